Background: an optimization exercise with open tools, aiming at small area, a short achievable clock period and few clock cycles. Do not read the settings as production practice.
RTL that was checked went through simulation tests only; none was proved equivalent to the original.
Order is by start time. A run may have started before the one above it ended, and the first run may already hold edits.
Some runs may be left out. An edit can pass the tests and still lose a function that they never use.
Function not checked in runs 6, 7, 13 and 14: the RTL went through the layout flow alone.
Power is estimated from default activity; no workload was simulated.

[design.v]
module crc8_step #(
    parameter [7:0] POLY = 8'h07
) (
    input  wire [7:0] crc_in,
    input  wire [7:0] data,
    output reg  [7:0] crc_out
);
    integer k;
    reg [7:0] x;
    always @* begin
        x = crc_in ^ data;
        for (k = 0; k < 8; k = k + 1)
            x = x[7] ? ((x << 1) ^ POLY) : (x << 1);
        crc_out = x;
    end
endmodule
module frame_rx #(
    parameter       ACC_MAX  = 64,
    parameter       AW       = 7,       
    parameter [7:0] CRC_POLY = 8'h07,
    parameter [7:0] CRC_INIT = 8'h00
) (
    input  wire        clk,
    input  wire        rst,
    input  wire        rx_valid,
    input  wire [7:0]  rx_data,
    output wire        rx_ready,
    output wire        msg_valid,
    input  wire        msg_ready,
    output wire [7:0]  msg_data,
    output wire        msg_first,
    output wire        msg_last,
    output wire        rx_idle,
    output reg  [31:0] cnt_msg,
    output reg  [31:0] cnt_cobs_err,
    output reg  [31:0] cnt_short,
    output reg  [31:0] cnt_crc_err,
    output reg  [31:0] cnt_acc_ovf
);
    localparam [1:0] S_ACC = 2'd0, S_CHECK = 2'd1, S_SEND = 2'd2;
    reg [1:0]    state;
    reg [7:0]    acc_mem [0:ACC_MAX-1];
    reg [AW-1:0] acc_len;
    reg [AW-1:0] pos;         
    reg [7:0]    run_left;    
    reg          at_start;    
    reg          prev_ff;     
    reg [AW-1:0] dec_cnt;     
    reg [AW-1:0] dec_len;     
    reg [7:0]    crc;
    wire [7:0] cur      = acc_mem[pos[AW-2:0]];
    wire       at_end   = (pos == acc_len);
    wire       is_code  = (run_left == 8'd0);
    wire       produce  = !at_end && (is_code ? (!at_start && !prev_ff) : 1'b1);
    wire [7:0] dec_byte = is_code ? 8'h00 : cur;
    wire       overrun  = is_code && ({2'b00, pos} + {1'b0, cur} > {2'b00, acc_len});
    wire [7:0] crc_next;
    crc8_step #(.POLY(CRC_POLY)) u_crc (.crc_in(crc), .data(dec_byte), .crc_out(crc_next));
    wire deliver = (state == S_SEND) && produce && (dec_cnt < dec_len - 1'b1);
    wire advance = !deliver || msg_ready;
    assign rx_ready  = (state == S_ACC);
    assign rx_idle   = (state == S_ACC);
    assign msg_valid = deliver;
    assign msg_data  = dec_byte;
    assign msg_first = (dec_cnt == {AW{1'b0}});
    assign msg_last  = (dec_cnt == dec_len - 2'd2);
    always @(posedge clk) begin
        if (rst) begin
            state        <= S_ACC;
            acc_len      <= {AW{1'b0}};
            pos          <= {AW{1'b0}};
            run_left     <= 8'd0;
            at_start     <= 1'b1;
            prev_ff      <= 1'b0;
            dec_cnt      <= {AW{1'b0}};
            dec_len      <= {AW{1'b0}};
            crc          <= CRC_INIT;
            cnt_msg      <= 32'd0;
            cnt_cobs_err <= 32'd0;
            cnt_short    <= 32'd0;
            cnt_crc_err  <= 32'd0;
            cnt_acc_ovf  <= 32'd0;
        end else begin
            case (state)
                S_ACC: begin
                    if (rx_valid) begin
                        if (rx_data == 8'h00) begin
                            if (acc_len != {AW{1'b0}}) begin
                                state    <= S_CHECK;
                                pos      <= {AW{1'b0}};
                                run_left <= 8'd0;
                                at_start <= 1'b1;
                                prev_ff  <= 1'b0;
                                dec_cnt  <= {AW{1'b0}};
                                crc      <= CRC_INIT;
                            end
                        end else if (acc_len == ACC_MAX) begin
                            acc_len     <= {AW{1'b0}};
                            cnt_acc_ovf <= cnt_acc_ovf + 32'd1;
                        end else begin
                            acc_mem[acc_len[AW-2:0]] <= rx_data;
                            acc_len <= acc_len + 1'b1;
                        end
                    end
                end
                S_CHECK: begin
                    if (at_end) begin
                        if (dec_cnt < 3) begin
                            state     <= S_ACC;
                            acc_len   <= {AW{1'b0}};
                            cnt_short <= cnt_short + 32'd1;
                        end else if (crc != 8'h00) begin
                            state       <= S_ACC;
                            acc_len     <= {AW{1'b0}};
                            cnt_crc_err <= cnt_crc_err + 32'd1;
                        end else begin
                            state    <= S_SEND;
                            dec_len  <= dec_cnt;
                            pos      <= {AW{1'b0}};
                            run_left <= 8'd0;
                            at_start <= 1'b1;
                            prev_ff  <= 1'b0;
                            dec_cnt  <= {AW{1'b0}};
                        end
                    end else if (overrun) begin
                        state        <= S_ACC;
                        acc_len      <= {AW{1'b0}};
                        cnt_cobs_err <= cnt_cobs_err + 32'd1;
                    end else begin
                        pos <= pos + 1'b1;
                        if (is_code) begin
                            run_left <= cur - 8'd1;
                            at_start <= 1'b0;
                            prev_ff  <= (cur == 8'hFF);
                        end else begin
                            run_left <= run_left - 8'd1;
                        end
                        if (produce) begin
                            dec_cnt <= dec_cnt + 1'b1;
                            crc     <= crc_next;
                        end
                    end
                end
                S_SEND: begin
                    if (deliver && msg_ready && msg_last) begin
                        state   <= S_ACC;
                        acc_len <= {AW{1'b0}};
                        cnt_msg <= cnt_msg + 32'd1;
                    end else if (advance) begin
                        pos <= pos + 1'b1;
                        if (is_code) begin
                            run_left <= cur - 8'd1;
                            at_start <= 1'b0;
                            prev_ff  <= (cur == 8'hFF);
                        end else begin
                            run_left <= run_left - 8'd1;
                        end
                        if (produce)
                            dec_cnt <= dec_cnt + 1'b1;
                    end
                end
                default: state <= S_ACC;
            endcase
        end
    end
endmodule
module frame_tx #(
    parameter       MSG_MAX  = 64,      
    parameter       AW       = 7,       
    parameter [7:0] CRC_POLY = 8'h07,
    parameter [7:0] CRC_INIT = 8'h00
) (
    input  wire       clk,
    input  wire       rst,
    input  wire       tx_valid,
    input  wire [7:0] tx_data,
    input  wire       tx_last,
    output wire       tx_ready,
    output wire       wire_valid,
    input  wire       wire_ready,
    output wire [7:0] wire_data
);
    localparam [2:0] T_LOAD = 3'd0, T_CRC = 3'd1, T_SCAN = 3'd2,
                     T_CODE = 3'd3, T_DATA = 3'd4, T_DELIM = 3'd5;
    reg [2:0]    state;
    reg [7:0]    buf_mem [0:MSG_MAX-1];
    reg [AW-1:0] cnt;         
    reg [AW-1:0] msg_len;     
    reg [7:0]    crc;
    reg [AW-1:0] run_start;   
    reg [AW-1:0] run_end;     
    reg [AW-1:0] ptr;
    wire [7:0] cur = buf_mem[ptr[AW-2:0]];
    wire [7:0] crc_next;
    crc8_step #(.POLY(CRC_POLY)) u_crc (.crc_in(crc), .data(tx_data), .crc_out(crc_next));
    wire [AW-1:0] run_len = run_end - run_start;
    assign tx_ready   = (state == T_LOAD);
    assign wire_valid = (state == T_CODE) || (state == T_DATA) || (state == T_DELIM);
    assign wire_data  = (state == T_CODE) ? ({{(8-AW){1'b0}}, run_len} + 8'd1) :
                        (state == T_DATA) ? cur : 8'h00;
    always @(posedge clk) begin
        if (rst) begin
            state     <= T_LOAD;
            cnt       <= {AW{1'b0}};
            msg_len   <= {AW{1'b0}};
            crc       <= CRC_INIT;
            run_start <= {AW{1'b0}};
            run_end   <= {AW{1'b0}};
            ptr       <= {AW{1'b0}};
        end else begin
            case (state)
                T_LOAD: begin
                    if (tx_valid) begin
                        buf_mem[cnt[AW-2:0]] <= tx_data;
                        crc <= crc_next;
                        cnt <= cnt + 1'b1;
                        if (tx_last) begin
                            msg_len <= cnt + 2'd2;
                            state   <= T_CRC;
                        end
                    end
                end
                T_CRC: begin
                    buf_mem[cnt[AW-2:0]] <= crc;
                    run_start <= {AW{1'b0}};
                    ptr       <= {AW{1'b0}};
                    state     <= T_SCAN;
                end
                T_SCAN: begin
                    if (ptr == msg_len || cur == 8'h00) begin
                        run_end <= ptr;
                        ptr     <= run_start;
                        state   <= T_CODE;
                    end else begin
                        ptr <= ptr + 1'b1;
                    end
                end
                T_CODE: begin
                    if (wire_ready) begin
                        if (run_end != run_start) begin
                            state <= T_DATA;
                        end else if (run_end != msg_len) begin
                            run_start <= run_end + 1'b1;
                            ptr       <= run_end + 1'b1;
                            state     <= T_SCAN;
                        end else begin
                            state <= T_DELIM;
                        end
                    end
                end
                T_DATA: begin
                    if (wire_ready) begin
                        ptr <= ptr + 1'b1;
                        if (ptr + 1'b1 == run_end) begin
                            if (run_end != msg_len) begin
                                run_start <= run_end + 1'b1;
                                ptr       <= run_end + 1'b1;
                                state     <= T_SCAN;
                            end else begin
                                state <= T_DELIM;
                            end
                        end
                    end
                end
                T_DELIM: begin
                    if (wire_ready) begin
                        cnt   <= {AW{1'b0}};
                        crc   <= CRC_INIT;
                        state <= T_LOAD;
                    end
                end
                default: state <= T_LOAD;
            endcase
        end
    end
endmodule
module esp32_frame_link (
    input  wire        clk,
    input  wire        rst,
    input  wire        rx_valid,
    input  wire [7:0]  rx_data,
    output wire        rx_ready,
    output wire        msg_valid,
    input  wire        msg_ready,
    output wire [7:0]  msg_data,
    output wire        msg_first,
    output wire        msg_last,
    output wire        rx_idle,
    output wire [31:0] cnt_msg,
    output wire [31:0] cnt_cobs_err,
    output wire [31:0] cnt_short,
    output wire [31:0] cnt_crc_err,
    output wire [31:0] cnt_acc_ovf,
    input  wire        tx_valid,
    input  wire [7:0]  tx_data,
    input  wire        tx_last,
    output wire        tx_ready,
    output wire        wire_valid,
    input  wire        wire_ready,
    output wire [7:0]  wire_data
);
    frame_rx #(.ACC_MAX(64), .AW(7)) u_rx (
        .clk(clk), .rst(rst),
        .rx_valid(rx_valid), .rx_data(rx_data), .rx_ready(rx_ready),
        .msg_valid(msg_valid), .msg_ready(msg_ready), .msg_data(msg_data),
        .msg_first(msg_first), .msg_last(msg_last), .rx_idle(rx_idle),
        .cnt_msg(cnt_msg), .cnt_cobs_err(cnt_cobs_err), .cnt_short(cnt_short),
        .cnt_crc_err(cnt_crc_err), .cnt_acc_ovf(cnt_acc_ovf)
    );
    frame_tx #(.MSG_MAX(64), .AW(7)) u_tx (
        .clk(clk), .rst(rst),
        .tx_valid(tx_valid), .tx_data(tx_data), .tx_last(tx_last), .tx_ready(tx_ready),
        .wire_valid(wire_valid), .wire_ready(wire_ready), .wire_data(wire_data)
    );
endmodule
[run.sh]
#!/bin/bash
# synth_recipe.tcl (not shown) runs the flow's synth.tcl, then flattens the netlist and writes it again
# the make line also repeats each setting of config.mk as NAME=value (left out here)
make -C /OpenROAD-flow-scripts/flow DESIGN_CONFIG=/design/flow/config.mk WORK_HOME=/design/flow/orfs CLKGATE_MAP_FILE= SYNTH_SCRIPT=/design/flow/synth_recipe.tcl finish
[config.mk]
export PLATFORM = sky130hd
export DESIGN_NAME = esp32_frame_link
export DESIGN_NICKNAME = esp32_frame_link
export VERILOG_FILES = /design/flow/design.v
export SDC_FILE = /design/flow/constraint.sdc
export NUM_CORES = 4
export LEC_CHECK = 0
export CAP_MARGIN = 20
export CORE_MARGIN = 2
export CORE_UTILIZATION = 40
export SLEW_MARGIN = 20
[constraint.sdc]
create_clock -name core_clock -period 10.0 [get_ports {clk}]
set_input_delay 2.0000 -clock core_clock [delete_from_list [all_inputs] [get_ports {clk}]]
set_output_delay 2.0000 -clock core_clock [all_outputs]
set_load 0.01 [all_outputs]
==> results.json, run 1 <==
{
  "synth-edff-count": 1024,
  "clkPwrFrac_pct": 41.9,
  "pwr_density_cell_nw_per_um2": 189,
  "yosys.area.top_type": "edfxtp_1",
  "crit_fanout": 68,
  "slew_headroom_pct": 21.7,
  "htreeDepth": 4,
  "ys_seq_area_share_pct": 66.3,
  "cp_top_family": "compound AO/OA/AOI/OAI gates",
  "cts_sinks": 1290,
  "hold_buffers": 0,
  "grtUsageTotal_pct": 19.4,
  "io_pins": 206,
  "crit_cells": 22,
  "peakVddDrop_mv": 0.132,
  "critPathBufInv": 1,
  "wire_per_inst_um": 23.9,
  "swShare_pct": 23.4,
  "fin_skew_ns": 0.0304,
  "drc": 0,
  "placed_area_um2": 58500,
  "rows": 135,
  "dieArea_um2": 139000,
  "slew_violations": 0,
  "numPortBuffers": 205,
  "coreArea_um2": 135000,
  "crit_type": "register to register",
  "cts_buffer_depth": 3,
  "outcome": "no timing/DRC/antenna violations",
  "cts_tree": "done",
  "grt_pass1_wl_mm": 204,
  "worstPathRequired_ns": 10.62,
  "design_area_um2": 62900,
  "reg2reg_depth": 22,
  "setup_viol": 0,
  "vias_per_cell": 5.60,
  "yosys.area.top_type_share_pct": 56.5,
  "avgSynthCellArea_um2": 15.4,
  "drt_iter0_drc": 3284,
  "cts-resized-gates": 0,
  "cp_slowest_stage_delay_ns": 0.87,
  "rrSetupSlack_ns": 2.25,
  "crit_chain": "buf_12 -> mux4_2 -> mux4_2 -> nand2b_1 -> o21ai_0 -> nor2_1 -> ha_1 -> a21oi_1 -> o21bai_1 -> a21o_1 -> a21oi_1 -> xnor2_1 -> ha_1 -> and4_1 -> nand4_1 -> nand2_1 -> o21ai_1 -> a2111oi_0 -> a211oi_1 -> nand3_1 -> o21ai_0 -> nor2_1",
  "clk_latency_ns": 0.77,
  "p_comb_share_pct": 7.6,
  "ant_nets": 0,
  "fin_nets": 3871,
  "p_leak_nw": 19.8,
  "fin_crit_sh_pct": 77.5,
  "clock-root-buffer": "clkbuf_16",
  "p_int_mw": 9.12,
  "rsz0062_at_grt": "false",
  "layout-drive-gt1-share_pct": 16.1,
  "vias": 31798,
  "switching_power_mw": 2.78,
  "netlist_instances": 3545,
  "synthTopCellsByCount": "edfxtp_1, nor2_1, mux4_2",
  "die_y_um": 373,
  "cp_slowest_cell": "dfxtp_4",
  "first_pass_iters": 5,
  "r2r-end": "u_rx.acc_len[1]",
  "worstMarginPinSlew_ns": 1.17,
  "grt-ovfl-total": 0,
  "antenna_found_initial": 1,
  "post_cts_buffers": 0,
  "start_kind": "register",
  "globalplace.congestion": 0.841,
  "cp-endpoint": "u_rx.acc_len[1]",
  "cts.reportedPaths.clkPinSlew_ns": 0.06,
  "syn-num-nets": 3623,
  "ys_warn_count": 3,
  "cts_inserted_buffers": 140,
  "yosysMostFrequentCell": "edfxtp_1",
  "grt_pass1_vias": 31058,
  "async_reset_ff_share_pct": 0,
  "use_met3_pct": 3.51,
  "hold_class": "register to register",
  "end_kind": "register",
  "syn_area_um2": 54400,
  "start_util_pct": 40.2,
  "arrival_ns": 8.38,
  "cap_violations": 0,
  "hold_viol_final": 0,
  "tns_ns": 0,
  "netlist_top_cells_area": "edfxtp_1, mux4_2, dfxtp_1",
  "synthFlopType": "edfxtp_1",
  "die_w_um": 373,
  "grt_max_degree": 132,
  "fmax_mhz": 129,
  "ys_ff_latch": 1290,
  "grt_use_met2_pct": 29.8,
  "routed_wl_mm": 136,
  "grt_busiest_layer": "met2",
  "syn2layout_area_growth_pct": 15.6,
  "n_antenna_cell": 0,
  "p_seq_share_pct": 50.5,
  "grtUsageMet1_pct": 28.3,
  "dpl.hpwl_mm": 86.9,
  "yosys.cell_types.count": 83,
  "fin_crit_ns": 7.75
}
==> cells in the final DEF (no fill, tap or decap), drive strengths merged, types with 63 or more instances in the layout <==
cell type | netlist | layout
clkdlybuf4s50 | 0 | 196
xnor2 | 113 | 113
o21ai | 82 | 82
dfxtp | 266 | 266
xor2 | 120 | 120
nor2 | 353 | 353
buf | 68 | 80
nor3 | 63 | 63
inv | 61 | 70
edfxtp | 1024 | 1024
nand2 | 183 | 183
clkbuf | 103 | 180
nand3 | 109 | 109
mux4 | 288 | 288
a21oi | 114 | 114
==> cell families after synthesis <==
group                      Yosys count  share of synthesized area (%)
DFF                               1290                           66.3
and+or+nand+nor                   1010                           8.98
muxes                              359                           13.3
AOI/OAI and AO/OA                  358                           4.23
xor gates and xnor gates           238                           3.96
buffers and inverters              235                           1.96
adders and majority gates           55                           1.29
==> worst min path at each step <==
stage               slack, ns           endpoint               from  cells after the start
finish                   0.48       u_rx.prev_ff       u_rx.prev_ff                      2
global route             0.50  u_tx.run_start[5]  u_tx.run_start[5]                      2
CTS                      0.48       u_rx.prev_ff       u_rx.prev_ff                      2
detailed placement       0.47       u_rx.prev_ff       u_rx.prev_ff                      2
global placement         0.46   u_rx.cnt_msg[31]   u_rx.cnt_msg[31]                      2
floorplan                0.44  u_tx.run_start[2]  u_tx.run_start[2]                      2
==> layer usage <==
metal | share of wire (%) | vias up
met5 | 0 | -
met4 | 2.4 | 0
met3 | 6.9 | 222
li1 | - | 14231
met2 | 46 | 1168
met1 | 45 | 16177
==> through the flow <==
stage / util, % / worst slack, ns / power [mW] / cells / hold WS [ns]
after floorplan: - / 4.39 / 6.69 / 3545 / 0.445
after global placement: 43.2 / 2.41 / 7.02 / 5427 / 0.463
after detailed placement: 43.2 / 2.33 / 7.03 / 5431 / 0.470
after CTS: 46.5 / 2.30 / 12.0 / 5680 / 0.477
after global routing: 46.5 / 1.81 / 12.3 / 5681 / 0.505
final: 46.5 / 2.25 / 11.9 / 5681 / 0.476
==> layout make-up <==
class / instances / area [um2]
fill: 11660 / 72400
inverter: 64 / 240
multi-input combinational: 2020 / 17400
sequential: 1290 / 36100
clock buffer: 179 / 3730
tap: 1781 / 2230
timing repair buffer: 277 / 2600
clock inverter: 70 / 643
==> worst register-to-register path, cell delays in order, from the launching register on <==
cell and delay, ns:
dfxtp_4 0.87, buf_12 0.55, mux4_2 0.62, mux4_2 0.48
nand2b_1 0.19, o21ai_0 0.32, nor2_1 0.24, ha_1 0.38
a21oi_1 0.14, o21bai_1 0.11, a21o_1 0.19, a21oi_1 0.17
xnor2_1 0.15, ha_1 0.27, and4_1 0.18, nand4_1 0.13
nand2_1 0.08, o21ai_1 0.58, a2111oi_0 0.14, a211oi_1 0.72
nand3_1 0.38, o21ai_0 0.64, nor2_1 0.10
==> flip-flops by register name (all words and copies together) (netlist names), 3 cells and up, named ones only <==
| signal | count |
|---|---|
| u_tx.msg_len | 7 |
| u_rx.dec_cnt | 7 |
| u_tx.run_start | 7 |
| u_tx.state | 3 |
| u_rx.cnt_msg | 32 |
| u_tx.cnt | 7 |
| u_tx.run_end | 7 |
| u_rx.cnt_crc_err | 32 |
| u_tx.crc | 8 |
| u_rx.cnt_cobs_err | 32 |
| u_tx.ptr | 7 |
| u_rx.dec_len | 7 |
| u_rx.cnt_acc_ovf | 32 |
| u_rx.acc_len | 7 |
| u_rx.run_left | 8 |
| u_rx.acc_mem | 512 |
| u_rx.cnt_short | 32 |
| u_rx.pos | 7 |
| u_tx.buf_mem | 512 |
| u_rx.crc | 8 |
==> power by group through the flow <==
stage | clock network [mW] | logic, mW | registers [mW]
final | 4.98 | 0.900 | 6.01
after global placement | 0 | 0.889 | 6.13
after CTS | 5.08 | 0.905 | 6.01
after global routing | 5.29 | 0.977 | 6.02
after detailed placement | 0 | 0.902 | 6.13
after floorplan | 0 | 0.605 | 6.08
Testbench counts, summed over its fixed seeds: cycles 93,391.
==> inputs of run 2 (changes only) <==
==> design.v (replaced) <==
module crc8_step #(
    parameter [7:0] POLY = 8'h07
) (
    input  wire [7:0] crc_in,
    input  wire [7:0] data,
    output reg  [7:0] crc_out
);
    integer k;
    reg [7:0] x;
    always @* begin
        x = crc_in ^ data;
        for (k = 0; k < 8; k = k + 1)
            x = x[7] ? ((x << 1) ^ POLY) : (x << 1);
        crc_out = x;
    end
endmodule
module frame_rx #(
    parameter       QD       = 4,       
    parameter [7:0] CRC_POLY = 8'h07,
    parameter [7:0] CRC_INIT = 8'h00
) (
    input  wire        clk,
    input  wire        rst,
    input  wire        rx_valid,
    input  wire [7:0]  rx_data,
    output wire        rx_ready,
    output wire        msg_valid,
    input  wire        msg_ready,
    output wire [7:0]  msg_data,
    output wire        msg_first,
    output wire        msg_last,
    output wire        rx_idle,
    output reg  [31:0] cnt_msg,
    output reg  [31:0] cnt_cobs_err,
    output reg  [31:0] cnt_short,
    output reg  [31:0] cnt_crc_err,
    output reg  [31:0] cnt_acc_ovf
);
    reg       rdy;
    reg       s_v;
    reg [7:0] s_b;
    reg       s_z;
    wire      xfer = rx_valid & rdy;
    reg [6:0] enc;        
    reg [5:0] rl;         
    reg       doom;       
    reg [1:0] dsat;       
    reg [7:0] crc;
    reg [7:0] mem [0:63];
    reg [6:0] wp;         
    reg [6:0] fs;         
    reg [6:0] rp;         
    wire is_code = (rl == 6'd0);
    wire f_empty = (enc == 7'd0);
    wire f_full  = enc[6];                      
    wire judge   = s_v & s_z & !f_empty;
    wire ovf     = s_v & !s_z & f_full;
    wire acc     = s_v & !s_z & !f_full;
    wire prod    = acc & (!is_code | !f_empty);
    wire [7:0] x = is_code ? 8'h00 : s_b;
    wire [7:0] crc_next;
    crc8_step #(.POLY(CRC_POLY)) u_crc (.crc_in(crc), .data(x), .crc_out(crc_next));
    wire cobs_bad = doom | !is_code;
    wire short_f  = (dsat != 2'd3);
    wire crc_bad  = (crc != 8'h00);
    wire e_cobs   = judge & cobs_bad;
    wire e_short  = judge & !cobs_bad & short_f;
    wire e_crc    = judge & !cobs_bad & !short_f & crc_bad;
    wire commit   = judge & !cobs_bad & !short_f & !crc_bad;
    wire drop     = ovf | (judge & !commit);
    wire [6:0] wpm1 = wp - 7'd1;
    reg  [5:0] q [0:QD-1];
    reg  [2:0] qn;
    reg        ov, of, ol, nf;
    reg  [7:0] od;
    wire       can   = (qn != 3'd0);
    wire       ld    = can & (!ov | msg_ready);
    wire [5:0] rpn   = rp[5:0] + 6'd1;
    wire       lastb = (rpn == q[0]);
    wire       pop   = ld & lastb;
    wire [2:0] qidx  = qn - {2'b00, pop};
    wire [6:0] occ = wp - rp;
    wire       room = ({1'b0, occ} + {7'd0, prod} + {7'd0, xfer}) <= 8'd63;
    wire       qroom = ({1'b0, qn} + {3'd0, commit} + {3'd0, xfer & (rx_data == 8'h00)}) <= QD - 1;
    assign rx_ready  = rdy;
    assign msg_valid = ov;
    assign msg_data  = od;
    assign msg_first = of;
    assign msg_last  = ol;
    assign rx_idle   = !s_v & !can & !ov;
    integer i;
    always @(posedge clk) begin
        s_b <= rx_data;
        s_z <= (rx_data == 8'h00);
        if (prod)
            mem[wp[5:0]] <= x;
        if (ld) begin
            od <= mem[rp[5:0]];
            of <= nf;
            ol <= lastb;
        end
        for (i = 0; i < QD; i = i + 1) begin
            if (pop && i < QD - 1)
                q[i] <= q[(i < QD - 1) ? i + 1 : i];
            if (commit && qidx == i)
                q[i] <= wpm1[5:0];
        end
        if (rst) begin
            rdy  <= 1'b1;
            s_v  <= 1'b0;
            enc  <= 7'd0;
            rl   <= 6'd0;
            doom <= 1'b0;
            dsat <= 2'd0;
            crc  <= CRC_INIT;
            wp   <= 7'd0;
            fs   <= 7'd0;
            rp   <= 7'd0;
            qn   <= 3'd0;
            ov   <= 1'b0;
            nf   <= 1'b1;
            cnt_msg      <= 32'd0;
            cnt_cobs_err <= 32'd0;
            cnt_short    <= 32'd0;
            cnt_crc_err  <= 32'd0;
            cnt_acc_ovf  <= 32'd0;
        end else begin
            rdy <= room & qroom;
            s_v <= xfer;
            if (judge | ovf) begin
                enc  <= 7'd0;
                rl   <= 6'd0;
                doom <= 1'b0;
                dsat <= 2'd0;
                crc  <= CRC_INIT;
            end else if (acc) begin
                enc <= enc + 7'd1;
                if (is_code) begin
                    rl <= s_b[5:0] - 6'd1;
                    if (s_b[7] | (s_b[6] & (s_b[5:0] != 6'd0)))
                        doom <= 1'b1;
                end else begin
                    rl <= rl - 6'd1;
                end
                if (prod) begin
                    crc  <= crc_next;
                    dsat <= dsat + {1'b0, dsat != 2'd3};
                end
            end
            if (commit) begin
                wp <= wpm1;
                fs <= wpm1;
            end else if (drop) begin
                wp <= fs;
            end else if (prod) begin
                wp <= wp + 7'd1;
            end
            qn <= qn + {2'b00, commit} - {2'b00, pop};
            if (ld) begin
                ov <= 1'b1;
                nf <= lastb;
                rp <= rp + 7'd1;
            end else if (msg_ready) begin
                ov <= 1'b0;
            end
            if (commit)  cnt_msg      <= cnt_msg + 32'd1;
            if (e_cobs)  cnt_cobs_err <= cnt_cobs_err + 32'd1;
            if (e_short) cnt_short    <= cnt_short + 32'd1;
            if (e_crc)   cnt_crc_err  <= cnt_crc_err + 32'd1;
            if (ovf)     cnt_acc_ovf  <= cnt_acc_ovf + 32'd1;
        end
    end
endmodule
module frame_tx #(
    parameter       CD       = 2,       
    parameter [7:0] CRC_POLY = 8'h07,
    parameter [7:0] CRC_INIT = 8'h00
) (
    input  wire       clk,
    input  wire       rst,
    input  wire       tx_valid,
    input  wire [7:0] tx_data,
    input  wire       tx_last,
    output wire       tx_ready,
    output wire       wire_valid,
    input  wire       wire_ready,
    output wire [7:0] wire_data
);
    localparam [1:0] R_START = 2'd0, R_DATA = 2'd1, R_CODE = 2'd2, R_DELIM = 2'd3;
    reg       rdy;
    reg       s_v, s_l, s_z;
    reg [7:0] s_d;
    reg       nb;         
    wire      xfer = tx_valid & rdy;
    reg       fin1;       
    reg       fin2;       
    reg       fr;         
    reg [6:0] L;          
    reg [5:0] sl;         
    reg [7:0] crc;
    reg [7:0] mem [0:63];
    reg [6:0] wp;         
    reg [6:0] cp;         
    reg [6:0] rp;         
    wire [6:0] occ  = wp - rp;
    wire       full = occ[6];
    wire       f1go = fin1 & !full;
    wire [7:0] x    = fin1 ? crc : s_d;
    wire       xz   = fin1 ? (crc == 8'h00) : s_z;
    wire       step = s_v | f1go;               
    wire       cls  = (step & xz) | fin2;       
    wire [7:0] code = {fin2, L + 7'd1};
    wire       c0push = cls & fr;
    wire [7:0] crc_next;
    crc8_step #(.POLY(CRC_POLY)) u_crc (.crc_in(crc), .data(s_d), .crc_out(crc_next));
    reg  [7:0] c0 [0:CD-1];
    reg  [2:0] c0n;       
    reg  [2:0] c0r;       
    reg  [2:0] mc;        
    reg  [1:0] st;
    reg  [6:0] left;
    reg        lr;
    reg        wv;
    reg  [7:0] wd;
    wire       adv  = !wv | wire_ready;
    wire [7:0] mr   = mem[rp[5:0]];
    wire [7:0] cb   = (st == R_START) ? c0[0] : mr;
    wire       have = (st == R_START) ? (c0n != 3'd0) & (mc != 3'd0) :
                      (st == R_CODE)  ? (rp != cp) : 1'b1;
    wire       go   = adv & have;
    wire       pop  = go & (st == R_START);
    wire [2:0] cidx = c0n - {2'b00, pop};
    wire room  = ({1'b0, occ} + {7'd0, step} + {7'd0, xfer}) <= 8'd63;
    wire nb_n  = xfer ? tx_last : nb;
    wire croom = !nb_n || (c0r + {2'b00, xfer & nb}) < CD;
    assign tx_ready   = rdy;
    assign wire_valid = wv;
    assign wire_data  = wd;
    integer i;
    always @(posedge clk) begin
        s_d <= tx_data;
        s_l <= tx_last;
        s_z <= (tx_data == 8'h00);
        if (step & !xz)
            mem[wp[5:0]] <= x;
        else if (cls & !fr)
            mem[sl] <= code;
        for (i = 0; i < CD; i = i + 1) begin
            if (pop && i < CD - 1)
                c0[i] <= c0[(i < CD - 1) ? i + 1 : i];
            if (c0push && cidx == i)
                c0[i] <= code;
        end
        if (step & xz)
            sl <= wp[5:0];
        if (rst) begin
            rdy  <= 1'b1;
            s_v  <= 1'b0;
            nb   <= 1'b1;
            fin1 <= 1'b0;
            fin2 <= 1'b0;
            fr   <= 1'b1;
            L    <= 7'd0;
            crc  <= CRC_INIT;
            wp   <= 7'd0;
            cp   <= 7'd0;
            rp   <= 7'd0;
            c0n  <= 3'd0;
            c0r  <= 3'd0;
            mc   <= 3'd0;
            st   <= R_START;
            wv   <= 1'b0;
        end else begin
            rdy <= !(xfer & tx_last) & !(s_v & s_l) & !(fin1 & full) & room & croom;
            s_v <= xfer;
            nb  <= nb_n;
            if (s_v)
                crc <= crc_next;
            else if (f1go)
                crc <= CRC_INIT;
            fin1 <= (s_v & s_l) | (fin1 & full);
            fin2 <= f1go;
            if (step) begin
                wp <= wp + 7'd1;
                if (xz) begin
                    L  <= 7'd0;
                    fr <= 1'b0;
                    cp <= wp;
                end else begin
                    L <= L + 7'd1;
                end
            end
            if (fin2) begin
                L  <= 7'd0;
                fr <= 1'b1;
                cp <= wp;
            end
            c0n <= c0n + {2'b00, c0push} - {2'b00, pop};
            c0r <= c0r + {2'b00, xfer & nb} - {2'b00, pop};
            mc  <= mc + {2'b00, xfer & tx_last} - {2'b00, pop};
            if (adv)
                wv <= have;
            if (go) begin
                case (st)
                    R_START, R_CODE: begin
                        wd   <= {1'b0, cb[6:0]};
                        left <= cb[6:0] - 7'd1;
                        lr   <= cb[7];
                        if (st == R_CODE)
                            rp <= rp + 7'd1;
                        if (cb[6:0] == 7'd1)
                            st <= cb[7] ? R_DELIM : R_CODE;
                        else
                            st <= R_DATA;
                    end
                    R_DATA: begin
                        wd   <= mr;
                        rp   <= rp + 7'd1;
                        left <= left - 7'd1;
                        if (left == 7'd1)
                            st <= lr ? R_DELIM : R_CODE;
                    end
                    default: begin
                        wd <= 8'h00;
                        st <= R_START;
                    end
                endcase
            end
        end
    end
endmodule
module esp32_frame_link (
    input  wire        clk,
    input  wire        rst,
    input  wire        rx_valid,
    input  wire [7:0]  rx_data,
    output wire        rx_ready,
    output wire        msg_valid,
    input  wire        msg_ready,
    output wire [7:0]  msg_data,
    output wire        msg_first,
    output wire        msg_last,
    output wire        rx_idle,
    output wire [31:0] cnt_msg,
    output wire [31:0] cnt_cobs_err,
    output wire [31:0] cnt_short,
    output wire [31:0] cnt_crc_err,
    output wire [31:0] cnt_acc_ovf,
    input  wire        tx_valid,
    input  wire [7:0]  tx_data,
    input  wire        tx_last,
    output wire        tx_ready,
    output wire        wire_valid,
    input  wire        wire_ready,
    output wire [7:0]  wire_data
);
    frame_rx u_rx (
        .clk(clk), .rst(rst),
        .rx_valid(rx_valid), .rx_data(rx_data), .rx_ready(rx_ready),
        .msg_valid(msg_valid), .msg_ready(msg_ready), .msg_data(msg_data),
        .msg_first(msg_first), .msg_last(msg_last), .rx_idle(rx_idle),
        .cnt_msg(cnt_msg), .cnt_cobs_err(cnt_cobs_err), .cnt_short(cnt_short),
        .cnt_crc_err(cnt_crc_err), .cnt_acc_ovf(cnt_acc_ovf)
    );
    frame_tx u_tx (
        .clk(clk), .rst(rst),
        .tx_valid(tx_valid), .tx_data(tx_data), .tx_last(tx_last), .tx_ready(tx_ready),
        .wire_valid(wire_valid), .wire_ready(wire_ready), .wire_data(wire_data)
    );
endmodule
==> run 2 against run 1 <==
Still clean on timing, DRC and antenna. Synthesized area rose by 4.5%. Combinational power is 82% higher. Via count shrank 0.45%. Die area up 4.4%. Clock-buffer cell count grew 12. Register-to-register slack better by 2.4 ns. Sequential share of layout area increased by 1.3 points. Setup slack better by 2.4 ns. Worst hold slack got worse by 0.034 ns.
==> results.json, run 2 <==
{
  "outcome": "no timing/DRC/antenna violations",
  "clk_latency_ns": 0.78,
  "grt_busiest_layer": "met2",
  "grtUsageTotal_pct": 19.1,
  "die_w_um": 381,
  "dieArea_um2": 145000,
  "rsz0062_at_grt": "false",
  "ys_ff_latch": 1387,
  "placed_area_um2": 61100,
  "synthFlopType": "edfxtp_1",
  "worstMarginPinSlew_ns": 1.16,
  "n_antenna_cell": 0,
  "first_pass_iters": 5,
  "regArea_um2": 38800,
  "numPortBuffers": 205,
  "start_kind": "register",
  "slew_violations": 0,
  "final_cell_mix": "edfxtp_1, nor2_1, mux4_2",
  "cts_buffer_depth": 3,
  "reg2reg_depth": 15,
  "end_kind": "register",
  "hold_buffers": 0,
  "crit_type": "register to register",
  "cts-resized-gates": 0,
  "peakVddDrop_mv": 0.144,
  "drc": 0,
  "syn2layout_area_growth_pct": 16.2,
  "cts_sinks": 1387,
  "async_reset_ff_share_pct": 0,
  "holdPathEnd": "u_rx.of",
  "netlist_top_cells_area": "edfxtp_1, mux4_2, dfxtp_1",
  "multi_input_area_um2": 17500,
  "vias": 31655,
  "netlist_instances": 3621,
  "yosys.cell_types.count": 69,
  "grt_pass1_vias": 31402,
  "cap_violations": 0,
  "critPathBufInv": 4,
  "design_area_um2": 66000,
  "grt-ovfl-total": 0,
  "ys_seq_area_share_pct": 68.1,
  "tns_ns": 0,
  "grtUsageMet1_pct": 25.8,
  "yosysMostFrequentCell": "edfxtp_1",
  "crit_top_cell": "a21oi_1",
  "grt_max_degree": 98,
  "cp_slowest_stage_delay_ns": 0.96,
  "ys_warn_count": 5,
  "min_from": "u_rx.nf",
  "worstPathRequired_ns": 10.39,
  "grt_use_met2_pct": 31.3,
  "syn-num-nets": 3705,
  "vias_per_cell": 5.41,
  "antenna_found_initial": 0,
  "cts_inserted_buffers": 146,
  "io_pins": 206,
  "drt_iter0_drc": 2796,
  "fin_skew_ns": 0.0368,
  "reg2reg_from": "u_tx.wp[0]",
  "start_util_pct": 40.3,
  "routed_wl_mm": 139,
  "globalplace.congestion": 0.817,
  "layout-drive-gt1-share_pct": 16.9,
  "wire_per_inst_um": 23.8,
  "avgSynthCellArea_um2": 15.7,
  "min_path_cells": 0,
  "dp_cells": 5591,
  "final_common_cell": "edfxtp_1",
  "coreArea_um2": 141000,
  "cts_tree": "done",
  "rows": 138,
  "yosys.area.top_type": "edfxtp_1",
  "pwr_density_cell_nw_per_um2": 206,
  "ant_nets": 0,
  "p_leak_nw": 20.8,
  "cp_slowest_cell": "nor3_1",
  "htreeDepth": 4,
  "hold_class": "register to register",
  "holdWs_ns": 0.442,
  "post_cts_buffers": 0,
  "fin_cells": 5856,
  "fin_util_pct": 46.8,
  "setup_viol": 0,
  "crit_fanout": 32,
  "slew_headroom_pct": 20.6,
  "dpl.hpwl_mm": 88.1,
  "cts.reportedPaths.clkPinSlew_ns": 0.06,
  "fin_crit_sh_pct": 53.7,
  "final.fill_count": 12226,
  "fmax_mhz": 186,
  "synthTopCellsByCount": "edfxtp_1, nor2_1, mux4_2",
  "clock-root-buffer": "clkbuf_16",
  "r2r-end": "u_tx.mem[38][6]",
  "cp_top_family": "buffers and inverters",
  "yosys.area.top_type_share_pct": 57.9,
  "hold_viol_final": 0,
  "crit_chain": "inv_1 -> ha_1 -> inv_1 -> fa_1 -> a21o_1 -> a21oi_1 -> o21bai_1 -> a21oi_1 -> xor2_1 -> a21oi_1 -> buf_4 -> o211ai_4 -> buf_4 -> mux2_2 -> nor3_1",
  "arrival_ns": 5.76,
  "rrSetupSlack_ns": 4.63,
  "use_met3_pct": 3.59,
  "grt_pass1_wl_mm": 208,
  "fin_crit_ns": 5.37,
  "fin_nets": 3939,
  "syn_area_um2": 56900,
  "die_y_um": 381,
  "synth-edff-count": 1096
}
-- run 2: worst register-to-register path: cells and delay by family (launching register included) --
| family | cells | cell delay, ns |
|---|---|---|
| mux | 1 | 0.71 |
| flops | 1 | 0.36 |
| compound gates | 6 | 1.06 |
| xor+xnor | 1 | 0.27 |
| simple gates | 1 | 0.96 |
| buf+inv | 4 | 1.06 |
| fa+ha+maj | 2 | 0.57 |
-- run 2: metrics by stage --
stage | total power, mW | worst slack (ns)
final | 13.6 | 4.63
after global routing | 14.1 | 4.28
after CTS | 13.7 | 4.56
after detailed placement | 8.47 | 4.59
after global placement | 8.45 | 4.63
after floorplan | 7.90 | 4.59
-- run 2: area by class of cell --
class	count	area share [%]
Multi-Input combinational cell	1985	26.5
Clock buffer	191	6.08
Inverter	81	0.462
Clock inverter	68	0.974
Timing Repair Buffer	254	3.75
Sequential cell	1387	58.7
Tap cell	1890	3.58
-- run 2: cells by family (layout without fill, tap and decap cells) --
family          after synthesis  after routing  synth area share, %
buf+inv                     249            594                 1.81
fa+ha+maj                    61             61                 1.42
compound gates              276            276                 2.81
xor+xnor                    249            249                 3.84
mux                         383            383                 13.3
flops                      1387           1387                 68.1
simple gates               1016           1016                 8.65
-- run 2: where the power goes --
part           switching [mW]  total [mW]  internal (mW)  leakage (nW)
logic                    1.02        1.64          0.621          6.20
registers               0.139        6.70           6.56          12.3
clock network            2.28        5.29           3.01          2.27
total                    3.44        13.6           10.2          20.8
-- run 2: worst max-delay path by stage --
stage	startpoint	to	slack, ns	cells after the start
detailed placement	u_tx.wp[0]	u_tx.mem[14][6]	4.59	15
floorplan	u_tx.wp[0]	u_tx.mem[0][5]	4.59	16
global placement	u_tx.wp[0]	u_tx.mem[30][0]	4.63	15
finish	u_tx.wp[0]	u_tx.mem[38][6]	4.63	15
CTS	u_tx.wp[0]	u_tx.mem[14][4]	4.56	15
global route	u_tx.wp[0]	u_tx.mem[22][3]	4.28	15
-- run 2: metal layers --
layer | share of wire, % | up-vias
li1 | - | 14320
met1 | 42 | 16128
met2 | 49 | 1005
met3 | 6.4 | 202
met4 | 2.5 | 0
met5 | 0 | -
Testbench counts for the RTL of run 2, summed over its fixed seeds: cycles 34,232.
==> inputs of run 3 (changes only) <==
--- a/design.v
+++ b/design.v
@@ -15,7 +15,7 @@
     end
 endmodule
 module frame_rx #(
-    parameter       QD       = 4,       
+    parameter       QD       = 3,       
     parameter [7:0] CRC_POLY = 8'h07,
     parameter [7:0] CRC_INIT = 8'h00
 ) (
@@ -53,7 +53,7 @@
     wire is_code = (rl == 6'd0);
     wire f_empty = (enc == 7'd0);
     wire f_full  = enc[6];                      
-    wire judge   = s_v & s_z & !f_empty;
+    wire dlm     = s_v & s_z & !f_empty;
     wire ovf     = s_v & !s_z & f_full;
     wire acc     = s_v & !s_z & !f_full;
     wire prod    = acc & (!is_code | !f_empty);
@@ -63,6 +63,9 @@
     wire cobs_bad = doom | !is_code;
     wire short_f  = (dsat != 2'd3);
     wire crc_bad  = (crc != 8'h00);
+    wire good     = !cobs_bad & !short_f & !crc_bad;
+    wire hold     = dlm & good & qfull;
+    wire judge    = dlm & !hold;
     wire e_cobs   = judge & cobs_bad;
     wire e_short  = judge & !cobs_bad & short_f;
     wire e_crc    = judge & !cobs_bad & !short_f & crc_bad;
@@ -80,8 +83,9 @@
     wire       pop   = ld & lastb;
     wire [2:0] qidx  = qn - {2'b00, pop};
     wire [6:0] occ = wp - rp;
-    wire       room = ({1'b0, occ} + {7'd0, prod} + {7'd0, xfer}) <= 8'd63;
-    wire       qroom = ({1'b0, qn} + {3'd0, commit} + {3'd0, xfer & (rx_data == 8'h00)}) <= QD - 1;
+    wire       qfull = (qn == QD);
+    wire       room  = ({1'b0, occ} + {7'd0, prod} + {7'd0, xfer}) <= 8'd63;
+    wire       qroom = !(xfer & (rx_data == 8'h00) & (({1'b0, qn} + {3'd0, commit}) >= QD));
     assign rx_ready  = rdy;
     assign msg_valid = ov;
     assign msg_data  = od;
@@ -90,8 +94,10 @@
     assign rx_idle   = !s_v & !can & !ov;
     integer i;
     always @(posedge clk) begin
-        s_b <= rx_data;
-        s_z <= (rx_data == 8'h00);
+        if (!hold) begin
+            s_b <= rx_data;
+            s_z <= (rx_data == 8'h00);
+        end
         if (prod)
             mem[wp[5:0]] <= x;
         if (ld) begin
@@ -125,8 +131,9 @@
             cnt_crc_err  <= 32'd0;
             cnt_acc_ovf  <= 32'd0;
         end else begin
-            rdy <= room & qroom;
-            s_v <= xfer;
+            rdy <= room & qroom & !hold;
+            if (!hold)
+                s_v <= xfer;
             if (judge | ovf) begin
                 enc  <= 7'd0;
                 rl   <= 6'd0;
@@ -172,7 +179,7 @@
     end
 endmodule
 module frame_tx #(
-    parameter       CD       = 2,       
+    parameter       CD       = 4,       
     parameter [7:0] CRC_POLY = 8'h07,
     parameter [7:0] CRC_INIT = 8'h00
 ) (
@@ -186,130 +193,124 @@
     input  wire       wire_ready,
     output wire [7:0] wire_data
 );
-    localparam [1:0] R_START = 2'd0, R_DATA = 2'd1, R_CODE = 2'd2, R_DELIM = 2'd3;
+    localparam [2:0] R_START = 3'd0, R_DATA = 3'd1, R_CODE = 3'd2,
+                     R_T1 = 3'd3, R_T2 = 3'd4, R_DELIM = 3'd5;
+    localparam CW = (CD > 2) ? 2 : 1;   
     reg       rdy;
     reg       s_v, s_l, s_z;
     reg [7:0] s_d;
-    reg       nb;         
     wire      xfer = tx_valid & rdy;
-    reg       fin1;       
-    reg       fin2;       
-    reg       fr;         
-    reg [6:0] L;          
-    reg [5:0] sl;         
-    reg [7:0] crc;
-    reg [7:0] mem [0:63];
-    reg [6:0] wp;         
-    reg [6:0] cp;         
-    reg [6:0] rp;         
-    wire [6:0] occ  = wp - rp;
-    wire       full = occ[6];
-    wire       f1go = fin1 & !full;
-    wire [7:0] x    = fin1 ? crc : s_d;
-    wire       xz   = fin1 ? (crc == 8'h00) : s_z;
-    wire       step = s_v | f1go;               
-    wire       cls  = (step & xz) | fin2;       
-    wire [7:0] code = {fin2, L + 7'd1};
-    wire       c0push = cls & fr;
-    wire [7:0] crc_next;
-    crc8_step #(.POLY(CRC_POLY)) u_crc (.crc_in(crc), .data(s_d), .crc_out(crc_next));
-    reg  [7:0] c0 [0:CD-1];
-    reg  [2:0] c0n;       
-    reg  [2:0] c0r;       
-    reg  [2:0] mc;        
-    reg  [1:0] st;
+    reg          fr;      
+    reg  [6:0]   L;       
+    reg  [5:0]   sl;      
+    reg  [7:0]   crc;
+    reg  [7:0]   mem [0:63];
+    reg  [6:0]   wp;      
+    reg  [6:0]   rp;      
+    reg  [CW-1:0] wi;     
+    wire [7:0] ck;        
+    crc8_step #(.POLY(CRC_POLY)) u_crc (.crc_in(crc), .data(s_d), .crc_out(ck));
+    wire       ckz  = (ck == 8'h00);
+    wire [1:0] nin  = s_z ? 2'd0 : (ckz ? 2'd1 : 2'd2);
+    wire [7:0] t1   = !s_z ? s_d : (ckz ? 8'h01 : 8'h02);
+    wire [7:0] t2   = ckz ? 8'h01 : ck;
+    wire       mid  = s_v & !s_l;                  
+    wire       cls  = s_v & (s_l | s_z);           
+    wire [7:0] code = s_l ? {1'b1, L + 7'd1 + {5'd0, nin}} : {1'b0, L + 7'd1};
+    reg  [7:0] qc [0:CD-1];    
+    reg  [7:0] q1 [0:CD-1];    
+    reg  [7:0] q2 [0:CD-1];
+    reg  [1:0] qn [0:CD-1];    
+    reg  [CW:0] alloc;         
+    reg  [CW:0] mc;            
+    reg  [CW-1:0] ri;          
+    reg  [2:0] st;
     reg  [6:0] left;
     reg        lr;
     reg        wv;
     reg  [7:0] wd;
     wire       adv  = !wv | wire_ready;
     wire [7:0] mr   = mem[rp[5:0]];
-    wire [7:0] cb   = (st == R_START) ? c0[0] : mr;
-    wire       have = (st == R_START) ? (c0n != 3'd0) & (mc != 3'd0) :
-                      (st == R_CODE)  ? (rp != cp) : 1'b1;
+    wire [7:0] cb   = (st == R_START) ? qc[ri] : mr;
+    wire [6:0] cl   = cb[6:0] - 7'd1 - (cb[7] ? {5'd0, qn[ri]} : 7'd0);
+    wire       have = (st != R_START) | (mc != 0);
     wire       go   = adv & have;
-    wire       pop  = go & (st == R_START);
-    wire [2:0] cidx = c0n - {2'b00, pop};
-    wire room  = ({1'b0, occ} + {7'd0, step} + {7'd0, xfer}) <= 8'd63;
-    wire nb_n  = xfer ? tx_last : nb;
-    wire croom = !nb_n || (c0r + {2'b00, xfer & nb}) < CD;
+    wire       done = go & (st == R_DELIM);
+    wire [6:0] occ  = wp - rp;
+    wire       room = ({1'b0, occ} + {7'd0, mid} + {7'd0, xfer}) <= 8'd63;
+    reg        nb;        
+    wire       nb_n = xfer ? tx_last : nb;
+    wire       aroom = !nb_n || (alloc + {{CW{1'b0}}, xfer & nb}) < CD;
     assign tx_ready   = rdy;
     assign wire_valid = wv;
     assign wire_data  = wd;
-    integer i;
     always @(posedge clk) begin
         s_d <= tx_data;
         s_l <= tx_last;
         s_z <= (tx_data == 8'h00);
-        if (step & !xz)
-            mem[wp[5:0]] <= x;
+        if (mid & !s_z)
+            mem[wp[5:0]] <= s_d;
         else if (cls & !fr)
             mem[sl] <= code;
-        for (i = 0; i < CD; i = i + 1) begin
-            if (pop && i < CD - 1)
-                c0[i] <= c0[(i < CD - 1) ? i + 1 : i];
-            if (c0push && cidx == i)
-                c0[i] <= code;
+        if (cls & fr)
+            qc[wi] <= code;
+        if (s_v & s_l) begin
+            q1[wi] <= t1;
+            q2[wi] <= t2;
+            qn[wi] <= nin;
         end
-        if (step & xz)
+        if (mid & s_z)
             sl <= wp[5:0];
         if (rst) begin
-            rdy  <= 1'b1;
-            s_v  <= 1'b0;
-            nb   <= 1'b1;
-            fin1 <= 1'b0;
-            fin2 <= 1'b0;
-            fr   <= 1'b1;
-            L    <= 7'd0;
-            crc  <= CRC_INIT;
-            wp   <= 7'd0;
-            cp   <= 7'd0;
-            rp   <= 7'd0;
-            c0n  <= 3'd0;
-            c0r  <= 3'd0;
-            mc   <= 3'd0;
-            st   <= R_START;
-            wv   <= 1'b0;
+            rdy   <= 1'b1;
+            s_v   <= 1'b0;
+            nb    <= 1'b1;
+            fr    <= 1'b1;
+            L     <= 7'd0;
+            crc   <= CRC_INIT;
+            wp    <= 7'd0;
+            rp    <= 7'd0;
+            wi    <= {CW{1'b0}};
+            ri    <= {CW{1'b0}};
+            alloc <= {(CW+1){1'b0}};
+            mc    <= {(CW+1){1'b0}};
+            st    <= R_START;
+            wv    <= 1'b0;
         end else begin
-            rdy <= !(xfer & tx_last) & !(s_v & s_l) & !(fin1 & full) & room & croom;
+            rdy <= room & aroom;
             s_v <= xfer;
             nb  <= nb_n;
-            if (s_v)
-                crc <= crc_next;
-            else if (f1go)
-                crc <= CRC_INIT;
-            fin1 <= (s_v & s_l) | (fin1 & full);
-            fin2 <= f1go;
-            if (step) begin
-                wp <= wp + 7'd1;
-                if (xz) begin
-                    L  <= 7'd0;
-                    fr <= 1'b0;
-                    cp <= wp;
+            if (s_v) begin
+                if (s_l) begin
+                    crc <= CRC_INIT;
+                    fr  <= 1'b1;
+                    L   <= 7'd0;
+                    wi  <= (wi == CD - 1) ? {CW{1'b0}} : wi + 1'b1;
                 end else begin
-                    L <= L + 7'd1;
+                    crc <= ck;
+                    wp  <= wp + 7'd1;
+                    if (s_z) begin
+                        fr <= 1'b0;
+                        L  <= 7'd0;
+                    end else begin
+                        L <= L + 7'd1;
+                    end
                 end
             end
-            if (fin2) begin
-                L  <= 7'd0;
-                fr <= 1'b1;
-                cp <= wp;
-            end
-            c0n <= c0n + {2'b00, c0push} - {2'b00, pop};
-            c0r <= c0r + {2'b00, xfer & nb} - {2'b00, pop};
-            mc  <= mc + {2'b00, xfer & tx_last} - {2'b00, pop};
+            alloc <= alloc + {{CW{1'b0}}, xfer & nb} - {{CW{1'b0}}, done};
+            mc    <= mc + {{CW{1'b0}}, s_v & s_l} - {{CW{1'b0}}, go & (st == R_START)};
             if (adv)
                 wv <= have;
             if (go) begin
                 case (st)
                     R_START, R_CODE: begin
                         wd   <= {1'b0, cb[6:0]};
-                        left <= cb[6:0] - 7'd1;
+                        left <= cl;
                         lr   <= cb[7];
                         if (st == R_CODE)
                             rp <= rp + 7'd1;
-                        if (cb[6:0] == 7'd1)
-                            st <= cb[7] ? R_DELIM : R_CODE;
+                        if (cl == 7'd0)
+                            st <= cb[7] ? R_T1 : R_CODE;
                         else
                             st <= R_DATA;
                     end
@@ -318,11 +319,20 @@
                         rp   <= rp + 7'd1;
                         left <= left - 7'd1;
                         if (left == 7'd1)
-                            st <= lr ? R_DELIM : R_CODE;
+                            st <= lr ? R_T1 : R_CODE;
+                    end
+                    R_T1: begin
+                        wd <= q1[ri];
+                        st <= R_T2;
+                    end
+                    R_T2: begin
+                        wd <= q2[ri];
+                        st <= R_DELIM;
                     end
                     default: begin
                         wd <= 8'h00;
                         st <= R_START;
+                        ri <= (ri == CD - 1) ? {CW{1'b0}} : ri + 1'b1;
                     end
                 endcase
             end
==> run 3 against run 2 <==
Largest cell class unchanged. Still clean. Critical path depth increased by 1. Clock-buffer cell count is 8 higher. Cell count grew 2.5%. Wire length grew 1.6%. Sequential share of layout area is 1.2 points higher. Final area up 4.2%. Critical endpoint is now u_tx.st[0]. Critical path type unchanged. Register-to-register slack worse by 0.02 ns. Maximum frequency shrank 0.37%. Non-clock buffer count fell by 8. Setup slack got worse by 0.020 ns. Global-route usage down 0.69 points.
==> results.json, run 3 <==
{
  "outcome": "no timing/DRC/antenna violations",
  "peakVddDrop_mv": 0.169,
  "grt_use_met2_pct": 30.0,
  "cap_violations": 0,
  "arrival_ns": 6.04,
  "die_w_um": 390,
  "synth_fa_ha_area_share_pct": 1.32,
  "ys_warn_count": 4,
  "cp_slowest_stage_delay_ns": 0.89,
  "globalplace.congestion": 0.819,
  "tns_ns": 0,
  "yosys.area.top_type": "edfxtp_1",
  "netlist_top_cells_area": "edfxtp_1, mux4_2, dfxtp_1",
  "min_from": "u_rx.nf",
  "synthMuxAreaShare_pct": 13.3,
  "synth_compound_gate_area_share_pct": 3.02,
  "synthTopCellsByCount": "edfxtp_1, nor2_1, mux4_2",
  "start_kind": "register",
  "layout-drive-gt1-share_pct": 15.3,
  "start_util_pct": 40.4,
  "drc": 0,
  "wire_per_inst_um": 23.6,
  "fin_crit_sh_pct": 53.9,
  "cts.reportedPaths.clkPinSlew_ns": 0.06,
  "syn-num-nets": 3804,
  "grt_pass1_vias": 32341,
  "fin_crit_ns": 5.39,
  "cts_tree": "done",
  "clk_latency_ns": 0.77,
  "pwr_density_cell_nw_per_um2": 210,
  "crit_chain": "buf_4 -> mux4_2 -> mux4_2 -> mux4_2 -> nand2_1 -> nand2_2 -> nand2_1 -> ha_1 -> inv_1 -> fa_1 -> inv_1 -> a221oi_1 -> nand4_1 -> a22o_1 -> o211ai_1 -> a31o_1",
  "fin_skew_ns": 0.0361,
  "crit_type": "register to register",
  "hold_class": "register to register",
  "ys_ff_latch": 1464,
  "avgSynthCellArea_um2": 16.0,
  "final_common_cell": "edfxtp_1",
  "coreArea_um2": 148000,
  "first_pass_iters": 5,
  "io_pins": 206,
  "ys_seq_area_share_pct": 69.0,
  "numPortBuffers": 205,
  "antenna_found_initial": 2,
  "synth_comb_area_leader": "multiplexers",
  "htreeDepth": 4,
  "hold_buffers": 0,
  "routed_wl_mm": 142,
  "worstPathRequired_ns": 10.65,
  "synth-edff-count": 1187,
  "grtUsageMet1_pct": 24.7,
  "cts_buffer_depth": 3,
  "slew_violations": 0,
  "ant_nets": 0,
  "yosys.cell_types.count": 72,
  "regArea_um2": 41200,
  "fin_nets": 4037,
  "cts_inserted_buffers": 154,
  "slew_headroom_pct": 24.9,
  "grt_busiest_layer": "met2",
  "yosysMostFrequentCell": "edfxtp_1",
  "fmax_mhz": 186,
  "yosys.area.top_type_share_pct": 59.7,
  "grt-ovfl-total": 0,
  "post_cts_buffers": 0,
  "end_kind": "register",
  "holdWs_ns": 0.431,
  "synth-simple-area-share_pct": 8.01,
  "synthFlopType": "edfxtp_1",
  "synthXorXnorAreaFrac_pct": 3.61,
  "clock-root-buffer": "clkbuf_16",
  "vias": 32651,
  "p_leak_nw": 21.7,
  "syn2layout_area_growth_pct": 15.2,
  "use_met3_pct": 3.72,
  "worstMarginPinSlew_ns": 1.13,
  "vias_per_cell": 5.44,
  "dpl.hpwl_mm": 89.7,
  "final_cell_mix": "edfxtp_1, nor2_1, mux4_2",
  "netlist_instances": 3722,
  "crit_fanout": 40,
  "hold_viol_final": 0,
  "grtUsageTotal_pct": 18.4,
  "cts-resized-gates": 0,
  "cp_slowest_cell": "dfxtp_4",
  "grt_max_degree": 91,
  "die_y_um": 390,
  "cts_sinks": 1464,
  "rsz0062_at_grt": "false",
  "dieArea_um2": 152000,
  "async_reset_ff_share_pct": 0,
  "crit_top_cell": "mux4_2",
  "grt_pass1_wl_mm": 210,
  "drt_iter0_drc": 2968,
  "syn_area_um2": 59700,
  "final.fill_count": 12642,
  "power_mw": 14.4,
  "multi_input_area_um2": 17500,
  "setup_viol": 0,
  "rows": 141
}
## run 3: worst max-delay path, delay by kind of cell, from the launching register on
family / cells / cell delay [ns]
mux: 3 / 1.71
buf+inv: 3 / 0.97
flops: 1 / 0.89
fa+ha+maj: 2 / 0.63
compound gates: 4 / 0.56
simple gates: 4 / 0.44
## run 3: report_power, final
part           total (mW)  switching (mW)  internal (mW)
clock                5.61            2.39           3.23
sequential           7.07           0.140           6.93
combinational        1.76            1.11          0.653
total                14.4            3.63           10.8
## run 3: routing by layer
metal	wire length (um)	vias to the layer above
li1	-	14784
met1	59900	16646
met2	69100	980
met3	8570	237
met4	4020	4
met5	24	-
## run 3: area by class of cell
cell class	instances	area share [%]
Tap cell	1930	3.51
Timing Repair Buffer	246	3.45
Inverter	78	0.431
Clock buffer	199	5.90
Clock inverter	75	1.32
Antenna cell	1	0.00364
Multi-Input combinational cell	2011	25.5
Sequential cell	1464	59.9
## run 3: final timing paths
kind                                   end  slack [ns]  cells after the start
worst max-delay path            u_tx.st[0]        4.61                     16
worst min-delay path               u_rx.of        0.43                      0
worst min register to register     u_rx.of        0.43                      0
worst max register to register  u_tx.st[0]        4.61                     16
## run 3: cells by family after synthesis
logic type,after synthesis
XOR/XNOR,246
flip-flops,1464
multiplexers,390
AO/OA/AOI/OAI,295
AND/OR/NAND/NOR,1021
buffers and inverters,247
adder cells (fa/ha/maj),59
## run 3: stage by stage
step	setup WS, ns	instances	cell area [um2]	util [%]
after global placement	4.45	5728	63800	43.1
after global routing	4.28	6003	68800	46.5
after floorplan	5.57	3722	59700	-
final	4.61	6004	68800	46.5
after detailed placement	4.34	5729	63800	43.1
after CTS	4.55	6003	68800	46.5
Testbench counts for the RTL of run 3, summed over its fixed seeds: cycles 32,866.
==> inputs of run 4 (changes only) <==
--- a/config.mk
+++ b/config.mk
@@ -5,7 +5,9 @@
 export SDC_FILE = /design/flow/constraint.sdc
 export NUM_CORES = 4
 export LEC_CHECK = 0
+export ABC_CLOCK_PERIOD_IN_PS = 3000
 export CAP_MARGIN = 20
 export CORE_MARGIN = 2
 export CORE_UTILIZATION = 40
+export SETUP_SLACK_MARGIN = 5
 export SLEW_MARGIN = 20
==> run 4 against run 3 <==
Setup slack improved by 0.54 ns. Sequential share of layout area fell by 0.065 points. Critical path type unchanged. Synthesized cell count did not move.
==> results.json, run 4 <==
{
  "numPortBuffers": 205,
  "place_ws_ns": 4.34,
  "first_pass_iters": 7,
  "vias": 32774,
  "antenna_found_initial": 2,
  "die_y_um": 390,
  "p_seq_share_pct": 48.8,
  "fin_crit_sh_pct": 48.5,
  "switching_power_mw": 3.64,
  "ys_seq_area_share_pct": 69.0,
  "worstMarginPinSlew_ns": 1.18,
  "rsz0062_at_grt": "true",
  "design_area_um2": 68900,
  "layout-drive-gt1-share_pct": 15.4,
  "grt-ovfl-total": 0,
  "syn_area_um2": 59700,
  "p_comb_share_pct": 12.4,
  "swShare_pct": 25.2,
  "arrival_ns": 5.51,
  "yosys.area.top_type": "edfxtp_1",
  "ant_nets": 0,
  "p_int_mw": 10.8,
  "ys_ff_latch": 1464,
  "cp_slowest_stage_delay_ns": 0.62,
  "cts_inserted_buffers": 154,
  "fmax_mhz": 206,
  "drt_iter0_drc": 3018,
  "dieArea_um2": 152000,
  "clk_latency_ns": 0.77,
  "htreeDepth": 4,
  "placed_area_um2": 63800,
  "final_cell_mix": "edfxtp_1, nor2_1, mux4_2",
  "clock-root-buffer": "clkbuf_16",
  "slew_headroom_pct": 20.6,
  "cts_sinks": 1464,
  "rrSetupSlack_ns": 5.15,
  "wire_per_inst_um": 23.7,
  "setup_slack_ns": 5.15,
  "routed_wl_mm": 142,
  "holdWs_ns": 0.432,
  "cts.reportedPaths.clkPinSlew_ns": 0.06,
  "synthTopCellsByCount": "edfxtp_1, nor2_1, mux4_2",
  "outcome": "no timing/DRC/antenna violations",
  "yosys.area.top_type_share_pct": 59.7,
  "synth-edff-count": 1187,
  "ys_warn_count": 4,
  "syn2layout_area_growth_pct": 15.3,
  "hold_class": "register to register",
  "worstPathRequired_ns": 10.65,
  "start_kind": "register",
  "rows": 141,
  "cap_violations": 0,
  "p_leak_nw": 21.8,
  "end_kind": "register",
  "avgSynthCellArea_um2": 16.0,
  "async_reset_ff_share_pct": 0,
  "fin_cells": 6006,
  "netlist_instances": 3722,
  "netlist_top_cells_area": "edfxtp_1, mux4_2, dfxtp_1",
  "holdPathEnd": "u_rx.of",
  "coreArea_um2": 148000,
  "fin_util_pct": 46.5,
  "cts_tree": "done",
  "die_w_um": 390,
  "fin_crit_ns": 4.85,
  "start_util_pct": 40.4,
  "synthFlopType": "edfxtp_1",
  "vias_per_cell": 5.46,
  "setup_viol": 0,
  "clkPwrFrac_pct": 38.8,
  "cts_buffer_depth": 3,
  "crit_fanout": 40,
  "peakVddDrop_mv": 0.170,
  "grtUsageTotal_pct": 18.4,
  "crit_top_cell": "mux4_2",
  "crit_chain": "buf_4 -> mux4_2 -> mux4_2 -> mux4_2 -> nand2_1 -> nand2_2 -> nand2_1 -> ha_1 -> inv_1 -> fa_1 -> inv_1 -> a221oi_1 -> nand4_1 -> a22o_1 -> o211ai_1 -> a31o_1",
  "globalplace.congestion": 0.819,
  "tns_ns": 0,
  "slew_violations": 0,
  "grt_pass1_wl_mm": 210,
  "dp_cells": 5729,
  "final.fill_count": 12639,
  "min_from": "u_rx.nf",
  "io_pins": 206,
  "multi_input_area_um2": 17500,
  "yosysMostFrequentCell": "edfxtp_1",
  "grt_pass1_vias": 32358,
  "cp_slowest_cell": "dfxtp_4",
  "fin_nets": 4039,
  "hold_viol_final": 0,
  "regArea_um2": 41200,
  "crit_type": "register to register",
  "syn-num-nets": 3804,
  "grt_max_degree": 91,
  "min_path_cells": 0,
  "dpl.hpwl_mm": 89.7,
  "reg2reg_depth": 16,
  "final_common_cell": "edfxtp_1",
  "power_mw": 14.5,
  "fin_skew_ns": 0.0325,
  "r2r-end": "u_tx.st[0]",
  "hold_buffers": 0,
  "yosys.cell_types.count": 72,
  "pwr_density_cell_nw_per_um2": 210,
  "drc": 0
}
-- run 4: cell types whose count changed in the layout (fill, tap and decap cells not counted), sizes merged --
cell      before  now
buf           41   43
clkinvlp       5    6
clkinv        59   58
-- run 4: cells by family (layout without fill, tap and decap cells) --
kind of cell	count (synthesis)	count (layout)	synth area share, %
flip-flops	1464	1464	69.0
AND/OR/NAND/NOR	1021	1021	8.01
multiplexers	390	390	13.3
AO/OA/AOI/OAI	295	295	3.02
buffers and inverters	247	600	1.78
XOR/XNOR	246	246	3.61
adder cells (fa/ha/maj)	59	59	1.32
other	0	1	0
-- run 4: power groups by stage --
stage                     sequential, mW  combinational (mW)  clock, mW
after floorplan                     7.12                1.25          0
after global placement              7.20                1.73          0
after detailed placement            7.20                1.76          0
after CTS                           7.06                1.79       5.73
after global routing                7.07                1.96       5.96
final                               7.06                1.80       5.61
-- run 4: timing repair --
action                     in CTS  in global routing
resized for setup               2                  7
setup endpoints to repair       6                 88
setup buffers                   1                  1
-- run 4: worst max path at each step --
stage / endpoint / slack, ns / depth (start not counted)
4_1_cts: u_tx.st[0] / 5.03 / 16
2_1_floorplan: u_tx.mem[0][0] / 5.57 / 5
3_3_place_gp: u_rx.q[0][1] / 4.45 / 11
6_report: u_tx.st[0] / 5.15 / 16
5_1_grt: u_tx.st[0] / 4.95 / 16
3_5_place_dp: u_rx.q[0][2] / 4.34 / 11
-- run 4: worst max-delay path: cells and delay by family (launching register included) --
family / cells / cell delay, ns
AOI/OAI and AO/OA: 4 / 0.56
adders and majority gates: 2 / 0.63
buffers and inverters: 3 / 0.84
DFF: 1 / 0.62
muxes: 3 / 1.59
and+or+nand+nor: 4 / 0.45
-- run 4: cell type report --
type	count	area share, %
flip-flops and latches	1464	59.8
multi-input cells	2011	25.5
clock buffers	199	5.89
repair buffers	248	3.54
well taps	1930	3.51
clock inverters	75	1.32
inverters	78	0.436
diodes	1	0.00363
-- run 4: routing by layer --
metal	vias up	part of all wire [%]	GRT usage, %
li1	14772	-	-
met1	16719	42	24.7
met2	1020	49	30.1
met3	259	6.0	3.72
met4	4	3.0	6.14
met5	-	0.017	0
==> inputs of run 5 (changes only) <==
--- a/config.mk
+++ b/config.mk
@@ -5,7 +5,6 @@
 export SDC_FILE = /design/flow/constraint.sdc
 export NUM_CORES = 4
 export LEC_CHECK = 0
-export ABC_CLOCK_PERIOD_IN_PS = 3000
 export CAP_MARGIN = 20
 export CORE_MARGIN = 2
 export CORE_UTILIZATION = 40
==> run 5 against run 4 <==
Clock skew stayed put. Synthesized area stayed put. Register-to-register slack hardly changed. Combinational power hardly changed. First-iteration DRC count stayed put.
==> results.json, run 5 <==
{
  "worstPathRequired_ns": 10.65,
  "cts.reportedPaths.clkPinSlew_ns": 0.06,
  "clock-root-buffer": "clkbuf_16",
  "vias_per_cell": 5.46,
  "die_y_um": 390,
  "vias": 32774,
  "coreArea_um2": 148000,
  "die_w_um": 390,
  "crit_fanout": 40,
  "start_util_pct": 40.4,
  "crit_top_cell": "mux4_2",
  "fin_crit_sh_pct": 48.5,
  "cts_sinks": 1464,
  "syn2layout_area_growth_pct": 15.3,
  "cts_buffer_depth": 3,
  "syn_area_um2": 59700,
  "grt_pass1_wl_mm": 210,
  "rows": 141,
  "netlist_instances": 3722,
  "grt_pass1_vias": 32358,
  "clk_latency_ns": 0.77,
  "avgSynthCellArea_um2": 16.0,
  "end_kind": "register",
  "slew_violations": 0,
  "final_common_cell": "edfxtp_1",
  "ys_ff_latch": 1464,
  "cts_tree": "done",
  "yosysMostFrequentCell": "edfxtp_1",
  "worstMarginPinSlew_ns": 1.18,
  "slew_headroom_pct": 20.6,
  "first_pass_iters": 7,
  "crit_chain": "buf_4 -> mux4_2 -> mux4_2 -> mux4_2 -> nand2_1 -> nand2_2 -> nand2_1 -> ha_1 -> inv_1 -> fa_1 -> inv_1 -> a221oi_1 -> nand4_1 -> a22o_1 -> o211ai_1 -> a31o_1",
  "dieArea_um2": 152000,
  "htreeDepth": 4,
  "setup_slack_ns": 5.15,
  "power_mw": 14.5,
  "io_pins": 206,
  "arrival_ns": 5.51,
  "yosys.area.top_type": "edfxtp_1",
  "hold_viol_final": 0,
  "outcome": "no timing/DRC/antenna violations",
  "ys_seq_area_share_pct": 69.0,
  "setup_viol": 0,
  "tns_ns": 0,
  "ys_warn_count": 4,
  "layout-drive-gt1-share_pct": 15.4,
  "fmax_mhz": 206,
  "drt_iter0_drc": 3018,
  "ant_nets": 0,
  "dpl.hpwl_mm": 89.7,
  "netlist_top_cells_area": "edfxtp_1, mux4_2, dfxtp_1",
  "crit_type": "register to register",
  "synth-edff-count": 1187,
  "synthFlopType": "edfxtp_1",
  "yosys.area.top_type_share_pct": 59.7,
  "synthTopCellsByCount": "edfxtp_1, nor2_1, mux4_2",
  "p_leak_nw": 21.8,
  "grt-ovfl-total": 0,
  "globalplace.congestion": 0.819,
  "hold_class": "register to register",
  "async_reset_ff_share_pct": 0,
  "rsz0062_at_grt": "true",
  "cp_slowest_stage_delay_ns": 0.62,
  "grt_max_degree": 91,
  "antenna_found_initial": 2,
  "peakVddDrop_mv": 0.170,
  "start_kind": "register",
  "syn-num-nets": 3804,
  "fin_nets": 4039,
  "yosys.cell_types.count": 72,
  "fin_crit_ns": 4.85,
  "routed_wl_mm": 142,
  "pwr_density_cell_nw_per_um2": 210,
  "cp_slowest_cell": "dfxtp_4",
  "place_ws_ns": 4.34,
  "cap_violations": 0,
  "hold_buffers": 0,
  "grtUsageTotal_pct": 18.4,
  "numPortBuffers": 205,
  "wire_per_inst_um": 23.7,
  "cts_inserted_buffers": 154,
  "final.fill_count": 12639,
  "final_cell_mix": "edfxtp_1, nor2_1, mux4_2",
  "drc": 0,
  "fin_skew_ns": 0.0325
}
## run 5: final timing paths
path	from	end	slack (ns)	depth (start not counted)
worst max-delay path	register	u_tx.st[0]	5.15	16
worst min-delay path	u_rx.nf	u_rx.of	0.43	0
worst max register to register	register	u_tx.st[0]	5.15	16
worst min register to register	u_rx.nf	u_rx.of	0.43	0
## run 5: kinds of logic (layout without fill, tap and decap cells)
family	Yosys count	in the layout	synth area share, %
simple gates	1021	1021	8.01
buf+inv	247	600	1.78
xor+xnor	246	246	3.61
compound gates	295	295	3.02
flops	1464	1464	69.0
fa+ha+maj	59	59	1.32
mux	390	390	13.3
other cells	0	1	0
## run 5: where the power goes
part	internal (mW)	switching, mW
combinational	0.667	1.13
sequential	6.93	0.126
clock	3.23	2.38
total	10.8	3.64
## run 5: metrics by stage
| stage | area [um2] | instances | hold slack, ns | utilization (%) |
|---|---|---|---|---|
| finish | 68900 | 6006 | 0.432 | 46.5 |
| global route | 68900 | 6005 | 0.454 | 46.5 |
| CTS | 68800 | 6004 | 0.432 | 46.5 |
| detailed placement | 63800 | 5729 | 0.418 | 43.1 |
| global placement | 63800 | 5728 | 0.423 | 43.1 |
| floorplan | 59700 | 3722 | 0.409 | - |
## run 5: final cells by class
cell class / count / area, um2 / share of cell area, %
clock inverters: 75 / 910 / 1.32
flip-flops and latches: 1464 / 41200 / 59.8
diodes: 1 / 2.50 / 0.00363
inverters: 78 / 300 / 0.436
repair buffers: 248 / 2440 / 3.54
clock buffers: 199 / 4060 / 5.89
well taps: 1930 / 2410 / 3.51
multi-input cells: 2011 / 17500 / 25.5
## run 5: what timing repair did
| item | in CTS | in global routing |
|---|---|---|
| setup endpoints to repair | 6 | 88 |
| pin swaps | 0 | 0 |
| hold endpoints to repair | 0 | 0 |
| gates resized for setup | 2 | 7 |
| setup buffers | 1 | 1 |
## run 5: critical path: cells and delay by family (launching register included)
| kind | cells | cell delay, ns |
|---|---|---|
| mux | 3 | 1.59 |
| buf+inv | 3 | 0.84 |
| compound gates | 4 | 0.56 |
| flops | 1 | 0.62 |
| fa+ha+maj | 2 | 0.63 |
| simple gates | 4 | 0.45 |
## run 5: routing by layer
layer	GRT usage, %	wire [um]
met4	6.14	4240
met3	3.72	8570
met1	24.7	60000
met2	30.1	69300
met5	0	24
==> inputs of run 6 (changes only) <==
--- a/design.v
+++ b/design.v
@@ -75,6 +75,7 @@
     reg  [5:0] q [0:QD-1];
     reg  [2:0] qn;
     reg        ov, of, ol, nf;
+    reg        idle;
     reg  [7:0] od;
     wire       can   = (qn != 3'd0);
     wire       ld    = can & (!ov | msg_ready);
@@ -91,7 +92,7 @@
     assign msg_data  = od;
     assign msg_first = of;
     assign msg_last  = ol;
-    assign rx_idle   = !s_v & !can & !ov;
+    assign rx_idle   = idle;
     integer i;
     always @(posedge clk) begin
         if (!hold) begin
@@ -125,6 +126,7 @@
             qn   <= 3'd0;
             ov   <= 1'b0;
             nf   <= 1'b1;
+            idle <= 1'b1;
             cnt_msg      <= 32'd0;
             cnt_cobs_err <= 32'd0;
             cnt_short    <= 32'd0;
@@ -163,6 +165,8 @@
                 wp <= wp + 7'd1;
             end
             qn <= qn + {2'b00, commit} - {2'b00, pop};
+            idle <= !(hold ? s_v : xfer) & (qn + {2'b00, commit} == {2'b00, pop}) &
+                    !(ld | (ov & !msg_ready));
             if (ld) begin
                 ov <= 1'b1;
                 nf <= lastb;
@@ -210,7 +214,7 @@
     reg  [CW-1:0] wi;     
     wire [7:0] ck;        
     crc8_step #(.POLY(CRC_POLY)) u_crc (.crc_in(crc), .data(s_d), .crc_out(ck));
-    wire       ckz  = (ck == 8'h00);
+    wire       ckz  = (crc == s_d);
     wire [1:0] nin  = s_z ? 2'd0 : (ckz ? 2'd1 : 2'd2);
     wire [7:0] t1   = !s_z ? s_d : (ckz ? 8'h01 : 8'h02);
     wire [7:0] t2   = ckz ? 8'h01 : ck;
@@ -225,14 +229,16 @@
     reg  [CW:0] mc;            
     reg  [CW-1:0] ri;          
     reg  [2:0] st;
-    reg  [6:0] left;
+    reg  [6:0] left;      
+    reg  [1:0] nel;       
     reg        lr;
     reg        wv;
     reg  [7:0] wd;
     wire       adv  = !wv | wire_ready;
     wire [7:0] mr   = mem[rp[5:0]];
     wire [7:0] cb   = (st == R_START) ? qc[ri] : mr;
-    wire [6:0] cl   = cb[6:0] - 7'd1 - (cb[7] ? {5'd0, qn[ri]} : 7'd0);
+    wire [1:0] ne   = cb[7] ? qn[ri] : 2'd0;     
+    wire       nod  = (cb[6:0] == {5'd0, ne} + 7'd1);    
     wire       have = (st != R_START) | (mc != 0);
     wire       go   = adv & have;
     wire       done = go & (st == R_DELIM);
@@ -305,11 +311,12 @@
                 case (st)
                     R_START, R_CODE: begin
                         wd   <= {1'b0, cb[6:0]};
-                        left <= cl;
+                        left <= cb[6:0];
+                        nel  <= ne;
                         lr   <= cb[7];
                         if (st == R_CODE)
                             rp <= rp + 7'd1;
-                        if (cl == 7'd0)
+                        if (nod)
                             st <= cb[7] ? R_T1 : R_CODE;
                         else
                             st <= R_DATA;
@@ -318,7 +325,7 @@
                         wd   <= mr;
                         rp   <= rp + 7'd1;
                         left <= left - 7'd1;
-                        if (left == 7'd1)
+                        if (left == {5'd0, nel} + 7'd2)
                             st <= lr ? R_T1 : R_CODE;
                     end
                     R_T1: begin
==> flow/run.sh (new file) <==
#!/bin/bash
set -o pipefail
export SETUP_SLACK_MARGIN=6.0
bash standard.sh > flow_standard.log 2>&1
==> standard.sh (new file) <==
#!/bin/bash
# synth_recipe.tcl (not shown) runs the flow's synth.tcl, then flattens the netlist and writes it again
# the make line also repeats each setting of config.mk as NAME=value (left out here)
make -C /OpenROAD-flow-scripts/flow DESIGN_CONFIG=/design/flow/config.mk WORK_HOME=/design/flow/orfs CLKGATE_MAP_FILE= SYNTH_SCRIPT=/design/flow/synth_recipe.tcl "${@:-finish}"
--- a/config.mk
+++ b/config.mk
@@ -8,5 +8,4 @@
 export CAP_MARGIN = 20
 export CORE_MARGIN = 2
 export CORE_UTILIZATION = 40
-export SETUP_SLACK_MARGIN = 5
 export SLEW_MARGIN = 20
removed: run.sh
==> run 6 against run 5 <==
Worst hold slack improved by 0.028 ns. Synthesized cell count grew 1.5%. Non-clock buffer count grew 10. Register-to-register slack gained 0.78 ns. Clock power fell by 1%. Critical path type unchanged. Largest cell class unchanged.
==> results.json, run 6 <==
{
  "outcome": "no timing/DRC/antenna violations",
  "io_pins": 206,
  "min_from": "u_rx.fs[5]",
  "synthTopCellsByCount": "edfxtp_1, nor2_1, mux4_2",
  "placed_area_um2": 64000,
  "yosysMostFrequentCell": "edfxtp_1",
  "vias_per_cell": 5.52,
  "wire_per_inst_um": 24.4,
  "start_util_pct": 40.4,
  "r2r-end": "u_tx.mem[32][0]",
  "rows": 141,
  "rrSetupSlack_ns": 5.93,
  "crit_fanout": 26,
  "fin_nets": 4097,
  "worstMarginPinSlew_ns": 1.15,
  "coreArea_um2": 148000,
  "antenna_found_initial": 3,
  "numPortBuffers": 205,
  "tns_ns": 0,
  "hold_buffers": 0,
  "fmax_mhz": 245,
  "cap_violations": 0,
  "cts_tree": "done",
  "fin_skew_ns": 0.0259,
  "reg2reg_from": "u_tx.s_z",
  "crit_type": "register to register",
  "vias": 33527,
  "start_kind": "register",
  "p_leak_nw": 22.0,
  "cp_slowest_cell": "nor2_1",
  "yosys.area.top_type": "edfxtp_1",
  "syn-num-nets": 3857,
  "ys_ff_latch": 1467,
  "ys_warn_count": 4,
  "netlist_top_cells_area": "edfxtp_1, mux4_2, dfxtp_1",
  "drt_iter0_drc": 2980,
  "final_cell_mix": "edfxtp_1, nor2_1, mux4_2",
  "power_mw": 14.6,
  "pwr_density_cell_nw_per_um2": 210,
  "yosys.cell_types.count": 73,
  "design_area_um2": 69400,
  "globalplace.congestion": 0.905,
  "netlist_instances": 3778,
  "crit_chain": "o21ai_0 -> nor2_2 -> buf_4 -> mux2i_1 -> nand2_1 -> nor2_1",
  "final_common_cell": "edfxtp_1",
  "layout-drive-gt1-share_pct": 16.4,
  "reg2reg_depth": 6,
  "syn_area_um2": 59800,
  "grt_pass1_vias": 33259,
  "dpl.hpwl_mm": 91.9,
  "end_kind": "register",
  "final.fill_count": 12716,
  "ant_nets": 0,
  "first_pass_iters": 7,
  "setup_viol": 0,
  "synthFlopType": "edfxtp_1",
  "avgSynthCellArea_um2": 15.8,
  "grt_pass1_wl_mm": 220,
  "die_y_um": 391,
  "cts_buffer_depth": 3,
  "die_w_um": 391,
  "hold_viol_final": 0,
  "slew_headroom_pct": 22.8,
  "fin_crit_sh_pct": 40.7,
  "htreeDepth": 4,
  "routed_wl_mm": 148,
  "grt_max_degree": 86,
  "cts_inserted_buffers": 152,
  "synth-edff-count": 1189,
  "grt-ovfl-total": 0,
  "min_path_cells": 2,
  "dieArea_um2": 153000,
  "async_reset_ff_share_pct": 0,
  "fin_crit_ns": 4.07,
  "holdPathEnd": "u_rx.fs[5]",
  "hold_class": "register to register",
  "ys_seq_area_share_pct": 69.0,
  "rsz0062_at_grt": "true",
  "clk_latency_ns": 0.78,
  "cp_slowest_stage_delay_ns": 0.86,
  "drc": 0,
  "cts.reportedPaths.clkPinSlew_ns": 0.06,
  "arrival_ns": 4.45,
  "syn2layout_area_growth_pct": 16.0,
  "cts_sinks": 1467,
  "grtUsageTotal_pct": 19.2,
  "clock-root-buffer": "clkbuf_16",
  "slew_violations": 0,
  "peakVddDrop_mv": 0.173,
  "yosys.area.top_type_share_pct": 59.7,
  "worstPathRequired_ns": 10.38
}
run 6: worst max-delay path by stage:
stage / from / to
6_report: u_tx.s_z / u_tx.mem[32][0]
5_1_grt: u_tx.s_l / u_tx.mem[8][7]
4_1_cts: u_tx.s_d[6] / u_tx.mem[39][5]
3_5_place_dp: msg_ready / u_rx.q[1][3]
3_3_place_gp: msg_ready / u_rx.q[1][1]
2_1_floorplan: msg_ready / u_rx.q[1][0]
run 6: cells by family after synthesis:
logic type,count (synthesis),synth area share [%]
AO/OA/AOI/OAI,324,3.48
XOR/XNOR,249,3.67
adder cells (fa/ha/maj),56,1.23
buffers and inverters,262,1.70
flip-flops,1467,69.0
multiplexers,396,12.9
AND/OR/NAND/NOR,1024,8.04
run 6: power by group:
part           switching [mW]  internal, mW
combinational            1.24         0.715
clock                    2.37          3.19
sequential              0.108          6.97
total                    3.72          10.9
run 6: worst max-delay path: cells and delay by family (launching register included):
| kind | cells | cell delay (ns) |
|---|---|---|
| multiplexers | 1 | 0.83 |
| flip-flops | 1 | 0.72 |
| AO/OA/AOI/OAI | 1 | 0.27 |
| AND/OR/NAND/NOR | 3 | 1.52 |
| buffers and inverters | 1 | 0.31 |
run 6: final cells by class:
type,count,area (um2),share of cell area [%]
Sequential cell,1467,41300,59.5
Inverter,90,350,0.505
Tap cell,1930,2410,3.48
Timing Repair Buffer,258,2660,3.84
Clock buffer,218,4220,6.07
Antenna cell,1,2.50,0.00361
Multi-Input combinational cell,2049,17800,25.7
Clock inverter,62,656,0.945
run 6: timing repair:
action                                  4_1_cts  5_1_grt
cloned                                        1        1
setup buffers                                10        2
gates resized for setup                      24       62
endpoints found under the setup margin      332      748
pin swaps                                     2        0
run 6: per-stage QoR:
| stage | setup WS (ns) | cells | hold WS [ns] | utilization [%] |
|---|---|---|---|---|
| after global routing | 5.70 | 6074 | 0.472 | 46.8 |
| after global placement | 5.19 | 5780 | 0.445 | 43.2 |
| after CTS | 5.98 | 6071 | 0.458 | 46.6 |
| after detailed placement | 5.13 | 5780 | 0.439 | 43.2 |
| final | 5.93 | 6075 | 0.460 | 46.8 |
| after floorplan | 6.01 | 3778 | 0.409 | - |
run 6: layer usage:
metal  up-vias  track usage, %  part of all wire (%)
met5         -               0                 0.017
met4         4            6.82                   3.4
met2      1069            30.7                    48
met3       259            3.62                   6.1
met1     17201            26.2                    43
li1      14994               -                     -
==> inputs of run 7 (changes only) <==
==> flow/run.sh (replaced) <==
#!/bin/bash
set -o pipefail
export SETUP_SLACK_MARGIN=6.7
bash standard.sh > flow_standard.log 2>&1
==> run 7 against run 6 <==
Total power rose by 1.5%. Worst hold slack got worse by 0.035 ns. Global-route usage rose by 0.32 points. Cell count rose by 2.7%. Final area rose by 4.0%. Maximum frequency rose by 13%. Clock skew rose by 0.0024 ns. Non-clock buffer count rose by 168. Wire length rose by 2.2%. Critical endpoint is now u_tx.st[1]. Largest power group unchanged.
==> results.json, run 7 <==
{
  "hold_viol_final": 0,
  "drt_iter0_drc": 2851,
  "first_pass_iters": 5,
  "cts_inserted_buffers": 151,
  "power_mw": 14.8,
  "synth-edff-count": 1189,
  "slew_headroom_pct": 15.7,
  "die_y_um": 391,
  "grtUsageTotal_pct": 19.5,
  "coreArea_um2": 148000,
  "antenna_found_initial": 0,
  "grt_max_degree": 86,
  "grt-ovfl-total": 0,
  "synthFlopType": "edfxtp_1",
  "final_common_cell": "edfxtp_1",
  "fin_crit_sh_pct": 36.0,
  "worstPathRequired_ns": 10.70,
  "final_cell_mix": "edfxtp_1, nor2_1, mux4_2",
  "multi_input_area_um2": 18900,
  "dieArea_um2": 153000,
  "clk_latency_ns": 0.78,
  "holdPathEnd": "u_rx.of",
  "n_antenna_cell": 0,
  "cts.reportedPaths.clkPinSlew_ns": 0.06,
  "min_path_cells": 0,
  "fin_crit_ns": 3.60,
  "cp_slowest_stage_delay_ns": 0.52,
  "rsz0062_at_grt": "true",
  "hold_buffers": 0,
  "peakVddDrop_mv": 0.137,
  "netlist_top_cells_area": "edfxtp_1, mux4_2, dfxtp_1",
  "netlist_instances": 3778,
  "arrival_ns": 4.30,
  "start_kind": "register",
  "rows": 141,
  "layout-drive-gt1-share_pct": 31.6,
  "start_util_pct": 40.4,
  "rrSetupSlack_ns": 6.40,
  "end_kind": "register",
  "syn2layout_area_growth_pct": 20.6,
  "fmax_mhz": 278,
  "worstMarginPinSlew_ns": 1.26,
  "crit_type": "register to register",
  "fin_skew_ns": 0.0283,
  "yosys.area.top_type_share_pct": 59.7,
  "ys_ff_latch": 1467,
  "yosys.area.top_type": "edfxtp_1",
  "async_reset_ff_share_pct": 0,
  "fin_nets": 4266,
  "crit_chain": "buf_16 -> mux4_2 -> a221oi_2 -> o2111ai_2 -> a31oi_4 -> buf_12 -> nor2b_4 -> ha_4 -> xnor2_2 -> o21ai_1 -> a32oi_1 -> nand4_1 -> nor4_2 -> a32o_1",
  "cp_top_family": "compound AO/OA/AOI/OAI gates",
  "yosys.cell_types.count": 73,
  "ys_seq_area_share_pct": 69.0,
  "cp_slowest_cell": "mux4_2",
  "grt_pass1_wl_mm": 224,
  "avgSynthCellArea_um2": 15.8,
  "wire_per_inst_um": 24.2,
  "drc": 0,
  "io_pins": 206,
  "routed_wl_mm": 151,
  "grt_pass1_vias": 34064,
  "clock-root-buffer": "clkbuf_16",
  "vias": 34485,
  "outcome": "no timing/DRC/antenna violations",
  "cts_buffer_depth": 3,
  "tns_ns": 0,
  "hold_class": "register to register",
  "cts_sinks": 1467,
  "regArea_um2": 41600,
  "r2r-end": "u_tx.st[1]",
  "syn_area_um2": 59800,
  "setup_viol": 0,
  "yosysMostFrequentCell": "edfxtp_1",
  "critPathBufInv": 2,
  "globalplace.congestion": 0.865,
  "p_leak_nw": 23.7,
  "syn-num-nets": 3857,
  "numPortBuffers": 205,
  "reg2reg_depth": 14,
  "cap_violations": 0,
  "min_from": "u_rx.nf",
  "vias_per_cell": 5.53,
  "die_w_um": 391,
  "cts_tree": "done",
  "ant_nets": 0,
  "dpl.hpwl_mm": 91.1,
  "pwr_density_cell_nw_per_um2": 205,
  "slew_violations": 0,
  "ys_warn_count": 4,
  "synthTopCellsByCount": "edfxtp_1, nor2_1, mux4_2",
  "final.fill_count": 12442,
  "htreeDepth": 4,
  "crit_fanout": 7
}
-- run 7: through the flow --
step / cell area, um2 / setup slack, ns / hold slack, ns / util, % / std cells
finish: 72100 / 6.40 / 0.425 / 48.7 / 6236
global route: 72100 / 6.29 / 0.451 / 48.7 / 6236
CTS: 71200 / 6.42 / 0.442 / 48.1 / 6202
detailed placement: 64200 / 5.07 / 0.417 / 43.3 / 5786
global placement: 64200 / 5.17 / 0.429 / 43.3 / 5785
floorplan: 60100 / 6.26 / 0.409 / - / 3778
-- run 7: cell families after synthesis --
logic type / after synthesis / synth area share, %
flip-flops: 1467 / 69.0
AND/OR/NAND/NOR: 1024 / 8.04
multiplexers: 396 / 12.9
AO/OA/AOI/OAI: 324 / 3.48
buffers and inverters: 262 / 1.70
XOR/XNOR: 249 / 3.67
adder cells (fa/ha/maj): 56 / 1.23
-- run 7: cell type report --
class | instances | area share, %
clock buffer | 191 | 5.59
clock inverter | 81 | 1.17
inverter | 90 | 0.501
multi-input combinational | 2051 | 26.2
sequential | 1467 | 57.7
tap | 1930 | 3.35
timing repair buffer | 426 | 5.45
-- run 7: power breakdown --
part / total [mW] / internal (mW) / switching (mW)
registers: 7.07 / 6.95 / 0.117
clock network: 5.60 / 3.25 / 2.35
logic: 2.14 / 0.839 / 1.30
total: 14.8 / 11.0 / 3.77
-- run 7: worst max-delay path by stage --
stage	depth (start not counted)	end	startpoint
after global placement	13	u_tx.st[1]	register
after floorplan	12	u_rx.q[1][4]	msg_ready
final	14	u_tx.st[1]	register
after global routing	16	u_tx.st[1]	register
after CTS	13	u_tx.st[1]	register
after detailed placement	13	u_tx.st[1]	register
-- run 7: repair_timing --
action                                  4_1_cts  5_1_grt
endpoints found under the setup margin     1586     1309
setup buffers                               135       31
resized for setup                          1314      134
pin swaps                                    15       27
gates cloned                                  9        3
-- run 7: per-layer routing --
layer / up-vias / global-route usage, % / part of all wire, %
li1: 15355 / - / -
met1: 17730 / 26.7 / 42
met2: 1130 / 31.8 / 49
met3: 270 / 3.28 / 5.8
met4: 0 / 6.09 / 2.9
met5: - / 0 / 0
==> inputs of run 8 (changes only) <==
--- a/design.v
+++ b/design.v
@@ -164,7 +164,10 @@
             end else if (prod) begin
                 wp <= wp + 7'd1;
             end
-            qn <= qn + {2'b00, commit} - {2'b00, pop};
+            if (commit & !pop)
+                qn <= qn + 3'd1;
+            else if (!commit & pop)
+                qn <= qn - 3'd1;
             idle <= !(hold ? s_v : xfer) & (qn + {2'b00, commit} == {2'b00, pop}) &
                     !(ld | (ov & !msg_ready));
             if (ld) begin
@@ -197,14 +200,12 @@
     input  wire       wire_ready,
     output wire [7:0] wire_data
 );
-    localparam [2:0] R_START = 3'd0, R_DATA = 3'd1, R_CODE = 3'd2,
-                     R_T1 = 3'd3, R_T2 = 3'd4, R_DELIM = 3'd5;
+    localparam [2:0] R_CODE = 3'd0, R_DATA = 3'd1, R_T1 = 3'd2, R_T2 = 3'd3, R_DELIM = 3'd4;
     localparam CW = (CD > 2) ? 2 : 1;   
     reg       rdy;
     reg       s_v, s_l, s_z;
     reg [7:0] s_d;
     wire      xfer = tx_valid & rdy;
-    reg          fr;      
     reg  [6:0]   L;       
     reg  [5:0]   sl;      
     reg  [7:0]   crc;
@@ -218,10 +219,8 @@
     wire [1:0] nin  = s_z ? 2'd0 : (ckz ? 2'd1 : 2'd2);
     wire [7:0] t1   = !s_z ? s_d : (ckz ? 8'h01 : 8'h02);
     wire [7:0] t2   = ckz ? 8'h01 : ck;
-    wire       mid  = s_v & !s_l;                  
     wire       cls  = s_v & (s_l | s_z);           
     wire [7:0] code = s_l ? {1'b1, L + 7'd1 + {5'd0, nin}} : {1'b0, L + 7'd1};
-    reg  [7:0] qc [0:CD-1];    
     reg  [7:0] q1 [0:CD-1];    
     reg  [7:0] q2 [0:CD-1];
     reg  [1:0] qn [0:CD-1];    
@@ -229,6 +228,7 @@
     reg  [CW:0] mc;            
     reg  [CW-1:0] ri;          
     reg  [2:0] st;
+    reg        first;     
     reg  [6:0] left;      
     reg  [1:0] nel;       
     reg        lr;
@@ -236,14 +236,14 @@
     reg  [7:0] wd;
     wire       adv  = !wv | wire_ready;
     wire [7:0] mr   = mem[rp[5:0]];
-    wire [7:0] cb   = (st == R_START) ? qc[ri] : mr;
-    wire [1:0] ne   = cb[7] ? qn[ri] : 2'd0;     
-    wire       nod  = (cb[6:0] == {5'd0, ne} + 7'd1);    
-    wire       have = (st != R_START) | (mc != 0);
+    wire [1:0] ne   = mr[7] ? qn[ri] : 2'd0;      
+    wire [1:0] qn1  = qn[ri] + 2'd1;
+    wire       nod  = (mr[6:2] == 5'd0) & (mr[1:0] == (mr[7] ? qn1 : 2'd1));
+    wire       have = !(st == R_CODE && first) | (mc != 0);
     wire       go   = adv & have;
     wire       done = go & (st == R_DELIM);
     wire [6:0] occ  = wp - rp;
-    wire       room = ({1'b0, occ} + {7'd0, mid} + {7'd0, xfer}) <= 8'd63;
+    wire       room = ({1'b0, occ} + {7'd0, s_v} + {7'd0, xfer}) <= 8'd63;
     reg        nb;        
     wire       nb_n = xfer ? tx_last : nb;
     wire       aroom = !nb_n || (alloc + {{CW{1'b0}}, xfer & nb}) < CD;
@@ -254,70 +254,69 @@
         s_d <= tx_data;
         s_l <= tx_last;
         s_z <= (tx_data == 8'h00);
-        if (mid & !s_z)
+        if (s_v & !s_l & !s_z)
             mem[wp[5:0]] <= s_d;
-        else if (cls & !fr)
+        else if (cls)
             mem[sl] <= code;
-        if (cls & fr)
-            qc[wi] <= code;
         if (s_v & s_l) begin
             q1[wi] <= t1;
             q2[wi] <= t2;
             qn[wi] <= nin;
         end
-        if (mid & s_z)
+        if (cls)
             sl <= wp[5:0];
         if (rst) begin
             rdy   <= 1'b1;
             s_v   <= 1'b0;
             nb    <= 1'b1;
-            fr    <= 1'b1;
             L     <= 7'd0;
             crc   <= CRC_INIT;
-            wp    <= 7'd0;
+            sl    <= 6'd0;
+            wp    <= 7'd1;        
             rp    <= 7'd0;
             wi    <= {CW{1'b0}};
             ri    <= {CW{1'b0}};
             alloc <= {(CW+1){1'b0}};
             mc    <= {(CW+1){1'b0}};
-            st    <= R_START;
+            st    <= R_CODE;
+            first <= 1'b1;
             wv    <= 1'b0;
         end else begin
             rdy <= room & aroom;
             s_v <= xfer;
             nb  <= nb_n;
             if (s_v) begin
+                wp <= wp + 7'd1;
                 if (s_l) begin
                     crc <= CRC_INIT;
-                    fr  <= 1'b1;
                     L   <= 7'd0;
                     wi  <= (wi == CD - 1) ? {CW{1'b0}} : wi + 1'b1;
                 end else begin
                     crc <= ck;
-                    wp  <= wp + 7'd1;
-                    if (s_z) begin
-                        fr <= 1'b0;
-                        L  <= 7'd0;
-                    end else begin
-                        L <= L + 7'd1;
-                    end
+                    L   <= s_z ? 7'd0 : L + 7'd1;
                 end
             end
-            alloc <= alloc + {{CW{1'b0}}, xfer & nb} - {{CW{1'b0}}, done};
-            mc    <= mc + {{CW{1'b0}}, s_v & s_l} - {{CW{1'b0}}, go & (st == R_START)};
+            if ((xfer & nb) & !done)
+                alloc <= alloc + 1'b1;
+            else if (!(xfer & nb) & done)
+                alloc <= alloc - 1'b1;
+            if ((s_v & s_l) & !(go & (st == R_CODE) & first))
+                mc <= mc + 1'b1;
+            else if (!(s_v & s_l) & (go & (st == R_CODE) & first))
+                mc <= mc - 1'b1;
             if (adv)
                 wv <= have;
             if (go) begin
                 case (st)
-                    R_START, R_CODE: begin
-                        wd   <= {1'b0, cb[6:0]};
-                        left <= cb[6:0];
-                        nel  <= ne;
-                        lr   <= cb[7];
-                        if (st == R_CODE)
-                            rp <= rp + 7'd1;
+                    R_CODE: begin
+                        wd    <= {1'b0, mr[6:0]};
+                        left  <= mr[6:0];
+                        nel   <= ne;
+                        lr    <= mr[7];
+                        first <= 1'b0;
+                        rp    <= rp + 7'd1;
                         if (nod)
-                            st <= cb[7] ? R_T1 : R_CODE;
+                            st <= mr[7] ? R_T1 : R_CODE;
                         else
                             st <= R_DATA;
                     end
@@ -337,9 +336,10 @@
                         st <= R_DELIM;
                     end
                     default: begin
-                        wd <= 8'h00;
-                        st <= R_START;
-                        ri <= (ri == CD - 1) ? {CW{1'b0}} : ri + 1'b1;
+                        wd    <= 8'h00;
+                        st    <= R_CODE;
+                        first <= 1'b1;
+                        ri    <= (ri == CD - 1) ? {CW{1'b0}} : ri + 1'b1;
                     end
                 endcase
             end
==> flow/run.sh (replaced) <==
#!/bin/bash
set -o pipefail
export SETUP_SLACK_MARGIN=7.0
bash standard.sh > flow_standard.log 2>&1
==> run 8 against run 7 <==
Maximum frequency is 1.6% higher. Largest cell class unchanged. Total power is 2.2% higher. Critical path depth is 13 lower. Worst hold slack better by 0.011 ns. Critical path type is now register to output pin. Non-clock buffer count is 117 higher. Still clean. First-iteration DRC count is 9.5% higher. Critical endpoint is now msg_last. Die area is 2.4% lower. Clock power is 3% lower. Final area is 0.92% higher.
==> results.json, run 8 <==
{
  "outcome": "no timing/DRC/antenna violations",
  "cts.reportedPaths.clkPinSlew_ns": 0.07,
  "cp_top_family": "flip-flops",
  "grt-ovfl-total": 0,
  "design_area_um2": 72800,
  "netlist_instances": 3656,
  "worstMarginPinSlew_ns": 1.20,
  "yosys.area.top_type": "edfxtp_1",
  "crit_chain": "buf_6",
  "htreeDepth": 4,
  "routed_wl_mm": 148,
  "hold_class": "register to register",
  "synthFlopType": "edfxtp_1",
  "fin_crit_sh_pct": 35.4,
  "pwr_density_cell_nw_per_um2": 208,
  "slew_violations": 0,
  "ant_nets": 0,
  "io_pins": 206,
  "grtUsageTotal_pct": 19.7,
  "worstPathRequired_ns": 8.00,
  "rows": 140,
  "vias_per_cell": 5.44,
  "peakVddDrop_mv": 0.193,
  "fin_skew_ns": 0.0236,
  "start_util_pct": 40.2,
  "cp_slowest_cell": "edfxtp_1",
  "cp_slowest_stage_delay_ns": 0.57,
  "drt_iter0_drc": 3123,
  "coreArea_um2": 145000,
  "crit_type": "register to output pin",
  "holdPathEnd": "u_rx.of",
  "arrival_ns": 1.54,
  "cts_inserted_buffers": 146,
  "grt_pass1_wl_mm": 219,
  "end_kind": "output pin",
  "syn_area_um2": 58400,
  "setup_viol": 0,
  "yosys.cell_types.count": 74,
  "ys_warn_count": 4,
  "globalplace.congestion": 0.825,
  "async_reset_ff_share_pct": 0,
  "cap_violations": 0,
  "clock-root-buffer": "clkbuf_16",
  "power_mw": 15.1,
  "rrSetupSlack_ns": 6.80,
  "cts_buffer_depth": 3,
  "final_cell_mix": "edfxtp_1, nor2_1, mux4_2",
  "fin_crit_ns": 3.54,
  "reg2reg_depth": 9,
  "die_w_um": 386,
  "wire_per_inst_um": 23.8,
  "start_kind": "register",
  "drc": 0,
  "clk_latency_ns": 0.77,
  "die_y_um": 386,
  "dieArea_um2": 149000,
  "first_pass_iters": 5,
  "min_path_cells": 0,
  "rsz0062_at_grt": "true",
  "cts_tree": "done",
  "holdWs_ns": 0.436,
  "grt_pass1_vias": 33472,
  "setup_slack_ns": 6.46,
  "grt_max_degree": 109,
  "min_from": "u_rx.nf",
  "yosys.area.top_type_share_pct": 59.2,
  "layout-drive-gt1-share_pct": 36.0,
  "tns_ns": 0,
  "critPathBufInv": 1,
  "antenna_found_initial": 2,
  "yosysMostFrequentCell": "edfxtp_1",
  "ys_ff_latch": 1435,
  "dpl.hpwl_mm": 87.3,
  "final_common_cell": "edfxtp_1",
  "r2r-end": "u_tx.st[0]",
  "syn2layout_area_growth_pct": 24.7,
  "crit_fanout": 1,
  "hold_viol_final": 0,
  "numPortBuffers": 205,
  "netlist_top_cells_area": "edfxtp_1, mux4_2, dfxtp_1",
  "fin_nets": 4255,
  "synth-edff-count": 1151,
  "place_ws_ns": 5.07,
  "avgSynthCellArea_um2": 16.0,
  "fmax_mhz": 282,
  "placed_area_um2": 62900,
  "vias": 33823,
  "slew_headroom_pct": 20.0,
  "ys_seq_area_share_pct": 68.9,
  "syn-num-nets": 3731,
  "cts_sinks": 1435,
  "synthTopCellsByCount": "edfxtp_1, nor2_1, mux4_2",
  "p_leak_nw": 24.0
}
[run 8: changes by cell type after synthesis, sizes merged, moves of 10 or more]
cell / before / now
xor2: 136 / 150
inv: 86 / 68
o21ai: 74 / 60
nand3: 83 / 93
a22oi: 25 / 14
nand2: 168 / 210
edfxtp: 1189 / 1151
and2: 21 / 8
mux2i: 73 / 45
nand4: 62 / 37
clkbuf: 112 / 101
mux4: 299 / 313
[run 8: final cells by class]
type,instances,area [um2]
fillers,11972,72600
flip-flops and latches,1435,40700
multi-input cells,1985,19000
repair buffers,543,5700
clock buffers,193,4050
well taps,1917,2400
clock inverters,72,722
inverters,69,284
diodes,1,2.50
[run 8: where the power goes]
group	total [mW]	switching [mW]	internal, mW	leakage [nW]
Clock	5.46	2.28	3.19	2.31
Combinational	2.61	1.55	1.06	8.82
Sequential	7.06	0.156	6.91	12.9
Total	15.1	3.98	11.2	24.0
[run 8: worst register-to-register path, cell delays in order, from the launching register on]
cell and delay, ns:
dfxtp_4 0.40, buf_16 0.16, buf_16 0.16, mux4_2 0.50
mux4_2 0.54, mux4_2 0.55, nor4_4 0.26, nand4_1 0.21
nor3_1 0.21, a21oi_1 0.09
[run 8: logic make-up after synthesis]
| family | share of synthesized area, % |
|---|---|
| AOI/OAI and AO/OA | 2.74 |
| xor gates and xnor gates | 3.95 |
| adders and majority gates | 1.19 |
| buffers and inverters | 1.68 |
| DFF | 68.9 |
| muxes | 13.2 |
| and+or+nand+nor | 8.31 |
[run 8: per-stage QoR]
stage | util [%] | std cells
3_3_place_gp | 43.2 | 5648
6_report | 50.1 | 6215
2_1_floorplan | - | 3656
4_1_cts | 49.0 | 6126
3_5_place_dp | 43.2 | 5648
5_1_grt | 50.1 | 6214
[run 8: what timing repair did]
item                        CTS  global route
setup endpoints to repair  1577          1606
setup buffers               204            84
hold buffers                  0             0
pin swaps                    43            41
gates cloned                  9             4
resized for setup          1502           170
[run 8: how the worst max path moves through the flow]
| stage | from | endpoint | slack, ns | depth (start not counted) |
|---|---|---|---|---|
| 2_1_floorplan | msg_ready | u_rx.q[1][3] | 6.16 | 11 |
| 3_3_place_gp | register | u_tx.st[0] | 5.05 | 9 |
| 3_5_place_dp | msg_ready | u_rx.q[0][2] | 5.07 | 11 |
| 4_1_cts | u_rx.ol | msg_last | 6.42 | 1 |
| 5_1_grt | u_rx.ol | msg_last | 6.44 | 1 |
| 6_report | u_rx.ol | msg_last | 6.46 | 1 |
[run 8: routing by layer]
layer	part of all wire, %	up-vias	GRT usage, %
met3	8.0	195	5.17
met5	0.020	-	0
met2	48	1137	31.2
li1	-	15055	-
met4	1.9	4	5.06
met1	42	17432	26.9
Testbench counts for the RTL of run 8, summed over its fixed seeds: cycles 32,866.
==> inputs of run 9 (changes only) <==
==> flow/run.sh (replaced) <==
#!/bin/bash
set -o pipefail
export SETUP_SLACK_MARGIN=7.4
bash standard.sh > flow_standard.log 2>&1
==> run 9 against run 8 <==
Final area is 7.9% higher. Total power up 7.8%. Maximum frequency up 2.0%. Critical path type unchanged. Setup slack better by 0.069 ns. Still clean on timing, DRC and antenna. Largest cell class unchanged. Clock-buffer cell count grew 5. Critical endpoint unchanged.
==> results.json, run 9 <==
{
  "outcome": "no timing/DRC/antenna violations",
  "cts_inserted_buffers": 153,
  "die_w_um": 386,
  "crit_path_start": "u_rx.ol",
  "critPathBufInv": 1,
  "ys_ff_latch": 1435,
  "cts_sinks": 1435,
  "final_common_cell": "edfxtp_1",
  "die_y_um": 386,
  "first_pass_iters": 5,
  "syn_area_um2": 58400,
  "clock-root-buffer": "clkbuf_16",
  "pwr_density_cell_nw_per_um2": 208,
  "grt_max_degree": 80,
  "place_ws_ns": 5.12,
  "cp_top_family": "flip-flops",
  "grt_pass1_vias": 34473,
  "grt_pass1_wl_mm": 227,
  "peakVddDrop_mv": 0.155,
  "grtUsageTotal_pct": 20.6,
  "async_reset_ff_share_pct": 0,
  "io_pins": 206,
  "ys_seq_area_share_pct": 68.9,
  "hold_viol_final": 0,
  "clk_latency_ns": 0.80,
  "netlist_top_cells_area": "edfxtp_1, mux4_2, dfxtp_1",
  "worstMarginPinSlew_ns": 1.09,
  "drc": 0,
  "cap_violations": 0,
  "layout-drive-gt1-share_pct": 43.9,
  "fin_skew_ns": 0.0700,
  "ys_warn_count": 4,
  "use_met3_pct": 3.66,
  "holdWs_ns": 0.439,
  "ant_nets": 0,
  "reg2reg_depth": 10,
  "fin_util_pct": 54.1,
  "yosys.area.top_type_share_pct": 59.2,
  "globalplace.congestion": 0.804,
  "cp_slowest_cell": "edfxtp_1",
  "start_kind": "register",
  "worstPathRequired_ns": 8.00,
  "synth-simple-area-share_pct": 8.31,
  "fin_crit_sh_pct": 34.7,
  "fin_cells": 6484,
  "arrival_ns": 1.47,
  "numPortBuffers": 205,
  "cts_tree": "done",
  "synth-edff-count": 1151,
  "placed_area_um2": 63000,
  "crit_type": "register to output pin",
  "cp_slowest_stage_delay_ns": 0.49,
  "crit_fanout": 1,
  "synth_comb_area_leader": "multiplexers",
  "cts.reportedPaths.clkPinSlew_ns": 0.06,
  "rsz0062_at_grt": "true",
  "setup_viol": 0,
  "tns_ns": 0,
  "rrSetupSlack_ns": 6.78,
  "cts_buffer_depth": 3,
  "r2r-end": "u_tx.st[0]",
  "fin_nets": 4511,
  "fmax_mhz": 288,
  "final_cell_mix": "edfxtp_1, buf_4, mux4_2",
  "p_leak_nw": 26.5,
  "routed_wl_mm": 160,
  "yosys.area.top_type": "edfxtp_1",
  "grtUsageMet1_pct": 27.5,
  "synthFlopType": "edfxtp_1",
  "grt-ovfl-total": 0,
  "hold_class": "register to register",
  "htreeDepth": 4,
  "vias_per_cell": 5.49,
  "avgSynthCellArea_um2": 16.0,
  "cp-endpoint": "msg_last",
  "coreArea_um2": 145000,
  "synthXorXnorAreaFrac_pct": 3.95,
  "start_util_pct": 40.2,
  "grt_busiest_layer": "met2",
  "crit_cells": 1,
  "slew_violations": 0,
  "rows": 140,
  "dieArea_um2": 149000,
  "design_area_um2": 78600,
  "yosysMostFrequentCell": "edfxtp_1",
  "crit_chain": "buf_6",
  "grt_use_met2_pct": 33.8,
  "hold_buffers": 0,
  "synth_fa_ha_area_share_pct": 1.19,
  "setup_slack_ns": 6.53,
  "drt_iter0_drc": 3485,
  "synth_compound_gate_area_share_pct": 2.74,
  "syn2layout_area_growth_pct": 34.6,
  "antenna_found_initial": 4,
  "synthMuxAreaShare_pct": 13.2,
  "wire_per_inst_um": 24.7,
  "fin_crit_ns": 3.47,
  "synthTopCellsByCount": "edfxtp_1, nor2_1, mux4_2",
  "dpl.hpwl_mm": 84.7,
  "dp_cells": 5641,
  "slew_headroom_pct": 27.3,
  "vias": 35596,
  "power_mw": 16.3,
  "netlist_instances": 3656,
  "end_kind": "output pin",
  "yosys.cell_types.count": 74,
  "syn-num-nets": 3731
}
[run 9: cell counts after synthesis]
No cell type changed its count.
[run 9: power by group]
| group | switching (mW) | internal (mW) | leakage [nW] | total (mW) |
|---|---|---|---|---|
| Clock | 2.43 | 3.37 | 2.51 | 5.80 |
| Sequential | 0.140 | 6.91 | 12.9 | 7.05 |
| Combinational | 1.89 | 1.58 | 11.1 | 3.47 |
[run 9: layout make-up]
| class | count | area, um2 |
|---|---|---|
| Inverter | 69 | 328 |
| Antenna cell | 2 | 5.00 |
| Multi-Input combinational cell | 1989 | 20400 |
| Clock inverter | 86 | 1030 |
| Clock buffer | 198 | 4140 |
| Timing Repair Buffer | 788 | 9610 |
| Tap cell | 1917 | 2400 |
| Sequential cell | 1435 | 40700 |
| Fill cell | 11238 | 66800 |
[run 9: how the worst min path moves through the flow]
stage | from | end | slack (ns) | cells past startpoint
after detailed placement | u_rx.nf | u_rx.of | 0.42 | 0
after global placement | u_rx.nf | u_rx.of | 0.41 | 0
after CTS | u_rx.nf | u_rx.of | 0.44 | 0
after global routing | u_rx.nf | u_rx.of | 0.46 | 0
final | u_rx.nf | u_rx.of | 0.44 | 0
after floorplan | u_rx.nf | u_rx.of | 0.40 | 0
[run 9: worst reg2reg max path, delay by kind of cell (launching register included)]
family                 cells  cell delay [ns]
buffers and inverters      3             0.40
and+or+nand+nor            3             0.63
AOI/OAI and AO/OA          1             0.09
muxes                      3             1.60
DFF                        1             0.39
[run 9: layer usage]
metal	wire (um)	share of wire (%)	vias to the layer above
met1	64800	40	18286
met2	79100	49	1331
met4	6110	3.8	2
li1	-	-	15648
met5	13	0.0081	-
met3	10300	6.4	329
[run 9: logic make-up after synthesis]
kind of cell	Yosys count
AO/OA/AOI/OAI	258
XOR/XNOR	260
adder cells (fa/ha/maj)	52
buffers and inverters	238
flip-flops	1435
multiplexers	377
AND/OR/NAND/NOR	1036
[run 9: what timing repair did]
action,4_1_cts,5_1_grt
setup buffers,342,144
gates resized for setup,1785,299
gates cloned,49,22
setup endpoints to repair,1803,1959
pin swaps,130,142
==> inputs of run 10 (changes only) <==
==> flow/run.sh (replaced) <==
#!/bin/bash
set -o pipefail
export SETUP_SLACK_MARGIN=7.0
bash standard.sh > flow_standard.log 2>&1
--- a/config.mk
+++ b/config.mk
@@ -7,5 +7,6 @@
 export LEC_CHECK = 0
 export CAP_MARGIN = 20
 export CORE_MARGIN = 2
-export CORE_UTILIZATION = 40
+export CORE_UTILIZATION = 65
+export CTS_BUF_LIST = sky130_fd_sc_hd__clkbuf_8
 export SLEW_MARGIN = 20
==> run 10 against run 9 <==
Final area down 9.8%. Cell count down 14%. Sequential power about the same. Global-route usage up 10 points.
==> results.json, run 10 <==
{
  "cts_buffer_depth": 3,
  "die_w_um": 304,
  "tns_ns": 0,
  "crit_type": "register to output pin",
  "grt_pass1_wl_mm": 215,
  "vias": 35236,
  "worstPathRequired_ns": 8.00,
  "drt_iter0_drc": 4104,
  "dp_cells": 4889,
  "grt-ovfl-total": 0,
  "worstMarginPinSlew_ns": 1.09,
  "cts_inserted_buffers": 215,
  "start_util_pct": 65.9,
  "dpl.hpwl_mm": 83.3,
  "async_reset_ff_share_pct": 0,
  "peakVddDrop_mv": 0.173,
  "drc": 0,
  "fin_crit_sh_pct": 34.9,
  "fin_crit_ns": 3.49,
  "netlist_top_cells_area": "edfxtp_1, mux4_2, dfxtp_1",
  "syn2layout_area_growth_pct": 21.3,
  "netlist_instances": 3656,
  "routed_wl_mm": 146,
  "final_cell_mix": "edfxtp_1, nor2_1, mux4_2",
  "start_kind": "register",
  "yosys.cell_types.count": 74,
  "min_from": "u_rx.nf",
  "cp_top_family": "flip-flops",
  "synthFlopType": "edfxtp_1",
  "final_common_cell": "edfxtp_1",
  "p_comb_share_pct": 19.0,
  "final.fill_count": 4727,
  "die_y_um": 304,
  "switching_power_mw": 3.97,
  "swShare_pct": 27.9,
  "io_pins": 206,
  "crit_chain": "buf_2",
  "rsz0062_at_grt": "true",
  "syn_area_um2": 58400,
  "cts.reportedPaths.clkPinSlew_ns": 0.06,
  "first_pass_iters": 5,
  "fin_cells": 5592,
  "yosys.area.top_type": "edfxtp_1",
  "avgSynthCellArea_um2": 16.0,
  "slew_headroom_pct": 26.8,
  "syn-num-nets": 3731,
  "outcome": "no timing/DRC/antenna violations",
  "critPathBufInv": 1,
  "yosys.area.top_type_share_pct": 59.2,
  "grt_pass1_vias": 35241,
  "p_int_mw": 10.3,
  "cp_slowest_stage_delay_ns": 0.44,
  "cap_violations": 0,
  "dieArea_um2": 92300,
  "ys_warn_count": 4,
  "setup_viol": 0,
  "antenna_found_initial": 3,
  "arrival_ns": 1.49,
  "wire_per_inst_um": 26.1,
  "slew_violations": 0,
  "synth-edff-count": 1151,
  "yosysMostFrequentCell": "edfxtp_1",
  "clk_latency_ns": 0.88,
  "p_seq_share_pct": 49.6,
  "cts_tree": "done",
  "numPortBuffers": 205,
  "fin_nets": 4320,
  "end_kind": "output pin",
  "ant_nets": 0,
  "htreeDepth": 4,
  "fin_skew_ns": 0.0315,
  "vias_per_cell": 6.30,
  "cp_slowest_cell": "edfxtp_1",
  "p_leak_nw": 24.0,
  "grtUsageTotal_pct": 31.0,
  "fmax_mhz": 287,
  "ys_seq_area_share_pct": 68.9,
  "coreArea_um2": 88600,
  "synthTopCellsByCount": "edfxtp_1, nor2_1, mux4_2",
  "rows": 109,
  "grt_max_degree": 125,
  "layout-drive-gt1-share_pct": 36.5,
  "pwr_density_cell_nw_per_um2": 201,
  "globalplace.congestion": 0.855,
  "hold_viol_final": 0,
  "clock-root-buffer": "clkbuf_8",
  "clkPwrFrac_pct": 31.5,
  "crit_fanout": 1,
  "crit_path_start": "u_rx.od[7]",
  "hold_class": "register to register",
  "ys_ff_latch": 1435,
  "cts_sinks": 1435
}
## run 10: changes by cell type in the layout (fill, tap and decap cells not counted), sizes merged, moves of 3 or more
cell,before,now
buf,751,507
bufinv,17,3
clkbuf,212,248
clkdlybuf4s50,13,18
clkinv,61,79
clkinvlp,8,5
dlymetal6s2s,5,0
inv,69,141
## run 10: routing by layer
metal / vias up / track usage [%] / share of wire [%]
met5: - / 0 / 0.019
met1: 17856 / 45.1 / 39
met3: 268 / 7.51 / 11
li1: 15219 / - / -
met2: 1889 / 47.9 / 47
met4: 4 / 8.47 / 2.4
## run 10: logic make-up after synthesis
logic type / synth area share, %
xor gates and xnor gates: 3.95
DFF: 68.9
muxes: 13.2
AOI/OAI and AO/OA: 2.74
and+or+nand+nor: 8.31
adders and majority gates: 1.19
buffers and inverters: 1.68
## run 10: through the flow
stage          power (mW)  area (um2)  hold WS [ns]  util (%)  worst slack, ns
2_1_floorplan        8.71       58800         0.402         -             6.16
3_3_place_gp         9.30       61900         0.416      69.8             5.16
3_5_place_dp         9.40       61900         0.413      69.8             5.10
4_1_cts              14.1       69000         0.427      77.9             6.44
5_1_grt              14.7       70900         0.438      79.9             6.47
6_report             14.2       70900         0.430      79.9             6.51
## run 10: final cells by class
| cell class | instances | area [um2] | share of cell area, % |
|---|---|---|---|
| clock inverters | 159 | 749 | 1.06 |
| inverters | 69 | 280 | 0.395 |
| multi-input cells | 1985 | 19000 | 26.8 |
| well taps | 1165 | 1460 | 2.06 |
| repair buffers | 539 | 5500 | 7.75 |
| diodes | 2 | 5.00 | 0.00706 |
| clock buffers | 238 | 3280 | 4.62 |
| flip-flops and latches | 1435 | 40600 | 57.3 |
## run 10: power groups by stage
stage	sequential [mW]	clock [mW]	combinational, mW
2_1_floorplan	7.13	0	1.58
3_3_place_gp	7.24	0	2.06
3_5_place_dp	7.25	0	2.15
4_1_cts	7.06	4.52	2.50
5_1_grt	7.06	4.78	2.87
6_report	7.05	4.48	2.70
## run 10: what timing repair did
action / 4_1_cts / 5_1_grt
pin swaps: 26 / 37
cloned: 6 / 12
gates resized for setup: 1405 / 208
setup buffers: 200 / 86
setup endpoints to repair: 1540 / 1781
hold endpoints to repair: 0 / 0
hold buffers: 0 / 0
## run 10: worst paths after layout
check                      to  cells after the start  slack [ns]
setup reg to reg   u_tx.st[1]                      9        6.85
hold / removal        u_rx.of                      0        0.43
hold reg to reg       u_rx.of                      0        0.43
setup / recovery  msg_data[7]                      1        6.51
==> inputs of run 11 (changes only) <==
==> flow/run.sh (replaced) <==
#!/bin/bash
set -o pipefail
export SETUP_SLACK_MARGIN=6.7
bash standard.sh > flow_standard.log 2>&1
--- a/config.mk
+++ b/config.mk
@@ -9,4 +9,5 @@
 export CORE_MARGIN = 2
 export CORE_UTILIZATION = 65
 export CTS_BUF_LIST = sky130_fd_sc_hd__clkbuf_8
+export CTS_CLUSTER_SIZE = 16
 export SLEW_MARGIN = 20
==> run 11 against run 10 <==
Die area unchanged. Flip-flop and latch count unchanged. Worst hold slack better by 0.015 ns. Critical path type unchanged. Clock-buffer cell count grew 1. Largest cell class unchanged. Setup slack worse by 0.13 ns. Clock power about the same. Utilization decreased by 1.3 points. Sequential power barely moved. Critical path depth unchanged. Cell count shrank 0.79%. Still clean on timing, DRC and antenna. Non-clock buffer count shrank 49. First-iteration DRC count is 5.0% higher.
==> results.json, run 11 <==
{
  "fin_crit_sh_pct": 36.2,
  "regArea_um2": 40600,
  "fmax_mhz": 277,
  "slew_violations": 0,
  "coreArea_um2": 88600,
  "numPortBuffers": 205,
  "start_kind": "register",
  "grtUsageTotal_pct": 31.5,
  "critPathBufInv": 1,
  "yosys.cell_types.count": 74,
  "wire_per_inst_um": 26.4,
  "cp_slowest_stage_delay_ns": 0.52,
  "dieArea_um2": 92300,
  "holdPathEnd": "u_rx.of",
  "rows": 109,
  "outcome": "no timing/DRC/antenna violations",
  "hold_buffers": 0,
  "cap_violations": 0,
  "cts_tree": "done",
  "die_w_um": 304,
  "first_pass_iters": 6,
  "crit_type": "register to output pin",
  "grt_max_degree": 98,
  "cp_slowest_cell": "edfxtp_1",
  "min_path_cells": 0,
  "reg2reg_depth": 7,
  "die_y_um": 304,
  "cts_sinks": 1435,
  "place_ws_ns": 5.01,
  "worstPathRequired_ns": 8.00,
  "crit_chain": "buf_2",
  "crit_fanout": 1,
  "worstMarginPinSlew_ns": 1.08,
  "grt-ovfl-total": 0,
  "drc": 0,
  "layout-drive-gt1-share_pct": 33.9,
  "pwr_density_cell_nw_per_um2": 201,
  "fin_crit_ns": 3.62,
  "peakVddDrop_mv": 0.188,
  "yosys.area.top_type_share_pct": 59.2,
  "globalplace.congestion": 0.872,
  "async_reset_ff_share_pct": 0,
  "final_common_cell": "edfxtp_1",
  "cts_buffer_depth": 3,
  "arrival_ns": 1.62,
  "cp_top_family": "flip-flops",
  "antenna_found_initial": 9,
  "p_leak_nw": 23.5,
  "avgSynthCellArea_um2": 16.0,
  "syn-num-nets": 3731,
  "grt_pass1_wl_mm": 217,
  "cts_inserted_buffers": 217,
  "clk_latency_ns": 0.90,
  "yosysMostFrequentCell": "edfxtp_1",
  "end_kind": "output pin",
  "ant_nets": 0,
  "hold_viol_final": 0,
  "setup_viol": 0,
  "vias_per_cell": 6.36,
  "vias": 35293,
  "ys_warn_count": 4,
  "fin_cells": 5548,
  "io_pins": 206,
  "slew_headroom_pct": 28.0,
  "ys_ff_latch": 1435,
  "cts.reportedPaths.clkPinSlew_ns": 0.06,
  "synth-edff-count": 1151,
  "syn2layout_area_growth_pct": 19.3,
  "fin_skew_ns": 0.0447,
  "r2r-end": "u_tx.mem[50][0]",
  "rrSetupSlack_ns": 6.71,
  "final.fill_count": 4843,
  "yosys.area.top_type": "edfxtp_1",
  "dpl.hpwl_mm": 87.7,
  "syn_area_um2": 58400,
  "dp_cells": 4887,
  "clock-root-buffer": "clkbuf_8",
  "netlist_instances": 3656,
  "htreeDepth": 4,
  "tns_ns": 0,
  "synthTopCellsByCount": "edfxtp_1, nor2_1, mux4_2",
  "fin_nets": 4271,
  "reg2reg_from": "u_tx.s_v",
  "final_cell_mix": "edfxtp_1, nor2_1, mux4_2",
  "hold_class": "register to register",
  "setup_slack_ns": 6.38,
  "ys_seq_area_share_pct": 68.9,
  "netlist_top_cells_area": "edfxtp_1, mux4_2, dfxtp_1",
  "synthFlopType": "edfxtp_1",
  "routed_wl_mm": 147,
  "start_util_pct": 65.9,
  "grt_pass1_vias": 35399,
  "rsz0062_at_grt": "true",
  "drt_iter0_drc": 4308,
  "multi_input_area_um2": 18400,
  "min_from": "u_rx.nf"
}
## run 11: where the power goes
group          leakage [nW]  total [mW]  internal (mW)  switching (mW)
Clock                  2.36        4.50           2.23            2.27
Sequential             12.9        7.07           6.92           0.143
Combinational          8.30        2.48          0.953            1.52
Total                  23.5        14.0           10.1            3.93
## run 11: logic make-up after synthesis
group,Yosys count,share of synthesized area [%]
fa+ha+maj,52,1.19
buf+inv,238,1.68
simple gates,1036,8.31
flops,1435,68.9
xor+xnor,260,3.95
compound gates,258,2.74
mux,377,13.2
## run 11: layout make-up
type | count | area share (%)
clock buffers | 239 | 4.72
well taps | 1165 | 2.09
flip-flops and latches | 1435 | 58.3
inverters | 69 | 0.391
clock inverters | 161 | 1.11
repair buffers | 490 | 7.03
multi-input cells | 1983 | 26.4
diodes | 6 | 0.0215
## run 11: how the worst max path moves through the flow
| stage | start | to | slack, ns | cells past startpoint |
|---|---|---|---|---|
| finish | u_rx.ol | msg_last | 6.38 | 1 |
| global placement | msg_ready | u_rx.q[0][3] | 5.11 | 11 |
| detailed placement | msg_ready | u_rx.q[0][3] | 5.01 | 11 |
| floorplan | msg_ready | u_rx.q[1][3] | 6.16 | 11 |
| CTS | u_rx.ol | msg_last | 6.30 | 1 |
| global route | u_rx.ol | msg_last | 6.34 | 1 |
## run 11: layer usage
metal  routed length, um  up-vias  GRT usage, %
met5                  10        -             0
li1                    -    15112             -
met3               14500      296          6.18
met2               70900     1958          49.6
met4                5240        2          12.2
met1               55900    17925          44.3
## run 11: per-stage QoR
stage	hold WS [ns]	utilization [%]	power (mW)	area (um2)
2_1_floorplan	0.402	-	8.69	58600
3_3_place_gp	0.414	69.6	9.30	61700
3_5_place_dp	0.436	69.6	9.39	61700
4_1_cts	0.433	77.1	14.0	68400
5_1_grt	0.437	78.6	14.5	69700
6_report	0.444	78.6	14.0	69700
## run 11: what timing repair did
action | in CTS | in global routing
setup endpoints to repair | 1560 | 1406
gates cloned | 4 | 4
setup buffers | 171 | 76
resized for setup | 1369 | 124
pin swaps | 8 | 24
==> inputs of run 12 (changes only) <==
==> flow/run.sh (replaced) <==
#!/bin/bash
set -o pipefail
export SETUP_SLACK_MARGIN=7.0
bash standard.sh > flow_standard.log 2>&1
==> run 12 against run 11 <==
Still clean on timing, DRC and antenna. Clock-buffer cell count fell by 3. Worst hold slack got worse by 0.015 ns. Setup slack improved by 0.13 ns. Synthesized cell count did not move. Critical endpoint is now msg_data[0]. Wire length fell by 0.59%. Clock power fell by 0.9%. Maximum frequency rose by 3.8%. Die area did not move. Sequential power barely moved. Clock skew fell by 0.010 ns. Flip-flop and latch count did not move. First-iteration DRC count fell by 7.1%.
==> results.json, run 12 <==
{
  "outcome": "no timing/DRC/antenna violations",
  "hold_viol_final": 0,
  "synthTopCellsByCount": "edfxtp_1, nor2_1, mux4_2",
  "crit_chain": "buf_2",
  "rows": 109,
  "slew_headroom_pct": 26.6,
  "syn-num-nets": 3731,
  "numPortBuffers": 205,
  "critPathBufInv": 1,
  "yosysMostFrequentCell": "edfxtp_1",
  "worstMarginPinSlew_ns": 1.10,
  "syn2layout_area_growth_pct": 21.3,
  "cp_top_family": "flip-flops",
  "io_pins": 206,
  "cts_inserted_buffers": 215,
  "start_util_pct": 65.9,
  "yosys.area.top_type": "edfxtp_1",
  "dpl.hpwl_mm": 83.3,
  "synth-edff-count": 1151,
  "fin_cells": 5594,
  "crit_path_start": "u_rx.od[0]",
  "r2r-end": "u_tx.st[0]",
  "dp_cells": 4889,
  "min_path_cells": 0,
  "fmax_mhz": 287,
  "setup_slack_ns": 6.52,
  "crit_type": "register to output pin",
  "synthMuxAreaShare_pct": 13.2,
  "netlist_instances": 3656,
  "placed_area_um2": 61900,
  "grt_max_degree": 125,
  "hold_buffers": 0,
  "die_y_um": 304,
  "slew_violations": 0,
  "pwr_density_cell_nw_per_um2": 200,
  "peakVddDrop_mv": 0.174,
  "synth_fa_ha_area_share_pct": 1.19,
  "fin_nets": 4322,
  "clock-root-buffer": "clkbuf_8",
  "arrival_ns": 1.48,
  "setup_viol": 0,
  "async_reset_ff_share_pct": 0,
  "dieArea_um2": 92300,
  "cts.reportedPaths.clkPinSlew_ns": 0.06,
  "ys_warn_count": 4,
  "grt_pass1_wl_mm": 215,
  "first_pass_iters": 7,
  "design_area_um2": 70900,
  "rsz0062_at_grt": "true",
  "fin_crit_ns": 3.48,
  "avgSynthCellArea_um2": 16.0,
  "cts_buffer_depth": 3,
  "drc": 0,
  "reg2reg_depth": 9,
  "place_ws_ns": 5.10,
  "synth_comb_area_leader": "multiplexers",
  "holdWs_ns": 0.429,
  "htreeDepth": 4,
  "p_leak_nw": 24.0,
  "ys_seq_area_share_pct": 68.9,
  "wire_per_inst_um": 26.1,
  "cp-endpoint": "msg_data[0]",
  "ys_ff_latch": 1435,
  "synth_compound_gate_area_share_pct": 2.74,
  "drt_iter0_drc": 4001,
  "ant_nets": 0,
  "globalplace.congestion": 0.855,
  "antenna_found_initial": 3,
  "final_common_cell": "edfxtp_1",
  "grtUsageTotal_pct": 31.0,
  "end_kind": "output pin",
  "vias": 35132,
  "clk_latency_ns": 0.88,
  "routed_wl_mm": 146,
  "netlist_top_cells_area": "edfxtp_1, mux4_2, dfxtp_1",
  "fin_skew_ns": 0.0345,
  "rrSetupSlack_ns": 6.85,
  "coreArea_um2": 88600,
  "tns_ns": 0,
  "hold_class": "register to register",
  "yosys.area.top_type_share_pct": 59.2,
  "vias_per_cell": 6.28,
  "cts_sinks": 1435,
  "crit_cells": 1,
  "cp_slowest_stage_delay_ns": 0.44,
  "synthXorXnorAreaFrac_pct": 3.95,
  "fin_crit_sh_pct": 34.8,
  "synth-simple-area-share_pct": 8.31,
  "layout-drive-gt1-share_pct": 36.4,
  "cap_violations": 0,
  "start_kind": "register",
  "worstPathRequired_ns": 8.00,
  "crit_fanout": 1,
  "cts_tree": "done",
  "die_w_um": 304,
  "fin_util_pct": 79.9,
  "yosys.cell_types.count": 74,
  "grt-ovfl-total": 0,
  "final_cell_mix": "edfxtp_1, nor2_1, mux4_2",
  "power_mw": 14.2,
  "cp_slowest_cell": "edfxtp_1",
  "synthFlopType": "edfxtp_1",
  "grt_pass1_vias": 35246,
  "syn_area_um2": 58400
}
==> run 12: changes by cell type in the layout (fill, tap and decap cells not counted), sizes merged, moves of 2 or more <==
cell      delta
buf         +49
clkinv       -5
diode        -4
bufbuf       -2
bufinv       +2
clkbuf       +2
clkinvlp     +2
==> run 12: worst min-delay path by stage <==
stage / from / to / slack (ns)
final: u_rx.nf / u_rx.of / 0.43
after detailed placement: u_rx.nf / u_rx.of / 0.41
after global placement: u_rx.nf / u_rx.of / 0.42
after floorplan: u_rx.nf / u_rx.of / 0.40
after CTS: u_rx.nf / u_rx.of / 0.43
after global routing: u_rx.nf / u_rx.of / 0.44
==> run 12: cells by family after synthesis <==
group,after synthesis
xor gates and xnor gates,260
and+or+nand+nor,1036
buffers and inverters,238
DFF,1435
muxes,377
AOI/OAI and AO/OA,258
adders and majority gates,52
==> run 12: what timing repair did <==
item                                   in CTS  in global routing
pin swaps                                  26                 41
setup endpoints to repair                1520               1813
gates resized for setup                  1401                214
gates cloned                                6                 12
endpoints found under the hold margin       0                  0
setup buffers                             198                 90
==> run 12: metal layers <==
metal  part of all wire (%)  GRT usage [%]  wire length [um]  vias up
li1                       -              -                 -    15218
met1                     39           45.0             57400    17774
met2                     47           47.9             69200     1879
met3                     11           7.62             15600      257
met4                    2.3           8.31              3420        4
met5                  0.018              0                26        -
==> run 12: layout make-up <==
class	count	area, um2
antenna	2	5.00
clock buffer	236	3250
clock inverter	161	759
fill	4735	17800
inverter	69	279
multi-input combinational	1985	19000
sequential	1435	40600
tap	1165	1460
timing repair buffer	541	5500
==> run 12: power by group <==
group | total [mW] | internal, mW | leakage [nW] | switching (mW)
combinational | 2.70 | 1.09 | 8.78 | 1.61
sequential | 7.05 | 6.92 | 12.9 | 0.137
clock | 4.46 | 2.24 | 2.34 | 2.22
total | 14.2 | 10.2 | 24.0 | 3.96
==> inputs of run 13 (changes only) <==
--- a/design.v
+++ b/design.v
@@ -186,7 +186,7 @@
     end
 endmodule
 module frame_tx #(
-    parameter       CD       = 4,       
+    parameter       CD       = 6,       
     parameter [7:0] CRC_POLY = 8'h07,
     parameter [7:0] CRC_INIT = 8'h00
 ) (
@@ -200,8 +200,8 @@
     input  wire       wire_ready,
     output wire [7:0] wire_data
 );
-    localparam [2:0] R_CODE = 3'd0, R_DATA = 3'd1, R_T1 = 3'd2, R_T2 = 3'd3, R_DELIM = 3'd4;
-    localparam CW = (CD > 2) ? 2 : 1;   
+    localparam [1:0] R_CODE = 2'd0, R_DATA = 2'd1, R_TAIL = 2'd2, R_DELIM = 2'd3;
+    localparam CW = (CD > 8) ? 4 : (CD > 4) ? 3 : (CD > 2) ? 2 : 1;   
     reg       rdy;
     reg       s_v, s_l, s_z;
     reg [7:0] s_d;
@@ -209,44 +209,45 @@
     reg  [6:0]   L;       
     reg  [5:0]   sl;      
     reg  [7:0]   crc;
+    reg          fin;     
+    reg          rsv;     
     reg  [7:0]   mem [0:63];
     reg  [6:0]   wp;      
     reg  [6:0]   rp;      
     reg  [CW-1:0] wi;     
-    wire [7:0] ck;        
-    crc8_step #(.POLY(CRC_POLY)) u_crc (.crc_in(crc), .data(s_d), .crc_out(ck));
-    wire       ckz  = (crc == s_d);
-    wire [1:0] nin  = s_z ? 2'd0 : (ckz ? 2'd1 : 2'd2);
-    wire [7:0] t1   = !s_z ? s_d : (ckz ? 8'h01 : 8'h02);
-    wire [7:0] t2   = ckz ? 8'h01 : ck;
-    wire       cls  = s_v & (s_l | s_z);           
-    wire [7:0] code = s_l ? {1'b1, L + 7'd1 + {5'd0, nin}} : {1'b0, L + 7'd1};
-    reg  [7:0] q1 [0:CD-1];    
-    reg  [7:0] q2 [0:CD-1];
-    reg  [1:0] qn [0:CD-1];    
-    reg  [CW:0] alloc;         
-    reg  [CW:0] mc;            
+    wire [7:0] crc_next;
+    crc8_step #(.POLY(CRC_POLY)) u_crc (.crc_in(crc), .data(s_d), .crc_out(crc_next));
+    wire       ckn  = (crc != 8'h00);               
+    wire [7:0] code = fin ? {1'b1, L + 7'd1 + {6'd0, ckn}} : {1'b0, L + 7'd1};
+    wire [6:0] occ  = wp - rp;
+    wire       full = occ[6];
+    wire       take = (fin | rsv) & !full;          
+    reg  [CD-1:0] cq;          
+    reg  [CW:0]   alloc;       
+    reg  [CW:0]   mc;          
     reg  [CW-1:0] ri;          
-    reg  [2:0] st;
+    reg  [1:0] st;
     reg        first;     
     reg  [6:0] left;      
-    reg  [1:0] nel;       
-    reg        lr;
+    reg        lc;        
+    reg        lr;        
+    reg  [7:0] rcrc;      
     reg        wv;
     reg  [7:0] wd;
     wire       adv  = !wv | wire_ready;
     wire [7:0] mr   = mem[rp[5:0]];
-    wire [1:0] ne   = mr[7] ? qn[ri] : 2'd0;      
-    wire [1:0] qn1  = qn[ri] + 2'd1;
-    wire       nod  = (mr[6:2] == 5'd0) & (mr[1:0] == (mr[7] ? qn1 : 2'd1));
+    wire       mc1  = mr[7] & cq[ri];                       
+    wire       nod  = (mr[6:2] == 5'd0) & (mc1 ? (mr[1:0] == 2'd2) : (mr[1:0] == 2'd1));   
     wire       have = !(st == R_CODE && first) | (mc != 0);
     wire       go   = adv & have;
     wire       done = go & (st == R_DELIM);
-    wire [6:0] occ  = wp - rp;
-    wire       room = ({1'b0, occ} + {7'd0, s_v} + {7'd0, xfer}) <= 8'd63;
-    reg        nb;        
-    wire       nb_n = xfer ? tx_last : nb;
-    wire       aroom = !nb_n || (alloc + {{CW{1'b0}}, xfer & nb}) < CD;
+    wire [7:0] rcrc_in = (st == R_DATA) ? mr : 8'h00;
+    wire [7:0] rcrc_next;
+    crc8_step #(.POLY(CRC_POLY)) u_rcrc (.crc_in(rcrc), .data(rcrc_in), .crc_out(rcrc_next));
+    wire room  = ({1'b0, occ} + {7'd0, s_v} + {7'd0, fin} + {7'd0, xfer} + {7'd0, s_v & s_l}) <= 8'd63;
+    reg  nb;              
+    wire nb_n  = xfer ? tx_last : nb;
+    wire aroom = !nb_n || (alloc + {{CW{1'b0}}, xfer & nb}) < CD;
     assign tx_ready   = rdy;
     assign wire_valid = wv;
     assign wire_data  = wd;
@@ -254,16 +255,13 @@
         s_d <= tx_data;
         s_l <= tx_last;
         s_z <= (tx_data == 8'h00);
-        if (s_v & !s_l & !s_z)
+        if (s_v & !s_z)
             mem[wp[5:0]] <= s_d;
-        else if (cls)
+        else if ((s_v & s_z) | fin)
             mem[sl] <= code;
-        if (s_v & s_l) begin
-            q1[wi] <= t1;
-            q2[wi] <= t2;
-            qn[wi] <= nin;
-        end
-        if (cls)
+        if (fin)
+            cq[wi] <= ckn;
+        if ((s_v & s_z) | take)
             sl <= wp[5:0];
         if (rst) begin
             rdy   <= 1'b1;
@@ -271,6 +269,8 @@
             nb    <= 1'b1;
             L     <= 7'd0;
             crc   <= CRC_INIT;
+            fin   <= 1'b0;
+            rsv   <= 1'b0;
             sl    <= 6'd0;
             wp    <= 7'd1;        
             rp    <= 7'd0;
@@ -282,27 +282,29 @@
             first <= 1'b1;
             wv    <= 1'b0;
         end else begin
-            rdy <= room & aroom;
+            rdy <= room & aroom & !(xfer & tx_last) & !rsv;
             s_v <= xfer;
             nb  <= nb_n;
-            if (s_v) begin
+            if (s_v | take)
                 wp <= wp + 7'd1;
-                if (s_l) begin
-                    crc <= CRC_INIT;
-                    L   <= 7'd0;
-                    wi  <= (wi == CD - 1) ? {CW{1'b0}} : wi + 1'b1;
-                end else begin
-                    crc <= ck;
-                    L   <= s_z ? 7'd0 : L + 7'd1;
-                end
+            if (s_v) begin
+                crc <= crc_next;
+                L   <= s_z ? 7'd0 : L + 7'd1;
+            end
+            fin <= s_v & s_l;
+            if (fin) begin
+                crc <= CRC_INIT;
+                L   <= 7'd0;
+                wi  <= (wi == CD - 1) ? {CW{1'b0}} : wi + 1'b1;
             end
+            rsv <= (fin | rsv) & full;
             if ((xfer & nb) & !done)
                 alloc <= alloc + 1'b1;
             else if (!(xfer & nb) & done)
                 alloc <= alloc - 1'b1;
-            if ((s_v & s_l) & !(go & (st == R_CODE) & first))
+            if (fin & !(go & (st == R_CODE) & first))
                 mc <= mc + 1'b1;
-            else if (!(s_v & s_l) & (go & (st == R_CODE) & first))
+            else if (!fin & (go & (st == R_CODE) & first))
                 mc <= mc - 1'b1;
             if (adv)
                 wv <= have;
@@ -311,28 +313,26 @@
                     R_CODE: begin
                         wd    <= {1'b0, mr[6:0]};
                         left  <= mr[6:0];
-                        nel   <= ne;
+                        lc    <= mc1;
                         lr    <= mr[7];
                         first <= 1'b0;
                         rp    <= rp + 7'd1;
+                        rcrc  <= first ? CRC_INIT : rcrc_next;
                         if (nod)
-                            st <= mr[7] ? R_T1 : R_CODE;
+                            st <= mr[7] ? R_TAIL : R_CODE;
                         else
                             st <= R_DATA;
                     end
                     R_DATA: begin
                         wd   <= mr;
                         rp   <= rp + 7'd1;
+                        rcrc <= rcrc_next;
                         left <= left - 7'd1;
-                        if (left == {5'd0, nel} + 7'd2)
-                            st <= lr ? R_T1 : R_CODE;
-                    end
-                    R_T1: begin
-                        wd <= q1[ri];
-                        st <= R_T2;
+                        if (left == {6'd0, lc} + 7'd2)
+                            st <= lr ? R_TAIL : R_CODE;
                     end
-                    R_T2: begin
-                        wd <= q2[ri];
+                    R_TAIL: begin
+                        wd <= cq[ri] ? rcrc : 8'h01;
                         st <= R_DELIM;
                     end
                     default: begin
==> flow/run.sh (replaced) <==
#!/bin/bash
set -o pipefail
export SETUP_SLACK_MARGIN=6.8
bash standard.sh > flow_standard.log 2>&1
--- a/config.mk
+++ b/config.mk
@@ -9,5 +9,5 @@
 export CORE_MARGIN = 2
 export CORE_UTILIZATION = 65
 export CTS_BUF_LIST = sky130_fd_sc_hd__clkbuf_8
-export CTS_CLUSTER_SIZE = 16
+export CTS_CLUSTER_DIAMETER = 40
 export SLEW_MARGIN = 20
==> run 13 against run 12 <==
Sequential share of layout area down 0.98 points. Synthesized cell count about the same. Die area down 2.6%. Clock-buffer cell count down 3. Via count up 0.39%. Register-to-register slack worse by 0.20 ns. Critical path depth unchanged. Largest cell class unchanged.
==> results.json, run 13 <==
{
  "switching_power_mw": 4.23,
  "netlist_instances": 3654,
  "syn2layout_area_growth_pct": 21.5,
  "syn_area_um2": 56800,
  "grt_pass1_vias": 35146,
  "outcome": "no timing/DRC/antenna violations",
  "fin_skew_ns": 0.0523,
  "pwr_density_cell_nw_per_um2": 213,
  "wire_per_inst_um": 26.1,
  "cp_top_family": "flip-flops",
  "final_cell_mix": "edfxtp_1, nor2_1, mux4_2",
  "cts_inserted_buffers": 213,
  "final_common_cell": "edfxtp_1",
  "synthTopCellsByCount": "edfxtp_1, nor2_1, dfxtp_1",
  "cp_slowest_cell": "edfxtp_1",
  "yosys.area.top_type": "edfxtp_1",
  "rows": 108,
  "setup_viol": 0,
  "ys_ff_latch": 1379,
  "fin_crit_ns": 3.48,
  "cts.reportedPaths.clkPinSlew_ns": 0.06,
  "netlist_top_cells_area": "edfxtp_1, mux4_2, dfxtp_1",
  "grt-ovfl-total": 0,
  "syn-num-nets": 3735,
  "fin_cells": 5574,
  "fmax_mhz": 287,
  "worstMarginPinSlew_ns": 1.20,
  "yosysMostFrequentCell": "edfxtp_1",
  "placed_area_um2": 60100,
  "peakVddDrop_mv": 0.176,
  "synthFlopType": "edfxtp_1",
  "synth-edff-count": 1092,
  "async_reset_ff_share_pct": 0,
  "die_y_um": 300,
  "routed_wl_mm": 145,
  "avgSynthCellArea_um2": 15.6,
  "drt_iter0_drc": 3658,
  "grt_max_degree": 98,
  "hold_viol_final": 0,
  "slew_headroom_pct": 19.4,
  "vias": 35269,
  "crit_chain": "buf_2",
  "cap_violations": 0,
  "cts_tree": "done",
  "fin_crit_sh_pct": 34.8,
  "start_util_pct": 65.5,
  "coreArea_um2": 86800,
  "layout-drive-gt1-share_pct": 35.2,
  "arrival_ns": 1.48,
  "critPathBufInv": 1,
  "end_kind": "output pin",
  "slew_violations": 0,
  "cts_buffer_depth": 3,
  "cp_slowest_stage_delay_ns": 0.43,
  "clock-root-buffer": "clkbuf_8",
  "numPortBuffers": 205,
  "design_area_um2": 69000,
  "cts_sinks": 1379,
  "yosys.area.top_type_share_pct": 57.7,
  "ys_seq_area_share_pct": 67.8,
  "p_comb_share_pct": 22.4,
  "fin_nets": 4322,
  "crit_fanout": 1,
  "antenna_found_initial": 2,
  "die_w_um": 300,
  "hold_class": "register to register",
  "clkPwrFrac_pct": 31.1,
  "clk_latency_ns": 0.91,
  "drc": 0,
  "p_int_mw": 10.5,
  "first_pass_iters": 6,
  "ant_nets": 0,
  "grtUsageTotal_pct": 32.0,
  "grt_pass1_wl_mm": 214,
  "start_kind": "register",
  "dp_cells": 4888,
  "p_seq_share_pct": 46.4,
  "ys_warn_count": 4,
  "p_leak_nw": 23.5,
  "worstPathRequired_ns": 8.00,
  "rrSetupSlack_ns": 6.65,
  "dieArea_um2": 89800,
  "tns_ns": 0,
  "globalplace.congestion": 0.896,
  "swShare_pct": 28.7,
  "rsz0062_at_grt": "true",
  "crit_type": "register to output pin",
  "htreeDepth": 4,
  "yosys.cell_types.count": 82,
  "power_mw": 14.7,
  "io_pins": 206,
  "vias_per_cell": 6.33,
  "dpl.hpwl_mm": 85.5
}
## run 13: through the flow
| stage | hold slack (ns) | setup slack [ns] | util, % |
|---|---|---|---|
| 6_report | 0.445 | 6.52 | 79.6 |
| 5_1_grt | 0.454 | 6.49 | 79.6 |
| 4_1_cts | 0.443 | 6.45 | 77.9 |
| 3_5_place_dp | 0.430 | 5.22 | 69.3 |
| 3_3_place_gp | 0.422 | 5.30 | 69.3 |
| 2_1_floorplan | 0.409 | 6.28 | - |
## run 13: cell type report
| class | instances | area (um2) |
|---|---|---|
| diodes | 1 | 2.50 |
| clock buffers | 233 | 3210 |
| clock inverters | 159 | 968 |
| fillers | 4641 | 17700 |
| inverters | 66 | 263 |
| multi-input cells | 2053 | 18900 |
| flip-flops and latches | 1379 | 38900 |
| well taps | 1155 | 1450 |
| repair buffers | 528 | 5350 |
## run 13: cell families (layout without fill, tap and decap cells)
group | after synthesis | after routing | share of synthesized area, %
mux | 368 | 368 | 12.8
buf+inv | 222 | 986 | 1.79
fa+ha+maj | 58 | 58 | 1.36
other cells | 0 | 1 | 0
compound gates | 304 | 304 | 3.31
xor+xnor | 275 | 275 | 4.37
flops | 1379 | 1379 | 67.8
simple gates | 1048 | 1048 | 8.58
## run 13: per-layer routing
layer / share of wire (%) / track usage, %
met1: 36 / 40.7
met3: 8.3 / 6.11
met5: 0.0089 / 0
met4: 4.9 / 15.7
met2: 51 / 53.5
## run 13: what timing repair did
item	CTS	global route
resized for setup	1397	182
pin swaps	20	44
hold buffers	0	0
gates cloned	11	2
setup buffers	206	74
endpoints found under the setup margin	1155	1193
## run 13: power groups by stage
stage	registers [mW]	logic [mW]	clock network (mW)
after floorplan	6.90	1.97	0
after global placement	6.97	2.53	0
after detailed placement	6.98	2.62	0
after CTS	6.82	3.08	4.62
after global routing	6.85	3.50	4.88
final	6.83	3.30	4.58
## run 13: path summary, 6_finish.rpt
check / startpoint / end / cells after the start
max: u_rx.od[2] / msg_data[2] / 1
min: u_rx.nf / u_rx.of / 0
max reg2reg: register / u_tx.rcrc[3] / 10
min reg2reg: u_rx.nf / u_rx.of / 0
==> inputs of run 14 (changes only) <==
--- a/config.mk
+++ b/config.mk
@@ -8,6 +8,5 @@
 export CAP_MARGIN = 20
 export CORE_MARGIN = 2
 export CORE_UTILIZATION = 65
-export CTS_BUF_LIST = sky130_fd_sc_hd__clkbuf_8
-export CTS_CLUSTER_DIAMETER = 40
+export CTS_BUF_LIST = sky130_fd_sc_hd__clkbuf_8 sky130_fd_sc_hd__clkbuf_16
 export SLEW_MARGIN = 20
==> run 14 against run 13 <==
Still clean on timing, DRC and antenna. Utilization about the same. Clock-buffer cell count decreased by 83. Final area about the same. Critical path type unchanged. Critical endpoint is now msg_data[0].
==> results.json, run 14 <==
{
  "pwr_density_cell_nw_per_um2": 218,
  "dieArea_um2": 89800,
  "die_w_um": 300,
  "avgSynthCellArea_um2": 15.6,
  "fin_skew_ns": 0.0288,
  "holdWs_ns": 0.452,
  "syn2layout_area_growth_pct": 21.4,
  "worstMarginPinSlew_ns": 1.13,
  "yosys.cell_types.count": 82,
  "layout-drive-gt1-share_pct": 33.6,
  "crit_chain": "buf_2",
  "grtUsageTotal_pct": 32.7,
  "cp_slowest_stage_delay_ns": 0.45,
  "syn_area_um2": 56800,
  "crit_type": "register to output pin",
  "outcome": "no timing/DRC/antenna violations",
  "clock-root-buffer": "clkbuf_16",
  "route.met2.wl_mm": 76.7,
  "cts_buffer_depth": 3,
  "ant_nets": 0,
  "final.fill_count": 4581,
  "drt_iter0_drc": 3935,
  "final_cell_mix": "edfxtp_1, nor2_1, mux4_2",
  "cts.reportedPaths.clkPinSlew_ns": 0.06,
  "coreArea_um2": 86800,
  "start_util_pct": 65.5,
  "fin_crit_sh_pct": 33.6,
  "arrival_ns": 1.36,
  "fin_nets": 4230,
  "setup_viol": 0,
  "vias": 35043,
  "cp_top_family": "flip-flops",
  "slew_violations": 0,
  "power_mw": 15.0,
  "wl_met1_mm": 53.5,
  "dr_wl_met3_mm": 12.4,
  "cts_tree": "done",
  "grt_pass1_wl_mm": 218,
  "tns_ns": 0,
  "crit_fanout": 1,
  "cts_sinks": 1379,
  "p_leak_nw": 23.3,
  "htreeDepth": 4,
  "grt-ovfl-total": 0,
  "start_kind": "register",
  "fin_crit_ns": 3.36,
  "cap_violations": 0,
  "netlist_top_cells_area": "edfxtp_1, mux4_2, dfxtp_1",
  "clk_latency_ns": 0.76,
  "grt_pass1_vias": 34974,
  "peakVddDrop_mv": 0.242,
  "ys_warn_count": 4,
  "routed.top_layer": "met5",
  "critPathBufInv": 1,
  "yosysMostFrequentCell": "edfxtp_1",
  "netlist_instances": 3654,
  "rsz0062_at_grt": "true",
  "grt_max_degree": 98,
  "die_y_um": 300,
  "rows": 108,
  "dpl.hpwl_mm": 85.5,
  "wire_per_inst_um": 27.8,
  "vias_per_cell": 6.47,
  "hold_viol_final": 0,
  "slew_headroom_pct": 24.9,
  "cp_slowest_cell": "edfxtp_1",
  "worstPathRequired_ns": 8.00,
  "synthFlopType": "edfxtp_1",
  "drc": 0,
  "yosys.area.top_type_share_pct": 57.7,
  "async_reset_ff_share_pct": 0,
  "syn-num-nets": 3735,
  "routed_wl_mm": 151,
  "ys_seq_area_share_pct": 67.8,
  "cts_inserted_buffers": 137,
  "antenna_found_initial": 4,
  "first_pass_iters": 6,
  "fmax_mhz": 297,
  "hold_class": "register to register",
  "io_pins": 206,
  "globalplace.congestion": 0.896,
  "ys_ff_latch": 1379,
  "final_common_cell": "edfxtp_1",
  "synthTopCellsByCount": "edfxtp_1, nor2_1, dfxtp_1",
  "yosys.area.top_type": "edfxtp_1",
  "synth-edff-count": 1092,
  "end_kind": "output pin",
  "numPortBuffers": 205
}
[run 14: kinds of logic after synthesis]
| group | Yosys count | synth area share, % |
|---|---|---|
| flops | 1379 | 67.8 |
| simple gates | 1048 | 8.58 |
| mux | 368 | 12.8 |
| compound gates | 304 | 3.31 |
| xor+xnor | 275 | 4.37 |
| buf+inv | 222 | 1.79 |
| fa+ha+maj | 58 | 1.36 |
[run 14: layer usage]
layer	vias up	track usage, %
li1	14925	-
met1	17783	41.1
met2	1908	55.7
met3	423	6.05
met4	4	15.1
met5	-	0
[run 14: final timing paths]
| kind | startpoint | end | slack [ns] | cells after the start |
|---|---|---|---|---|
| setup / recovery | u_rx.od[0] | msg_data[0] | 6.64 | 1 |
| setup reg to reg | u_tx.s_v | u_tx.mem[53][0] | 6.65 | 6 |
| hold / removal | u_rx.nf | u_rx.of | 0.45 | 0 |
| hold reg to reg | u_rx.nf | u_rx.of | 0.45 | 0 |
[run 14: metrics by stage]
stage / area, um2 / setup WS [ns] / instances / utilization (%)
2_1_floorplan: 57100 / 6.28 / 3654 / -
3_3_place_gp: 60100 / 5.30 / 4888 / 69.3
3_5_place_dp: 60100 / 5.22 / 4888 / 69.3
4_1_cts: 67600 / 6.61 / 5343 / 77.9
5_1_grt: 69000 / 6.51 / 5418 / 79.5
6_report: 69000 / 6.64 / 5418 / 79.5
[run 14: what timing repair did]
action / in CTS / in global routing
gates cloned: 7 / 7
pin swaps: 28 / 46
hold buffers: 0 / 0
endpoints found under the setup margin: 1199 / 1123
gates resized for setup: 1417 / 152
setup buffers: 196 / 67
[run 14: area by class of cell]
type	count	area, um2	area share, %
repair buffers	511	5200	7.54
well taps	1155	1450	2.09
multi-input cells	2054	18900	27.3
clock inverters	102	648	0.939
clock buffers	150	3670	5.33
inverters	66	262	0.379
flip-flops and latches	1379	38900	56.4
diodes	1	2.50	0.00363
[run 14: report_power, final]
part	switching, mW	internal, mW
Sequential	0.163	6.66
Combinational	1.87	1.37
Clock	2.16	2.80
==> inputs of run 15 (changes only) <==
--- a/design.v
+++ b/design.v
@@ -101,11 +101,6 @@
         end
         if (prod)
             mem[wp[5:0]] <= x;
-        if (ld) begin
-            od <= mem[rp[5:0]];
-            of <= nf;
-            ol <= lastb;
-        end
         for (i = 0; i < QD; i = i + 1) begin
             if (pop && i < QD - 1)
                 q[i] <= q[(i < QD - 1) ? i + 1 : i];
@@ -125,6 +120,9 @@
             rp   <= 7'd0;
             qn   <= 3'd0;
             ov   <= 1'b0;
+            od   <= 8'h00;
+            of   <= 1'b0;
+            ol   <= 1'b0;
             nf   <= 1'b1;
             idle <= 1'b1;
             cnt_msg      <= 32'd0;
@@ -171,6 +169,9 @@
             idle <= !(hold ? s_v : xfer) & (qn + {2'b00, commit} == {2'b00, pop}) &
                     !(ld | (ov & !msg_ready));
             if (ld) begin
+                od <= mem[rp[5:0]];
+                of <= nf;
+                ol <= lastb;
                 ov <= 1'b1;
                 nf <= lastb;
                 rp <= rp + 7'd1;
@@ -281,6 +282,7 @@
             st    <= R_CODE;
             first <= 1'b1;
             wv    <= 1'b0;
+            wd    <= 8'h00;
         end else begin
             rdy <= room & aroom & !(xfer & tx_last) & !rsv;
             s_v <= xfer;
--- a/config.mk
+++ b/config.mk
@@ -8,5 +8,6 @@
 export CAP_MARGIN = 20
 export CORE_MARGIN = 2
 export CORE_UTILIZATION = 65
-export CTS_BUF_LIST = sky130_fd_sc_hd__clkbuf_8 sky130_fd_sc_hd__clkbuf_16
+export CTS_BUF_LIST = sky130_fd_sc_hd__clkbuf_8
+export CTS_CLUSTER_DIAMETER = 40
 export SLEW_MARGIN = 20
==> run 15 against run 14 <==
Highest routed layer is now met4. Flip-flop and latch count stayed put. Total power shrank 4.6%. Largest power group unchanged. Maximum frequency down 5.7%. Sequential power is 2% lower. Setup slack got worse by 0.20 ns. Still clean on timing, DRC and antenna. Non-clock buffer count increased by 26.
==> results.json, run 15 <==
{
  "outcome": "no timing/DRC/antenna violations",
  "hold_buffers": 0,
  "syn-num-nets": 3791,
  "netlist_top_cells_area": "edfxtp_1, mux4_2, dfxtp_1",
  "end_kind": "register",
  "io_pins": 206,
  "fin_nets": 4379,
  "final_cell_mix": "edfxtp_1, nor2_1, mux4_2",
  "layout-drive-gt1-share_pct": 35.1,
  "ant_nets": 0,
  "dpl.hpwl_mm": 85.8,
  "drc": 0,
  "grt_pass1_wl_mm": 216,
  "netlist_instances": 3711,
  "crit_fanout": 13,
  "fin_skew_ns": 0.0576,
  "yosys.cell_types.count": 79,
  "p_leak_nw": 23.5,
  "grtUsageTotal_pct": 32.2,
  "final_common_cell": "edfxtp_1",
  "rsz0062_at_grt": "true",
  "fin_crit_ns": 3.57,
  "synth-edff-count": 1074,
  "ys_seq_area_share_pct": 67.5,
  "syn_area_um2": 56800,
  "first_pass_iters": 6,
  "synthTopCellsByCount": "edfxtp_1, nor2_1, dfxtp_1",
  "vias_per_cell": 6.29,
  "syn2layout_area_growth_pct": 21.7,
  "cts_inserted_buffers": 213,
  "vias": 35487,
  "synthFlopType": "edfxtp_1",
  "coreArea_um2": 86800,
  "fmax_mhz": 280,
  "async_reset_ff_share_pct": 0,
  "avgSynthCellArea_um2": 15.3,
  "power_mw": 14.3,
  "start_util_pct": 65.5,
  "cts_sinks": 1379,
  "die_y_um": 300,
  "htreeDepth": 4,
  "wire_per_inst_um": 25.8,
  "cts_buffer_depth": 3,
  "slew_violations": 0,
  "yosys.area.top_type": "edfxtp_1",
  "worstMarginPinSlew_ns": 1.16,
  "hold_class": "register to register",
  "final.fill_count": 4660,
  "cts_tree": "done",
  "start_kind": "register",
  "setup_viol": 0,
  "clock-root-buffer": "clkbuf_8",
  "slew_headroom_pct": 22.4,
  "yosys.area.top_type_share_pct": 56.8,
  "hold_viol_final": 0,
  "grt_max_degree": 107,
  "pwr_density_cell_nw_per_um2": 207,
  "routed_wl_mm": 146,
  "arrival_ns": 4.27,
  "ys_ff_latch": 1379,
  "grt-ovfl-total": 0,
  "numPortBuffers": 205,
  "worstPathRequired_ns": 10.70,
  "yosysMostFrequentCell": "edfxtp_1",
  "dieArea_um2": 89800,
  "rows": 108,
  "die_w_um": 300,
  "drt_iter0_drc": 3695,
  "tns_ns": 0,
  "grt_pass1_vias": 35713,
  "ys_warn_count": 4,
  "cts.reportedPaths.clkPinSlew_ns": 0.07,
  "cap_violations": 0,
  "globalplace.congestion": 0.895,
  "clk_latency_ns": 0.89,
  "antenna_found_initial": 1,
  "peakVddDrop_mv": 0.184,
  "fin_crit_sh_pct": 35.7,
  "crit_type": "register to register"
}
[run 15: kinds of logic after synthesis]
| family | count (synthesis) | share of synthesized area (%) |
|---|---|---|
| flip-flops | 1379 | 67.5 |
| AND/OR/NAND/NOR | 1084 | 8.78 |
| multiplexers | 355 | 12.7 |
| AO/OA/AOI/OAI | 320 | 3.45 |
| XOR/XNOR | 285 | 4.44 |
| buffers and inverters | 231 | 1.78 |
| adder cells (fa/ha/maj) | 57 | 1.33 |
[run 15: metal layers]
metal  up-vias  GRT usage, %  wire, um
li1      15327             -         -
met1     17889          40.7     53100
met2      1838          54.7     74700
met3       433          5.44     10600
met4         0          15.5      7360
met5         -             0         0
[run 15: area by class of cell]
cell class,instances,area (um2),share of cell area (%)
sequential,1379,38800,56.1
multi-input combinational,2101,19000,27.6
timing repair buffer,537,5400,7.82
clock buffer,231,3180,4.60
tap,1155,1450,2.09
clock inverter,172,1010,1.47
inverter,67,277,0.400
antenna,1,2.50,0.00362
[run 15: worst paths after layout]
kind	startpoint	end	slack [ns]	cells after the start
worst min register to register	u_tx.rsv	u_tx.rdy	0.43	1
worst max-delay path	register	u_tx.rcrc[2]	6.43	9
worst min-delay path	u_tx.rsv	u_tx.rdy	0.43	1
worst max register to register	register	u_tx.rcrc[2]	6.43	9
[run 15: where the power goes]
part	total [mW]	leakage, nW	internal (mW)	switching (mW)
Sequential	6.67	12.3	6.51	0.158
Combinational	3.08	8.81	1.41	1.67
Clock	4.59	2.39	2.37	2.21
[run 15: timing repair]
action	CTS	global route
pin swaps	28	43
cloned	5	0
setup buffers	202	88
resized for setup	1441	204
endpoints found under the setup margin	1066	1187
[run 15: worst max-delay path, stage by stage (launching register included)]
cell     delay, ns
dfxtp_4       0.49
buf_16        0.23
mux4_2        0.54
nor3_1        0.36
nor4_2        0.11
a32oi_4       0.39
xnor3_1       0.49
or3_1         0.38
a211o_1       0.28
a22oi_2       0.14
[run 15: metrics by stage]
| stage | instance area, um2 | std cells | hold WS [ns] | util (%) | worst slack, ns |
|---|---|---|---|---|---|
| global route | 69100 | 5643 | 0.466 | 79.7 | 6.40 |
| finish | 69100 | 5643 | 0.430 | 79.7 | 6.43 |
| global placement | 60100 | 4944 | 0.432 | 69.3 | 4.36 |
| floorplan | 57000 | 3711 | 0.415 | - | 6.00 |
| CTS | 67600 | 5554 | 0.442 | 77.9 | 6.49 |
| detailed placement | 60100 | 4944 | 0.442 | 69.3 | 4.36 |
Testbench counts for the RTL of run 15, summed over its fixed seeds: cycles 32,702.
==> inputs of run 16 (changes only) <==
--- a/config.mk
+++ b/config.mk
@@ -9,5 +9,6 @@
 export CORE_MARGIN = 2
 export CORE_UTILIZATION = 65
 export CTS_BUF_LIST = sky130_fd_sc_hd__clkbuf_8
-export CTS_CLUSTER_DIAMETER = 40
+export CTS_CLUSTER_DIAMETER = 150
+export CTS_CLUSTER_SIZE = 14
 export SLEW_MARGIN = 20
==> run 16 against run 15 <==
Maximum frequency rose by 2.6%. Synthesized cell count did not move. Clock power is 38% lower. Total power is 12% lower. Non-clock buffer count grew 21. Setup slack improved by 0.090 ns. Worst hold slack better by 0.024 ns. Sequential share of layout area grew 1.7 points. First-iteration DRC count rose by 3.0%. Global-route usage is 0.79 points lower. Die area did not move.
==> results.json, run 16 <==
{
  "outcome": "no timing/DRC/antenna violations",
  "grt_use_met2_pct": 54.5,
  "pwr_density_cell_nw_per_um2": 188,
  "cts_inserted_buffers": 108,
  "cts.reportedPaths.clkPinSlew_ns": 0.10,
  "cts_buffer_depth": 3,
  "rsz0062_at_grt": "true",
  "grtUsageTotal_pct": 31.4,
  "setup_viol": 0,
  "r2r-end": "u_tx.rcrc[2]",
  "die_y_um": 300,
  "globalplace.congestion": 0.895,
  "ys_seq_area_share_pct": 67.5,
  "yosysMostFrequentCell": "edfxtp_1",
  "grt_pass1_vias": 34683,
  "final_cell_mix": "edfxtp_1, nor2_1, buf_4",
  "htreeDepth": 3,
  "p_leak_nw": 22.5,
  "fin_crit_ns": 3.48,
  "setup_slack_ns": 6.52,
  "dpl.hpwl_mm": 85.8,
  "yosys.area.top_type_share_pct": 56.8,
  "reg2reg_depth": 11,
  "final.fill_count": 4952,
  "syn-num-nets": 3791,
  "netlist_top_cells_area": "edfxtp_1, mux4_2, dfxtp_1",
  "coreArea_um2": 86800,
  "syn_area_um2": 56800,
  "yosys.area.top_type": "edfxtp_1",
  "grtUsageMet1_pct": 40.1,
  "drc": 0,
  "dp_cells": 4944,
  "tns_ns": 0,
  "use_met3_pct": 4.62,
  "slew_violations": 0,
  "arrival_ns": 4.11,
  "synthTopCellsByCount": "edfxtp_1, nor2_1, dfxtp_1",
  "fin_crit_sh_pct": 34.8,
  "layout-drive-gt1-share_pct": 33.4,
  "worstPathRequired_ns": 10.63,
  "routed_wl_mm": 144,
  "ant_nets": 0,
  "cts_tree": "done",
  "design_area_um2": 67000,
  "synth-edff-count": 1074,
  "first_pass_iters": 6,
  "fmax_mhz": 288,
  "start_util_pct": 65.5,
  "grt_busiest_layer": "met2",
  "dieArea_um2": 89800,
  "fin_cells": 5449,
  "grt-ovfl-total": 0,
  "fin_util_pct": 77.3,
  "clock-root-buffer": "clkbuf_8",
  "ys_warn_count": 4,
  "crit_type": "register to register",
  "vias": 34489,
  "cts_sinks": 1379,
  "yosys.cell_types.count": 79,
  "drt_iter0_drc": 3807,
  "cap_violations": 0,
  "grt_max_degree": 107,
  "avgSynthCellArea_um2": 15.3,
  "die_w_um": 300,
  "holdPathEnd": "u_tx.rdy",
  "worstMarginPinSlew_ns": 1.26,
  "final_common_cell": "edfxtp_1",
  "fin_skew_ns": 0.0714,
  "synthFlopType": "edfxtp_1",
  "hold_viol_final": 0,
  "place_ws_ns": 4.36,
  "crit_fanout": 6,
  "holdWs_ns": 0.454,
  "hold_class": "register to register",
  "antenna_found_initial": 1,
  "clk_latency_ns": 0.84,
  "power_mw": 12.6,
  "min_path_cells": 1,
  "netlist_instances": 3711,
  "numPortBuffers": 205,
  "io_pins": 206,
  "fin_nets": 4295,
  "syn2layout_area_growth_pct": 18.0,
  "placed_area_um2": 60100,
  "ys_ff_latch": 1379,
  "slew_headroom_pct": 15.5,
  "rows": 108,
  "async_reset_ff_share_pct": 0,
  "rrSetupSlack_ns": 6.52,
  "start_kind": "register",
  "wire_per_inst_um": 26.3,
  "peakVddDrop_mv": 0.185,
  "end_kind": "register",
  "vias_per_cell": 6.33,
  "min_from": "u_tx.rsv",
  "grt_pass1_wl_mm": 211
}
==> run 16: logic make-up (layout without fill, tap and decap cells) <==
group / count (synthesis) / after routing / synth area share (%)
flip-flops: 1379 / 1379 / 67.5
AND/OR/NAND/NOR: 1084 / 1084 / 8.78
multiplexers: 355 / 355 / 12.7
AO/OA/AOI/OAI: 320 / 320 / 3.45
XOR/XNOR: 285 / 285 / 4.44
buffers and inverters: 231 / 813 / 1.78
adder cells (fa/ha/maj): 57 / 57 / 1.33
other: 0 / 1 / 0
==> run 16: area by class of cell <==
type                            instances  area [um2]  area share (%)
Antenna cell                            1        2.50         0.00373
Clock buffer                          110        1510            2.26
Clock inverter                         78         337           0.502
Inverter                               67         278           0.414
Multi-Input combinational cell       2101       19100            28.5
Sequential cell                      1379       38700            57.8
Tap cell                             1155        1450            2.16
Timing Repair Buffer                  558        5610            8.36
==> run 16: what timing repair did <==
item	in CTS	in global routing
endpoints found under the setup margin	1079	1149
setup buffers	210	98
pin swaps	32	40
endpoints found under the hold margin	0	0
gates cloned	5	3
resized for setup	1442	207
hold buffers	0	0
==> run 16: worst max path at each step <==
stage | start | endpoint | cells past startpoint
finish | register | u_tx.rcrc[2] | 11
detailed placement | msg_ready | u_rx.q[1][0] | 13
global placement | msg_ready | u_rx.q[1][0] | 13
global route | register | u_tx.rcrc[5] | 12
CTS | register | u_tx.rcrc[2] | 11
floorplan | msg_ready | u_rx.q[1][0] | 12
==> run 16: worst max-delay path, cell delays in order (launching register included) <==
cell and delay, ns:
dfxtp_4 0.42, buf_12 0.17, mux4_2 0.55, mux2i_4 0.18, o21ai_1 0.10, o211ai_1 0.46, nor4b_4 0.30, buf_4 0.18
xnor3_1 0.25, or3_1 0.34, a211o_1 0.27, a22oi_2 0.11
==> run 16: report_power, final <==
| group | switching, mW | internal, mW | leakage [nW] |
|---|---|---|---|
| logic | 1.69 | 1.43 | 8.94 |
| clock network | 1.81 | 1.03 | 1.20 |
| registers | 0.154 | 6.50 | 12.3 |
| total | 3.66 | 8.97 | 22.5 |
==> run 16: per-layer routing <==
metal / up-vias / routed length, um / part of all wire [%]
met1: 17497 / 52800 / 37
met4: 0 / 6950 / 4.8
li1: 15035 / - / -
met2: 1603 / 73800 / 51
met5: - / 0 / 0
met3: 354 / 10000 / 7.0
==> inputs of run 17 (changes only) <==
--- a/config.mk
+++ b/config.mk
@@ -10,5 +10,5 @@
 export CORE_UTILIZATION = 65
 export CTS_BUF_LIST = sky130_fd_sc_hd__clkbuf_8
 export CTS_CLUSTER_DIAMETER = 150
-export CTS_CLUSTER_SIZE = 14
+export CTS_CLUSTER_SIZE = 16
 export SLEW_MARGIN = 20
==> run 17 against run 16 <==
Via count down 0.93%. Setup slack worse by 0.021 ns. Still clean on timing, DRC and antenna. Utilization down 1.0 points. Critical endpoint unchanged. Flip-flop and latch count unchanged. Worst hold slack about the same. Clock-buffer cell count down 14. Die area unchanged.
==> results.json, run 17 <==
{
  "wire_per_inst_um": 26.3,
  "cap_violations": 0,
  "crit_fanout": 4,
  "layout-drive-gt1-share_pct": 32.1,
  "numPortBuffers": 205,
  "globalplace.congestion": 0.895,
  "fin_skew_ns": 0.0467,
  "fin_crit_ns": 3.50,
  "yosys.area.top_type": "edfxtp_1",
  "cts_buffer_depth": 3,
  "final.fill_count": 5064,
  "vias": 34169,
  "p_comb_share_pct": 24.0,
  "p_int_mw": 8.76,
  "ys_seq_area_share_pct": 67.5,
  "netlist_instances": 3711,
  "grt_pass1_vias": 34510,
  "clock-root-buffer": "clkbuf_8",
  "p_seq_share_pct": 54.0,
  "crit_type": "register to register",
  "grt-ovfl-total": 0,
  "first_pass_iters": 8,
  "htreeDepth": 3,
  "grtUsageTotal_pct": 31.2,
  "min_path_cells": 1,
  "synthFlopType": "edfxtp_1",
  "die_y_um": 300,
  "critPathBufInv": 2,
  "design_area_um2": 66200,
  "cts_inserted_buffers": 96,
  "dieArea_um2": 89800,
  "hold_class": "register to register",
  "cp_slowest_cell": "mux4_2",
  "arrival_ns": 4.13,
  "drt_iter0_drc": 3625,
  "tns_ns": 0,
  "fin_util_pct": 76.3,
  "clkPwrFrac_pct": 22.0,
  "avgSynthCellArea_um2": 15.3,
  "synthTopCellsByCount": "edfxtp_1, nor2_1, dfxtp_1",
  "ys_ff_latch": 1379,
  "yosysMostFrequentCell": "edfxtp_1",
  "drc": 0,
  "rsz0062_at_grt": "true",
  "netlist_top_cells_area": "edfxtp_1, mux4_2, dfxtp_1",
  "p_leak_nw": 22.0,
  "syn_area_um2": 56800,
  "grt_pass1_wl_mm": 210,
  "syn-num-nets": 3791,
  "fin_cells": 5378,
  "clk_latency_ns": 0.79,
  "hold_viol_final": 0,
  "slew_violations": 0,
  "die_w_um": 300,
  "ant_nets": 0,
  "holdWs_ns": 0.454,
  "setup_viol": 0,
  "coreArea_um2": 86800,
  "start_util_pct": 65.5,
  "crit_cells": 11,
  "final_common_cell": "edfxtp_1",
  "cp_top_family": "compound AO/OA/AOI/OAI gates",
  "yosys.cell_types.count": 79,
  "dpl.hpwl_mm": 85.8,
  "pwr_density_cell_nw_per_um2": 186,
  "fin_crit_sh_pct": 35.0,
  "rows": 108,
  "peakVddDrop_mv": 0.149,
  "syn2layout_area_growth_pct": 16.5,
  "outcome": "no timing/DRC/antenna violations",
  "cts_sinks": 1379,
  "cts_tree": "done",
  "swShare_pct": 29.0,
  "antenna_found_initial": 1,
  "cp_slowest_stage_delay_ns": 0.52,
  "yosys.area.top_type_share_pct": 56.8,
  "async_reset_ff_share_pct": 0,
  "synth-edff-count": 1074,
  "routed_wl_mm": 142,
  "end_kind": "register",
  "start_kind": "register",
  "worstPathRequired_ns": 10.63,
  "reg2reg_depth": 11,
  "final_cell_mix": "edfxtp_1, nor2_1, mux4_2",
  "ys_warn_count": 4,
  "cts.reportedPaths.clkPinSlew_ns": 0.11,
  "grt_max_degree": 107,
  "crit_chain": "buf_12 -> buf_8 -> mux4_2 -> mux2i_4 -> o21ai_2 -> o211ai_1 -> nor4b_4 -> xnor3_1 -> or3_1 -> a211o_1 -> a22oi_2",
  "vias_per_cell": 6.35,
  "worstMarginPinSlew_ns": 1.12,
  "dp_cells": 4944,
  "slew_headroom_pct": 25.2,
  "fmax_mhz": 286,
  "placed_area_um2": 60100,
  "io_pins": 206,
  "fin_nets": 4233,
  "switching_power_mw": 3.58
}
-- run 17: power by group through the flow --
stage,Combinational [mW],Sequential (mW),Clock [mW]
after global placement,2.23,6.84,0
after global routing,3.15,6.68,2.95
after floorplan,1.81,6.74,0
final,2.96,6.66,2.71
after CTS,2.81,6.65,2.74
after detailed placement,2.33,6.86,0
-- run 17: area by class of cell --
cell class | count | area, um2 | area share [%]
multi-input cells | 2102 | 18900 | 28.6
well taps | 1155 | 1450 | 2.18
clock inverters | 70 | 343 | 0.518
repair buffers | 507 | 5150 | 7.78
inverters | 67 | 273 | 0.412
clock buffers | 96 | 1320 | 2.00
diodes | 2 | 5.00 | 0.00756
flip-flops and latches | 1379 | 38700 | 58.5
-- run 17: kinds of logic after synthesis --
logic type | Yosys count | synth area share [%]
AOI/OAI and AO/OA | 320 | 3.45
xor gates and xnor gates | 285 | 4.44
adders and majority gates | 57 | 1.33
buffers and inverters | 231 | 1.78
DFF | 1379 | 67.5
muxes | 355 | 12.7
and+or+nand+nor | 1084 | 8.78
-- run 17: path summary, 6_finish.rpt --
kind,from,to,slack [ns]
worst min-delay path,u_tx.rsv,u_tx.rdy,0.45
worst max-delay path,register,u_tx.rcrc[2],6.50
worst max register to register,register,u_tx.rcrc[2],6.50
worst min register to register,u_tx.rsv,u_tx.rdy,0.45
-- run 17: repair_timing --
action                                  4_1_cts  5_1_grt
pin swaps                                    39       37
gates cloned                                  5        2
endpoints found under the setup margin     1085     1046
gates resized for setup                    1432      170
setup buffers                               203       56
hold buffers                                  0        0
-- run 17: metrics by stage --
step / power [mW] / setup WS (ns)
global placement: 9.07 / 4.36
CTS: 12.2 / 6.51
floorplan: 8.55 / 6.00
global route: 12.8 / 6.46
finish: 12.3 / 6.50
detailed placement: 9.19 / 4.36
-- run 17: routing by layer --
layer,global-route usage (%),share of wire [%],vias to the layer above
met3,4.25,6.8,326
met2,54.2,52,1520
met5,0,0,-
li1,-,-,14914
met1,40.2,37,17409
met4,12.5,4.4,0
==> inputs of run 18 (changes only) <==
--- a/design.v
+++ b/design.v
@@ -242,9 +242,11 @@
     wire       have = !(st == R_CODE && first) | (mc != 0);
     wire       go   = adv & have;
     wire       done = go & (st == R_DELIM);
-    wire [7:0] rcrc_in = (st == R_DATA) ? mr : 8'h00;
+    reg        pv;        
+    reg        pz;        
     wire [7:0] rcrc_next;
-    crc8_step #(.POLY(CRC_POLY)) u_rcrc (.crc_in(rcrc), .data(rcrc_in), .crc_out(rcrc_next));
+    crc8_step #(.POLY(CRC_POLY)) u_rcrc (.crc_in(rcrc), .data(pz ? 8'h00 : wd), .crc_out(rcrc_next));
+    wire [7:0] rcrc_cur = pv ? rcrc_next : rcrc;
     wire room  = ({1'b0, occ} + {7'd0, s_v} + {7'd0, fin} + {7'd0, xfer} + {7'd0, s_v & s_l}) <= 8'd63;
     reg  nb;              
     wire nb_n  = xfer ? tx_last : nb;
@@ -283,6 +285,7 @@
             first <= 1'b1;
             wv    <= 1'b0;
             wd    <= 8'h00;
+            pv    <= 1'b0;
         end else begin
             rdy <= room & aroom & !(xfer & tx_last) & !rsv;
             s_v <= xfer;
@@ -308,6 +311,8 @@
                 mc <= mc + 1'b1;
             else if (!fin & (go & (st == R_CODE) & first))
                 mc <= mc - 1'b1;
+            rcrc <= rcrc_cur;
+            pv   <= 1'b0;
             if (adv)
                 wv <= have;
             if (go) begin
@@ -319,7 +324,10 @@
                         lr    <= mr[7];
                         first <= 1'b0;
                         rp    <= rp + 7'd1;
-                        rcrc  <= first ? CRC_INIT : rcrc_next;
+                        if (first)
+                            rcrc <= CRC_INIT;
+                        pv    <= !first;
+                        pz    <= 1'b1;
                         if (nod)
                             st <= mr[7] ? R_TAIL : R_CODE;
                         else
@@ -328,13 +336,14 @@
                     R_DATA: begin
                         wd   <= mr;
                         rp   <= rp + 7'd1;
-                        rcrc <= rcrc_next;
+                        pv   <= 1'b1;
+                        pz   <= 1'b0;
                         left <= left - 7'd1;
                         if (left == {6'd0, lc} + 7'd2)
                             st <= lr ? R_TAIL : R_CODE;
                     end
                     R_TAIL: begin
-                        wd <= cq[ri] ? rcrc : 8'h01;
+                        wd <= cq[ri] ? rcrc_cur : 8'h01;
                         st <= R_DELIM;
                     end
                     default: begin
--- a/config.mk
+++ b/config.mk
@@ -10,5 +10,5 @@
 export CORE_UTILIZATION = 65
 export CTS_BUF_LIST = sky130_fd_sc_hd__clkbuf_8
 export CTS_CLUSTER_DIAMETER = 150
-export CTS_CLUSTER_SIZE = 16
+export CTS_CLUSTER_SIZE = 14
 export SLEW_MARGIN = 20
==> run 18 against run 17 <==
Register-to-register slack gained 0.26 ns. Die area grew 0.32%. Setup slack gained 0.13 ns. Total power shrank 0.28%. Largest cell class unchanged. Final area shrank 0.39%.
==> results.json, run 18 <==
{
  "netlist_instances": 3721,
  "die_w_um": 300,
  "grt-ovfl-total": 0,
  "grt_busiest_layer": "met2",
  "rsz0062_at_grt": "true",
  "cp_slowest_stage_delay_ns": 0.25,
  "fin_util_pct": 75.9,
  "cts_sinks": 1381,
  "worstPathRequired_ns": 10.51,
  "syn2layout_area_growth_pct": 15.6,
  "start_kind": "input port",
  "cp_slowest_cell": "or2_4",
  "min_from": "u_tx.rsv",
  "ys_warn_count": 4,
  "multi_input_area_um2": 18800,
  "pwr_density_cell_nw_per_um2": 187,
  "synthFlopType": "edfxtp_1",
  "yosys.area.top_type": "edfxtp_1",
  "numPortBuffers": 205,
  "end_kind": "register",
  "fin_crit_sh_pct": 33.7,
  "final_cell_mix": "edfxtp_1, nor2_1, mux4_2",
  "layout-drive-gt1-share_pct": 31.0,
  "fmax_mhz": 297,
  "final_common_cell": "edfxtp_1",
  "vias_per_cell": 6.36,
  "grt_max_degree": 96,
  "routed_wl_mm": 140,
  "reg2reg_from": "u_tx.s_z",
  "io_pins": 206,
  "drt_iter0_drc": 3748,
  "grt_pass1_wl_mm": 209,
  "tns_ns": 0,
  "cts_tree": "done",
  "worstMarginPinSlew_ns": 1.01,
  "slew_violations": 0,
  "htreeDepth": 3,
  "outcome": "no timing/DRC/antenna violations",
  "peakVddDrop_mv": 0.140,
  "crit_top_cell": "buf_6",
  "netlist_top_cells_area": "edfxtp_1, mux4_2, dfxtp_1",
  "cp_top_family": "simple AND/OR/NAND/NOR gates",
  "synthTopCellsByCount": "edfxtp_1, nor2_1, dfxtp_1",
  "grtUsageMet1_pct": 41.2,
  "final.fill_count": 5049,
  "use_met3_pct": 4.06,
  "hold_buffers": 0,
  "crit_type": "input port to register",
  "fin_crit_ns": 3.37,
  "holdWs_ns": 0.443,
  "wire_per_inst_um": 26.1,
  "coreArea_um2": 86900,
  "grtUsageTotal_pct": 30.9,
  "cap_violations": 0,
  "holdPathEnd": "u_tx.rdy",
  "power_mw": 12.3,
  "vias": 34124,
  "fin_nets": 4230,
  "first_pass_iters": 8,
  "p_leak_nw": 21.8,
  "yosys.area.top_type_share_pct": 56.6,
  "slew_headroom_pct": 32.1,
  "clk_latency_ns": 0.83,
  "ant_nets": 0,
  "crit_fanout": 5,
  "rows": 108,
  "cts_inserted_buffers": 108,
  "grt_use_met2_pct": 52.1,
  "crit_chain": "buf_6 -> nor2b_4 -> or2_4 -> nor4_4 -> o2111ai_4 -> inv_1 -> ha_2 -> ha_4 -> xor2_4 -> nor2_4 -> nand3b_1 -> buf_6 -> nand2_4 -> o21ai_2",
  "critPathBufInv": 3,
  "r2r-end": "u_tx.mem[63][6]",
  "hold_class": "register to register",
  "hold_viol_final": 0,
  "fin_skew_ns": 0.0632,
  "fin_cells": 5367,
  "arrival_ns": 3.88,
  "dieArea_um2": 90100,
  "syn_area_um2": 57000,
  "cts.reportedPaths.clkPinSlew_ns": 0.09,
  "syn-num-nets": 3801,
  "ys_ff_latch": 1381,
  "clock-root-buffer": "clkbuf_8",
  "yosys.cell_types.count": 78,
  "setup_viol": 0,
  "globalplace.congestion": 0.890,
  "avgSynthCellArea_um2": 15.3,
  "async_reset_ff_share_pct": 0,
  "dpl.hpwl_mm": 85.2,
  "start_util_pct": 65.6,
  "die_y_um": 300,
  "regArea_um2": 38800,
  "antenna_found_initial": 3,
  "ys_seq_area_share_pct": 67.4,
  "dp_cells": 4943,
  "yosysMostFrequentCell": "edfxtp_1",
  "grt_pass1_vias": 34455,
  "rrSetupSlack_ns": 6.76,
  "drc": 0,
  "synth-edff-count": 1075,
  "min_path_cells": 1,
  "cts_buffer_depth": 3,
  "reg2reg_depth": 4
}
-- run 18: cells by family after synthesis --
group	count (synthesis)	synth area share (%)
multiplexers	369	13.1
AND/OR/NAND/NOR	1066	8.80
adder cells (fa/ha/maj)	57	1.33
XOR/XNOR	283	4.40
buffers and inverters	250	1.72
flip-flops	1381	67.4
AO/OA/AOI/OAI	315	3.33
-- run 18: report_power, final --
| group | leakage, nW | internal (mW) | switching [mW] |
|---|---|---|---|
| logic | 8.38 | 1.17 | 1.64 |
| clock network | 1.09 | 0.999 | 1.78 |
| registers | 12.4 | 6.56 | 0.162 |
-- run 18: layout make-up --
class | instances | area share (%)
flip-flops and latches | 1381 | 58.9
multi-input cells | 2094 | 28.5
clock inverters | 63 | 0.401
clock buffers | 108 | 2.25
repair inverters | 1 | 0.00759
inverters | 80 | 0.492
diodes | 1 | 0.00380
repair buffers | 484 | 7.26
well taps | 1155 | 2.19
-- run 18: worst max-delay path by stage --
| stage | from | endpoint | slack [ns] | depth (start not counted) |
|---|---|---|---|---|
| after floorplan | msg_ready | u_rx.q[1][0] | 5.85 | 13 |
| after global placement | msg_ready | u_rx.q[0][0] | 5.01 | 12 |
| after detailed placement | msg_ready | u_rx.q[1][4] | 4.93 | 13 |
| after CTS | u_rx.rl[0] | u_rx.qn[2] | 6.59 | 11 |
| after global routing | msg_ready | u_rx.q[1][3] | 6.61 | 14 |
| final | msg_ready | u_rx.q[1][4] | 6.63 | 14 |
-- run 18: metrics by stage --
step	instance area, um2	worst slack, ns
2_1_floorplan	57300	5.85
3_3_place_gp	60400	5.01
3_5_place_dp	60400	4.93
4_1_cts	65000	6.59
5_1_grt	65900	6.61
6_report	65900	6.63
-- run 18: repair_timing --
action	4_1_cts	5_1_grt
endpoints found under the setup margin	921	979
pin swaps	18	17
setup buffers	194	46
gates cloned	7	5
hold endpoints to repair	0	0
resized for setup	1396	116
-- run 18: per-layer routing --
metal	wire length, um	vias up
met5	13	-
met4	6060	2
met3	9900	332
met2	71500	1499
met1	52700	17388
li1	-	14903
Testbench counts for the RTL of run 18, summed over its fixed seeds: cycles 32,702.
==> inputs of run 19 (changes only) <==
==> flow/run.sh (replaced) <==
#!/bin/bash
set -o pipefail
export SETUP_SLACK_MARGIN=6.6
bash standard.sh > flow_standard.log 2>&1
==> run 19 against run 18 <==
Still clean on timing, DRC and antenna. Synthesized area is the same. Register-to-register slack lost 0.25 ns. Clock skew shrank 0.031 ns. Worst hold slack gained 0.016 ns. Utilization shrank 2.5 points. Cell count shrank 1.6%. Maximum frequency shrank 3.3%. Largest power group unchanged.
==> results.json, run 19 <==
{
  "outcome": "no timing/DRC/antenna violations",
  "drc": 0,
  "hold_buffers": 0,
  "setup_viol": 0,
  "ys_warn_count": 4,
  "crit_chain": "buf_4 -> mux2i_4 -> buf_4 -> mux2i_1 -> buf_4 -> or3_1 -> nor2_1",
  "crit_top_cell": "buf_4",
  "yosys.area.top_type": "edfxtp_1",
  "dp_cells": 4942,
  "cp_slowest_cell": "nor2_1",
  "crit_fanout": 27,
  "grt_pass1_wl_mm": 204,
  "worstMarginPinSlew_ns": 1.15,
  "grtUsageTotal_pct": 30.1,
  "holdWs_ns": 0.459,
  "worstPathRequired_ns": 10.42,
  "fin_crit_sh_pct": 34.9,
  "fin_crit_ns": 3.49,
  "numPortBuffers": 205,
  "ant_nets": 0,
  "ys_seq_area_share_pct": 67.4,
  "final_common_cell": "edfxtp_1",
  "tns_ns": 0,
  "fin_nets": 4136,
  "cts.reportedPaths.clkPinSlew_ns": 0.09,
  "io_pins": 206,
  "grt_max_degree": 90,
  "syn-num-nets": 3801,
  "slew_headroom_pct": 22.2,
  "start_kind": "register",
  "syn_area_um2": 57000,
  "crit_type": "register to register",
  "routed_wl_mm": 135,
  "vias_per_cell": 6.32,
  "syn2layout_area_growth_pct": 11.8,
  "regArea_um2": 38800,
  "fin_cells": 5281,
  "cp_slowest_stage_delay_ns": 0.80,
  "placed_area_um2": 60400,
  "synth-edff-count": 1075,
  "clk_latency_ns": 0.80,
  "critPathBufInv": 3,
  "drt_iter0_drc": 3128,
  "multi_input_area_um2": 18400,
  "grt_use_met2_pct": 51.8,
  "netlist_instances": 3721,
  "grt-ovfl-total": 0,
  "clock-root-buffer": "clkbuf_8",
  "final.fill_count": 5395,
  "pwr_density_cell_nw_per_um2": 191,
  "netlist_top_cells_area": "edfxtp_1, mux4_2, dfxtp_1",
  "start_util_pct": 65.6,
  "slew_violations": 0,
  "p_leak_nw": 21.2,
  "grt_pass1_vias": 33756,
  "rsz0062_at_grt": "true",
  "fin_skew_ns": 0.0320,
  "fmax_mhz": 287,
  "synthTopCellsByCount": "edfxtp_1, nor2_1, dfxtp_1",
  "cap_violations": 0,
  "cts_inserted_buffers": 108,
  "vias": 33378,
  "antenna_found_initial": 4,
  "design_area_um2": 63700,
  "hold_class": "register to register",
  "arrival_ns": 3.90,
  "yosysMostFrequentCell": "edfxtp_1",
  "hold_viol_final": 0,
  "async_reset_ff_share_pct": 0,
  "wire_per_inst_um": 25.5,
  "coreArea_um2": 86900,
  "dpl.hpwl_mm": 83.6,
  "use_met3_pct": 4.19,
  "end_kind": "register",
  "die_w_um": 300,
  "globalplace.congestion": 0.899,
  "setup_slack_ns": 6.51,
  "cts_sinks": 1381,
  "rows": 108,
  "layout-drive-gt1-share_pct": 28.1,
  "final_cell_mix": "edfxtp_1, nor2_1, mux4_2",
  "synthFlopType": "edfxtp_1",
  "power_mw": 12.2,
  "yosys.area.top_type_share_pct": 56.6,
  "place_ws_ns": 4.97,
  "htreeDepth": 3,
  "avgSynthCellArea_um2": 15.3,
  "grt_busiest_layer": "met2",
  "cp_top_family": "simple AND/OR/NAND/NOR gates",
  "first_pass_iters": 6,
  "fin_util_pct": 73.4,
  "dieArea_um2": 90100,
  "cts_tree": "done",
  "ys_ff_latch": 1381,
  "grtUsageMet1_pct": 39.4,
  "die_y_um": 300,
  "cts_buffer_depth": 3,
  "peakVddDrop_mv": 0.157,
  "yosys.cell_types.count": 78
}
[run 19: cell counts after synthesis]
Identical to the previous run, type by type.
[run 19: what timing repair did]
item                                    4_1_cts  5_1_grt
pin swaps                                     9       16
cloned                                        5        2
resized for setup                          1069       88
endpoints found under the setup margin      794      477
setup buffers                               128       23
[run 19: logic make-up after synthesis]
kind of cell	Yosys count	share of synthesized area [%]
flip-flops	1381	67.4
AND/OR/NAND/NOR	1066	8.80
multiplexers	369	13.1
AO/OA/AOI/OAI	315	3.33
XOR/XNOR	283	4.40
buffers and inverters	250	1.72
adder cells (fa/ha/maj)	57	1.33
[run 19: path summary, 6_finish.rpt]
check / from / endpoint / slack, ns / cells after the start
min: u_tx.rsv / u_tx.rdy / 0.46 / 1
min reg2reg: u_tx.rsv / u_tx.rdy / 0.46 / 1
max: u_tx.s_v / u_tx.mem[58][0] / 6.51 / 7
max reg2reg: u_tx.s_v / u_tx.mem[58][0] / 6.51 / 7
[run 19: routing by layer]
metal | routed length, um | share of wire, % | up-vias
met5 | 0 | 0 | -
li1 | - | - | 14736
met4 | 5420 | 4.0 | 0
met2 | 69700 | 52 | 1307
met3 | 8540 | 6.3 | 307
met1 | 51200 | 38 | 17028
[run 19: worst reg2reg max path, cell delays in order (launching register included)]
cell	delay [ns]
dfxtp_1	0.32
buf_4	0.34
mux2i_4	0.29
buf_4	0.41
mux2i_1	0.15
buf_4	0.19
or3_1	0.62
nor2_1	0.80
[run 19: cell type report]
| type | instances | area share, % |
|---|---|---|
| diodes | 4 | 0.0157 |
| clock buffers | 109 | 2.35 |
| multi-input cells | 2090 | 28.9 |
| repair inverters | 1 | 0.00785 |
| clock inverters | 67 | 0.459 |
| repair buffers | 394 | 4.62 |
| flip-flops and latches | 1381 | 60.8 |
| well taps | 1155 | 2.27 |
| inverters | 80 | 0.501 |
[run 19: report_power, final]
group	switching [mW]	leakage (nW)	internal, mW
Sequential	0.159	12.4	6.57
Clock	1.77	1.13	1.01
Combinational	1.58	7.74	1.11
==> inputs of run 20 (changes only) <==
==> flow/run.sh (replaced) <==
#!/bin/bash
set -o pipefail
export SETUP_SLACK_MARGIN=6.0
bash standard.sh > flow_standard.log 2>&1
==> run 20 against run 19 <==
Critical endpoint is now u_tx.st[0]. Sequential share of layout area increased by 0.71 points. Clock skew increased by 0.013 ns. Wire length decreased by 1.7%. Via count decreased by 1.7%. Cell count decreased by 2.6%. Utilization decreased by 1.5 points. Still clean. Register-to-register slack got worse by 0.49 ns. Die area unchanged. Sequential power increased by 0.6%. Critical path type unchanged.
==> results.json, run 20 <==
{
  "outcome": "no timing/DRC/antenna violations",
  "vias": 32800,
  "fin_skew_ns": 0.0455,
  "clk_latency_ns": 0.80,
  "place_ws_ns": 4.97,
  "grt_pass1_wl_mm": 201,
  "final_cell_mix": "edfxtp_1, nor2_1, dfxtp_1",
  "grtUsageMet1_pct": 39.5,
  "ys_seq_area_share_pct": 67.4,
  "yosys.cell_types.count": 78,
  "crit_chain": "buf_4 -> inv_1 -> buf_4 -> mux2i_1 -> a32oi_1 -> nor4bb_1 -> o21ai_0 -> mux2i_1 -> o2111a_1 -> o22ai_1",
  "ys_warn_count": 4,
  "ant_nets": 0,
  "grt_max_degree": 88,
  "yosysMostFrequentCell": "edfxtp_1",
  "die_w_um": 300,
  "dpl.hpwl_mm": 87.0,
  "start_util_pct": 65.6,
  "reg2reg_depth": 10,
  "min_path_cells": 1,
  "slew_headroom_pct": 24.3,
  "rsz0062_at_grt": "true",
  "crit_type": "register to register",
  "tns_ns": 0,
  "end_kind": "register",
  "clock-root-buffer": "clkbuf_8",
  "syn2layout_area_growth_pct": 9.48,
  "cap_violations": 0,
  "cp_slowest_cell": "nor4bb_1",
  "async_reset_ff_share_pct": 0,
  "syn-num-nets": 3801,
  "cts_inserted_buffers": 108,
  "r2r-end": "u_tx.st[0]",
  "cts_buffer_depth": 3,
  "die_y_um": 300,
  "final_common_cell": "edfxtp_1",
  "synth-edff-count": 1075,
  "worstPathRequired_ns": 10.64,
  "avgSynthCellArea_um2": 15.3,
  "cts.reportedPaths.clkPinSlew_ns": 0.11,
  "grt_use_met2_pct": 51.1,
  "grt_pass1_vias": 32878,
  "netlist_top_cells_area": "edfxtp_1, mux4_2, dfxtp_1",
  "antenna_found_initial": 3,
  "hold_viol_final": 0,
  "first_pass_iters": 5,
  "holdPathEnd": "u_tx.rdy",
  "fin_crit_ns": 3.98,
  "fmax_mhz": 251,
  "vias_per_cell": 6.37,
  "peakVddDrop_mv": 0.291,
  "cts_sinks": 1381,
  "grtUsageTotal_pct": 29.7,
  "arrival_ns": 4.62,
  "numPortBuffers": 205,
  "setup_viol": 0,
  "drt_iter0_drc": 3453,
  "grt_busiest_layer": "met2",
  "rows": 108,
  "coreArea_um2": 86900,
  "pwr_density_cell_nw_per_um2": 193,
  "netlist_instances": 3721,
  "critPathBufInv": 3,
  "wire_per_inst_um": 25.7,
  "p_leak_nw": 19.9,
  "fin_nets": 3988,
  "dieArea_um2": 90100,
  "cp_top_family": "buffers and inverters",
  "grt-ovfl-total": 0,
  "layout-drive-gt1-share_pct": 13.7,
  "yosys.area.top_type": "edfxtp_1",
  "hold_buffers": 0,
  "rrSetupSlack_ns": 6.02,
  "crit_fanout": 35,
  "routed_wl_mm": 132,
  "htreeDepth": 3,
  "syn_area_um2": 57000,
  "worstMarginPinSlew_ns": 1.13,
  "hold_class": "register to register",
  "synthTopCellsByCount": "edfxtp_1, nor2_1, dfxtp_1",
  "slew_violations": 0,
  "ys_ff_latch": 1381,
  "cts_tree": "done",
  "io_pins": 206,
  "setup_slack_ns": 6.02,
  "start_kind": "register",
  "fin_crit_sh_pct": 39.8,
  "globalplace.congestion": 0.900,
  "cp_slowest_stage_delay_ns": 0.84,
  "synthFlopType": "edfxtp_1",
  "use_met3_pct": 3.71,
  "drc": 0,
  "min_from": "u_tx.rsv",
  "yosys.area.top_type_share_pct": 56.6
}
==> run 20: cell counts after synthesis <==
No cell type changed its count.
==> run 20: cell families (layout without fill, tap and decap cells) <==
group | count (synthesis) | after routing | synth area share, %
fa+ha+maj | 57 | 57 | 1.33
flops | 1381 | 1381 | 67.4
buf+inv | 250 | 517 | 1.72
simple gates | 1066 | 1066 | 8.80
compound gates | 315 | 315 | 3.33
other cells | 0 | 3 | 0
mux | 369 | 369 | 13.1
xor+xnor | 283 | 283 | 4.40
==> run 20: power by group <==
part / internal, mW / switching, mW / total, mW / leakage [nW]
Combinational: 0.992 / 1.47 / 2.46 / 6.43
Clock: 1.01 / 1.78 / 2.80 / 1.19
Sequential: 6.57 / 0.197 / 6.77 / 12.2
==> run 20: how the worst max path moves through the flow <==
stage | to | slack [ns] | cells past startpoint
2_1_floorplan | u_tx.mem[0][5] | 5.28 | 5
3_3_place_gp | u_tx.mc[3] | 5.03 | 13
3_5_place_dp | u_tx.mc[3] | 4.97 | 13
4_1_cts | u_rx.qn[2] | 6.01 | 11
5_1_grt | u_tx.mem[13][6] | 5.99 | 5
6_report | u_tx.st[0] | 6.02 | 10
==> run 20: cell type report <==
class	count	area [um2]
Sequential cell	1381	38400
Clock inverter	82	354
Inverter	80	312
Clock buffer	108	1490
Multi-Input combinational cell	2090	17900
Timing Repair inverter	1	5.00
Antenna cell	3	7.51
Fill cell	5519	24500
Tap cell	1155	1450
Timing Repair Buffer	246	2470
==> run 20: timing repair <==
action,in CTS,in global routing
gates cloned,2,0
endpoints found under the setup margin,44,54
pin swaps,0,0
resized for setup,9,13
setup buffers,4,4
==> run 20: through the flow <==
stage / util, % / cell area, um2 / std cells / total power [mW] / hold WS, ns
3_5_place_dp: 69.4 / 60300 / 4943 / 9.29 / 0.437
5_1_grt: 71.8 / 62400 / 5145 / 12.5 / 0.483
2_1_floorplan: - / 57200 / 3721 / 8.55 / 0.420
3_3_place_gp: 69.4 / 60300 / 4943 / 9.20 / 0.444
4_1_cts: 71.7 / 62300 / 5139 / 12.0 / 0.452
6_report: 71.8 / 62400 / 5146 / 12.0 / 0.450
==> run 20: routing by layer <==
layer,vias up,share of wire [%]
met5,-,0.0053
li1,14428,-
met4,2,4.0
met3,288,6.5
met1,16755,38
met2,1327,51
==> inputs of run 21 (changes only) <==
==> flow/run.sh (replaced) <==
#!/bin/bash
set -o pipefail
export SETUP_SLACK_MARGIN=6.3
bash standard.sh > flow_standard.log 2>&1
==> run 21 against run 20 <==
Still clean on timing, DRC and antenna. Total power increased by 0.40%. Utilization increased by 0.073 points. Clock-buffer cell count increased by 2. Die area unchanged. Clock skew increased by 0.013 ns.
==> results.json, run 21 <==
{
  "design_area_um2": 62500,
  "fmax_mhz": 272,
  "dpl.hpwl_mm": 87.1,
  "cap_violations": 0,
  "start_kind": "register",
  "numPortBuffers": 205,
  "grt_pass1_wl_mm": 202,
  "synthTopCellsByCount": "edfxtp_1, nor2_1, dfxtp_1",
  "peakVddDrop_mv": 0.213,
  "syn2layout_area_growth_pct": 9.59,
  "clock-root-buffer": "clkbuf_8",
  "pwr_density_cell_nw_per_um2": 193,
  "fin_cells": 5167,
  "slew_headroom_pct": 25.4,
  "hold_class": "register to register",
  "die_y_um": 300,
  "slew_violations": 0,
  "cts_inserted_buffers": 108,
  "hold_viol_final": 0,
  "synthFlopType": "edfxtp_1",
  "dp_cells": 4950,
  "fin_crit_sh_pct": 36.8,
  "die_w_um": 300,
  "arrival_ns": 4.41,
  "ant_nets": 0,
  "placed_area_um2": 60400,
  "crit_type": "register to register",
  "wire_per_inst_um": 25.7,
  "grt-ovfl-total": 0,
  "ys_warn_count": 4,
  "syn-num-nets": 3801,
  "cts_buffer_depth": 3,
  "outcome": "no timing/DRC/antenna violations",
  "grtUsageTotal_pct": 29.8,
  "crit_fanout": 35,
  "coreArea_um2": 86900,
  "fin_util_pct": 71.9,
  "dieArea_um2": 90100,
  "cts_sinks": 1381,
  "end_kind": "register",
  "regArea_um2": 38500,
  "antenna_found_initial": 4,
  "rows": 108,
  "async_reset_ff_share_pct": 0,
  "final.fill_count": 5554,
  "globalplace.congestion": 0.887,
  "tns_ns": 0,
  "ys_seq_area_share_pct": 67.4,
  "start_util_pct": 65.6,
  "layout-drive-gt1-share_pct": 15.3,
  "multi_input_area_um2": 18000,
  "grt_max_degree": 110,
  "rsz0062_at_grt": "true",
  "worstMarginPinSlew_ns": 1.11,
  "fin_skew_ns": 0.0585,
  "setup_viol": 0,
  "yosys.area.top_type_share_pct": 56.6,
  "synth-edff-count": 1075,
  "yosys.cell_types.count": 78,
  "hold_buffers": 0,
  "final_common_cell": "edfxtp_1",
  "clk_latency_ns": 0.83,
  "avgSynthCellArea_um2": 15.3,
  "drc": 0,
  "io_pins": 206,
  "htreeDepth": 3,
  "fin_crit_ns": 3.68,
  "p_leak_nw": 20.9,
  "first_pass_iters": 6,
  "grt_pass1_vias": 33142,
  "ys_ff_latch": 1381,
  "syn_area_um2": 57000,
  "cts_tree": "done",
  "netlist_instances": 3721,
  "fin_nets": 4003,
  "routed_wl_mm": 133,
  "yosys.area.top_type": "edfxtp_1",
  "cts.reportedPaths.clkPinSlew_ns": 0.09,
  "vias_per_cell": 6.33,
  "final_cell_mix": "edfxtp_1, nor2_1, mux4_2",
  "drt_iter0_drc": 3136,
  "vias": 32704,
  "rrSetupSlack_ns": 6.32,
  "netlist_top_cells_area": "edfxtp_1, mux4_2, dfxtp_1",
  "yosysMostFrequentCell": "edfxtp_1",
  "worstPathRequired_ns": 10.73
}
-- run 21: routing by layer --
metal,global-route usage [%],share of wire (%)
met2,50.9,51
met3,4.53,6.9
met5,0,0.0098
met4,11.9,4.2
met1,39.0,38
-- run 21: area by class of cell --
cell class / instances / share of cell area (%)
Antenna cell: 2 / 0.00801
Clock buffer: 110 / 2.42
Clock inverter: 87 / 0.589
Inverter: 80 / 0.491
Multi-Input combinational cell: 2090 / 28.8
Sequential cell: 1381 / 61.6
Tap cell: 1155 / 2.31
Timing Repair Buffer: 261 / 3.83
Timing Repair inverter: 1 / 0.00801
-- run 21: repair_timing --
action	4_1_cts	5_1_grt
cloned	1	1
gates resized for setup	249	21
setup buffers	10	5
pin swaps	1	0
endpoints found under the setup margin	249	115
-- run 21: cell families after synthesis --
| family | count (synthesis) | share of synthesized area (%) |
|---|---|---|
| adder cells (fa/ha/maj) | 57 | 1.33 |
| buffers and inverters | 250 | 1.72 |
| flip-flops | 1381 | 67.4 |
| multiplexers | 369 | 13.1 |
| AND/OR/NAND/NOR | 1066 | 8.80 |
| AO/OA/AOI/OAI | 315 | 3.33 |
| XOR/XNOR | 283 | 4.40 |
-- run 21: stage by stage --
| step | worst slack [ns] | hold WS [ns] | power, mW |
|---|---|---|---|
| 5_1_grt | 6.24 | 0.479 | 12.5 |
| 3_5_place_dp | 4.92 | 0.454 | 9.30 |
| 4_1_cts | 6.31 | 0.465 | 12.1 |
| 6_report | 6.32 | 0.464 | 12.1 |
| 2_1_floorplan | 5.28 | 0.420 | 8.56 |
| 3_3_place_gp | 5.06 | 0.446 | 9.20 |
-- run 21: critical path, cell delays in order (launching register included) --
cell	delay, ns
dfxtp_1	0.32
buf_4	0.47
inv_1	0.37
buf_4	0.35
mux4_2	0.39
nor2_1	0.06
a2111oi_0	0.67
o21ai_1	0.41
o22ai_1	0.33
a22oi_1	0.09
nor2_1	0.10
-- run 21: worst paths after layout --
check,to,from,cells past startpoint
setup / recovery,u_tx.wd[6],register,10
hold / removal,u_tx.rdy,u_tx.rsv,1
setup reg to reg,u_tx.wd[6],register,10
hold reg to reg,u_tx.rdy,u_tx.rsv,1
-- run 21: where the power goes --
group	internal, mW	leakage [nW]	switching, mW
sequential	6.57	12.3	0.172
combinational	1.02	7.37	1.49
clock	1.03	1.25	1.79
total	8.62	20.9	3.45
==> inputs of run 22 (changes only) <==
--- a/design.v
+++ b/design.v
@@ -79,10 +79,10 @@
     reg  [7:0] od;
     wire       can   = (qn != 3'd0);
     wire       ld    = can & (!ov | msg_ready);
-    wire [5:0] rpn   = rp[5:0] + 6'd1;
-    wire       lastb = (rpn == q[0]);
+    reg  [1:0] qh, qt;    
+    wire [5:0] rpn2  = rp[5:0] + 6'd2;
+    wire       lastb = (rpn2 == q[qh]);
     wire       pop   = ld & lastb;
-    wire [2:0] qidx  = qn - {2'b00, pop};
     wire [6:0] occ = wp - rp;
     wire       qfull = (qn == QD);
     wire       room  = ({1'b0, occ} + {7'd0, prod} + {7'd0, xfer}) <= 8'd63;
@@ -93,7 +93,6 @@
     assign msg_first = of;
     assign msg_last  = ol;
     assign rx_idle   = idle;
-    integer i;
     always @(posedge clk) begin
         if (!hold) begin
             s_b <= rx_data;
@@ -101,12 +100,8 @@
         end
         if (prod)
             mem[wp[5:0]] <= x;
-        for (i = 0; i < QD; i = i + 1) begin
-            if (pop && i < QD - 1)
-                q[i] <= q[(i < QD - 1) ? i + 1 : i];
-            if (commit && qidx == i)
-                q[i] <= wpm1[5:0];
-        end
+        if (commit)
+            q[qt] <= wp[5:0];
         if (rst) begin
             rdy  <= 1'b1;
             s_v  <= 1'b0;
@@ -119,6 +114,8 @@
             fs   <= 7'd0;
             rp   <= 7'd0;
             qn   <= 3'd0;
+            qh   <= 2'd0;
+            qt   <= 2'd0;
             ov   <= 1'b0;
             od   <= 8'h00;
             of   <= 1'b0;
@@ -162,6 +159,10 @@
             end else if (prod) begin
                 wp <= wp + 7'd1;
             end
+            if (commit)
+                qt <= (qt == QD - 1) ? 2'd0 : qt + 2'd1;
+            if (pop)
+                qh <= (qh == QD - 1) ? 2'd0 : qh + 2'd1;
             if (commit & !pop)
                 qn <= qn + 3'd1;
             else if (!commit & pop)
==> flow/run.sh (replaced) <==
#!/bin/bash
set -o pipefail
export SETUP_SLACK_MARGIN=6.8
bash standard.sh > flow_standard.log 2>&1
==> run 22 against run 21 <==
Setup slack better by 0.24 ns. Maximum frequency rose by 7.1%. Synthesized cell count grew 1.3%. Total power is 0.47% higher. Critical path depth shrank 4. Sequential power barely moved. Final area up 5.9%. Register-to-register slack better by 0.24 ns. Clock skew about the same. Clock-buffer cell count increased by 1. Sequential share of layout area down 2.8 points. Die area hardly changed. Largest cell class unchanged.
==> results.json, run 22 <==
{
  "grt_max_degree": 116,
  "start_kind": "register",
  "wire_per_inst_um": 25.6,
  "hold_class": "register to register",
  "synthFlopType": "edfxtp_1",
  "vias": 34289,
  "outcome": "no timing/DRC/antenna violations",
  "synthTopCellsByCount": "edfxtp_1, nor2_1, dfxtp_1",
  "yosysMostFrequentCell": "edfxtp_1",
  "yosys.cell_types.count": 79,
  "rows": 108,
  "slew_headroom_pct": 20.7,
  "async_reset_ff_share_pct": 0,
  "hold_buffers": 0,
  "syn_area_um2": 57100,
  "pwr_density_cell_nw_per_um2": 183,
  "setup_slack_ns": 6.57,
  "hold_viol_final": 0,
  "grt_pass1_wl_mm": 206,
  "grtUsageTotal_pct": 30.3,
  "final_cell_mix": "edfxtp_1, nor2_1, buf_4",
  "globalplace.congestion": 0.852,
  "netlist_top_cells_area": "edfxtp_1, dfxtp_1, mux4_2",
  "cts_buffer_depth": 3,
  "cts_sinks": 1387,
  "worstPathRequired_ns": 10.41,
  "start_util_pct": 65.7,
  "routed.top_layer": "met4",
  "place_ws_ns": 5.54,
  "setup_viol": 0,
  "ys_seq_area_share_pct": 67.5,
  "syn2layout_area_growth_pct": 15.9,
  "first_pass_iters": 6,
  "antenna_found_initial": 4,
  "die_w_um": 300,
  "yosys.area.top_type": "edfxtp_1",
  "final_common_cell": "edfxtp_1",
  "avgSynthCellArea_um2": 15.1,
  "ys_ff_latch": 1387,
  "slew_violations": 0,
  "cts_tree": "done",
  "final.fill_count": 5055,
  "crit_fanout": 31,
  "cap_violations": 0,
  "clock-root-buffer": "clkbuf_8",
  "numPortBuffers": 205,
  "fin_nets": 4302,
  "worstMarginPinSlew_ns": 1.19,
  "grt_pass1_vias": 34215,
  "ys_warn_count": 3,
  "drc": 0,
  "reg2reg_depth": 6,
  "routed_wl_mm": 139,
  "grt-ovfl-total": 0,
  "p_leak_nw": 21.9,
  "wl_met1_mm": 52.6,
  "htreeDepth": 3,
  "netlist_instances": 3770,
  "route.met2.wl_mm": 71.5,
  "coreArea_um2": 86900,
  "cts.reportedPaths.clkPinSlew_ns": 0.10,
  "clk_latency_ns": 0.79,
  "arrival_ns": 3.84,
  "layout-drive-gt1-share_pct": 30.5,
  "fin_skew_ns": 0.0589,
  "cts_inserted_buffers": 109,
  "io_pins": 206,
  "crit_type": "register to register",
  "fmax_mhz": 291,
  "ant_nets": 0,
  "fin_crit_sh_pct": 34.3,
  "dpl.hpwl_mm": 84.3,
  "min_path_cells": 2,
  "synth-edff-count": 1075,
  "drt_iter0_drc": 3738,
  "die_y_um": 300,
  "end_kind": "register",
  "rsz0062_at_grt": "true",
  "peakVddDrop_mv": 0.171,
  "yosys.area.top_type_share_pct": 56.6,
  "fin_util_pct": 76.1,
  "fin_crit_ns": 3.43,
  "dr_wl_met3_mm": 9.16,
  "dieArea_um2": 90200,
  "vias_per_cell": 6.32,
  "tns_ns": 0,
  "syn-num-nets": 3849
}
[run 22: changes by cell type in the layout (fill, tap and decap cells not counted), sizes merged, moves of 28 or more]
cell,change
inv,-57
nor2,+31
mux2i,+63
mux4,-35
buf,+422
o21ai,+28
dlygate4sd2,-181
[run 22: repair_timing]
action / CTS / global route
resized for setup: 1335 / 196
pin swaps: 7 / 17
setup buffers: 185 / 72
setup endpoints to repair: 1484 / 1296
cloned: 1 / 7
[run 22: layout make-up]
| type | instances | area [um2] | area share, % |
|---|---|---|---|
| Antenna cell | 4 | 10.0 | 0.0151 |
| Clock buffer | 111 | 1530 | 2.31 |
| Clock inverter | 41 | 184 | 0.278 |
| Inverter | 70 | 288 | 0.435 |
| Multi-Input combinational cell | 2148 | 18700 | 28.3 |
| Sequential cell | 1387 | 38900 | 58.8 |
| Tap cell | 1155 | 1450 | 2.18 |
| Timing Repair Buffer | 507 | 5070 | 7.66 |
[run 22: critical path, stage by stage, from the launching register on]
cell and delay (ns):
dfxtp_1 0.34, buf_4 0.28, mux2i_4 0.26, buf_4 0.40, mux2i_2 0.54, nand2_1 0.56, nor2_2 0.67
[run 22: routing by layer]
layer	track usage (%)	vias up
li1	-	15130
met5	0	-
met2	52.1	1479
met4	10.9	0
met1	39.9	17385
met3	4.50	295
[run 22: cell families after synthesis]
family	count (synthesis)	synth area share [%]
AND/OR/NAND/NOR	1044	8.34
XOR/XNOR	267	4.10
buffers and inverters	235	1.84
multiplexers	397	12.8
flip-flops	1387	67.5
AO/OA/AOI/OAI	384	4.05
adder cells (fa/ha/maj)	56	1.31
[run 22: per-stage QoR]
stage	power [mW]	hold WS [ns]	instances	area [um2]
3_5_place_dp	9.13	0.478	5002	60300
5_1_grt	12.6	0.523	5423	66100
3_3_place_gp	9.03	0.455	5002	60300
2_1_floorplan	8.50	0.438	3770	57200
6_report	12.1	0.496	5423	66100
4_1_cts	12.0	0.501	5340	64600
[run 22: final timing paths]
path	from	slack, ns	to
setup / recovery	u_tx.s_v	6.57	u_tx.mem[34][7]
hold / removal	u_rx.fs[6]	0.50	u_rx.fs[6]
setup reg to reg	u_tx.s_v	6.57	u_tx.mem[34][7]
hold reg to reg	u_rx.fs[6]	0.50	u_rx.fs[6]
[run 22: report_power, final]
group	internal, mW	total [mW]	switching, mW	leakage, nW
Combinational	1.13	2.64	1.51	8.49
Sequential	6.57	6.73	0.160	12.4
Clock	1.02	2.76	1.75	1.02
Testbench counts for the RTL of run 22, summed over its fixed seeds: cycles 32,702.
==> inputs of run 23 (changes only) <==
==> flow/run.sh (replaced) <==
#!/bin/bash
set -o pipefail
export SETUP_SLACK_MARGIN=6.6
bash standard.sh > flow_standard.log 2>&1
==> run 23 against run 22 <==
Still clean. First-iteration DRC count shrank 2.1%. Cell count down 1.4%. Flip-flop and latch count is the same. Sequential power about the same. Global-route usage is 0.74 points lower. Wire length down 3.6%. Clock skew is 0.022 ns lower. Die area did not move. Total power down 0.91%. Synthesized area did not move. Worst hold slack lost 0.010 ns. Largest cell class unchanged.
==> results.json, run 23 <==
{
  "grt_max_degree": 96,
  "multi_input_area_um2": 18200,
  "antenna_found_initial": 7,
  "final_common_cell": "edfxtp_1",
  "cts_inserted_buffers": 109,
  "yosys.cell_types.count": 79,
  "min_from": "u_rx.cnt_msg[1]",
  "routed_wl_mm": 134,
  "reg2reg_depth": 7,
  "die_w_um": 300,
  "cts.reportedPaths.clkPinSlew_ns": 0.10,
  "p_int_mw": 8.64,
  "slew_violations": 0,
  "globalplace.congestion": 0.878,
  "async_reset_ff_share_pct": 0,
  "grtUsageTotal_pct": 29.6,
  "start_kind": "register",
  "fmax_mhz": 285,
  "ant_nets": 0,
  "p_comb_share_pct": 20.8,
  "wire_per_inst_um": 25.0,
  "fin_util_pct": 73.2,
  "p_seq_share_pct": 55.9,
  "crit_fanout": 21,
  "worstPathRequired_ns": 10.42,
  "cts_sinks": 1387,
  "drt_iter0_drc": 3658,
  "yosys.area.top_type": "edfxtp_1",
  "io_pins": 206,
  "htreeDepth": 3,
  "avgSynthCellArea_um2": 15.1,
  "peakVddDrop_mv": 0.236,
  "syn_area_um2": 57100,
  "ys_warn_count": 3,
  "netlist_instances": 3770,
  "rrSetupSlack_ns": 6.49,
  "reg2reg_from": "u_tx.s_v",
  "vias": 33552,
  "tns_ns": 0,
  "rows": 108,
  "yosys.area.top_type_share_pct": 56.6,
  "synthTopCellsByCount": "edfxtp_1, nor2_1, dfxtp_1",
  "placed_area_um2": 60300,
  "setup_viol": 0,
  "syn-num-nets": 3849,
  "cts_buffer_depth": 3,
  "holdPathEnd": "u_rx.cnt_msg[1]",
  "fin_crit_sh_pct": 35.1,
  "dpl.hpwl_mm": 83.0,
  "regArea_um2": 38900,
  "netlist_top_cells_area": "edfxtp_1, dfxtp_1, mux4_2",
  "vias_per_cell": 6.28,
  "final.fill_count": 5491,
  "arrival_ns": 3.93,
  "slew_headroom_pct": 24.0,
  "outcome": "no timing/DRC/antenna violations",
  "holdWs_ns": 0.486,
  "grt_pass1_vias": 33782,
  "yosysMostFrequentCell": "edfxtp_1",
  "pwr_density_cell_nw_per_um2": 189,
  "rsz0062_at_grt": "true",
  "coreArea_um2": 86900,
  "final_cell_mix": "edfxtp_1, nor2_1, mux4_2",
  "min_path_cells": 2,
  "synthFlopType": "edfxtp_1",
  "ys_ff_latch": 1387,
  "p_leak_nw": 21.3,
  "synth-edff-count": 1075,
  "syn2layout_area_growth_pct": 11.5,
  "worstMarginPinSlew_ns": 1.14,
  "r2r-end": "u_tx.mem[4][0]",
  "clk_latency_ns": 0.81,
  "hold_class": "register to register",
  "grt-ovfl-total": 0,
  "drc": 0,
  "end_kind": "register",
  "ys_seq_area_share_pct": 67.5,
  "swShare_pct": 28.1,
  "cts_tree": "done",
  "start_util_pct": 65.7,
  "dieArea_um2": 90200,
  "hold_viol_final": 0,
  "clkPwrFrac_pct": 23.3,
  "grt_pass1_wl_mm": 202,
  "first_pass_iters": 5,
  "numPortBuffers": 205,
  "clock-root-buffer": "clkbuf_8",
  "hold_buffers": 0,
  "cap_violations": 0,
  "design_area_um2": 63600,
  "die_y_um": 300,
  "fin_nets": 4200,
  "layout-drive-gt1-share_pct": 26.4,
  "crit_type": "register to register",
  "fin_skew_ns": 0.0370,
  "switching_power_mw": 3.38,
  "fin_crit_ns": 3.51
}
==> run 23: final cells by class <==
class,instances,share of cell area [%]
flip-flops and latches,1387,61.1
multi-input cells,2149,28.6
repair buffers,404,4.74
clock buffers,109,2.36
well taps,1155,2.27
clock inverters,66,0.505
inverters,70,0.443
diodes,5,0.0197
==> run 23: kinds of logic (layout without fill, tap and decap cells) <==
group,Yosys count,after routing,synth area share [%]
flops,1387,1387,67.5
other cells,0,5,0
fa+ha+maj,56,56,1.31
compound gates,384,385,4.05
xor+xnor,267,267,4.10
buf+inv,235,649,1.84
simple gates,1044,1044,8.34
mux,397,397,12.8
==> run 23: power by group through the flow <==
| stage | Clock, mW | Sequential, mW | Combinational [mW] |
|---|---|---|---|
| 2_1_floorplan | 0 | 6.80 | 1.69 |
| 3_3_place_gp | 0 | 6.90 | 2.15 |
| 3_5_place_dp | 0 | 6.91 | 2.22 |
| 4_1_cts | 2.85 | 6.72 | 2.40 |
| 5_1_grt | 3.05 | 6.74 | 2.69 |
| 6_report | 2.80 | 6.72 | 2.50 |
==> run 23: critical path: stages (launching register included) <==
cell and delay (ns):
dfxtp_1 0.32, buf_4 0.27, mux2i_4 0.55, buf_4 0.37, nand3b_1 0.12, o21ai_0 0.15
nand2_1 0.46, nor2_1 0.88
==> run 23: how the worst max path moves through the flow <==
stage | start | end | depth (start not counted) | slack (ns)
after detailed placement | register | u_tx.st[1] | 11 | 5.37
after global routing | u_tx.s_v | u_tx.mem[4][0] | 7 | 6.32
after global placement | register | u_tx.st[1] | 11 | 5.40
after CTS | register | u_tx.st[1] | 10 | 6.45
after floorplan | wire_ready | u_tx.mc[3] | 13 | 6.17
final | u_tx.s_v | u_tx.mem[4][0] | 7 | 6.49
==> run 23: stage by stage <==
step	total power, mW	cells	worst slack [ns]
2_1_floorplan	8.49	3770	6.17
3_3_place_gp	9.05	5002	5.40
3_5_place_dp	9.13	5002	5.37
4_1_cts	12.0	5307	6.45
5_1_grt	12.5	5344	6.32
6_report	12.0	5345	6.49
==> run 23: timing repair <==
action | in CTS | in global routing
setup buffers | 128 | 30
pin swaps | 16 | 3
resized for setup | 1036 | 84
cloned | 2 | 3
setup endpoints to repair | 809 | 652
==> run 23: metal layers <==
metal | up-vias | track usage (%) | routed length [um]
li1 | 14939 | - | -
met1 | 17020 | 39.1 | 51500
met2 | 1301 | 50.4 | 68200
met3 | 288 | 4.34 | 8460
met4 | 4 | 11.2 | 5430
met5 | - | 0 | 26
==> inputs of run 24 (changes only) <==
--- a/design.v
+++ b/design.v
@@ -224,6 +224,11 @@
     wire [6:0] occ  = wp - rp;
     wire       full = occ[6];
     wire       take = (fin | rsv) & !full;          
+    wire [6:0] wp_n = (s_v | take) ? wp + 7'd1 : wp;
+    wire [5:0] sl_n = ((s_v & s_z) | take) ? wp[5:0] : sl;
+    reg  [5:0] wa;        
+    reg        wed;       
+    reg        wec;       
     reg  [CD-1:0] cq;          
     reg  [CW:0]   alloc;       
     reg  [CW:0]   mc;          
@@ -259,10 +264,9 @@
         s_d <= tx_data;
         s_l <= tx_last;
         s_z <= (tx_data == 8'h00);
-        if (s_v & !s_z)
-            mem[wp[5:0]] <= s_d;
-        else if ((s_v & s_z) | fin)
-            mem[sl] <= code;
+        if (wed | wec)
+            mem[wa] <= wed ? s_d : code;
+        wa <= (xfer & (tx_data != 8'h00)) ? wp_n[5:0] : sl_n;
         if (fin)
             cq[wi] <= ckn;
         if ((s_v & s_z) | take)
@@ -275,6 +279,8 @@
             crc   <= CRC_INIT;
             fin   <= 1'b0;
             rsv   <= 1'b0;
+            wed   <= 1'b0;
+            wec   <= 1'b0;
             sl    <= 6'd0;
             wp    <= 7'd1;        
             rp    <= 7'd0;
@@ -298,6 +304,8 @@
                 L   <= s_z ? 7'd0 : L + 7'd1;
             end
             fin <= s_v & s_l;
+            wed <= xfer & (tx_data != 8'h00);
+            wec <= (xfer & (tx_data == 8'h00)) | (s_v & s_l);
             if (fin) begin
                 crc <= CRC_INIT;
                 L   <= 7'd0;
==> flow/run.sh (replaced) <==
#!/bin/bash
set -o pipefail
export SETUP_SLACK_MARGIN=6.7
bash standard.sh > flow_standard.log 2>&1
==> run 24 against run 23 <==
Clock skew fell by 0.0092 ns. Critical path type is now register to output pin. Sequential power rose by 2%. Sequential share of layout area fell by 0.95 points. Wire length rose by 3.1%. Non-clock buffer count rose by 56. Final area rose by 2.1%.
==> results.json, run 24 <==
{
  "vias": 34360,
  "cap_violations": 0,
  "syn2layout_area_growth_pct": 13.9,
  "grt_max_degree": 104,
  "crit_chain": "buf_6",
  "min_from": "u_rx.fs[5]",
  "fmax_mhz": 299,
  "synthTopCellsByCount": "edfxtp_1, nor2_1, dfxtp_1",
  "arrival_ns": 1.34,
  "globalplace.congestion": 0.886,
  "tns_ns": 0,
  "reg2reg_depth": 9,
  "avgSynthCellArea_um2": 15.1,
  "start_util_pct": 65.6,
  "hold_class": "register to register",
  "rows": 108,
  "synthFlopType": "edfxtp_1",
  "wire_per_inst_um": 25.4,
  "antenna_found_initial": 3,
  "coreArea_um2": 86900,
  "fin_crit_sh_pct": 33.4,
  "layout-drive-gt1-share_pct": 27.5,
  "dr_wl_met3_mm": 10.2,
  "clock-root-buffer": "clkbuf_8",
  "worstPathRequired_ns": 8.00,
  "grt-ovfl-total": 0,
  "slew_violations": 0,
  "final_cell_mix": "edfxtp_1, nor2_1, mux4_2",
  "synth-edff-count": 1075,
  "final_common_cell": "edfxtp_1",
  "syn-num-nets": 3862,
  "hold_viol_final": 0,
  "die_y_um": 300,
  "grt_pass1_vias": 34324,
  "setup_viol": 0,
  "route.met2.wl_mm": 70.4,
  "netlist_instances": 3782,
  "cp_slowest_cell": "dfxtp_4",
  "worstMarginPinSlew_ns": 1.15,
  "grtUsageTotal_pct": 30.3,
  "routed.top_layer": "met4",
  "rsz0062_at_grt": "true",
  "slew_headroom_pct": 23.4,
  "yosys.area.top_type": "edfxtp_1",
  "die_w_um": 300,
  "crit_type": "register to output pin",
  "cts_sinks": 1395,
  "numPortBuffers": 205,
  "grt_pass1_wl_mm": 206,
  "yosys.area.top_type_share_pct": 56.6,
  "cts.reportedPaths.clkPinSlew_ns": 0.09,
  "crit_cells": 1,
  "cp_top_family": "flip-flops",
  "dpl.hpwl_mm": 85.3,
  "io_pins": 206,
  "cts_tree": "done",
  "async_reset_ff_share_pct": 0,
  "drc": 0,
  "routed_wl_mm": 138,
  "drt_iter0_drc": 3510,
  "ys_seq_area_share_pct": 67.8,
  "start_kind": "register",
  "first_pass_iters": 5,
  "holdPathEnd": "u_rx.fs[5]",
  "rrSetupSlack_ns": 6.77,
  "cts_buffer_depth": 3,
  "crit_fanout": 2,
  "syn_area_um2": 57000,
  "cts_inserted_buffers": 109,
  "peakVddDrop_mv": 0.172,
  "clk_latency_ns": 0.81,
  "power_mw": 11.9,
  "yosysMostFrequentCell": "edfxtp_1",
  "min_path_cells": 2,
  "ys_warn_count": 3,
  "vias_per_cell": 6.35,
  "fin_crit_ns": 3.34,
  "critPathBufInv": 1,
  "netlist_top_cells_area": "edfxtp_1, dfxtp_1, mux4_2",
  "outcome": "no timing/DRC/antenna violations",
  "fin_nets": 4263,
  "ant_nets": 0,
  "pwr_density_cell_nw_per_um2": 184,
  "fin_skew_ns": 0.0277,
  "cp_slowest_stage_delay_ns": 0.43,
  "p_leak_nw": 21.8,
  "htreeDepth": 3,
  "yosys.cell_types.count": 84,
  "r2r-end": "u_tx.st[1]",
  "holdWs_ns": 0.457,
  "ys_ff_latch": 1395,
  "wl_met1_mm": 50.7,
  "end_kind": "output pin",
  "dieArea_um2": 90100
}
[run 24: cell types whose count changed after synthesis, moves of 16 or more]
cell	before	now
mux2i_1	118	89
xor2_1	123	152
a22oi_1	20	47
buf_2	21	39
or3_1	59	43
[run 24: report_power, final]
group / switching, mW / internal (mW) / total, mW
registers: 0.184 / 6.65 / 6.83
clock network: 1.79 / 1.02 / 2.81
logic: 1.39 / 0.903 / 2.29
[run 24: cell type report]
class	count	area (um2)
Timing Repair Buffer	460	4400
Clock inverter	75	305
Sequential cell	1395	39100
Fill cell	5199	21900
Antenna cell	3	7.51
Tap cell	1155	1450
Inverter	58	236
Multi-Input combinational cell	2159	18000
Clock buffer	110	1510
[run 24: kinds of logic after synthesis]
kind of cell | synth area share (%)
DFF | 67.8
and+or+nand+nor | 8.70
AOI/OAI and AO/OA | 4.30
muxes | 11.8
xor gates and xnor gates | 4.39
buffers and inverters | 1.62
adders and majority gates | 1.33
[run 24: per-layer routing]
metal	global-route usage (%)	vias up
met2	52.2	1567
met3	4.89	357
met1	38.9	17338
li1	-	15098
met5	0	-
met4	12.1	0
[run 24: how the worst max path moves through the flow]
stage	start	endpoint	slack [ns]
floorplan	wire_ready	u_tx.mc[3]	6.16
CTS	u_rx.s_z	u_rx.mem[38][0]	6.61
detailed placement	wire_ready	u_tx.mc[3]	5.56
global route	u_rx.od[7]	msg_data[7]	6.61
finish	u_rx.od[6]	msg_data[6]	6.66
global placement	wire_ready	u_tx.mc[3]	5.60
[run 24: through the flow]
| stage | worst slack [ns] | std cells | instance area (um2) | util (%) |
|---|---|---|---|---|
| after floorplan | 6.16 | 3782 | 57200 | - |
| after global placement | 5.60 | 5005 | 60300 | 69.4 |
| after detailed placement | 5.56 | 5005 | 60300 | 69.4 |
| after CTS | 6.61 | 5367 | 64400 | 74.1 |
| after global routing | 6.61 | 5415 | 65000 | 74.8 |
| final | 6.66 | 5415 | 65000 | 74.8 |
[run 24: repair_timing]
| item | CTS | global route |
|---|---|---|
| pin swaps | 9 | 4 |
| endpoints found under the setup margin | 783 | 896 |
| resized for setup | 1311 | 51 |
| setup buffers | 177 | 44 |
| hold buffers | 0 | 0 |
Testbench counts for the RTL of run 24, summed over its fixed seeds: cycles 32,702.
==> inputs of run 25 (changes only) <==
==> flow/run.sh (replaced) <==
#!/bin/bash
set -o pipefail
export SETUP_SLACK_MARGIN=6.5
bash standard.sh > flow_standard.log 2>&1
==> run 25 against run 24 <==
Global-route usage shrank 0.96 points. Non-clock buffer count shrank 201. Sequential share of layout area grew 2.1 points. First-iteration DRC count up 11%.
==> results.json, run 25 <==
{
  "p_comb_share_pct": 18.3,
  "die_w_um": 300,
  "slew_headroom_pct": 26.6,
  "yosys.area.top_type": "edfxtp_1",
  "final_common_cell": "edfxtp_1",
  "final_cell_mix": "edfxtp_1, nor2_1, mux4_2",
  "peakVddDrop_mv": 0.148,
  "switching_power_mw": 3.29,
  "fin_crit_ns": 3.53,
  "routed_wl_mm": 132,
  "crit_fanout": 3,
  "rows": 108,
  "p_seq_share_pct": 58.1,
  "ys_seq_area_share_pct": 67.8,
  "synthFlopType": "edfxtp_1",
  "grt-ovfl-total": 0,
  "fin_skew_ns": 0.0405,
  "clkPwrFrac_pct": 23.6,
  "rsz0062_at_grt": "true",
  "yosysMostFrequentCell": "edfxtp_1",
  "netlist_instances": 3782,
  "ant_nets": 0,
  "cts_inserted_buffers": 109,
  "synthTopCellsByCount": "edfxtp_1, nor2_1, dfxtp_1",
  "syn2layout_area_growth_pct": 9.92,
  "cts_buffer_depth": 3,
  "vias_per_cell": 6.37,
  "p_leak_nw": 20.2,
  "worstPathRequired_ns": 10.71,
  "dpl.hpwl_mm": 84.4,
  "hold_viol_final": 0,
  "slew_violations": 0,
  "syn-num-nets": 3862,
  "multi_input_area_um2": 17700,
  "antenna_found_initial": 1,
  "cap_violations": 0,
  "grt_max_degree": 103,
  "syn_area_um2": 57000,
  "fin_crit_sh_pct": 35.3,
  "hold_buffers": 0,
  "outcome": "no timing/DRC/antenna violations",
  "synth-edff-count": 1075,
  "clock-root-buffer": "clkbuf_8",
  "ys_warn_count": 3,
  "fin_nets": 4062,
  "grt_pass1_vias": 32933,
  "yosys.cell_types.count": 84,
  "grtUsageTotal_pct": 29.3,
  "wire_per_inst_um": 25.5,
  "fmax_mhz": 284,
  "arrival_ns": 4.24,
  "io_pins": 206,
  "yosys.area.top_type_share_pct": 56.6,
  "crit_type": "input port to register",
  "start_kind": "input port",
  "final.fill_count": 5542,
  "crit_path_start": "tx_valid",
  "tns_ns": 0,
  "cts.reportedPaths.clkPinSlew_ns": 0.10,
  "end_kind": "register",
  "regArea_um2": 39000,
  "ys_ff_latch": 1395,
  "drc": 0,
  "fin_util_pct": 72.1,
  "grt_pass1_wl_mm": 199,
  "layout-drive-gt1-share_pct": 20.6,
  "min_from": "u_rx.fs[6]",
  "globalplace.congestion": 0.893,
  "setup_viol": 0,
  "coreArea_um2": 86900,
  "netlist_top_cells_area": "edfxtp_1, dfxtp_1, mux4_2",
  "async_reset_ff_share_pct": 0,
  "pwr_density_cell_nw_per_um2": 188,
  "die_y_um": 300,
  "worstMarginPinSlew_ns": 1.10,
  "cts_tree": "done",
  "numPortBuffers": 205,
  "drt_iter0_drc": 3895,
  "reg2reg_from": "u_tx.wed",
  "htreeDepth": 3,
  "p_int_mw": 8.51,
  "clk_latency_ns": 0.80,
  "avgSynthCellArea_um2": 15.1,
  "first_pass_iters": 6,
  "start_util_pct": 65.6,
  "cts_sinks": 1395,
  "dieArea_um2": 90100,
  "hold_class": "register to register",
  "swShare_pct": 27.9,
  "vias": 33091
}
-- run 25: cell type report --
| type | count | area share [%] |
|---|---|---|
| multi-input combinational | 2159 | 28.2 |
| sequential | 1395 | 62.2 |
| antenna | 4 | 0.0160 |
| clock inverter | 52 | 0.377 |
| timing repair buffer | 259 | 4.06 |
| clock buffer | 110 | 2.42 |
| inverter | 58 | 0.377 |
| tap | 1155 | 2.31 |
-- run 25: critical path: stages --
cell             delay, ns
clkdlybuf4s50_1       0.53
and3_1                0.21
ha_2                  0.21
inv_2                 0.06
ha_1                  0.27
a21o_1                0.18
a21oi_1               0.20
xnor2_1               0.10
or3_1                 0.31
a21oi_1               0.17
-- run 25: logic make-up after synthesis --
family	count (synthesis)	synth area share [%]
AO/OA/AOI/OAI	398	4.30
XOR/XNOR	284	4.39
adder cells (fa/ha/maj)	57	1.33
buffers and inverters	228	1.62
flip-flops	1395	67.8
multiplexers	355	11.8
AND/OR/NAND/NOR	1065	8.70
-- run 25: path summary, 6_finish.rpt --
path                                        end  slack [ns]  cells past startpoint
worst max-delay path              u_tx.alloc[3]        6.47                     10
worst min-delay path                 u_rx.fs[6]        0.46                      2
worst max register to register  u_tx.mem[14][6]        6.47                      4
worst min register to register       u_rx.fs[6]        0.46                      2
-- run 25: per-stage QoR --
step	std cells	power (mW)	cell area [um2]	hold WS [ns]	setup WS (ns)
2_1_floorplan	3782	8.42	57100	0.432	6.13
3_3_place_gp	5005	8.99	60200	0.443	5.58
3_5_place_dp	5005	9.07	60200	0.445	5.48
4_1_cts	5178	11.8	62500	0.459	6.42
5_1_grt	5190	12.3	62700	0.487	6.34
6_report	5192	11.8	62700	0.459	6.47
-- run 25: what timing repair did --
item / CTS / global route
setup endpoints to repair: 771 / 580
gates resized for setup: 665 / 86
setup buffers: 11 / 10
pin swaps: 6 / 4
endpoints found under the hold margin: 0 / 0
-- run 25: layer usage --
metal | wire [um] | part of all wire, % | track usage (%) | vias up
met4 | 4960 | 3.8 | 10.3 | 0
met1 | 50200 | 38 | 38.4 | 16704
li1 | - | - | - | 14628
met2 | 67900 | 51 | 50.8 | 1445
met3 | 9160 | 6.9 | 4.21 | 314
met5 | 0 | 0 | 0 | -
-- run 25: power groups by stage --
stage	Clock (mW)	Combinational [mW]	Sequential [mW]
after floorplan	0	1.54	6.88
after detailed placement	0	2.07	7.00
after global routing	3.04	2.33	6.88
final	2.79	2.16	6.86
after global placement	0	1.99	6.99
after CTS	2.83	2.12	6.86
==> inputs of run 26 (changes only) <==
==> flow/run.sh (replaced) <==
#!/bin/bash
set -o pipefail
export SETUP_SLACK_MARGIN=6.7
bash standard.sh > flow_standard.log 2>&1
--- a/config.mk
+++ b/config.mk
@@ -7,7 +7,7 @@
 export LEC_CHECK = 0
 export CAP_MARGIN = 20
 export CORE_MARGIN = 2
-export CORE_UTILIZATION = 65
+export CORE_UTILIZATION = 72
 export CTS_BUF_LIST = sky130_fd_sc_hd__clkbuf_8
 export CTS_CLUSTER_DIAMETER = 150
 export CTS_CLUSTER_SIZE = 14
==> run 26 against run 25 <==
Still clean on timing, DRC and antenna. Maximum frequency is 7.2% higher. Synthesized area stayed put. Clock power hardly changed. Clock skew is 0.015 ns higher. Via count is 4.6% higher. Wire length is 4.1% higher. Largest power group unchanged. Highest routed layer unchanged.
==> results.json, run 26 <==
{
  "outcome": "no timing/DRC/antenna violations",
  "p_int_mw": 8.56,
  "design_area_um2": 63700,
  "layout-drive-gt1-share_pct": 26.8,
  "vias": 34607,
  "ys_warn_count": 3,
  "syn-num-nets": 3862,
  "synthTopCellsByCount": "edfxtp_1, nor2_1, dfxtp_1",
  "peakVddDrop_mv": 0.167,
  "hold_viol_final": 0,
  "grt-ovfl-total": 0,
  "crit_chain": "buf_4 -> and2_1 -> nor2b_1 -> nor4_1 -> nor4_1 -> buf_4 -> nor4_1 -> o2111ai_1 -> nor2_1 -> o31a_1",
  "pwr_density_cell_nw_per_um2": 187,
  "setup_viol": 0,
  "start_util_pct": 72.4,
  "wire_per_inst_um": 26.2,
  "worstMarginPinSlew_ns": 1.14,
  "cts.reportedPaths.clkPinSlew_ns": 0.09,
  "final.fill_count": 4067,
  "fin_crit_sh_pct": 32.9,
  "fin_skew_ns": 0.0555,
  "slew_headroom_pct": 23.7,
  "crit_type": "register to register",
  "fin_crit_ns": 3.29,
  "p_comb_share_pct": 19.0,
  "routed_wl_mm": 138,
  "end_kind": "register",
  "netlist_instances": 3782,
  "cap_violations": 0,
  "dieArea_um2": 81500,
  "synthFlopType": "edfxtp_1",
  "syn2layout_area_growth_pct": 11.7,
  "avgSynthCellArea_um2": 15.1,
  "slew_violations": 0,
  "worstPathRequired_ns": 10.66,
  "cts_inserted_buffers": 109,
  "switching_power_mw": 3.34,
  "regArea_um2": 39100,
  "vias_per_cell": 6.58,
  "cts_tree": "done",
  "yosys.area.top_type_share_pct": 56.6,
  "setup_slack_ns": 6.71,
  "synth-edff-count": 1075,
  "hold_class": "register to register",
  "drt_iter0_drc": 4013,
  "globalplace.congestion": 0.902,
  "p_seq_share_pct": 57.4,
  "arrival_ns": 3.95,
  "placed_area_um2": 60100,
  "ys_seq_area_share_pct": 67.8,
  "numPortBuffers": 205,
  "clk_latency_ns": 0.78,
  "grtUsageTotal_pct": 34.0,
  "swShare_pct": 28.1,
  "fin_util_pct": 80.9,
  "rsz0062_at_grt": "true",
  "first_pass_iters": 7,
  "ys_ff_latch": 1395,
  "tns_ns": 0,
  "yosys.cell_types.count": 84,
  "io_pins": 206,
  "cts_buffer_depth": 3,
  "rows": 103,
  "drc": 0,
  "crit_top_cell": "nor4_1",
  "die_y_um": 285,
  "grt_max_degree": 106,
  "grt_pass1_wl_mm": 208,
  "clock-root-buffer": "clkbuf_8",
  "clkPwrFrac_pct": 23.5,
  "htreeDepth": 3,
  "final_common_cell": "edfxtp_1",
  "p_leak_nw": 21.4,
  "die_w_um": 285,
  "yosysMostFrequentCell": "edfxtp_1",
  "async_reset_ff_share_pct": 0,
  "syn_area_um2": 57000,
  "final_cell_mix": "edfxtp_1, nor2_1, mux4_2",
  "multi_input_area_um2": 17900,
  "antenna_found_initial": 5,
  "ant_nets": 0,
  "netlist_top_cells_area": "edfxtp_1, dfxtp_1, mux4_2",
  "fmax_mhz": 304,
  "coreArea_um2": 78700,
  "place_ws_ns": 5.50,
  "hold_buffers": 0,
  "fin_nets": 4221,
  "cts_sinks": 1395,
  "cp_slowest_cell": "and2_1",
  "crit_fanout": 47,
  "dpl.hpwl_mm": 86.5,
  "grt_pass1_vias": 34965,
  "start_kind": "register",
  "cp_slowest_stage_delay_ns": 0.62,
  "yosys.area.top_type": "edfxtp_1"
}
-- run 26: changes by cell type in the layout (fill, tap and decap cells not counted), moves of 12 or more --
cell / delta
clkdlybuf4s15_2: -92
buf_2: +81
clkbuf_2: -12
inv_1: +13
clkdlybuf4s15_1: -51
buf_6: +55
dfxtp_4: +19
buf_4: +185
dlygate4sd2_1: -13
nor2_1: -30
dfxtp_1: -24
nor2_2: +22
-- run 26: final timing paths --
path	from	endpoint	depth (start not counted)	slack (ns)
max	register	u_tx.st[1]	10	6.71
min	u_rx.fs[5]	u_rx.fs[5]	2	0.47
max reg2reg	register	u_tx.st[1]	10	6.71
min reg2reg	u_rx.fs[5]	u_rx.fs[5]	2	0.47
-- run 26: per-stage QoR --
step	total power [mW]	hold WS, ns	std cells
6_report	11.9	0.466	5260
5_1_grt	12.3	0.501	5260
4_1_cts	11.8	0.468	5233
3_5_place_dp	9.06	0.455	4900
3_3_place_gp	8.95	0.441	4900
2_1_floorplan	8.42	0.432	3782
-- run 26: worst max-delay path, delay by kind of cell, from the launching register on --
| family | cells | cell delay, ns |
|---|---|---|
| buffers and inverters | 2 | 0.77 |
| DFF | 1 | 0.33 |
| and+or+nand+nor | 6 | 1.48 |
| AOI/OAI and AO/OA | 2 | 0.55 |
-- run 26: logic make-up (layout without fill, tap and decap cells) --
family / after synthesis / in the layout / share of synthesized area, %
compound gates: 398 / 398 / 4.30
xor+xnor: 284 / 284 / 4.39
fa+ha+maj: 57 / 57 / 1.33
buf+inv: 228 / 651 / 1.62
flops: 1395 / 1395 / 67.8
mux: 355 / 355 / 11.8
other cells: 0 / 5 / 0
simple gates: 1065 / 1065 / 8.70
-- run 26: what timing repair did --
item,4_1_cts,5_1_grt
pin swaps,7,6
setup buffers,158,21
setup endpoints to repair,965,915
resized for setup,1132,82
-- run 26: power by group through the flow --
stage / sequential [mW] / clock [mW] / combinational [mW]
floorplan: 6.88 / 0 / 1.54
global placement: 6.98 / 0 / 1.97
detailed placement: 7.00 / 0 / 2.06
CTS: 6.84 / 2.82 / 2.17
global route: 6.85 / 3.02 / 2.43
finish: 6.83 / 2.80 / 2.26
-- run 26: layout make-up --
type	count	area share (%)
clock inverter	66	0.479
sequential	1395	61.3
tap	1050	2.06
clock buffer	109	2.35
antenna	5	0.0196
multi-input combinational	2159	28.1
inverter	58	0.371
timing repair buffer	418	5.25
-- run 26: routing by layer --
layer | up-vias | share of wire (%) | wire length, um | GRT usage, %
met4 | 0 | 5.4 | 7480 | 16.6
li1 | 15001 | - | - | -
met2 | 2050 | 51 | 70200 | 57.7
met3 | 418 | 8.6 | 11800 | 5.18
met1 | 17138 | 35 | 48200 | 43.5
met5 | - | 0 | 0 | 0
==> inputs of run 27 (changes only) <==
--- a/config.mk
+++ b/config.mk
@@ -7,7 +7,7 @@
 export LEC_CHECK = 0
 export CAP_MARGIN = 20
 export CORE_MARGIN = 2
-export CORE_UTILIZATION = 72
+export CORE_UTILIZATION = 80
 export CTS_BUF_LIST = sky130_fd_sc_hd__clkbuf_8
 export CTS_CLUSTER_DIAMETER = 150
 export CTS_CLUSTER_SIZE = 14
==> run 27 against run 26 <==
The run now fails in global routing. Synthesized area stayed put. Synthesized cell count unchanged.
==> results.json, run 27 <==
{
  "rows": 97,
  "clock-root-buffer": "clkbuf_8",
  "grt_max_degree": 150,
  "endpoint_type": "output port",
  "die_y_um": 271,
  "die_w_um": 271,
  "netlist_instances": 3782,
  "yosys.area.top_type": "edfxtp_1",
  "ys_ff_latch": 1395,
  "synthFlopType": "edfxtp_1",
  "io_pins": 206,
  "yosys.cell_types.count": 84,
  "numPortBuffers": 205,
  "grtUsageTotal_pct": 87.0,
  "netlist_top_cells_area": "edfxtp_1, dfxtp_1, mux4_2",
  "syn-num-nets": 3862,
  "crit_endpoint": "cnt_acc_ovf[21]",
  "htreeDepth": 3,
  "outcome": "aborted with a tool error",
  "grt-ovfl-total": 2469,
  "dpl.hpwl_mm": 106,
  "stop_stage": "global routing",
  "start_util_pct": 81.2,
  "avgSynthCellArea_um2": 15.1,
  "syn_area_um2": 57000,
  "ys_seq_area_share_pct": 67.8,
  "synthTopCellsByCount": "edfxtp_1, nor2_1, dfxtp_1",
  "ys_warn_count": 3,
  "error": "[ERROR GRT-0232] Routing congestion too high. Check the congestion heatmap in the GUI.",
  "cts_buffer_depth": 3,
  "cts_sinks": 1395,
  "hold_buffers": 0,
  "yosysMostFrequentCell": "edfxtp_1",
  "cts_inserted_buffers": 109,
  "globalplace.congestion": 0.918,
  "yosys.area.top_type_share_pct": 56.6,
  "dp_cells": 4791,
  "async_reset_ff_share_pct": 0,
  "synth-edff-count": 1075
}
[run 27: cell counts after synthesis]
No cell type changed its count.
[run 27: worst max-delay path by stage]
stage / startpoint / endpoint / cells after the start
2_1_floorplan: wire_ready / u_tx.mc[3] / 13
3_3_place_gp: register / u_tx.st[1] / 10
3_5_place_dp: register / u_tx.st[0] / 11
4_1_cts: u_rx.s_z / u_rx.mem[10][0] / 7
[run 27: cells by family after synthesis]
kind of cell,after synthesis,share of synthesized area [%]
flip-flops,1395,67.8
XOR/XNOR,284,4.39
adder cells (fa/ha/maj),57,1.33
AND/OR/NAND/NOR,1065,8.70
AO/OA/AOI/OAI,398,4.30
multiplexers,355,11.8
buffers and inverters,228,1.62
[run 27: through the flow]
step           worst slack, ns  hold slack [ns]  area [um2]
2_1_floorplan             6.16            0.432       57200
3_3_place_gp              5.46            0.442       60000
3_5_place_dp              5.16            0.459       60000
4_1_cts                   6.63            0.479       63700
[run 27: power by group through the flow]
stage / Combinational, mW / Clock (mW) / Sequential [mW]
after floorplan: 1.54 / 0 / 6.88
after global placement: 1.95 / 0 / 6.97
after detailed placement: 2.16 / 0 / 7.00
after CTS: 2.39 / 2.81 / 6.82
[run 27: layer usage]
| metal | GRT overflow | track usage (%) |
|---|---|---|
| met1 | 36 | 85.2 |
| met2 | 1653 | 106 |
| met3 | 28 | 66.4 |
| met4 | 746 | 95.1 |
| met5 | 6 | 30.7 |
[run 27: timing repair]
action                                   CTS
cloned                                     2
endpoints found under the setup margin   801
pin swaps                                  9
resized for setup                       1226
setup buffers                            175
==> inputs of run 28 (changes only) <==
--- a/config.mk
+++ b/config.mk
@@ -7,7 +7,7 @@
 export LEC_CHECK = 0
 export CAP_MARGIN = 20
 export CORE_MARGIN = 2
-export CORE_UTILIZATION = 80
+export CORE_UTILIZATION = 76
 export CTS_BUF_LIST = sky130_fd_sc_hd__clkbuf_8
 export CTS_CLUSTER_DIAMETER = 150
 export CTS_CLUSTER_SIZE = 14
==> run 28 against run 27 <==
Now clean on timing, DRC and antenna. Synthesized cell count stayed put. Synthesized area unchanged.
==> results.json, run 28 <==
{
  "outcome": "no timing/DRC/antenna violations",
  "slew_headroom_pct": 19.7,
  "synthFlopType": "edfxtp_1",
  "grtUsageTotal_pct": 37.4,
  "ys_seq_area_share_pct": 67.8,
  "crit_type": "register to register",
  "coreArea_um2": 74300,
  "design_area_um2": 63600,
  "clk_latency_ns": 0.79,
  "fin_crit_ns": 3.38,
  "ant_nets": 0,
  "start_util_pct": 76.7,
  "placed_area_um2": 60100,
  "netlist_top_cells_area": "edfxtp_1, dfxtp_1, mux4_2",
  "final_common_cell": "edfxtp_1",
  "final_cell_mix": "edfxtp_1, nor2_1, mux4_2",
  "worstPathRequired_ns": 10.63,
  "first_pass_iters": 6,
  "drc": 0,
  "cp_slowest_cell": "a22oi_1",
  "grt_pass1_vias": 35777,
  "switching_power_mw": 3.37,
  "layout-drive-gt1-share_pct": 26.9,
  "syn2layout_area_growth_pct": 11.5,
  "worstMarginPinSlew_ns": 1.20,
  "vias_per_cell": 6.86,
  "fin_crit_sh_pct": 33.8,
  "avgSynthCellArea_um2": 15.1,
  "swShare_pct": 28.2,
  "p_seq_share_pct": 57.0,
  "drt_iter0_drc": 4379,
  "grt_pass1_wl_mm": 216,
  "async_reset_ff_share_pct": 0,
  "grt-ovfl-total": 0,
  "hold_class": "register to register",
  "yosys.cell_types.count": 84,
  "yosys.area.top_type": "edfxtp_1",
  "rsz0062_at_grt": "true",
  "critPathBufInv": 1,
  "cts_buffer_depth": 3,
  "ys_warn_count": 3,
  "setup_viol": 0,
  "globalplace.congestion": 0.905,
  "htreeDepth": 3,
  "synthTopCellsByCount": "edfxtp_1, nor2_1, dfxtp_1",
  "fmax_mhz": 296,
  "arrival_ns": 4.01,
  "end_kind": "register",
  "crit_chain": "buf_16 -> mux4_2 -> a22oi_1 -> a21oi_1 -> nor3_1 -> a21oi_1 -> nor3_1 -> o2111ai_1 -> nand3_1 -> a21oi_1",
  "syn_area_um2": 57000,
  "cap_violations": 0,
  "p_comb_share_pct": 19.5,
  "cp_top_family": "compound AO/OA/AOI/OAI gates",
  "io_pins": 206,
  "antenna_found_initial": 2,
  "dpl.hpwl_mm": 88.4,
  "fin_skew_ns": 0.0364,
  "netlist_instances": 3782,
  "cp_slowest_stage_delay_ns": 0.62,
  "synth-edff-count": 1075,
  "dieArea_um2": 77200,
  "peakVddDrop_mv": 0.141,
  "cts_inserted_buffers": 109,
  "slew_violations": 0,
  "clock-root-buffer": "clkbuf_8",
  "fin_nets": 4240,
  "start_kind": "register",
  "clkPwrFrac_pct": 23.5,
  "cts_sinks": 1395,
  "yosysMostFrequentCell": "edfxtp_1",
  "wire_per_inst_um": 27.8,
  "crit_top_cell": "a21oi_1",
  "cts_tree": "done",
  "vias": 35537,
  "ys_ff_latch": 1395,
  "die_y_um": 278,
  "routed_wl_mm": 144,
  "grt_max_degree": 89,
  "pwr_density_cell_nw_per_um2": 188,
  "hold_viol_final": 0,
  "die_w_um": 278,
  "p_leak_nw": 21.5,
  "p_int_mw": 8.58,
  "rows": 100,
  "syn-num-nets": 3862,
  "yosys.area.top_type_share_pct": 56.6,
  "hold_buffers": 0,
  "cts.reportedPaths.clkPinSlew_ns": 0.10,
  "tns_ns": 0,
  "numPortBuffers": 205,
  "crit_fanout": 26
}
[run 28: cell counts after synthesis]
No cell type changed its count.
[run 28: final cells by class]
type / count / area [um2]
clock buffers: 112 / 1540
repair buffers: 437 / 3310
diodes: 2 / 5.00
inverters: 58 / 231
clock inverters: 51 / 233
multi-input cells: 2159 / 18000
flip-flops and latches: 1395 / 39100
well taps: 969 / 1210
fillers: 3287 / 10800
[run 28: cells by family after synthesis]
group | Yosys count | share of synthesized area [%]
flops | 1395 | 67.8
simple gates | 1065 | 8.70
compound gates | 398 | 4.30
mux | 355 | 11.8
xor+xnor | 284 | 4.39
buf+inv | 228 | 1.62
fa+ha+maj | 57 | 1.33
[run 28: layer usage]
| layer | GRT usage [%] | vias up | wire (um) |
|---|---|---|---|
| met1 | 46.5 | 17520 | 48200 |
| met3 | 6.43 | 561 | 13300 |
| met4 | 21.0 | 0 | 9550 |
| met2 | 63.1 | 2446 | 73100 |
| li1 | - | 15010 | - |
| met5 | 0 | - | 0 |
[run 28: worst paths after layout]
kind | start | end | depth (start not counted) | slack [ns]
setup / recovery | register | u_tx.st[0] | 10 | 6.62
hold / removal | u_rx.fs[4] | u_rx.fs[4] | 2 | 0.46
setup reg to reg | register | u_tx.st[0] | 10 | 6.62
hold reg to reg | u_rx.fs[4] | u_rx.fs[4] | 2 | 0.46
[run 28: tightest hold or removal path, cell delays in order, from the launching register on]
cell	delay, ns
dfxtp_1	0.32
nand2_1	0.05
a21oi_1	0.05
[run 28: power by group through the flow]
stage	combinational (mW)	clock [mW]	sequential, mW
after detailed placement	2.09	0	6.98
after floorplan	1.54	0	6.88
after global routing	2.48	3.00	6.82
after CTS	2.22	2.80	6.81
after global placement	1.98	0	6.96
final	2.33	2.81	6.81
[run 28: repair_timing]
| action | 4_1_cts | 5_1_grt |
|---|---|---|
| cloned | 1 | 0 |
| endpoints found under the setup margin | 894 | 737 |
| pin swaps | 7 | 4 |
| gates resized for setup | 1103 | 80 |
| setup buffers | 162 | 29 |
[run 28: stage by stage]
step	util (%)	std cells	hold WS, ns	power (mW)	worst slack, ns
4_1_cts	84.8	5152	0.464	11.8	6.52
3_3_place_gp	80.9	4826	0.440	8.94	5.62
3_5_place_dp	80.9	4826	0.453	9.07	5.53
6_report	85.5	5183	0.465	11.9	6.62
5_1_grt	85.5	5183	0.487	12.3	6.63
2_1_floorplan	-	3782	0.432	8.42	6.16

port drivers added, routing unchanged:
No port has a modelled driver above. Below, the same layouts with a new extraction and two added sets of constraints.
Step 1: set_driving_cell puts a clkbuf_16 on clk and a buf_2 on each other input, an assumption about the parent block.
Step 2 times the ports against the registers' clock, not the clock port: input delays grow and output delays shrink by t, the midpoint of the rising clock arrivals with the driver on.
a / b / c = no drivers / after step 1 / after step 2; a / b = the first two.
run | t (ns) | setup WS [ns] | worst hold slack (ns)
run 1 | 0.831 | 2.246 / 2.246 / 2.246 | 0.476 / 0.476 / 0.476
run 2 | 0.839 | 4.630 / 4.630 / 4.630 | 0.442 / 0.442 / 0.442
run 3 | 0.832 | 4.610 / 4.610 / 4.198 | 0.431 / 0.431 / 0.431
run 4 | 0.834 | 5.146 / 5.146 / 4.447 | 0.432 / 0.432 / 0.432
run 5 | 0.834 | 5.146 / 5.146 / 4.447 | 0.432 / 0.432 / 0.432
run 6 | 0.843 | 5.926 / 5.926 / 5.413 | 0.460 / 0.460 / 0.460
run 7 | 0.838 | 6.400 / 6.400 / 5.856 | 0.425 / 0.425 / 0.425
run 8 | 0.835 | 6.458 / 6.377 / 6.049 | 0.436 / 0.436 / 0.436
run 9 | 0.840 | 6.527 / 6.452 / 6.080 | 0.439 / 0.439 / 0.439
run 10 | 0.941 | 6.514 / 6.442 / 6.057 | 0.430 / 0.430 / 0.430
run 11 | 0.940 | 6.385 / 6.321 / 5.823 | 0.444 / 0.444 / 0.444
run 12 | 0.939 | 6.518 / 6.446 / 6.052 | 0.429 / 0.429 / 0.429
run 13 | 0.947 | 6.516 / 6.452 / 5.878 | 0.445 / 0.445 / 0.445
run 14 | 0.814 | 6.638 / 6.566 / 5.956 | 0.452 / 0.452 / 0.452
run 15 | 0.929 | 6.433 / 6.433 / 5.824 | 0.430 / 0.430 / 0.430
run 16 | 0.875 | 6.523 / 6.523 / 5.993 | 0.454 / 0.454 / 0.454
run 17 | 0.832 | 6.502 / 6.502 / 5.898 | 0.454 / 0.454 / 0.454
run 18 | 0.869 | 6.630 / 6.600 / 5.793 | 0.443 / 0.443 / 0.443
run 19 | 0.849 | 6.515 / 6.515 / 5.799 | 0.459 / 0.459 / 0.459
run 20 | 0.845 | 6.021 / 5.993 / 5.230 | 0.450 / 0.450 / 0.450
run 21 | 0.862 | 6.322 / 6.318 / 5.505 | 0.464 / 0.464 / 0.464
run 22 | 0.825 | 6.566 / 6.566 / 5.959 | 0.496 / 0.496 / 0.496
run 23 | 0.861 | 6.491 / 6.491 / 5.796 | 0.486 / 0.486 / 0.486
run 24 | 0.853 | 6.660 / 6.597 / 5.893 | 0.457 / 0.457 / 0.457
run 25 | 0.847 | 6.473 / 6.473 / 5.643 | 0.459 / 0.459 / 0.459
run 26 | 0.820 | 6.710 / 6.654 / 5.962 | 0.466 / 0.466 / 0.466
run 28 | 0.836 | 6.616 / 6.616 / 5.963 | 0.465 / 0.465 / 0.465
After both steps setup and hold are still met in every run listed. The setup slack of run 18, which loses most, moves by -0.030 ns with the drivers and by -0.837 ns with both steps.
